What follows belongs to an exercise in optimizing a design on an open flow for small area, a short achievable clock period and few clock cycles per item; a production flow would make more cautious choices. Where RTL was checked, it was by simulation tests only, not by an equivalence proof against the original. The runs stand in the order in which they began. Some may have run side by side, so a run need not build on the results above it, and the first need not be the original design. Some runs may be left out. An edit can pass the tests and still lose a function that they never use. For runs 4 and 7 to 9, only the layout was checked, not whether the RTL still works.

**flow/run.sh**
```bash
#!/bin/bash
# synth_recipe.tcl (not shown) runs the flow's synth.tcl, then flattens the netlist and writes it again
# the make line also repeats each setting of config.mk as NAME=value (left out here)
make -C /OpenROAD-flow-scripts/flow DESIGN_CONFIG=/design/flow/config.mk WORK_HOME=/design/flow/orfs CLKGATE_MAP_FILE= SYNTH_SCRIPT=/design/flow/synth_recipe.tcl finish
```
**flow/config.mk**
```make
export PLATFORM = sky130hd
export DESIGN_NAME = sha256_core
export DESIGN_NICKNAME = sha256_core
export VERILOG_FILES = /design/flow/design.v
export SDC_FILE = /design/flow/constraint.sdc
export NUM_CORES = 4
export LEC_CHECK = 0
export CAP_MARGIN = 20
export CORE_MARGIN = 2
export CORE_UTILIZATION = 30
export SLEW_MARGIN = 20
```
**flow/constraint.sdc**
```tcl
create_clock -name core_clock -period 9.0 [get_ports {clk}]
set_input_delay 1.8000 -clock core_clock [delete_from_list [all_inputs] [get_ports {clk}]]
set_output_delay 1.8000 -clock core_clock [all_outputs]
set_load 0.01 [all_outputs]
```
**flow/design.v**
```verilog
module sha256_core (
    input  wire         clk,
    input  wire         rst,
    input  wire         start,
    input  wire         first,
    input  wire [511:0] block,
    output wire         ready,
    output reg          done,
    output reg  [255:0] digest
);
    reg [31:0] k_t;
    reg [5:0]  t;
    always @(*) begin
        case (t)
            6'd0:  k_t = 32'h428a2f98;  6'd1:  k_t = 32'h71374491;
            6'd2:  k_t = 32'hb5c0fbcf;  6'd3:  k_t = 32'he9b5dba5;
            6'd4:  k_t = 32'h3956c25b;  6'd5:  k_t = 32'h59f111f1;
            6'd6:  k_t = 32'h923f82a4;  6'd7:  k_t = 32'hab1c5ed5;
            6'd8:  k_t = 32'hd807aa98;  6'd9:  k_t = 32'h12835b01;
            6'd10: k_t = 32'h243185be;  6'd11: k_t = 32'h550c7dc3;
            6'd12: k_t = 32'h72be5d74;  6'd13: k_t = 32'h80deb1fe;
            6'd14: k_t = 32'h9bdc06a7;  6'd15: k_t = 32'hc19bf174;
            6'd16: k_t = 32'he49b69c1;  6'd17: k_t = 32'hefbe4786;
            6'd18: k_t = 32'h0fc19dc6;  6'd19: k_t = 32'h240ca1cc;
            6'd20: k_t = 32'h2de92c6f;  6'd21: k_t = 32'h4a7484aa;
            6'd22: k_t = 32'h5cb0a9dc;  6'd23: k_t = 32'h76f988da;
            6'd24: k_t = 32'h983e5152;  6'd25: k_t = 32'ha831c66d;
            6'd26: k_t = 32'hb00327c8;  6'd27: k_t = 32'hbf597fc7;
            6'd28: k_t = 32'hc6e00bf3;  6'd29: k_t = 32'hd5a79147;
            6'd30: k_t = 32'h06ca6351;  6'd31: k_t = 32'h14292967;
            6'd32: k_t = 32'h27b70a85;  6'd33: k_t = 32'h2e1b2138;
            6'd34: k_t = 32'h4d2c6dfc;  6'd35: k_t = 32'h53380d13;
            6'd36: k_t = 32'h650a7354;  6'd37: k_t = 32'h766a0abb;
            6'd38: k_t = 32'h81c2c92e;  6'd39: k_t = 32'h92722c85;
            6'd40: k_t = 32'ha2bfe8a1;  6'd41: k_t = 32'ha81a664b;
            6'd42: k_t = 32'hc24b8b70;  6'd43: k_t = 32'hc76c51a3;
            6'd44: k_t = 32'hd192e819;  6'd45: k_t = 32'hd6990624;
            6'd46: k_t = 32'hf40e3585;  6'd47: k_t = 32'h106aa070;
            6'd48: k_t = 32'h19a4c116;  6'd49: k_t = 32'h1e376c08;
            6'd50: k_t = 32'h2748774c;  6'd51: k_t = 32'h34b0bcb5;
            6'd52: k_t = 32'h391c0cb3;  6'd53: k_t = 32'h4ed8aa4a;
            6'd54: k_t = 32'h5b9cca4f;  6'd55: k_t = 32'h682e6ff3;
            6'd56: k_t = 32'h748f82ee;  6'd57: k_t = 32'h78a5636f;
            6'd58: k_t = 32'h84c87814;  6'd59: k_t = 32'h8cc70208;
            6'd60: k_t = 32'h90befffa;  6'd61: k_t = 32'ha4506ceb;
            6'd62: k_t = 32'hbef9a3f7;  default: k_t = 32'hc67178f2;
        endcase
    end
    localparam [255:0] IV = {32'h6a09e667, 32'hbb67ae85, 32'h3c6ef372, 32'ha54ff53a,
                             32'h510e527f, 32'h9b05688c, 32'h1f83d9ab, 32'h5be0cd19};
    reg         busy;
    reg         fin;             
    reg [255:0] hv;              
    reg [31:0]  ra, rb, rc, rd, re, rf, rg, rh;
    reg [511:0] w;               
    wire [31:0] w_t  = w[511:480];
    wire [31:0] s1   = {re[5:0], re[31:6]} ^ {re[10:0], re[31:11]} ^ {re[24:0], re[31:25]};
    wire [31:0] ch   = (re & rf) ^ (~re & rg);
    wire [31:0] s0   = {ra[1:0], ra[31:2]} ^ {ra[12:0], ra[31:13]} ^ {ra[21:0], ra[31:22]};
    wire [31:0] maj  = (ra & rb) ^ (ra & rc) ^ (rb & rc);
    wire [31:0] t1   = rh + s1 + ch + k_t + w_t;
    wire [31:0] t2   = s0 + maj;
    wire [31:0] w1   = w[479:448];
    wire [31:0] w9   = w[223:192];
    wire [31:0] w14  = w[63:32];
    wire [31:0] ss0  = {w1[6:0], w1[31:7]} ^ {w1[17:0], w1[31:18]} ^ (w1 >> 3);
    wire [31:0] ss1  = {w14[16:0], w14[31:17]} ^ {w14[18:0], w14[31:19]} ^ (w14 >> 10);
    wire [31:0] w_new = ss1 + w9 + ss0 + w_t;
    wire [255:0] chain = first ? IV : digest;
    assign ready = ~busy;
    always @(posedge clk) begin
        if (rst) begin
            busy   <= 1'b0;
            fin    <= 1'b0;
            done   <= 1'b0;
            t      <= 6'd0;
        end else begin
            done <= 1'b0;
            if (busy && !fin) begin
                rh <= rg;
                rg <= rf;
                rf <= re;
                re <= rd + t1;
                rd <= rc;
                rc <= rb;
                rb <= ra;
                ra <= t1 + t2;
                w  <= {w[479:0], w_new};
                t  <= t + 6'd1;
                if (t == 6'd63) fin <= 1'b1;
            end else if (busy && fin) begin
                digest <= {hv[255:224] + ra, hv[223:192] + rb, hv[191:160] + rc, hv[159:128] + rd,
                           hv[127:96]  + re, hv[95:64]    + rf, hv[63:32]    + rg, hv[31:0]     + rh};
                done   <= 1'b1;
                busy   <= 1'b0;
                fin    <= 1'b0;
            end else if (start) begin
                hv   <= chain;
                {ra, rb, rc, rd, re, rf, rg, rh} <= chain;
                w    <= block;
                t    <= 6'd0;
                busy <= 1'b1;
            end
        end
    end
endmodule
```
==> results of run 1 <==
[metal layers]
layer,global-route usage,vias to the layer above,share of wire
met2,0.338,2723,0.43
met5,0,-,0.0011
li1,-,28685,-
met1,0.329,31043,0.45
met4,0.0523,54,0.022
met3,0.0696,376,0.099
[stage by stage]
step                      worst slack [ns]  instance area [sq um]  instances
after CTS                             1.29                  95800      12278
final                                 1.24                  95900      12308
after detailed placement              1.38                  90700      11992
after floorplan                      -4.95                  79300       7992
after global placement                1.43                  90700      11991
after global routing                 0.654                  95900      12294
[registers in the layout, indices dropped and copies added, names as in the netlist, 6 cells and up]
| register | count |
|---|---|
| digest | 256 |
| hv | 256 |
| k_t | 32 |
| ra | 32 |
| rb | 32 |
| rc | 32 |
| rd | 32 |
| re | 32 |
| rf | 32 |
| rg | 32 |
| rh | 32 |
| t | 6 |
| w | 512 |
[tightest hold or removal path, stage by stage, from the launching register on]
cell	delay [ns]
sky130_fd_sc_hd__edfxtp_1	0.32
sky130_fd_sc_hd__nand2_1	0.05
sky130_fd_sc_hd__nand2_1	0.05
[cell type report]
class,instances,area [sq um],area share
repair buffers,837,8330,0.0868
diodes,29,72.6,0.000756
flip-flops and latches,1321,39300,0.409
inverters,487,1830,0.0191
clock inverters,95,1050,0.0110
clock buffers,191,4070,0.0424
well taps,3515,4400,0.0458
multi-input cells,5833,36900,0.385
[placed cells by master, fill, tap and decap left out, types with 32 or more instances in the layout]
cell type / n
sky130_fd_sc_hd__o211ai_1: 42
sky130_fd_sc_hd__edfxtp_1: 1280
sky130_fd_sc_hd__nor3_1: 78
sky130_fd_sc_hd__clkdlybuf4s50_1: 772
sky130_fd_sc_hd__a31oi_1: 55
sky130_fd_sc_hd__nand2_1: 2026
sky130_fd_sc_hd__dfxtp_1: 41
sky130_fd_sc_hd__or2_2: 151
sky130_fd_sc_hd__fa_1: 195
sky130_fd_sc_hd__nor2_1: 607
sky130_fd_sc_hd__clkinv_1: 32
sky130_fd_sc_hd__o21ai_1: 36
sky130_fd_sc_hd__mux2i_1: 36
sky130_fd_sc_hd__nand2b_1: 44
sky130_fd_sc_hd__clkbuf_16: 157
sky130_fd_sc_hd__xor2_1: 188
sky130_fd_sc_hd__nor2b_1: 147
sky130_fd_sc_hd__clkbuf_1: 33
sky130_fd_sc_hd__and3_1: 49
sky130_fd_sc_hd__ha_1: 389
sky130_fd_sc_hd__o21a_1: 56
sky130_fd_sc_hd__a21o_1: 144
sky130_fd_sc_hd__a211oi_1: 36
sky130_fd_sc_hd__o21ai_0: 295
sky130_fd_sc_hd__inv_1: 483
sky130_fd_sc_hd__a21oi_1: 389
sky130_fd_sc_hd__xnor2_1: 386
sky130_fd_sc_hd__nand3_1: 72
sky130_fd_sc_hd__buf_4: 54
[worst max-delay path by stage]
stage / startpoint / to / cells past startpoint / slack, ns
floorplan: rst / ra[0] / 4 / -4.95
global placement: w[482] / ra[31] / 29 / 1.43
detailed placement: re[27] / ra[31] / 28 / 1.38
CTS: re[27] / ra[29] / 28 / 1.29
global route: re[27] / ra[29] / 28 / 0.65
finish: re[27] / ra[29] / 28 / 1.24
[cells by family (layout without fill, tap and decap cells)]
group / Yosys count / count (layout)
buf+inv: 838 / 1610
xor+xnor: 575 / 575
other cells: 0 / 29
mux: 48 / 48
compound gates: 1322 / 1322
fa+ha+maj: 607 / 607
simple gates: 3281 / 3281
flops: 1321 / 1321
==> summary.txt, run 1 <==
Setup path
  • Critical path's top delay family: compound AO/OA/AOI/OAI gates
  • Crit path largest cell delay: 0.57 ns
  • WP buf/inv: 2
  • CP Data Arrival Time: between 8 and 9 ns
  • R2r setup slk: between 1 and 1.5 ns
  • Cell depth of the worst flop-to-flop path: 28
  • Worst setup path category: register to register
  • FF-to-FF End: ra[29]
  • Type of element capturing the critical path: register
  • Critical path's most frequent cell: sky130_fd_sc_hd__a21oi_1
  • Slowest stage cell on the critical path: sky130_fd_sc_hd__fa_1
  • Maximum net fanout on the critical path: 6
  • Sort of element at the start of the critical path: register
  • Data required time of the critical path: 9.48 ns
  • Reg-to-reg startpoint: re[27]

Timing
  • Final Slew Violations: 0
  • Slew at the pin closest to its max-slew limit: between 1 and 1.5 ns
  • Final critical delay including setup and external delays: around 7.8 ns
  • Skew final: about 0.076 ns
  • Setup_tns: 0 ns
  • Worst hold slack: ~0.5 ns
  • Setup violators final: 0
  • Rel. slew slack: 0.180
  • Fin crit share: 0.862
  • Final hold viol count: 0
  • Unrepaired setup endpoints after global routing: false
  • Maximum clock frequency: ~0.13 GHz

Synth
  • Ys async rst share: 0
  • Distinct cell type count of the synthesized netlist: 97
  • Number of enable-type register cells in the synthesized netlist: around 1300
  • Top cells by count, synth: sky130_fd_sc_hd__nand2_1 (2026), sky130_fd_sc_hd__edfxtp_1 (1280), sky130_fd_sc_hd__nor2_1 (610)
  • Share of Yosys cell area claimed by the top area cell type: 0.485
  • Synthesized net count: 9092
  • Post-synthesis instance total: about 8000
  • Leading cell types by total area after synthesis: sky130_fd_sc_hd__edfxtp_1 (48%), sky130_fd_sc_hd__nand2_1 (9.6%), sky130_fd_sc_hd__ha_1 (6.1%)
  • Yosys top cell by area: sky130_fd_sc_hd__edfxtp_1
  • #FFs+latches synth: 1321
  • Post-synthesis area per instance: approximately 10 sq um
  • Predominant post-synthesis flop cell: sky130_fd_sc_hd__edfxtp_1
  • Main combinational cell family by area after synthesis: simple AND/OR/NAND/NOR gates
  • Post-Synthesis Cell Area: 79300 sq um
  • Simple-gate share of the synthesized area: 0.175
  • Area share of fa/ha/maj cells after synthesis: 0.114
  • Multiplexer share of the synthesized area: 0.00639
  • Proportion of synthesized chip area in sequential cells: 0.495
  • Post-synthesis share of cell area spent on xor and xnor gates: 0.0635
  • Most repeated cell in the gate-level netlist after synthesis: sky130_fd_sc_hd__nand2_1
  • Yosys warning total: 1
  • Area fraction in compound gates after synthesis: 0.107

GRT
  • Global route overflow: 0
  • Antenna violations before repair: 73
  • Wire length of the first global-routing pass: ~450000 um
  • Pin count of the biggest net entering global routing: 161
  • Total routing resource utilization after global routing: 0.230
  • Via count of the first global-routing pass: 60718

Die
  • Die boundary height: 518 um
  • Boundary pin count: roughly 770
  • X dimension of the die: 518 um
  • Row count: roughly 190
  • Core Footprint: between 200000 and 300000 sq um
  • Initial standard-cell utilization of the core: 0.302
  • Total Die Area: around 270000 sq um

Finish
  • Number of nets at the end of the flow: between 9000 and 10000
  • Final core utilization: 0.365
  • Share of post-route cells with drive strength above 1: 0.0591
  • Layout fillers: roughly 26000
  • Signed area change from the synthesized netlist to the final layout: 21.0%

Clock network
  • Hold Buf Count CTS: 0
  • Number of sinks on the clock net: about 1300
  • Reg clk slew, reported paths: approximately 0.06 ns
  • Root Buffer: sky130_fd_sc_hd__clkbuf_16
  • Post_cts resized: 0
  • Number of buffers on the longest clock path: 3
  • Number of buffers added by the clock tree synthesis step: 157
  • CTS tree: done
  • H-Tree Depth: 4
  • Postcts setup bufs: 0
  • Worst skew pair latency: 0.84 ns

Min path
  • Startpoint of the lowest-slack hold path: w[266]
  • Worst Hold Path EP: w[298]
  • HP Class: register to register
  • Worst Hold Depth: 2

Placed design
  • Port buffer count: ~770
  • Routability congestion estimate from global placement: ~0.9
  • HPWL reported at the end of detailed placement: 246000 um

Detailed routing
  • Iter 0 DRT Violations: between 6000 and 7000
  • Via density per instance: slightly above 5
  • Post-Route WL: between 300000 and 400000 um
  • ANT nets after route: 0
  • Routed wire per std cell: around 26 um
  • # DRC: 0
  • Detailed-route via count: 62881
  • Drt first pass iters: 9

Run status
  • Outcome: timing/DRC/antenna clean

Flow run
  • Number of maximum-capacitance constraint violations: 0
Testbench counts, summed over its fixed seeds: cycles 84,480, items 1,280.
Power of run 1 is left out: the tool's default activity adds up to more than one toggle a clock period on the data nets, which glitch-free logic cannot reach.
==> run 2, diff against run 1 <==
==> flow/design.v (replaced) <==
module sha256_core (
    input  wire         clk,
    input  wire         rst,
    input  wire         start,
    input  wire         first,
    input  wire [511:0] block,
    output wire         ready,
    output reg          done,
    output reg  [255:0] digest
);
    reg [5:0]  c;                
    reg [31:0] kc;               
    always @(*) begin
        case (c)
            6'd0:  kc = 32'h428a2f98;  6'd1:  kc = 32'h71374491;
            6'd2:  kc = 32'hb5c0fbcf;  6'd3:  kc = 32'he9b5dba5;
            6'd4:  kc = 32'h3956c25b;  6'd5:  kc = 32'h59f111f1;
            6'd6:  kc = 32'h923f82a4;  6'd7:  kc = 32'hab1c5ed5;
            6'd8:  kc = 32'hd807aa98;  6'd9:  kc = 32'h12835b01;
            6'd10: kc = 32'h243185be;  6'd11: kc = 32'h550c7dc3;
            6'd12: kc = 32'h72be5d74;  6'd13: kc = 32'h80deb1fe;
            6'd14: kc = 32'h9bdc06a7;  6'd15: kc = 32'hc19bf174;
            6'd16: kc = 32'he49b69c1;  6'd17: kc = 32'hefbe4786;
            6'd18: kc = 32'h0fc19dc6;  6'd19: kc = 32'h240ca1cc;
            6'd20: kc = 32'h2de92c6f;  6'd21: kc = 32'h4a7484aa;
            6'd22: kc = 32'h5cb0a9dc;  6'd23: kc = 32'h76f988da;
            6'd24: kc = 32'h983e5152;  6'd25: kc = 32'ha831c66d;
            6'd26: kc = 32'hb00327c8;  6'd27: kc = 32'hbf597fc7;
            6'd28: kc = 32'hc6e00bf3;  6'd29: kc = 32'hd5a79147;
            6'd30: kc = 32'h06ca6351;  6'd31: kc = 32'h14292967;
            6'd32: kc = 32'h27b70a85;  6'd33: kc = 32'h2e1b2138;
            6'd34: kc = 32'h4d2c6dfc;  6'd35: kc = 32'h53380d13;
            6'd36: kc = 32'h650a7354;  6'd37: kc = 32'h766a0abb;
            6'd38: kc = 32'h81c2c92e;  6'd39: kc = 32'h92722c85;
            6'd40: kc = 32'ha2bfe8a1;  6'd41: kc = 32'ha81a664b;
            6'd42: kc = 32'hc24b8b70;  6'd43: kc = 32'hc76c51a3;
            6'd44: kc = 32'hd192e819;  6'd45: kc = 32'hd6990624;
            6'd46: kc = 32'hf40e3585;  6'd47: kc = 32'h106aa070;
            6'd48: kc = 32'h19a4c116;  6'd49: kc = 32'h1e376c08;
            6'd50: kc = 32'h2748774c;  6'd51: kc = 32'h34b0bcb5;
            6'd52: kc = 32'h391c0cb3;  6'd53: kc = 32'h4ed8aa4a;
            6'd54: kc = 32'h5b9cca4f;  6'd55: kc = 32'h682e6ff3;
            6'd56: kc = 32'h748f82ee;  6'd57: kc = 32'h78a5636f;
            6'd58: kc = 32'h84c87814;  6'd59: kc = 32'h8cc70208;
            6'd60: kc = 32'h90befffa;  6'd61: kc = 32'ha4506ceb;
            6'd62: kc = 32'hbef9a3f7;  default: kc = 32'hc67178f2;
        endcase
    end
    localparam [255:0] IV = {32'h6a09e667, 32'hbb67ae85, 32'h3c6ef372, 32'ha54ff53a,
                             32'h510e527f, 32'h9b05688c, 32'h1f83d9ab, 32'h5be0cd19};
    reg         prep;            
    reg         rnd;             
    reg         fin;             
    reg         use_iv;          
    reg [31:0]  ra, rb, rc, rd, re, rf, rg, rh;
    reg [31:0]  hkw;             
    reg [511:0] w;               
    wire last = rnd & (c == 6'd0);           
    assign ready = ~(prep | (rnd & ~last));
    wire accept = start & ready;
    wire [31:0] s1   = {re[5:0], re[31:6]} ^ {re[10:0], re[31:11]} ^ {re[24:0], re[31:25]};
    wire [31:0] ch   = (re & rf) ^ (~re & rg);
    wire [31:0] s0   = {ra[1:0], ra[31:2]} ^ {ra[12:0], ra[31:13]} ^ {ra[21:0], ra[31:22]};
    wire [31:0] maj  = (ra & rb) ^ (ra & rc) ^ (rb & rc);
    wire [31:0] m_s = s1 ^ ch ^ hkw;
    wire [31:0] m_c = {(s1[30:0] & ch[30:0]) | (s1[30:0] & hkw[30:0]) | (ch[30:0] & hkw[30:0]), 1'b0};
    wire [31:0] x_s = m_s ^ m_c ^ s0;
    wire [31:0] x_c = {(m_s[30:0] & m_c[30:0]) | (m_s[30:0] & s0[30:0]) | (m_c[30:0] & s0[30:0]), 1'b0};
    wire [31:0] y_s = x_s ^ x_c ^ maj;
    wire [31:0] y_c = {(x_s[30:0] & x_c[30:0]) | (x_s[30:0] & maj[30:0]) | (x_c[30:0] & maj[30:0]), 1'b0};
    wire [31:0] a_nx = y_s + y_c;
    wire [31:0] v_s = m_s ^ m_c ^ rd;
    wire [31:0] v_c = {(m_s[30:0] & m_c[30:0]) | (m_s[30:0] & rd[30:0]) | (m_c[30:0] & rd[30:0]), 1'b0};
    wire [31:0] e_nx = v_s + v_c;
    wire [31:0] w0   = w[511:480];
    wire [31:0] w1   = w[479:448];
    wire [31:0] w9   = w[223:192];
    wire [31:0] w14  = w[63:32];
    wire [31:0] ss0  = {w1[6:0], w1[31:7]} ^ {w1[17:0], w1[31:18]} ^ (w1 >> 3);
    wire [31:0] ss1  = {w14[16:0], w14[31:17]} ^ {w14[18:0], w14[31:19]} ^ (w14 >> 10);
    wire [31:0] w_new = ss1 + w9 + ss0 + w0;
    wire        step = fin | (rnd & ((c == 6'd62) | (c == 6'd63) | (c == 6'd0)));
    reg  [31:0] iv_a, iv_e;
    always @(*) begin
        if (fin) begin
            iv_a = IV[255:224]; iv_e = IV[127:96];
        end else begin
            case (c[1:0])
                2'd2:    begin iv_a = IV[159:128]; iv_e = IV[31:0];  end
                2'd3:    begin iv_a = IV[191:160]; iv_e = IV[63:32]; end
                default: begin iv_a = IV[223:192]; iv_e = IV[95:64]; end
            endcase
        end
    end
    reg         fin_iv;          
    wire        cur_iv = fin ? fin_iv : use_iv;
    wire [31:0] h_a   = cur_iv ? iv_a : digest[159:128];
    wire [31:0] h_e   = cur_iv ? iv_e : digest[31:0];
    wire [31:0] sum_a = h_a + ra;
    wire [31:0] sum_e = h_e + re;
    wire [255:0] chain = fin ? {sum_a, digest[255:160], sum_e, digest[127:32]} : digest;
    wire [255:0] init  = use_iv ? IV : chain;
    wire [31:0]  h0    = init[31:0];
    wire [31:0] hkw_nx = (prep ? h0 : rg) + kc + w0;
    always @(posedge clk) begin
        hkw <= hkw_nx;
        if (prep) begin
            {ra, rb, rc, rd, re, rf, rg, rh} <= init;
        end else begin
            rh <= rg;
            rg <= rf;
            rf <= re;
            re <= e_nx;
            rd <= rc;
            rc <= rb;
            rb <= ra;
            ra <= a_nx;
        end
        if (accept)
            w <= block;
        else
            w <= {w[479:0], w_new};
        if (step)
            digest <= {sum_a, digest[255:160], sum_e, digest[127:32]};
        if (accept)
            use_iv <= first;
        if (last)
            fin_iv <= use_iv;
        if (rst) begin
            prep <= 1'b0;
            rnd  <= 1'b0;
            fin  <= 1'b0;
            done <= 1'b0;
            c    <= 6'd0;
        end else begin
            done <= fin;
            fin  <= last;
            prep <= accept;
            if (prep)
                rnd <= 1'b1;
            else if (last)
                rnd <= 1'b0;
            if (prep | (rnd & ~last))
                c <= c + 6'd1;
        end
    end
endmodule
==> flow/flow/run.sh (new file) <==
#!/bin/bash
# The standard layout, with the port buffers made of the smallest buffer cell.
set -euo pipefail
bash standard.sh "BUFFER_PORTS_ARGS=-buffer_cell sky130_fd_sc_hd__buf_1" finish > standard_flow.log 2>&1
==> flow/standard.sh (new file) <==
#!/bin/bash
# synth_recipe.tcl (not shown) runs the flow's synth.tcl, then flattens the netlist and writes it again
# the make line also repeats each setting of config.mk as NAME=value (left out here)
make -C /OpenROAD-flow-scripts/flow DESIGN_CONFIG=/design/flow/config.mk WORK_HOME=/design/flow/orfs CLKGATE_MAP_FILE= SYNTH_SCRIPT=/design/flow/synth_recipe.tcl "${@:-finish}"
--- a/flow/config.mk
+++ b/flow/config.mk
@@ -10,2 +10,3 @@
 export CORE_UTILIZATION = 30
+export SETUP_SLACK_MARGIN = 4.6
 export SLEW_MARGIN = 20
removed: flow/run.sh
==> run 2 against run 1 <==
Still clean. Clock skew decreased by 0.024 ns. Global-route usage increased by 1.6 points. Area after synthesis decreased by 29%. Cell count decreased by 22%.
==> summary.txt, run 2 <==
Run status
  • Outcome: timing/DRC/antenna clean

GRT
  • Via count of the first global-routing pass: 47124 (-22%)
  • Global route overflow: 0 (unchanged)
  • Antenna violations before repair: 18 (-75%)
  • Pin count of the biggest net entering global routing: 230 (+43%)
  • Total routing resource utilization after global routing: 0.245 (+0.0155)
  • Wire length of the first global-routing pass: 339000 um (-24%)

Placed design
  • HPWL reported at the end of detailed placement: 189000 um (-23%)
  • Port buffer count: 773 (unchanged)
  • Routability congestion estimate from global placement: 0.980 (+6.3%)

Timing
  • Setup violators final: 0 (unchanged)
  • Final Slew Violations: 0 (unchanged)
  • Final hold viol count: 0 (unchanged)
  • Rel. slew slack: 0.216 (+0.0361)
  • Skew final: 0.0520 ns (-0.0241 ns)
  • Setup_tns: 0 ns (unchanged)
  • Maximum clock frequency: 0.205 GHz (+59%)
  • Slew at the pin closest to its max-slew limit: 1.18 ns (-0.0542 ns)
  • Unrepaired setup endpoints after global routing: true
  • Worst hold slack: 0.410 ns (-0.0820 ns)
  • Fin crit share: 0.542 (-0.320)
  • Final critical delay including setup and external delays: 4.88 ns (-2.88 ns)

Die
  • Core Footprint: 186000 sq um (-29%)
  • Boundary pin count: 774 (unchanged)
  • Die boundary height: 437 um (-16%)
  • Row count: 158 (-16%)
  • Total Die Area: 191000 sq um (-29%)
  • X dimension of the die: 437 um (-16%)
  • Initial standard-cell utilization of the core: 0.302 (+0.000342)

Min path
  • Worst Hold Path EP: w[425]
  • Worst Hold Depth: 2 (unchanged)
  • Startpoint of the lowest-slack hold path: w[393]
  • HP Class: register to register

Synth
  • Post-Synthesis Cell Area: 56200 sq um (-29%)
  • Post-synthesis area per instance: 9.03 sq um (-9.0%)
  • Post-synthesis instance total: 6225 (-22%)
  • Ys async rst share: 0 (unchanged)
  • Yosys warning total: 1 (unchanged)
  • Leading cell types by total area after synthesis: sky130_fd_sc_hd__dfxtp_1 (29%), sky130_fd_sc_hd__edfxtp_1 (14%), sky130_fd_sc_hd__nand2_1 (11%)
  • Share of Yosys cell area claimed by the top area cell type: 0.289 (-0.196)
  • Most repeated cell in the gate-level netlist after synthesis: sky130_fd_sc_hd__nand2_1
  • Predominant post-synthesis flop cell: sky130_fd_sc_hd__dfxtp_1
  • Synthesized net count: 7137 (-22%)
  • Top cells by count, synth: sky130_fd_sc_hd__nand2_1 (1627), sky130_fd_sc_hd__dfxtp_1 (810), sky130_fd_sc_hd__a21oi_1 (366)
  • #FFs+latches synth: 1068 (-19%)
  • Distinct cell type count of the synthesized netlist: 94 (-3.1%)
  • Yosys top cell by area: sky130_fd_sc_hd__dfxtp_1
  • Number of enable-type register cells in the synthesized netlist: 258 (-80%)
  • Proportion of synthesized chip area in sequential cells: 0.426 (-0.0687)

Finish
  • Layout fillers: 18952 (-28%)
  • Share of post-route cells with drive strength above 1: 0.116 (+0.0568)
  • Register with the most flip-flops: w
  • Commonest non-fill, non-tap cell in the layout: sky130_fd_sc_hd__nand2_1
  • Top library cells by usage in the layout, fill and taps aside: sky130_fd_sc_hd__nand2_1 (1621), sky130_fd_sc_hd__buf_1 (773), sky130_fd_sc_hd__dfxtp_1 (752)
  • Final core utilization: 0.373 (+0.00709)
  • Register area: 24100 sq um (-39%)
  • Number of nets at the end of the flow: 7900 (-19%)
  • Area of the multi-input gates: 31800 sq um (-14%)
  • Max FFs per register: 512 (unchanged)
  • Signed area change from the synthesized netlist to the final layout: 23.2%
  • Leading registers by flop count: w x512, digest x256

Flow run
  • Number of maximum-capacitance constraint violations: 0 (unchanged)

Setup path
  • Source of the critical timing path: re[7]
  • Maximum net fanout on the critical path: 3 (-3)
  • R2r setup slk: 4.12 ns (+2.88 ns)
  • List of cells traversed by the critical path: xnor2_4 > xnor2_4 > fa_2 > xor2_4 > xnor2_2 > fa_1 > inv_1 > ha_2 > inv_2 > fa_2 > nor2b_2 > o21ai_2 > a211oi_4 > buf_4 > o211a_1 > o21a_1 > a221o_1 > a21o_1 > a211oi_2 > nor3_1 > a221o_1
  • Data required time of the critical path: 9.65 ns (+0.17 ns)
  • Reg-to-reg startpoint: re[7]
  • Type of element capturing the critical path: register
  • Worst setup path category: register to register
  • FF-to-FF End: ra[21]
  • Crit path largest cell delay: 0.54 ns (-0.03 ns)
  • Cell depth of the worst flop-to-flop path: 21 (-25%)
  • WP buf/inv: 3 (+1)
  • Sort of element at the start of the critical path: register
  • Slowest stage cell on the critical path: sky130_fd_sc_hd__fa_2
  • CP Data Arrival Time: 5.53 ns (-2.70 ns)
  • Critical path's top delay family: compound AO/OA/AOI/OAI gates

Clock network
  • Root Buffer: sky130_fd_sc_hd__clkbuf_16
  • CTS tree: done
  • Hold Buf Count CTS: 0 (unchanged)
  • Number of buffers added by the clock tree synthesis step: 121 (-23%)
  • Reg clk slew, reported paths: 0.06 ns (about the same)
  • Number of buffers on the longest clock path: 3 (unchanged)
  • H-Tree Depth: 3 (-1)
  • Number of sinks on the clock net: 1068 (-19%)
  • Worst skew pair latency: 0.81 ns (-0.03 ns)

Detailed routing
  • Iter 0 DRT Violations: 4103 (-40%)
  • ANT nets after route: 0 (unchanged)
  • Routed wire per std cell: 25.6 um (-1.6%)
  • Detailed-route via count: 48190 (-23%)
  • Drt first pass iters: 6 (-3)
  • Via density per instance: 5.03 (-1.6%)
  • Post-Route WL: 246000 um (-23%)
  • # DRC: 0 (unchanged)
[run 2: changes by cell type in the layout (fill, tap and decap cells not counted), sizes merged, moves of 174 or more]
cell           previous run  this run
nor2                    611       353
buf                      65       972
ha                      389       205
dfxtp                    41       810
clkdlybuf4s50           772         0
edfxtp                 1280       258
nand2                  2026      1630
mux2i                    36       245
inv                     492       318
[run 2: cell type report]
cell class              count  area share
repair buffers            976      0.0684
inverters                 317      0.0178
diodes                      8    0.000289
clock inverters            73      0.0128
flip-flops and latches   1068       0.348
clock buffers             155      0.0486
multi-input cells        4504       0.459
well taps                2480      0.0448
[run 2: metrics by stage]
step,cells,setup WS (ns),area (sq um)
after detailed placement,9197,3.18,61500
after floorplan,6225,4.54,56400
after CTS,9506,4.16,67700
after global placement,9197,3.31,61500
final,9581,4.12,69200
after global routing,9580,4.04,69200
[run 2: kinds of logic after synthesis]
logic type	after synthesis	synth area share
xor gates and xnor gates	465	0.0725
AOI/OAI and AO/OA	1106	0.127
and+or+nand+nor	2216	0.157
DFF	1068	0.426
muxes	276	0.0507
adders and majority gates	439	0.121
buffers and inverters	655	0.0445
[run 2: what timing repair did]
item,in CTS,in global routing
gates resized for setup,281,189
gates cloned,2,4
setup buffers,79,62
pin swaps,87,126
endpoints found under the setup margin,149,75
[run 2: worst min-delay path: stages (launching register included)]
cell,delay (ns)
sky130_fd_sc_hd__dfxtp_1,0.31
sky130_fd_sc_hd__nand2_1,0.04
sky130_fd_sc_hd__nand2_1,0.05
[run 2: worst max path at each step]
stage / slack, ns / cells past startpoint / end
2_1_floorplan: 4.54 / 16 / ra[30]
3_5_place_dp: 3.18 / 16 / digest[254]
5_1_grt: 4.04 / 21 / ra[29]
6_report: 4.12 / 21 / ra[21]
3_3_place_gp: 3.31 / 16 / ra[28]
4_1_cts: 4.16 / 20 / ra[29]
[run 2: layer usage]
| metal | share of wire | wire, um | vias to the layer above | GRT usage |
|---|---|---|---|---|
| li1 | - | - | 22388 | - |
| met1 | 0.38 | 93000 | 23162 | 0.285 |
| met2 | 0.49 | 121000 | 2092 | 0.428 |
| met3 | 0.062 | 15300 | 536 | 0.0405 |
| met4 | 0.065 | 16000 | 12 | 0.138 |
| met5 | 0.00033 | 81 | - | 0 |
Testbench counts for the RTL of run 2, summed over its fixed seeds: cycles 83,216, items 1,280.
Power of run 2 is left out for the same reason.
==> run 3, diff against run 2 <==
==> flow/run.sh (new file) <==
#!/bin/bash
# synth_recipe.tcl (not shown) runs the flow's synth.tcl, then flattens the netlist and writes it again
# the make line also repeats each setting of config.mk as NAME=value (left out here)
make -C /OpenROAD-flow-scripts/flow DESIGN_CONFIG=/design/flow/config.mk WORK_HOME=/design/flow/orfs CLKGATE_MAP_FILE= SYNTH_SCRIPT=/design/flow/synth_recipe.tcl finish
removed: flow/flow/run.sh
removed: flow/standard.sh
==> run 3 against run 2 <==
Largest cell class unchanged. Sequential cell count unchanged. Core utilization up 2.7 points. Clock skew down 0.010 ns. Global-route usage up 0.53 points. Highest routed layer unchanged. Worst hold slack better by 0.0064 ns. Maximum frequency up 2.5%. Area after synthesis unchanged. Cell count unchanged. Still clean. Sequential share of layout area down 2.4 points.
==> summary.txt, run 3 <==
Finish
  • Max FFs per register: 512 (unchanged)
  • Summed area of non-filler cells in the final layout: 74300 sq um (+7.3%)
  • Leading registers by flop count: w x512, digest x256
  • Top library cells by usage in the layout, fill and taps aside: sky130_fd_sc_hd__nand2_1 (1617), sky130_fd_sc_hd__clkdlybuf4s50_1 (772), sky130_fd_sc_hd__dfxtp_1 (753)
  • Commonest non-fill, non-tap cell in the layout: sky130_fd_sc_hd__nand2_1
  • Register with the most flip-flops: w
  • Filler-free cell count of the finished design: 9581 (unchanged)
  • Share of post-route cells with drive strength above 1: 0.115 (-0.00138)
  • Number of nets at the end of the flow: 7903 (+0.038%)
  • Area of the multi-input gates: 31800 sq um (+0.25%)
  • Signed area change from the synthesized netlist to the final layout: 32.2%
  • Register area: 24100 sq um (about the same)
  • Layout fillers: 18304 (-3.4%)

Setup path
  • Critical path's top delay family: adder cells
  • Data required time of the critical path: 9.66 ns (about the same)
  • Sort of element at the start of the critical path: register
  • FF-to-FF End: ra[30]
  • Worst setup path category: register to register
  • Type of element capturing the critical path: register
  • Slowest stage cell on the critical path: sky130_fd_sc_hd__fa_2
  • Cell depth of the worst flop-to-flop path: 17 (-19%)
  • Maximum net fanout on the critical path: 5 (+2)
  • R2r setup slk: 4.24 ns (+0.12 ns)
  • Reg-to-reg startpoint: re[12]
  • WP buf/inv: 1 (-2)
  • CP Data Arrival Time: 5.42 ns (-0.11 ns)
  • List of cells traversed by the critical path: buf_12 > xnor2_4 > xnor2_2 > fa_2 > fa_1 > fa_1 > ha_4 > nand3_2 > or3_4 > or3b_1 > o211a_1 > nand3_4 > a31oi_4 > o21a_1 > o31ai_2 > xnor2_1 > a21boi_1
  • Crit path largest cell delay: 0.62 ns (+0.08 ns)
  • Critical path's most frequent cell: sky130_fd_sc_hd__fa_1

Timing
  • Skew final: 0.0420 ns (-0.0100 ns)
  • Fin crit share: 0.529 (-0.0131)
  • Slew at the pin closest to its max-slew limit: 1.12 ns (-0.0556 ns)
  • Worst hold slack: 0.417 ns (+0.00635 ns)
  • Rel. slew slack: 0.250 (+0.0343)
  • Setup_tns: 0 ns (unchanged)
  • Final Slew Violations: 0 (unchanged)
  • Maximum clock frequency: 0.210 GHz (+2.5%)
  • Unrepaired setup endpoints after global routing: true
  • Final hold viol count: 0 (unchanged)
  • Setup violators final: 0 (unchanged)
  • Final critical delay including setup and external delays: 4.76 ns (-0.118 ns)

Clock network
  • Reg clk slew, reported paths: 0.06 ns (about the same)
  • Number of sinks on the clock net: 1068 (unchanged)
  • Number of buffers on the longest clock path: 3 (unchanged)
  • Number of buffers added by the clock tree synthesis step: 130 (+7.4%)
  • CTS tree: done
  • Root Buffer: sky130_fd_sc_hd__clkbuf_16
  • Hold Buf Count CTS: 0 (unchanged)
  • Worst skew pair latency: 0.80 ns (about the same)
  • H-Tree Depth: 4 (+1)

Synth
  • Share of Yosys cell area claimed by the top area cell type: 0.289 (unchanged)
  • Top cells by count, synth: sky130_fd_sc_hd__nand2_1 (1627), sky130_fd_sc_hd__dfxtp_1 (810), sky130_fd_sc_hd__a21oi_1 (366)
  • Post-Synthesis Cell Area: 56200 sq um (unchanged)
  • Post-synthesis instance total: 6225 (unchanged)
  • Predominant post-synthesis flop cell: sky130_fd_sc_hd__dfxtp_1
  • Proportion of synthesized chip area in sequential cells: 0.426 (unchanged)
  • #FFs+latches synth: 1068 (unchanged)
  • Yosys top cell by area: sky130_fd_sc_hd__dfxtp_1
  • Distinct cell type count of the synthesized netlist: 94 (unchanged)
  • Post-synthesis area per instance: 9.03 sq um (unchanged)
  • Number of enable-type register cells in the synthesized netlist: 258 (unchanged)
  • Ys async rst share: 0 (unchanged)
  • Yosys warning total: 1 (unchanged)
  • Synthesized net count: 7137 (unchanged)
  • Leading cell types by total area after synthesis: sky130_fd_sc_hd__dfxtp_1 (29%), sky130_fd_sc_hd__edfxtp_1 (14%), sky130_fd_sc_hd__nand2_1 (11%)
  • Most repeated cell in the gate-level netlist after synthesis: sky130_fd_sc_hd__nand2_1

Die
  • Boundary pin count: 774 (unchanged)
  • Total Die Area: 191000 sq um (unchanged)
  • Die boundary height: 437 um (unchanged)
  • Initial standard-cell utilization of the core: 0.302 (unchanged)
  • Row count: 158 (unchanged)
  • X dimension of the die: 437 um (unchanged)
  • Core Footprint: 186000 sq um (unchanged)

GRT
  • Via count of the first global-routing pass: 47759 (+1.3%)
  • Total routing resource utilization after global routing: 0.251 (+0.00530)
  • Wire length of the first global-routing pass: 346000 um (+2.1%)
  • Antenna violations before repair: 23 (+5)
  • Pin count of the biggest net entering global routing: 203 (-12%)
  • Global route overflow: 0 (unchanged)

Placed design
  • Routability congestion estimate from global placement: 0.965 (-1.6%)
  • Post-placement cell count: 9195 (-0.022%)
  • Cell area after placement: 66400 sq um (+7.8%)
  • Port buffer count: 773 (unchanged)
  • HPWL reported at the end of detailed placement: 191000 um (+0.84%)

Detailed routing
  • Post-Route WL: 250000 um (+1.8%)
  • # DRC: 0 (unchanged)
  • Drt first pass iters: 6 (unchanged)
  • Routed wire per std cell: 26.1 um (+1.8%)
  • ANT nets after route: 0 (unchanged)
  • Via density per instance: 5.05 (+0.37%)
  • Iter 0 DRT Violations: 3965 (-3.4%)
  • Detailed-route via count: 48366 (+0.37%)

Flow run
  • Number of maximum-capacitance constraint violations: 0 (unchanged)

Min path
  • Worst Hold Path EP: w[55]
  • Startpoint of the lowest-slack hold path: w[23]
  • HP Class: register to register
  • Worst Hold Depth: 2 (unchanged)

Run status
  • Outcome: timing/DRC/antenna clean
-- run 3: cell counts after synthesis --
Identical to the previous run, type by type.
-- run 3: worst max path at each step --
stage               startpoint      to  slack (ns)  depth (start not counted)
global placement           fin  ra[29]        2.73                         15
CTS                      re[9]  ra[21]        4.29                         18
global route            re[12]  ra[29]        4.14                         21
floorplan               re[15]  ra[30]        4.54                         16
finish                  re[12]  ra[30]        4.24                         17
detailed placement         fin  ra[31]        2.70                         15
-- run 3: area by class of cell --
type,count,area share
multi-input combinational,4503,0.429
sequential,1068,0.325
timing repair buffer,971,0.131
clock buffer,180,0.0498
tap,2480,0.0418
inverter,317,0.0164
clock inverter,52,0.00723
antenna,10,0.000337
-- run 3: per-stage QoR --
step | util | setup slack, ns
final | 0.400 | 4.24
after global routing | 0.400 | 4.14
after CTS | 0.392 | 4.29
after detailed placement | 0.357 | 2.70
after global placement | 0.357 | 2.73
after floorplan | - | 4.54
-- run 3: routing by layer --
| layer | vias up | track usage | wire length, um |
|---|---|---|---|
| li1 | 22398 | - | - |
| met1 | 23413 | 0.285 | 94200 |
| met2 | 1983 | 0.443 | 124000 |
| met3 | 558 | 0.0452 | 15500 |
| met4 | 14 | 0.136 | 16100 |
| met5 | - | 0 | 94 |
-- run 3: tightest hold or removal path, cell delays in order, from the launching register on --
cell,delay [ns]
sky130_fd_sc_hd__dfxtp_1,0.31
sky130_fd_sc_hd__nand2_1,0.05
sky130_fd_sc_hd__nand2_1,0.06
-- run 3: cell families after synthesis --
logic type / share of synthesized area
buffers and inverters: 0.0445
adders and majority gates: 0.121
muxes: 0.0507
AOI/OAI and AO/OA: 0.127
xor gates and xnor gates: 0.0725
DFF: 0.426
and+or+nand+nor: 0.157
-- run 3: what timing repair did --
item	4_1_cts	5_1_grt
gates cloned	5	5
setup buffers	69	65
gates resized for setup	318	170
pin swaps	96	122
endpoints found under the setup margin	170	74
Power of run 3 is left out for the same reason.
==> run 4, diff against run 3 <==
==> flow/design.v (replaced) <==
module sha256_core (
    input  wire         clk,
    input  wire         rst,
    input  wire         start,
    input  wire         first,
    input  wire [511:0] block,
    output wire         ready,
    output reg          done,
    output reg  [255:0] digest
);
    reg [5:0]  m;                
    reg [31:0] kc;               
    always @(*) begin
        case (m)
            6'd0:  kc = 32'h428a2f98;  6'd1:  kc = 32'h71374491;
            6'd2:  kc = 32'hb5c0fbcf;  6'd3:  kc = 32'he9b5dba5;
            6'd4:  kc = 32'h3956c25b;  6'd5:  kc = 32'h59f111f1;
            6'd6:  kc = 32'h923f82a4;  6'd7:  kc = 32'hab1c5ed5;
            6'd8:  kc = 32'hd807aa98;  6'd9:  kc = 32'h12835b01;
            6'd10: kc = 32'h243185be;  6'd11: kc = 32'h550c7dc3;
            6'd12: kc = 32'h72be5d74;  6'd13: kc = 32'h80deb1fe;
            6'd14: kc = 32'h9bdc06a7;  6'd15: kc = 32'hc19bf174;
            6'd16: kc = 32'he49b69c1;  6'd17: kc = 32'hefbe4786;
            6'd18: kc = 32'h0fc19dc6;  6'd19: kc = 32'h240ca1cc;
            6'd20: kc = 32'h2de92c6f;  6'd21: kc = 32'h4a7484aa;
            6'd22: kc = 32'h5cb0a9dc;  6'd23: kc = 32'h76f988da;
            6'd24: kc = 32'h983e5152;  6'd25: kc = 32'ha831c66d;
            6'd26: kc = 32'hb00327c8;  6'd27: kc = 32'hbf597fc7;
            6'd28: kc = 32'hc6e00bf3;  6'd29: kc = 32'hd5a79147;
            6'd30: kc = 32'h06ca6351;  6'd31: kc = 32'h14292967;
            6'd32: kc = 32'h27b70a85;  6'd33: kc = 32'h2e1b2138;
            6'd34: kc = 32'h4d2c6dfc;  6'd35: kc = 32'h53380d13;
            6'd36: kc = 32'h650a7354;  6'd37: kc = 32'h766a0abb;
            6'd38: kc = 32'h81c2c92e;  6'd39: kc = 32'h92722c85;
            6'd40: kc = 32'ha2bfe8a1;  6'd41: kc = 32'ha81a664b;
            6'd42: kc = 32'hc24b8b70;  6'd43: kc = 32'hc76c51a3;
            6'd44: kc = 32'hd192e819;  6'd45: kc = 32'hd6990624;
            6'd46: kc = 32'hf40e3585;  6'd47: kc = 32'h106aa070;
            6'd48: kc = 32'h19a4c116;  6'd49: kc = 32'h1e376c08;
            6'd50: kc = 32'h2748774c;  6'd51: kc = 32'h34b0bcb5;
            6'd52: kc = 32'h391c0cb3;  6'd53: kc = 32'h4ed8aa4a;
            6'd54: kc = 32'h5b9cca4f;  6'd55: kc = 32'h682e6ff3;
            6'd56: kc = 32'h748f82ee;  6'd57: kc = 32'h78a5636f;
            6'd58: kc = 32'h84c87814;  6'd59: kc = 32'h8cc70208;
            6'd60: kc = 32'h90befffa;  6'd61: kc = 32'ha4506ceb;
            6'd62: kc = 32'hbef9a3f7;  default: kc = 32'hc67178f2;
        endcase
    end
    localparam [255:0] IV = {32'h6a09e667, 32'hbb67ae85, 32'h3c6ef372, 32'ha54ff53a,
                             32'h510e527f, 32'h9b05688c, 32'h1f83d9ab, 32'h5be0cd19};
    reg         p1, p2;          
    reg         rnd;             
    reg  [5:0]  c;               
    reg         r0, r61, r62, r63, c64, c65;
    reg         rdy;
    reg         use_iv;          
    reg         blk_iv;          
    assign ready = rdy;
    wire accept = start & rdy;
    reg [31:0]  ra, rb, rc;      
    reg [31:0]  re, rf, rg;      
    reg [31:0]  t1;              
    reg [31:0]  hkw;             
    reg [31:0]  dhkw;            
    reg [31:0]  kw;              
    reg [31:0]  kr;              
    reg [511:0] w;               
    wire [31:0] s1   = {re[5:0], re[31:6]} ^ {re[10:0], re[31:11]} ^ {re[24:0], re[31:25]};
    wire [31:0] ch   = (re & rf) ^ (~re & rg);
    wire [31:0] s0   = {ra[1:0], ra[31:2]} ^ {ra[12:0], ra[31:13]} ^ {ra[21:0], ra[31:22]};
    wire [31:0] maj  = (ra & rb) ^ (ra & rc) ^ (rb & rc);
    wire [31:0] e_nx  = dhkw + s1 + ch;
    wire [31:0] t1_nx = hkw + s1 + ch;
    wire [31:0] a_nx  = t1 + s0 + maj;
    wire [31:0] w0   = w[511:480];
    wire [31:0] w1   = w[479:448];
    wire [31:0] w9   = w[223:192];
    wire [31:0] w14  = w[63:32];
    wire [31:0] ss0  = {w1[6:0], w1[31:7]} ^ {w1[17:0], w1[31:18]} ^ (w1 >> 3);
    wire [31:0] ss1  = {w14[16:0], w14[31:17]} ^ {w14[18:0], w14[31:19]} ^ (w14 >> 10);
    wire [31:0] w_new = ss1 + w9 + ss0 + w0;
    wire [31:0] da0 = digest[255:224], da1 = digest[223:192], da2 = digest[191:160], da3 = digest[159:128];
    wire [31:0] de0 = digest[127:96],  de1 = digest[95:64],   de2 = digest[63:32],   de3 = digest[31:0];
    reg  step_e;                 
    reg  step_a;                 
    wire [31:0] iv_a = ({32{r62}} & IV[159:128]) | ({32{r63}} & IV[191:160]) |
                       ({32{c64}} & IV[223:192]) | ({32{c65}} & IV[255:224]);
    wire [31:0] iv_e = ({32{r61}} & IV[31:0])    | ({32{r62}} & IV[63:32]) |
                       ({32{r63}} & IV[95:64])   | ({32{c64}} & IV[127:96]);
    wire [31:0] sum_a = (blk_iv ? iv_a : da3) + ra;
    wire [31:0] sum_e = (blk_iv ? iv_e : de3) + re;
    wire [127:0] a_nxt = step_a ? {sum_a, da0, da1, da2} : digest[255:128];
    wire [127:0] e_nxt = step_e ? {sum_e, de0, de1, de2} : digest[127:0];
    wire [95:0] ini_e = use_iv ? IV[127:32]  : e_nxt[127:32];
    wire [31:0] ini_h = use_iv ? IV[31:0]    : e_nxt[31:0];
    wire [31:0] ini_d = use_iv ? IV[159:128] : (c64 ? da1 : da3);
    wire [95:0] ini_a = use_iv ? IV[255:160] : a_nxt[127:32];
    wire [31:0] ini_c = use_iv ? IV[191:160] : a_nxt[63:32];
    wire [31:0] h_src   = p2 ? ini_h : rg;
    wire [31:0] d_src   = p2 ? ini_d : (r0 ? ini_c : rb);
    wire [31:0] hkw_nx  = h_src + kw;
    wire [31:0] dhkw_nx = d_src + h_src + kw;
    wire [31:0] kw_nx   = (p1 ? 32'h428a2f98 : kr) + w0;
    always @(posedge clk) begin
        kr   <= kc;
        kw   <= kw_nx;
        hkw  <= hkw_nx;
        dhkw <= dhkw_nx;
        t1   <= t1_nx;
        if (p2) begin
            {re, rf, rg} <= ini_e;
        end else begin
            re <= e_nx;
            rf <= re;
            rg <= rf;
        end
        if (r0) begin
            {ra, rb, rc} <= ini_a;
        end else begin
            ra <= a_nx;
            rb <= ra;
            rc <= rb;
        end
        if (accept)
            w <= block;
        else
            w <= {w[479:0], w_new};
        digest <= {a_nxt, e_nxt};
        if (accept)
            use_iv <= first;
        if (rnd & (c == 6'd60))
            blk_iv <= use_iv;
        m <= accept ? 6'd1 : m + 6'd1;
        c <= rnd ? c + 6'd1 : 6'd0;
        if (rst) begin
            p1   <= 1'b0;
            p2   <= 1'b0;
            rnd  <= 1'b0;
            r0   <= 1'b0;
            r61  <= 1'b0;
            r62  <= 1'b0;
            r63  <= 1'b0;
            c64  <= 1'b0;
            c65  <= 1'b0;
            done <= 1'b0;
            rdy  <= 1'b1;
            step_e <= 1'b0;
            step_a <= 1'b0;
        end else begin
            p1   <= accept;
            p2   <= p1;
            r0   <= p2;
            rnd  <= p2 | (rnd & ~r63);
            r61  <= rnd & (c == 6'd60);
            r62  <= r61;
            r63  <= r62;
            c64  <= r63;
            c65  <= c64;
            done <= c65;
            step_e <= (rnd & (c == 6'd60)) | r61 | r62 | r63;
            step_a <= r61 | r62 | r63 | c64;
            rdy  <= ~(accept | p1 | ((p2 | (rnd & ~r63)) & ~r61));
        end
    end
endmodule
==> flow/flow/run.sh (new file) <==
#!/bin/bash
# The standard layout, with the port buffers made of the smallest buffer cell.
set -euo pipefail
bash standard.sh "BUFFER_PORTS_ARGS=-buffer_cell sky130_fd_sc_hd__buf_1" finish > standard_flow.log 2>&1
==> flow/standard.sh (new file) <==
#!/bin/bash
# synth_recipe.tcl (not shown) runs the flow's synth.tcl, then flattens the netlist and writes it again
# the make line also repeats each setting of config.mk as NAME=value (left out here)
make -C /OpenROAD-flow-scripts/flow DESIGN_CONFIG=/design/flow/config.mk WORK_HOME=/design/flow/orfs CLKGATE_MAP_FILE= SYNTH_SCRIPT=/design/flow/synth_recipe.tcl "${@:-finish}"
--- a/flow/config.mk
+++ b/flow/config.mk
@@ -10,3 +10,3 @@
 export CORE_UTILIZATION = 30
-export SETUP_SLACK_MARGIN = 4.6
+export SETUP_SLACK_MARGIN = 5
 export SLEW_MARGIN = 20
removed: flow/run.sh
==> run 4 against run 3 <==
Critical endpoint is now dhkw[31]. Critical path depth rose by 3. Register-to-register slack gained 0.21 ns. Global-route usage increased by 0.26 points. Sequential share of layout area decreased by 1.3 points.
==> summary.txt, run 4 <==
Detailed routing
  • # DRC: 0 (unchanged)
  • Iter 0 DRT Violations: 5251 (+32%)
  • Max layer used: met5
  • Routed met3 length: 18100 um (+17%)
  • ANT nets after route: 0 (unchanged)
  • Detailed-route via count: 54697 (+13%)
  • Post-Route WL: 273000 um (+9.2%)
  • Amount of wire on met2 after detailed routing: 129000 um (+4.2%)
  • M1 WL: 106000 um (+12%)
  • Drt first pass iters: 7 (+1)
  • Routed wire per std cell: 25.5 um (-2.2%)
  • Via density per instance: 5.11 (+1.3%)

Synth
  • Proportion of synthesized chip area in sequential cells: 0.382 (-0.0441)
  • Yosys warning total: 1 (unchanged)
  • Most repeated cell in the gate-level netlist after synthesis: sky130_fd_sc_hd__nand2_1
  • Distinct cell type count of the synthesized netlist: 94 (unchanged)
  • Number of enable-type register cells in the synthesized netlist: 34 (-87%)
  • Predominant post-synthesis flop cell: sky130_fd_sc_hd__dfxtp_1
  • Ys async rst share: 0 (unchanged)
  • Post-synthesis instance total: 7140 (+15%)
  • Leading cell types by total area after synthesis: sky130_fd_sc_hd__dfxtp_1 (37%), sky130_fd_sc_hd__nand2_1 (11%), sky130_fd_sc_hd__fa_1 (6.4%)
  • Top cells by count, synth: sky130_fd_sc_hd__nand2_1 (1713), sky130_fd_sc_hd__dfxtp_1 (1113), sky130_fd_sc_hd__inv_1 (606)
  • Post-Synthesis Cell Area: 60900 sq um (+8.4%)
  • #FFs+latches synth: 1147 (+7.4%)
  • Share of Yosys cell area claimed by the top area cell type: 0.366 (+0.0771)
  • Yosys top cell by area: sky130_fd_sc_hd__dfxtp_1
  • Post-synthesis area per instance: 8.53 sq um (-5.4%)
  • Synthesized net count: 8144 (+14%)

Finish
  • Register with the most flip-flops: w
  • Final core utilization: 0.374 (-0.0258)
  • Layout fillers: 20640 (+13%)
  • Max FFs per register: 512 (unchanged)
  • Share of post-route cells with drive strength above 1: 0.138 (+0.0236)
  • Filler-free cell count of the finished design: 10701 (+12%)
  • Leading registers by flop count: w x512, digest x256
  • Signed area change from the synthesized netlist to the final layout: 24.0%
  • Top library cells by usage in the layout, fill and taps aside: sky130_fd_sc_hd__nand2_1 (1705), sky130_fd_sc_hd__dfxtp_1 (1023), sky130_fd_sc_hd__buf_1 (773)
  • Commonest non-fill, non-tap cell in the layout: sky130_fd_sc_hd__nand2_1
  • Number of nets at the end of the flow: 8911 (+13%)
  • Register area: 23500 sq um (-2.4%)
  • Area of the multi-input gates: 36400 sq um (+14%)

GRT
  • Total routing resource utilization after global routing: 0.253 (+0.00261)
  • Pin count of the biggest net entering global routing: 173 (-15%)
  • Antenna violations before repair: 31 (+35%)
  • Via count of the first global-routing pass: 53681 (+12%)
  • Wire length of the first global-routing pass: 379000 um (+9.4%)
  • Global route overflow: 0 (unchanged)

Setup path
  • Data required time of the critical path: 9.67 ns (about the same)
  • Type of element capturing the critical path: register
  • CP Data Arrival Time: 5.21 ns (-0.21 ns)
  • Maximum net fanout on the critical path: 5 (unchanged)
  • Worst setup path category: register to register
  • Sort of element at the start of the critical path: register

Die
  • Boundary pin count: 774 (unchanged)
  • Total Die Area: 207000 sq um (+8.4%)
  • Row count: 165 (+4.4%)
  • Die boundary height: 455 um (+4.1%)
  • Core Footprint: 202000 sq um (+8.8%)
  • X dimension of the die: 455 um (+4.1%)
  • Initial standard-cell utilization of the core: 0.301 (-0.000875)

Clock network
  • Hold Buf Count CTS: 0 (unchanged)
  • Worst skew pair latency: 0.82 ns (+0.02 ns)
  • Root Buffer: sky130_fd_sc_hd__clkbuf_16
  • H-Tree Depth: 4 (unchanged)
  • Number of sinks on the clock net: 1147 (+7.4%)
  • Number of buffers on the longest clock path: 3 (unchanged)
  • Reg clk slew, reported paths: 0.06 ns (about the same)
  • Number of buffers added by the clock tree synthesis step: 136 (+4.6%)
  • CTS tree: done

Timing
  • Rel. slew slack: 0.235 (-0.0155)
  • Maximum clock frequency: 0.220 GHz (+4.7%)
  • Fin crit share: 0.505 (-0.0235)
  • Final Slew Violations: 0 (unchanged)
  • Setup_tns: 0 ns (unchanged)
  • Unrepaired setup endpoints after global routing: true
  • Setup violators final: 0 (unchanged)
  • Final hold viol count: 0 (unchanged)
  • Worst hold slack: 0.417 ns (+0.000225 ns)
  • Slew at the pin closest to its max-slew limit: 1.14 ns (+0.0192 ns)
  • Final critical delay including setup and external delays: 4.55 ns (-0.212 ns)
  • Skew final: 0.0714 ns (+0.0294 ns)

Flow run
  • Number of maximum-capacitance constraint violations: 0 (unchanged)

Placed design
  • Routability congestion estimate from global placement: 1.05 (+8.8%)
  • Post-placement cell count: 10300 (+12%)
  • Port buffer count: 773 (unchanged)
  • HPWL reported at the end of detailed placement: 213000 um (+12%)

Run status
  • Outcome: timing/DRC/antenna clean

Min path
  • HP Class: register to register
run 4: worst paths after layout:
path                              from       end  slack [ns]  cells after the start
worst max-delay path            use_iv  dhkw[31]        4.45                     20
worst min-delay path            w[278]    w[310]        0.42                      2
worst max register to register  use_iv  dhkw[31]        4.45                     20
worst min register to register  w[278]    w[310]        0.42                      2
run 4: area by class of cell:
type	instances	share of cell area
well taps	2672	0.0443
repair inverters	1	0.000116
multi-input cells	5043	0.482
diodes	15	0.000497
clock inverters	59	0.0119
clock buffers	186	0.0514
flip-flops and latches	1147	0.311
inverters	609	0.0308
repair buffers	969	0.0675
run 4: what timing repair did:
item,in CTS,in global routing
gates cloned,7,8
setup endpoints to repair,156,93
setup buffers,75,51
endpoints found under the hold margin,0,0
pin swaps,89,131
resized for setup,334,284
run 4: kinds of logic (layout without fill, tap and decap cells):
family / count (synthesis) / count (layout) / synth area share
mux: 276 / 276 / 0.0516
buf+inv: 952 / 1824 / 0.0587
fa+ha+maj: 493 / 493 / 0.125
simple gates: 2398 / 2400 / 0.161
xor+xnor: 499 / 499 / 0.0717
other cells: 0 / 15 / 0
flops: 1147 / 1147 / 0.382
compound gates: 1375 / 1375 / 0.149
run 4: layer usage:
layer,vias up,track usage
met5,-,0
met4,30,0.153
met3,666,0.0387
met1,26216,0.301
met2,2588,0.429
li1,25197,-
run 4: through the flow:
| stage | cell area, sq um | worst slack, ns |
|---|---|---|
| after floorplan | 61000 | 4.71 |
| after global placement | 66500 | 3.50 |
| after detailed placement | 66500 | 3.46 |
| after CTS | 73500 | 4.52 |
| after global routing | 75500 | 4.37 |
| final | 75500 | 4.45 |
run 4: worst max-delay path: stages, from the launching register on:
cell                        delay [ns]
sky130_fd_sc_hd__edfxtp_1         0.40
sky130_fd_sc_hd__buf_6            0.14
sky130_fd_sc_hd__buf_8            0.11
sky130_fd_sc_hd__nor2_4           0.04
sky130_fd_sc_hd__buf_12           0.13
sky130_fd_sc_hd__buf_8            0.12
sky130_fd_sc_hd__buf_12           0.12
sky130_fd_sc_hd__a22o_4           0.24
sky130_fd_sc_hd__o2bb2ai_4        0.13
sky130_fd_sc_hd__fa_2             0.37
sky130_fd_sc_hd__ha_4             0.18
sky130_fd_sc_hd__fa_2             0.35
sky130_fd_sc_hd__a211oi_2         0.30
sky130_fd_sc_hd__nor3_2           0.11
sky130_fd_sc_hd__or4b_4           0.51
sky130_fd_sc_hd__a31oi_4          0.34
sky130_fd_sc_hd__o221ai_4         0.19
sky130_fd_sc_hd__a211oi_4         0.29
sky130_fd_sc_hd__buf_6            0.15
sky130_fd_sc_hd__o31ai_2          0.06
sky130_fd_sc_hd__xnor2_1          0.13
Power of run 4 is left out for the same reason.
==> run 5, diff against run 4 <==
--- a/flow/design.v
+++ b/flow/design.v
@@ -57,2 +57,4 @@
     reg         blk_iv;          
+    reg         sh_iv, sh_d2, sh_d3, sh_rg;
+    reg         sd_iv3, sd_iv2, sd_a1, sd_a2, sd_a3, sd_rb;
     assign ready = rdy;
@@ -65,3 +67,2 @@
     reg [31:0]  kw;              
-    reg [31:0]  kr;              
     reg [511:0] w;               
@@ -94,13 +95,12 @@
     wire [95:0] ini_e = use_iv ? IV[127:32]  : e_nxt[127:32];
-    wire [31:0] ini_h = use_iv ? IV[31:0]    : e_nxt[31:0];
-    wire [31:0] ini_d = use_iv ? IV[159:128] : (c64 ? da1 : da3);
     wire [95:0] ini_a = use_iv ? IV[255:160] : a_nxt[127:32];
-    wire [31:0] ini_c = use_iv ? IV[191:160] : a_nxt[63:32];
-    wire [31:0] h_src   = p2 ? ini_h : rg;
-    wire [31:0] d_src   = p2 ? ini_d : (r0 ? ini_c : rb);
+    wire [31:0] h_src = ({32{sh_iv}} & IV[31:0]) | ({32{sh_d2}} & de2) |
+                        ({32{sh_d3}} & de3)      | ({32{sh_rg}} & rg);
+    wire [31:0] d_src = ({32{sd_iv3}} & IV[159:128]) | ({32{sd_iv2}} & IV[191:160]) |
+                        ({32{sd_a1}} & da1) | ({32{sd_a2}} & da2) |
+                        ({32{sd_a3}} & da3) | ({32{sd_rb}} & rb);
     wire [31:0] hkw_nx  = h_src + kw;
     wire [31:0] dhkw_nx = d_src + h_src + kw;
-    wire [31:0] kw_nx   = (p1 ? 32'h428a2f98 : kr) + w0;
+    wire [31:0] kw_nx   = kc + w0;
     always @(posedge clk) begin
-        kr   <= kc;
         kw   <= kw_nx;
@@ -132,3 +132,13 @@
             blk_iv <= use_iv;
-        m <= accept ? 6'd1 : m + 6'd1;
+        m <= accept ? 6'd0 : m + 6'd1;
+        sh_iv  <= p1 & use_iv;
+        sh_d2  <= p1 & ~use_iv & r63;
+        sh_d3  <= p1 & ~use_iv & ~r63;
+        sh_rg  <= ~p1;
+        sd_iv3 <= p1 & use_iv;
+        sd_iv2 <= p2 & use_iv;
+        sd_a1  <= (p1 & ~use_iv & r63) | (p2 & ~use_iv & c64);
+        sd_a2  <= p2 & ~use_iv & ~c64;
+        sd_a3  <= p1 & ~use_iv & ~r63;
+        sd_rb  <= ~p1 & ~p2;
         c <= rnd ? c + 6'd1 : 6'd0;
==> run 5 against run 4 <==
Worst setup slack better by 0.23 ns. Critical path type unchanged. Non-clock buffer count is 47 higher. Critical path depth is 3 lower. Via count is 0.52% higher.
==> summary.txt, run 5 <==
Timing
  • Maximum clock frequency: 0.232 GHz (+5.4%)
  • Final critical delay including setup and external delays: 4.31 ns (-0.234 ns)
  • Setup_tns: 0 ns (unchanged)
  • Final Slew Violations: 0 (unchanged)
  • Final hold viol count: 0 (unchanged)
  • Slew at the pin closest to its max-slew limit: 1.12 ns (-0.0203 ns)
  • Rel. slew slack: 0.254 (+0.0190)
  • Fin crit share: 0.479 (-0.0260)
  • Worst hold slack: 0.399 ns (-0.0178 ns)
  • Setup violators final: 0 (unchanged)
  • Unrepaired setup endpoints after global routing: true
  • Min setup slack post-route: 4.69 ns (+0.234 ns)
  • Skew final: 0.0321 ns (-0.0393 ns)

Min path
  • HP Class: register to register
  • Worst Hold Depth: 2 (unchanged)

Clock network
  • Worst skew pair latency: 0.79 ns (-0.03 ns)
  • Reg clk slew, reported paths: 0.06 ns (about the same)
  • Number of sinks on the clock net: 1155 (+0.70%)
  • Root Buffer: sky130_fd_sc_hd__clkbuf_16
  • CTS tree: done
  • Hold Buf Count CTS: 0 (unchanged)
  • Number of buffers on the longest clock path: 3 (unchanged)
  • Number of buffers added by the clock tree synthesis step: 138 (+1.5%)
  • H-Tree Depth: 4 (unchanged)

Flow run
  • Number of maximum-capacitance constraint violations: 0 (unchanged)

Detailed routing
  • Drt first pass iters: 8 (+1)
  • M1 WL: 104000 um (-1.3%)
  • Via density per instance: 5.11 (about the same)
  • Routed wire per std cell: 25.6 um (+0.49%)
  • # DRC: 0 (unchanged)
  • Detailed-route via count: 54979 (+0.52%)
  • Iter 0 DRT Violations: 4387 (-16%)
  • Post-Route WL: 276000 um (+0.97%)
  • ANT nets after route: 0 (unchanged)
  • Amount of wire on met2 after detailed routing: 133000 um (+2.4%)
  • Max layer used: met5
  • Routed met3 length: 16800 um (-7.2%)

Synth
  • Proportion of synthesized chip area in sequential cells: 0.389 (+0.00623)
  • Number of enable-type register cells in the synthesized netlist: 66 (+94%)
  • Distinct cell type count of the synthesized netlist: 96 (+2.1%)
  • Synthesized net count: 8161 (+0.21%)
  • Post-synthesis instance total: 7157 (+0.24%)
  • Most repeated cell in the gate-level netlist after synthesis: sky130_fd_sc_hd__nand2_1
  • Post-synthesis area per instance: 8.55 sq um (+0.19%)
  • Share of Yosys cell area claimed by the top area cell type: 0.356 (-0.00940)
  • Top cells by count, synth: sky130_fd_sc_hd__nand2_1 (1715), sky130_fd_sc_hd__dfxtp_1 (1089), sky130_fd_sc_hd__inv_1 (622)
  • Yosys warning total: 1 (unchanged)
  • Leading cell types by total area after synthesis: sky130_fd_sc_hd__dfxtp_1 (36%), sky130_fd_sc_hd__nand2_1 (11%), sky130_fd_sc_hd__fa_1 (6.3%)
  • #FFs+latches synth: 1155 (+0.70%)
  • Post-Synthesis Cell Area: 61200 sq um (+0.43%)
  • Predominant post-synthesis flop cell: sky130_fd_sc_hd__dfxtp_1
  • Ys async rst share: 0 (unchanged)
  • Yosys top cell by area: sky130_fd_sc_hd__dfxtp_1

Setup path
  • Cell depth of the worst flop-to-flop path: 17 (-15%)
  • Slowest stage cell on the critical path: sky130_fd_sc_hd__fa_2
  • Data required time of the critical path: 9.65 ns (-0.02 ns)
  • List of cells traversed by the critical path: xor2_4 > xnor2_2 > fa_2 > inv_2 > fa_1 > ha_2 > buf_6 > a21oi_4 > and4b_1 > o211a_1 > o21ai_2 > a31o_4 > o211a_4 > nand2_8 > a221oi_4 > xor2_1 > o21ai_1
  • Critical path's top delay family: compound AO/OA/AOI/OAI gates
  • Crit path largest cell delay: 0.65 ns (+0.14 ns)
  • WP buf/inv: 2 (-4)
  • CP Data Arrival Time: 4.96 ns (-0.25 ns)
  • Stages on the worst setup path: 17 (-15%)
  • Worst setup path category: register to register
  • Type of element capturing the critical path: register
  • Sort of element at the start of the critical path: register
  • Maximum net fanout on the critical path: 4 (-1)

Run status
  • Outcome: timing/DRC/antenna clean

Finish
  • Layout fillers: 20694 (+0.26%)
  • Register with the most flip-flops: w
  • Number of nets at the end of the flow: 8971 (+0.67%)
  • Area of the multi-input gates: 36400 sq um (-0.12%)
  • Signed area change from the synthesized netlist to the final layout: 24.2%
  • Leading registers by flop count: w x512, digest x256
  • Summed area of non-filler cells in the final layout: 76000 sq um (+0.58%)
  • Share of post-route cells with drive strength above 1: 0.143 (+0.00442)
  • Top library cells by usage in the layout, fill and taps aside: sky130_fd_sc_hd__nand2_1 (1698), sky130_fd_sc_hd__dfxtp_1 (993), sky130_fd_sc_hd__buf_1 (772)
  • Commonest non-fill, non-tap cell in the layout: sky130_fd_sc_hd__nand2_1
  • Max FFs per register: 512 (unchanged)
  • Register area: 24000 sq um (+2.1%)

Die
  • Die boundary height: 456 um (+0.21%)
  • Boundary pin count: 774 (unchanged)
  • X dimension of the die: 456 um (+0.21%)
  • Core Footprint: 203000 sq um (+0.20%)
  • Row count: 165 (unchanged)
  • Total Die Area: 208000 sq um (+0.42%)
  • Initial standard-cell utilization of the core: 0.302 (+0.000664)

GRT
  • Pin count of the biggest net entering global routing: 222 (+28%)
  • Via count of the first global-routing pass: 54393 (+1.3%)
  • Antenna violations before repair: 11 (-65%)
  • Total routing resource utilization after global routing: 0.255 (+0.00157)
  • Global route overflow: 0 (unchanged)
  • Wire length of the first global-routing pass: 385000 um (+1.8%)

Placed design
  • Port buffer count: 773 (unchanged)
  • Worst slack at placement: 3.17 ns (-0.294 ns)
  • Cell area after placement: 66800 sq um (+0.38%)
  • Routability congestion estimate from global placement: 0.976 (-7.0%)
  • HPWL reported at the end of detailed placement: 213000 um (about the same)
run 5: cell count changes in the layout (fill, tap and decap cells not counted), moves of 15 or more:
cell                       before  now
sky130_fd_sc_hd__buf_4        134  193
sky130_fd_sc_hd__edfxtp_1      34   66
sky130_fd_sc_hd__dfxtp_1     1023  993
sky130_fd_sc_hd__a222oi_1       0   26
sky130_fd_sc_hd__mux2_2       209  184
sky130_fd_sc_hd__a21oi_1      315  293
sky130_fd_sc_hd__a211oi_1      16   37
sky130_fd_sc_hd__or2_2         26    6
sky130_fd_sc_hd__a21o_1       141  159
sky130_fd_sc_hd__nor2b_1       58   40
sky130_fd_sc_hd__mux2i_1       39   22
sky130_fd_sc_hd__a22o_1        61   45
sky130_fd_sc_hd__nand3_1       63   78
run 5: cell families (layout without fill, tap and decap cells):
kind of cell,after synthesis,after routing,synth area share
mux,221,221,0.0401
simple gates,2395,2397,0.161
buf+inv,974,1889,0.0598
xor+xnor,490,490,0.0701
flops,1155,1155,0.389
other cells,0,7,0
compound gates,1429,1429,0.156
fa+ha+maj,493,493,0.124
run 5: routing by layer:
metal / vias to the layer above / GRT usage
met3: 596 / 0.0420
met2: 2208 / 0.439
met5: - / 0
met1: 26720 / 0.289
met4: 8 / 0.171
li1: 25447 / -
run 5: area by class of cell:
cell class / count / area share
well taps: 2672 / 0.0440
clock inverters: 57 / 0.00970
flip-flops and latches: 1155 / 0.316
repair inverters: 2 / 0.000231
diodes: 7 / 0.000231
inverters: 624 / 0.0312
repair buffers: 1016 / 0.0682
clock buffers: 190 / 0.0516
multi-input cells: 5030 / 0.479
run 5: stage by stage:
step,util,cells
6_report,0.375,10753
4_1_cts,0.367,10691
5_1_grt,0.375,10748
2_1_floorplan,-,7157
3_5_place_dp,0.330,10325
3_3_place_gp,0.330,10323
run 5: final timing paths:
check	start	end	slack (ns)
max reg2reg	w[452]	w[30]	4.69
min	w[440]	w[472]	0.40
max	w[452]	w[30]	4.69
min reg2reg	w[440]	w[472]	0.40
run 5: worst register-to-register path: cells and delay by family (launching register included):
family	cells	cell delay (ns)
DFF	1	0.39
adders and majority gates	3	1.32
buffers and inverters	2	0.17
xor gates and xnor gates	3	0.62
and+or+nand+nor	2	0.31
AOI/OAI and AO/OA	7	1.37
run 5: repair_timing:
action	4_1_cts	5_1_grt
pin swaps	161	178
setup buffers	110	54
cloned	9	1
endpoints found under the setup margin	343	86
resized for setup	432	258
Testbench counts for the RTL of run 5, summed over its fixed seeds: cycles 83,232, items 1,280.
Power of run 5 is left out for the same reason.
==> run 6, diff against run 5 <==
--- a/flow/config.mk
+++ b/flow/config.mk
@@ -9,3 +9,5 @@
 export CORE_MARGIN = 2
-export CORE_UTILIZATION = 30
+export CORE_UTILIZATION = 50
+export CTS_BUF_LIST = sky130_fd_sc_hd__clkbuf_8
+export CTS_CLUSTER_SIZE = 20
 export SETUP_SLACK_MARGIN = 5
==> run 6 against run 5 <==
Still clean on timing, DRC and antenna. Global-route usage up 12 points. Area after synthesis did not move. Maximum frequency increased by 4.0%. Wire length shrank 11%. Clock skew grew 0.010 ns. Synthesized cell count unchanged. Critical endpoint unchanged. Die area shrank 40%. Critical path depth fell by 1.
==> summary.txt, run 6 <==
Synth
  • Yosys top cell by area: sky130_fd_sc_hd__dfxtp_1
  • Area fraction in compound gates after synthesis: 0.156 (unchanged)
  • Multiplexer share of the synthesized area: 0.0401 (unchanged)
  • Post-synthesis share of cell area spent on xor and xnor gates: 0.0701 (unchanged)
  • Ys async rst share: 0 (unchanged)
  • Most repeated cell in the gate-level netlist after synthesis: sky130_fd_sc_hd__nand2_1
  • Synthesized net count: 8161 (unchanged)
  • Top cells by count, synth: sky130_fd_sc_hd__nand2_1 (1715), sky130_fd_sc_hd__dfxtp_1 (1089), sky130_fd_sc_hd__inv_1 (622)
  • Share of Yosys cell area claimed by the top area cell type: 0.356 (unchanged)
  • Post-Synthesis Cell Area: 61200 sq um (unchanged)
  • Simple-gate share of the synthesized area: 0.161 (unchanged)
  • Number of enable-type register cells in the synthesized netlist: 66 (unchanged)
  • Main combinational cell family by area after synthesis: simple AND/OR/NAND/NOR gates
  • #FFs+latches synth: 1155 (unchanged)
  • Area share of fa/ha/maj cells after synthesis: 0.124 (unchanged)
  • Yosys warning total: 1 (unchanged)
  • Post-synthesis instance total: 7157 (unchanged)
  • Leading cell types by total area after synthesis: sky130_fd_sc_hd__dfxtp_1 (36%), sky130_fd_sc_hd__nand2_1 (11%), sky130_fd_sc_hd__fa_1 (6.3%)
  • Post-synthesis area per instance: 8.55 sq um (unchanged)
  • Predominant post-synthesis flop cell: sky130_fd_sc_hd__dfxtp_1
  • Proportion of synthesized chip area in sequential cells: 0.389 (unchanged)
  • Distinct cell type count of the synthesized netlist: 96 (unchanged)

Detailed routing
  • Iter 0 DRT Violations: 5304 (+21%)
  • Detailed-route via count: 54683 (-0.54%)
  • Drt first pass iters: 6 (-2)
  • # DRC: 0 (unchanged)
  • Via density per instance: 5.60 (+9.6%)
  • Post-Route WL: 246000 um (-11%)
  • Routed wire per std cell: 25.2 um (-1.5%)
  • ANT nets after route: 0 (unchanged)

Clock network
  • Worst skew pair latency: 0.92 ns (+0.13 ns)
  • CTS tree: done
  • Reg clk slew, reported paths: 0.06 ns (about the same)
  • H-Tree Depth: 4 (unchanged)
  • Number of sinks on the clock net: 1155 (unchanged)
  • Number of buffers added by the clock tree synthesis step: 191 (+38%)
  • Hold Buf Count CTS: 0 (unchanged)
  • Root Buffer: sky130_fd_sc_hd__clkbuf_8
  • Number of buffers on the longest clock path: 3 (unchanged)

Setup path
  • Type of element capturing the critical path: register
  • CP Data Arrival Time: 4.93 ns (-0.03 ns)
  • Data required time of the critical path: 9.78 ns (+0.13 ns)
  • Sort of element at the start of the critical path: register
  • Maximum net fanout on the critical path: 3 (-1)
  • Worst setup path category: register to register

Timing
  • Final Slew Violations: 0 (unchanged)
  • Skew final: 0.0426 ns (+0.0105 ns)
  • Fin crit share: 0.461 (-0.0182)
  • Slew at the pin closest to its max-slew limit: 1.21 ns (+0.0888 ns)
  • Min setup slack post-route: 4.85 ns (+0.164 ns)
  • Unrepaired setup endpoints after global routing: true
  • Maximum clock frequency: 0.241 GHz (+4.0%)
  • Setup_tns: 0 ns (unchanged)
  • Setup violators final: 0 (unchanged)
  • Final hold viol count: 0 (unchanged)
  • Final critical delay including setup and external delays: 4.15 ns (-0.164 ns)
  • Rel. slew slack: 0.194 (-0.0592)

Finish
  • Leading registers by flop count: w x512, digest x256
  • Signed area change from the synthesized netlist to the final layout: 19.2%
  • Share of post-route cells with drive strength above 1: 0.133 (-0.00944)
  • Max FFs per register: 512 (unchanged)
  • Register with the most flip-flops: w
  • Top library cells by usage in the layout, fill and taps aside: sky130_fd_sc_hd__nand2_1 (1699), sky130_fd_sc_hd__dfxtp_1 (1001), sky130_fd_sc_hd__buf_1 (773)
  • Number of nets at the end of the flow: 8972 (+0.011%)
  • Commonest non-fill, non-tap cell in the layout: sky130_fd_sc_hd__nand2_1

GRT
  • Global route overflow: 0 (unchanged)
  • Met3 GRT Util: 0.0558 (+0.0137)
  • Wire length of the first global-routing pass: 345000 um (-10%)
  • Antenna violations before repair: 17 (+6)
  • Met1 GRT Util: 0.445 (+0.156)
  • Via count of the first global-routing pass: 52317 (-3.8%)
  • Total routing resource utilization after global routing: 0.376 (+0.121)
  • Grt peak-use layer: met2
  • Pin count of the biggest net entering global routing: 234 (+5.4%)
  • Global Route met2 Usage: 0.631 (+0.192)

Die
  • Total Die Area: 125000 sq um (-40%)
  • Core Footprint: 122000 sq um (-40%)
  • Row count: 128 (-22%)
  • X dimension of the die: 354 um (-22%)
  • Die boundary height: 354 um (-22%)
  • Initial standard-cell utilization of the core: 0.503 (+0.201)
  • Boundary pin count: 774 (unchanged)

Placed design
  • HPWL reported at the end of detailed placement: 189000 um (-11%)
  • Worst slack at placement: 3.26 ns (+0.0924 ns)
  • Port buffer count: 773 (unchanged)
  • Routability congestion estimate from global placement: 0.996 (+2.0%)

Run status
  • Outcome: timing/DRC/antenna clean

Min path
  • HP Class: register to register

Flow run
  • Number of maximum-capacitance constraint violations: 0 (unchanged)
-- run 6: cell counts after synthesis --
Identical to the previous run, type by type.
-- run 6: kinds of logic (layout without fill, tap and decap cells) --
logic type,after synthesis,after routing
buf+inv,974,1936
simple gates,2395,2397
flops,1155,1155
xor+xnor,490,490
other cells,0,13
fa+ha+maj,493,493
compound gates,1429,1429
mux,221,221
-- run 6: worst paths after layout --
kind | startpoint | end | slack (ns) | cells after the start
worst max-delay path | w[462] | w[30] | 4.85 | 16
worst min-delay path | w[421] | w[453] | 0.41 | 2
worst max register to register | w[462] | w[30] | 4.85 | 16
worst min register to register | w[421] | w[453] | 0.41 | 2
-- run 6: cell type report --
| cell class | count | area (sq um) |
|---|---|---|
| repair buffers | 966 | 4740 |
| clock inverters | 113 | 732 |
| diodes | 13 | 32.5 |
| fillers | 11203 | 48600 |
| flip-flops and latches | 1155 | 24000 |
| multi-input cells | 5030 | 35900 |
| inverters | 624 | 2370 |
| clock buffers | 233 | 3210 |
| well taps | 1625 | 2030 |
-- run 6: per-stage QoR --
stage	instances	area, sq um	hold WS, ns	util
after floorplan	7157	61200	0.394	-
after global placement	9273	65400	0.402	0.538
after detailed placement	9273	65400	0.404	0.538
after CTS	9678	71200	0.412	0.585
after global routing	9754	73000	0.429	0.600
final	9759	73000	0.414	0.600
-- run 6: timing repair --
action	4_1_cts	5_1_grt
hold endpoints to repair	0	0
endpoints found under the setup margin	243	168
resized for setup	325	256
setup buffers	56	63
cloned	3	5
pin swaps	96	155
-- run 6: worst max-delay path, stage by stage, from the launching register on --
cell	delay, ns
sky130_fd_sc_hd__dfxtp_4	0.37
sky130_fd_sc_hd__xor2_2	0.18
sky130_fd_sc_hd__xnor2_1	0.20
sky130_fd_sc_hd__fa_1	0.51
sky130_fd_sc_hd__fa_1	0.53
sky130_fd_sc_hd__inv_2	0.06
sky130_fd_sc_hd__ha_4	0.21
sky130_fd_sc_hd__a21o_1	0.15
sky130_fd_sc_hd__a21o_1	0.17
sky130_fd_sc_hd__a2111o_1	0.40
sky130_fd_sc_hd__o21ai_2	0.20
sky130_fd_sc_hd__a31o_4	0.20
sky130_fd_sc_hd__o211a_4	0.21
sky130_fd_sc_hd__nand2_4	0.07
sky130_fd_sc_hd__a221oi_2	0.24
sky130_fd_sc_hd__xor2_1	0.21
sky130_fd_sc_hd__o21ai_1	0.09
-- run 6: per-layer routing --
metal	routed length, um	vias to the layer above
met2	117000	2479
li1	-	25466
met4	19800	8
met1	93300	26085
met3	16600	645
met5	50	-
Power of run 6 is left out for the same reason.
==> run 7, diff against run 6 <==
--- a/flow/design.v
+++ b/flow/design.v
@@ -68,2 +68,3 @@
     reg [511:0] w;               
+    reg [31:0]  wc;              
     wire [31:0] s1   = {re[5:0], re[31:6]} ^ {re[10:0], re[31:11]} ^ {re[24:0], re[31:25]};
@@ -81,3 +82,7 @@
     wire [31:0] ss1  = {w14[16:0], w14[31:17]} ^ {w14[18:0], w14[31:19]} ^ (w14 >> 10);
-    wire [31:0] w_new = ss1 + w9 + ss0 + w0;
+    wire [31:0] q_s  = ss1 ^ w9 ^ ss0;
+    wire [31:0] q_c  = {(ss1[30:0] & w9[30:0]) | (ss1[30:0] & ss0[30:0]) | (w9[30:0] & ss0[30:0]), 1'b0};
+    wire [31:0] n_s  = q_s ^ q_c ^ w0;
+    wire [31:0] n_c  = {(q_s[30:0] & q_c[30:0]) | (q_s[30:0] & w0[30:0]) | (q_c[30:0] & w0[30:0]), 1'b0};
+    wire [31:0] w15  = w[31:0] + wc;
     wire [31:0] da0 = digest[255:224], da1 = digest[223:192], da2 = digest[191:160], da3 = digest[159:128];
@@ -123,6 +128,9 @@
         end
-        if (accept)
-            w <= block;
-        else
-            w <= {w[479:0], w_new};
+        if (accept) begin
+            w  <= block;
+            wc <= 32'd0;
+        end else begin
+            w  <= {w[479:32], w15, n_s};
+            wc <= n_c;
+        end
         digest <= {a_nxt, e_nxt};
==> run 7 against run 6 <==
Largest cell class unchanged. Still clean on timing, DRC and antenna. Clock skew increased by 0.022 ns. Sequential share of layout area increased by 0.70 points. Via count decreased by 0.71%. Synthesized cell count decreased by 1.6%. Critical endpoint is now dhkw[29]. Cell count decreased by 0.93%. Register-to-register slack got worse by 0.13 ns. Highest routed layer unchanged. Critical path depth increased by 2.
==> summary.txt, run 7 <==
Run status
  • Outcome: timing/DRC/antenna clean

Setup path
  • Stages on the worst setup path: 18 (+2)
  • CP Data Arrival Time: 5.14 ns (+0.21 ns)
  • Type of element capturing the critical path: register
  • WP buf/inv: 3 (+2)
  • Sort of element at the start of the critical path: register
  • Worst setup path category: register to register
  • Crit path largest cell delay: 0.55 ns (+0.02 ns)
  • Critical path's most frequent cell: sky130_fd_sc_hd__nand2_1
  • Critical path's top delay family: compound AO/OA/AOI/OAI gates
  • Cell depth of the worst flop-to-flop path: 18 (+2)
  • Maximum net fanout on the critical path: 9 (+6)
  • Data required time of the critical path: 9.86 ns (+0.08 ns)
  • List of cells traversed by the critical path: buf_16 > buf_12 > a22oi_1 > nand2_1 > fa_1 > ha_4 > fa_2 > a21oi_4 > o22ai_2 > o22a_1 > a41o_1 > and2_4 > a41o_4 > a211oi_4 > buf_4 > nor4b_2 > mux2i_1 > nand2_1
  • Slowest stage cell on the critical path: sky130_fd_sc_hd__fa_1

Flow run
  • Number of maximum-capacitance constraint violations: 0 (unchanged)

Clock network
  • CTS tree: done
  • Number of buffers on the longest clock path: 3 (unchanged)
  • Number of buffers added by the clock tree synthesis step: 198 (+3.7%)
  • Hold Buf Count CTS: 0 (unchanged)
  • Worst skew pair latency: 0.99 ns (+0.07 ns)
  • Reg clk slew, reported paths: 0.07 ns (about the same)
  • Number of sinks on the clock net: 1186 (+2.7%)
  • Root Buffer: sky130_fd_sc_hd__clkbuf_8
  • H-Tree Depth: 4 (unchanged)

Finish
  • Commonest non-fill, non-tap cell in the layout: sky130_fd_sc_hd__nand2_1
  • Max FFs per register: 512 (unchanged)
  • Register with the most flip-flops: w
  • Signed area change from the synthesized netlist to the final layout: 19.6%
  • Share of post-route cells with drive strength above 1: 0.128 (-0.00473)
  • Top library cells by usage in the layout, fill and taps aside: sky130_fd_sc_hd__nand2_1 (1739), sky130_fd_sc_hd__dfxtp_1 (1052), sky130_fd_sc_hd__buf_1 (773)
  • Leading registers by flop count: w x512, digest x256
  • Number of nets at the end of the flow: 8875 (-1.1%)

GRT
  • Met1 GRT Util: 0.432 (-0.0136)
  • Global Route met2 Usage: 0.649 (+0.0184)
  • Grt peak-use layer: met2
  • Via count of the first global-routing pass: 53319 (+1.9%)
  • Met3 GRT Util: 0.0639 (+0.00809)
  • Pin count of the biggest net entering global routing: 239 (+2.1%)
  • Antenna violations before repair: 20 (+3)
  • Wire length of the first global-routing pass: 353000 um (+2.2%)
  • Global route overflow: 0 (unchanged)
  • Total routing resource utilization after global routing: 0.385 (+0.00852)

Min path
  • Worst Hold Depth: 2 (unchanged)
  • HP Class: register to register

Detailed routing
  • Detailed-route via count: 54297 (-0.71%)
  • Routed wire per std cell: 25.8 um (+2.1%)
  • # DRC: 0 (unchanged)
  • ANT nets after route: 0 (unchanged)
  • Iter 0 DRT Violations: 4948 (-6.7%)
  • Post-Route WL: 249000 um (+1.1%)
  • Via density per instance: 5.62 (+0.23%)
  • Drt first pass iters: 9 (+3)

Placed design
  • HPWL reported at the end of detailed placement: 189000 um (-0.14%)
  • Port buffer count: 773 (unchanged)
  • Routability congestion estimate from global placement: 1.00 (+0.69%)

Synth
  • Most repeated cell in the gate-level netlist after synthesis: sky130_fd_sc_hd__nand2_1
  • Yosys warning total: 1 (unchanged)
  • Share of Yosys cell area claimed by the top area cell type: 0.366 (+0.0101)
  • #FFs+latches synth: 1186 (+2.7%)
  • Ys async rst share: 0 (unchanged)
  • Post-Synthesis Cell Area: 61200 sq um (about the same)
  • Post-synthesis instance total: 7043 (-1.6%)
  • Synthesized net count: 8047 (-1.4%)
  • Proportion of synthesized chip area in sequential cells: 0.399 (+0.0101)
  • Yosys top cell by area: sky130_fd_sc_hd__dfxtp_1
  • Distinct cell type count of the synthesized netlist: 94 (-2.1%)
  • Post-synthesis area per instance: 8.69 sq um (+1.6%)
  • Predominant post-synthesis flop cell: sky130_fd_sc_hd__dfxtp_1
  • Number of enable-type register cells in the synthesized netlist: 66 (unchanged)
  • Top cells by count, synth: sky130_fd_sc_hd__nand2_1 (1752), sky130_fd_sc_hd__dfxtp_1 (1120), sky130_fd_sc_hd__inv_1 (494)
  • Leading cell types by total area after synthesis: sky130_fd_sc_hd__dfxtp_1 (37%), sky130_fd_sc_hd__nand2_1 (11%), sky130_fd_sc_hd__fa_1 (6.3%)

Die
  • Core Footprint: 122000 sq um (unchanged)
  • Initial standard-cell utilization of the core: 0.504 (about the same)
  • Die boundary height: 354 um (about the same)
  • Boundary pin count: 774 (unchanged)
  • Total Die Area: 125000 sq um (about the same)
  • X dimension of the die: 354 um (about the same)
  • Row count: 128 (unchanged)

Timing
  • Maximum clock frequency: 0.234 GHz (-3.1%)
  • Final critical delay including setup and external delays: 4.28 ns (+0.131 ns)
  • Final Slew Violations: 0 (unchanged)
  • Fin crit share: 0.475 (+0.0145)
  • Final hold viol count: 0 (unchanged)
  • Skew final: 0.0649 ns (+0.0224 ns)
  • Setup_tns: 0 ns (unchanged)
  • Slew at the pin closest to its max-slew limit: 1.16 ns (-0.0524 ns)
  • Rel. slew slack: 0.229 (+0.0349)
  • Setup violators final: 0 (unchanged)
  • Unrepaired setup endpoints after global routing: true
[run 7: cell count changes after synthesis, sizes merged, moves of 12 or more]
cell / previous run / this run
inv: 622 / 494
o21ai: 337 / 260
nand2: 1715 / 1752
and2: 27 / 63
dfxtp: 1089 / 1120
xnor2: 322 / 353
a22o: 46 / 65
clkbuf: 310 / 329
xor2: 168 / 149
nand2b: 47 / 29
nand4: 30 / 18
nor3: 50 / 62
[run 7: path summary, 6_finish.rpt]
| kind | from | end | slack, ns |
|---|---|---|---|
| worst max-delay path | sd_a3 | dhkw[29] | 4.72 |
| worst min-delay path | w[421] | w[453] | 0.41 |
| worst max register to register | sd_a3 | dhkw[29] | 4.72 |
| worst min register to register | w[421] | w[453] | 0.41 |
[run 7: timing repair]
item / CTS / global route
pin swaps: 75 / 102
setup buffers: 82 / 52
resized for setup: 306 / 202
gates cloned: 8 / 1
setup endpoints to repair: 146 / 172
[run 7: final cells by class]
| class | instances | area [sq um] |
|---|---|---|
| fill | 11110 | 48300 |
| multi-input combinational | 5002 | 35600 |
| sequential | 1186 | 24600 |
| timing repair buffer | 987 | 5020 |
| clock buffer | 234 | 3220 |
| tap | 1625 | 2030 |
| inverter | 496 | 1880 |
| clock inverter | 126 | 868 |
| antenna | 12 | 30.0 |
[run 7: logic make-up (layout without fill, tap and decap cells)]
kind of cell,Yosys count,count (layout),share of synthesized area
simple gates,2431,2431,0.162
compound gates,1362,1362,0.151
flops,1186,1186,0.399
buf+inv,855,1843,0.0526
xor+xnor,502,502,0.0718
fa+ha+maj,491,491,0.124
mux,216,216,0.0390
other cells,0,12,0
[run 7: per-layer routing]
layer / up-vias / share of wire
met5: - / 0.00022
met4: 8 / 0.092
met3: 725 / 0.063
met2: 2354 / 0.48
met1: 25980 / 0.37
li1: 25230 / -
[run 7: metrics by stage]
step / area (sq um) / hold WS [ns] / instances / worst slack (ns) / util
after floorplan: 61200 / 0.394 / 7043 / 5.00 / -
after global placement: 65400 / 0.401 / 9150 / 3.86 / 0.538
after detailed placement: 65400 / 0.404 / 9153 / 3.80 / 0.538
after CTS: 71800 / 0.419 / 9603 / 4.86 / 0.590
after global routing: 73200 / 0.433 / 9665 / 4.70 / 0.602
final: 73200 / 0.414 / 9668 / 4.72 / 0.602
[run 7: worst reg2reg max path: cells and delay by family (launching register included)]
kind / cells / cell delay (ns)
AO/OA/AOI/OAI: 7 / 1.45
buffers and inverters: 3 / 0.48
AND/OR/NAND/NOR: 4 / 0.56
multiplexers: 1 / 0.17
flip-flops: 1 / 0.37
adder cells (fa/ha/maj): 3 / 1.13
Power of run 7 is left out for the same reason.
==> run 8, diff against run 7 <==
--- a/flow/config.mk
+++ b/flow/config.mk
@@ -9,3 +9,3 @@
 export CORE_MARGIN = 2
-export CORE_UTILIZATION = 50
+export CORE_UTILIZATION = 65
 export CTS_BUF_LIST = sky130_fd_sc_hd__clkbuf_8
==> run 8 against run 7 <==
Synthesized cell count is the same. Design area shrank 1.6%. Register-to-register slack gained 0.05 ns.
==> summary.txt, run 8 <==
Finish
  • Share of post-route cells with drive strength above 1: 0.126 (-0.00242)
  • Signed area change from the synthesized netlist to the final layout: 17.7%
  • Top library cells by usage in the layout, fill and taps aside: sky130_fd_sc_hd__nand2_1 (1743), sky130_fd_sc_hd__dfxtp_1 (1050), sky130_fd_sc_hd__buf_1 (772)
  • Register with the most flip-flops: w
  • Final core utilization: 0.772 (+0.170)
  • Max FFs per register: 512 (unchanged)
  • Number of nets at the end of the flow: 8855 (-0.23%)
  • Commonest non-fill, non-tap cell in the layout: sky130_fd_sc_hd__nand2_1
  • Leading registers by flop count: w x512, digest x256
  • Layout fillers: 6375 (-43%)
  • Filler-free cell count of the finished design: 9284 (-4.0%)

Detailed routing
  • Iter 0 DRT Violations: 7151 (+45%)
  • # DRC: 0 (unchanged)
  • Routed wire per std cell: 26.2 um (+1.8%)
  • Detailed-route via count: 57908 (+6.7%)
  • ANT nets after route: 0 (unchanged)
  • Drt first pass iters: 7 (-2)
  • Via density per instance: 6.24 (+11%)
  • Post-Route WL: 243000 um (-2.3%)

GRT
  • Pin count of the biggest net entering global routing: 222 (-7.1%)
  • Total routing resource utilization after global routing: 0.469 (+0.0847)
  • Antenna violations before repair: 28 (+40%)
  • Global route overflow: 0 (unchanged)
  • Wire length of the first global-routing pass: 340000 um (-3.7%)
  • Via count of the first global-routing pass: 55596 (+4.3%)

Setup path
  • Sort of element at the start of the critical path: register
  • Maximum net fanout on the critical path: 7 (-2)
  • List of cells traversed by the critical path: xor2_1 > xnor2_2 > fa_1 > inv_1 > ha_2 > a21oi_1 > nor2_1 > a311oi_4 > a2111oi_4 > buf_4 > o31ai_4 > a21oi_4 > o41ai_4 > mux2i_1 > nor3_2 > a21o_1
  • Type of element capturing the critical path: register
  • Data required time of the critical path: 9.78 ns (-0.08 ns)
  • Crit path largest cell delay: 0.52 ns (-0.03 ns)
  • Slowest stage cell on the critical path: sky130_fd_sc_hd__fa_1
  • Worst setup path category: register to register
  • CP Data Arrival Time: 5.01 ns (-0.13 ns)

Flow run
  • Number of maximum-capacitance constraint violations: 0 (unchanged)

Placed design
  • Routability congestion estimate from global placement: 1.04 (+3.3%)
  • HPWL reported at the end of detailed placement: 174000 um (-7.8%)
  • Post-placement cell count: 8763 (-4.3%)
  • Port buffer count: 773 (unchanged)

Die
  • Initial standard-cell utilization of the core: 0.656 (+0.152)
  • Core Footprint: 93300 sq um (-23%)
  • Row count: 112 (-13%)
  • X dimension of the die: 311 um (-12%)
  • Boundary pin count: 774 (unchanged)
  • Total Die Area: 96600 sq um (-23%)
  • Die boundary height: 311 um (-12%)

Synth
  • Most repeated cell in the gate-level netlist after synthesis: sky130_fd_sc_hd__nand2_1
  • Post-synthesis instance total: 7043 (unchanged)
  • Top cells by count, synth: sky130_fd_sc_hd__nand2_1 (1752), sky130_fd_sc_hd__dfxtp_1 (1120), sky130_fd_sc_hd__inv_1 (494)
  • Distinct cell type count of the synthesized netlist: 94 (unchanged)
  • Ys async rst share: 0 (unchanged)
  • Predominant post-synthesis flop cell: sky130_fd_sc_hd__dfxtp_1
  • Share of Yosys cell area claimed by the top area cell type: 0.366 (unchanged)
  • Proportion of synthesized chip area in sequential cells: 0.399 (unchanged)
  • Synthesized net count: 8047 (unchanged)
  • Post-Synthesis Cell Area: 61200 sq um (unchanged)
  • #FFs+latches synth: 1186 (unchanged)
  • Yosys warning total: 1 (unchanged)
  • Leading cell types by total area after synthesis: sky130_fd_sc_hd__dfxtp_1 (37%), sky130_fd_sc_hd__nand2_1 (11%), sky130_fd_sc_hd__fa_1 (6.3%)
  • Yosys top cell by area: sky130_fd_sc_hd__dfxtp_1
  • Post-synthesis area per instance: 8.69 sq um (unchanged)
  • Number of enable-type register cells in the synthesized netlist: 66 (unchanged)

Timing
  • Setup_tns: 0 ns (unchanged)
  • Maximum clock frequency: 0.236 GHz (+1.1%)
  • Final critical delay including setup and external delays: 4.23 ns (-0.0458 ns)
  • Final hold viol count: 0 (unchanged)
  • Worst hold slack: 0.399 ns (-0.0149 ns)
  • Rel. slew slack: 0.248 (+0.0188)
  • Fin crit share: 0.470 (-0.00509)
  • Unrepaired setup endpoints after global routing: true
  • Slew at the pin closest to its max-slew limit: 1.13 ns (-0.0282 ns)
  • Setup violators final: 0 (unchanged)
  • Skew final: 0.0454 ns (-0.0195 ns)
  • Final Slew Violations: 0 (unchanged)

Clock network
  • Number of buffers on the longest clock path: 3 (unchanged)
  • Number of sinks on the clock net: 1186 (unchanged)
  • Worst skew pair latency: 0.91 ns (-0.08 ns)
  • H-Tree Depth: 4 (unchanged)
  • Number of buffers added by the clock tree synthesis step: 189 (-4.5%)
  • Reg clk slew, reported paths: 0.08 ns (about the same)
  • CTS tree: done
  • Root Buffer: sky130_fd_sc_hd__clkbuf_8
  • Hold Buf Count CTS: 0 (unchanged)

Run status
  • Outcome: timing/DRC/antenna clean

Min path
  • HP Class: register to register
## run 8: cell counts after synthesis
No cell type changed its count.
## run 8: final cells by class
cell class,instances,area (sq um),area share
inverter,496,1900,0.0263
timing repair buffer,974,4800,0.0666
tap,1254,1570,0.0218
antenna,27,67.6,0.000938
clock inverter,122,787,0.0109
timing repair inverter,1,11.3,0.000156
multi-input combinational,5003,35300,0.490
sequential,1186,24600,0.341
clock buffer,221,3040,0.0422
## run 8: logic make-up after synthesis
| kind of cell | after synthesis | share of synthesized area |
|---|---|---|
| simple gates | 2431 | 0.162 |
| compound gates | 1362 | 0.151 |
| flops | 1186 | 0.399 |
| buf+inv | 855 | 0.0526 |
| xor+xnor | 502 | 0.0718 |
| fa+ha+maj | 491 | 0.124 |
| mux | 216 | 0.0390 |
## run 8: repair_timing
action	4_1_cts	5_1_grt
setup buffers	66	77
cloned	5	2
gates resized for setup	228	236
endpoints found under the setup margin	298	126
pin swaps	75	104
## run 8: worst max-delay path: cells and delay by family (launching register included)
family	cells	cell delay (ns)
flops	1	0.44
buf+inv	2	0.27
fa+ha+maj	2	0.85
simple gates	2	0.18
compound gates	7	1.66
xor+xnor	2	0.43
mux	1	0.26
## run 8: stage by stage
stage | setup WS (ns) | cell area, sq um
6_report | 4.77 | 72100
4_1_cts | 4.85 | 70300
3_3_place_gp | 3.20 | 64800
2_1_floorplan | 5.00 | 61200
3_5_place_dp | 3.46 | 64800
5_1_grt | 4.61 | 72000
## run 8: path summary, 6_finish.rpt
path | from | to | slack (ns) | cells after the start
max | ra[7] | ra[31] | 4.77 | 16
min | w[374] | w[406] | 0.40 | 2
max reg2reg | ra[7] | ra[31] | 4.77 | 16
min reg2reg | w[374] | w[406] | 0.40 | 2
## run 8: layer usage
layer  part of all wire  global-route usage
met5            0.00017                   0
met4               0.12               0.472
met1               0.33               0.512
met3               0.10              0.0986
met2               0.45               0.749
Power of run 8 is left out for the same reason.
==> run 9, diff against run 8 <==
--- a/flow/design.v
+++ b/flow/design.v
@@ -58,3 +58,3 @@
     reg         sh_iv, sh_d2, sh_d3, sh_rg;
-    reg         sd_iv3, sd_iv2, sd_a1, sd_a2, sd_a3, sd_rb;
+    reg         sd_iv3, sd_a1, sd_a3, sd_rb;
     assign ready = rdy;
@@ -101,10 +101,10 @@
     wire [95:0] ini_a = use_iv ? IV[255:160] : a_nxt[127:32];
+    wire [31:0] ini_c2 = use_iv ? IV[191:160] : (c64 ? da0 : da2);      
     wire [31:0] h_src = ({32{sh_iv}} & IV[31:0]) | ({32{sh_d2}} & de2) |
                         ({32{sh_d3}} & de3)      | ({32{sh_rg}} & rg);
-    wire [31:0] d_src = ({32{sd_iv3}} & IV[159:128]) | ({32{sd_iv2}} & IV[191:160]) |
-                        ({32{sd_a1}} & da1) | ({32{sd_a2}} & da2) |
-                        ({32{sd_a3}} & da3) | ({32{sd_rb}} & rb);
+    wire [31:0] d_src = ({32{sd_iv3}} & IV[159:128]) | ({32{sd_a1}} & da1) |
+                        ({32{sd_a3}} & da3)          | ({32{sd_rb}} & rb);
     wire [31:0] hkw_nx  = h_src + kw;
     wire [31:0] dhkw_nx = d_src + h_src + kw;
-    wire [31:0] kw_nx   = kc + w0;
+    wire [31:0] kw_nx   = (p1 ? 32'h428a2f98 : kc) + w0;      
     always @(posedge clk) begin
@@ -125,3 +125,3 @@
             ra <= a_nx;
-            rb <= ra;
+            rb <= p2 ? ini_c2 : ra;
             rc <= rb;
@@ -140,3 +140,3 @@
             blk_iv <= use_iv;
-        m <= accept ? 6'd0 : m + 6'd1;
+        m <= p1 ? 6'd1 : m + 6'd1;
         sh_iv  <= p1 & use_iv;
@@ -146,7 +146,5 @@
         sd_iv3 <= p1 & use_iv;
-        sd_iv2 <= p2 & use_iv;
-        sd_a1  <= (p1 & ~use_iv & r63) | (p2 & ~use_iv & c64);
-        sd_a2  <= p2 & ~use_iv & ~c64;
+        sd_a1  <= p1 & ~use_iv & r63;
         sd_a3  <= p1 & ~use_iv & ~r63;
-        sd_rb  <= ~p1 & ~p2;
+        sd_rb  <= ~p1;
         c <= rnd ? c + 6'd1 : 6'd0;
--- a/flow/config.mk
+++ b/flow/config.mk
@@ -9,3 +9,3 @@
 export CORE_MARGIN = 2
-export CORE_UTILIZATION = 65
+export CORE_UTILIZATION = 50
 export CTS_BUF_LIST = sky130_fd_sc_hd__clkbuf_8
==> run 9 against run 8 <==
Non-clock buffer count is 24 lower. Clock-buffer cell count is 14 higher. First-iteration DRC count fell by 26%. Critical path depth unchanged. Die area grew 31%. Synthesized cell count up 1.6%. Core utilization shrank 18 points. Highest routed layer unchanged. Area after synthesis increased by 1.3%. Worst hold slack better by 0.013 ns. Global-route usage shrank 8.9 points. Maximum frequency up 2.3%. Cell count rose by 4.9%.
==> summary.txt, run 9 <==
Timing
  • Final Slew Violations: 0 (unchanged)
  • Final critical delay including setup and external delays: 4.14 ns (-0.0968 ns)
  • Slew at the pin closest to its max-slew limit: 1.22 ns (+0.0900 ns)
  • Skew final: 0.0385 ns (-0.00696 ns)
  • Min setup slack post-route: 4.86 ns (+0.0968 ns)
  • Final hold viol count: 0 (unchanged)
  • Rel. slew slack: 0.188 (-0.0600)
  • Maximum clock frequency: 0.242 GHz (+2.3%)
  • Setup violators final: 0 (unchanged)
  • Setup_tns: 0 ns (unchanged)
  • Unrepaired setup endpoints after global routing: true
  • Fin crit share: 0.460 (-0.0108)

Die
  • Row count: 129 (+15%)
  • X dimension of the die: 356 um (+15%)
  • Total Die Area: 127000 sq um (+31%)
  • Boundary pin count: 774 (unchanged)
  • Die boundary height: 356 um (+15%)
  • Core Footprint: 123000 sq um (+32%)
  • Initial standard-cell utilization of the core: 0.502 (-0.153)

Finish
  • Register area: 24500 sq um (-0.45%)
  • Top library cells by usage in the layout, fill and taps aside: sky130_fd_sc_hd__nand2_1 (1731), sky130_fd_sc_hd__dfxtp_1 (1050), sky130_fd_sc_hd__buf_1 (773)
  • Number of nets at the end of the flow: 8939 (+0.95%)
  • Commonest non-fill, non-tap cell in the layout: sky130_fd_sc_hd__nand2_1
  • Area of the multi-input gates: 35900 sq um (+1.8%)
  • Layout fillers: 11303 (+77%)
  • Register with the most flip-flops: w
  • Share of post-route cells with drive strength above 1: 0.123 (-0.00262)
  • Signed area change from the synthesized netlist to the final layout: 17.8% (about the same)
  • Leading registers by flop count: w x512, digest x256
  • Max FFs per register: 512 (unchanged)

Setup path
  • Maximum net fanout on the critical path: 11 (+4)
  • Sort of element at the start of the critical path: register
  • Critical path's most frequent cell: sky130_fd_sc_hd__a211oi_4
  • CP Data Arrival Time: 4.94 ns (-0.07 ns)
  • Worst setup path category: register to register
  • Type of element capturing the critical path: register
  • Crit path largest cell delay: 0.46 ns (-0.06 ns)
  • Data required time of the critical path: 9.80 ns (+0.02 ns)
  • List of cells traversed by the critical path: buf_16 > a22o_1 > a211oi_4 > fa_1 > inv_1 > ha_2 > o21ai_2 > nor2_2 > o31a_1 > a31o_2 > a221o_1 > a31oi_4 > o21ai_4 > a211oi_4 > o41ai_1 > xor2_1
  • Slowest stage cell on the critical path: sky130_fd_sc_hd__fa_1

Synth
  • Area fraction in compound gates after synthesis: 0.152 (+0.00108)
  • Share of Yosys cell area claimed by the top area cell type: 0.360 (-0.00615)
  • Top cells by count, synth: sky130_fd_sc_hd__nand2_1 (1738), sky130_fd_sc_hd__dfxtp_1 (1116), sky130_fd_sc_hd__inv_1 (477)
  • Synthesized net count: 8163 (+1.4%)
  • Yosys warning total: 1 (unchanged)
  • Post-Synthesis Cell Area: 62000 sq um (+1.3%)
  • Proportion of synthesized chip area in sequential cells: 0.392 (-0.00658)
  • Predominant post-synthesis flop cell: sky130_fd_sc_hd__dfxtp_1
  • Ys async rst share: 0 (unchanged)
  • Main combinational cell family by area after synthesis: simple AND/OR/NAND/NOR gates
  • Number of enable-type register cells in the synthesized netlist: 66 (unchanged)
  • Most repeated cell in the gate-level netlist after synthesis: sky130_fd_sc_hd__nand2_1
  • Distinct cell type count of the synthesized netlist: 102 (+8.5%)
  • #FFs+latches synth: 1182 (-0.34%)
  • Area share of fa/ha/maj cells after synthesis: 0.123 (-0.00124)
  • Post-synthesis instance total: 7157 (+1.6%)
  • Leading cell types by total area after synthesis: sky130_fd_sc_hd__dfxtp_1 (36%), sky130_fd_sc_hd__nand2_1 (11%), sky130_fd_sc_hd__fa_1 (6.3%)
  • Post-synthesis share of cell area spent on xor and xnor gates: 0.0723 (+0.000459)
  • Yosys top cell by area: sky130_fd_sc_hd__dfxtp_1
  • Multiplexer share of the synthesized area: 0.0442 (+0.00519)
  • Post-synthesis area per instance: 8.67 sq um (-0.27%)
  • Simple-gate share of the synthesized area: 0.164 (+0.00174)

Clock network
  • Hold Buf Count CTS: 0 (unchanged)
  • Number of buffers added by the clock tree synthesis step: 197 (+4.2%)
  • Worst skew pair latency: 0.95 ns (+0.04 ns)
  • CTS tree: done
  • Reg clk slew, reported paths: 0.06 ns (-0.02 ns)
  • H-Tree Depth: 4 (unchanged)
  • Number of sinks on the clock net: 1182 (-0.34%)
  • Number of buffers on the longest clock path: 3 (unchanged)
  • Root Buffer: sky130_fd_sc_hd__clkbuf_8

GRT
  • Antenna violations before repair: 13 (-54%)
  • Pin count of the biggest net entering global routing: 254 (+14%)
  • Grt peak-use layer: met2
  • Global route overflow: 0 (unchanged)
  • Global Route met2 Usage: 0.645 (-0.104)
  • Met1 GRT Util: 0.423 (-0.0887)
  • Via count of the first global-routing pass: 53345 (-4.0%)
  • Met3 GRT Util: 0.0720 (-0.0266)
  • Total routing resource utilization after global routing: 0.380 (-0.0895)
  • Wire length of the first global-routing pass: 352000 um (+3.5%)

Placed design
  • Routability congestion estimate from global placement: 1.02 (-1.6%)
  • Port buffer count: 773 (unchanged)
  • HPWL reported at the end of detailed placement: 190000 um (+9.2%)
  • Worst slack at placement: 4.03 ns (+0.573 ns)

Detailed routing
  • Drt first pass iters: 10 (+3)
  • Routed wire per std cell: 25.7 um (-2.0%)
  • Post-Route WL: 250000 um (+2.8%)
  • Via density per instance: 5.63 (-9.8%)
  • Iter 0 DRT Violations: 5284 (-26%)
  • Detailed-route via count: 54787 (-5.4%)
  • ANT nets after route: 0 (unchanged)
  • # DRC: 0 (unchanged)

Min path
  • HP Class: register to register

Flow run
  • Number of maximum-capacitance constraint violations: 0 (unchanged)

Run status
  • Outcome: timing/DRC/antenna clean
run 9: path summary, 6_finish.rpt:
kind / from / to / slack (ns) / cells past startpoint
worst max-delay path: sd_a3 / dhkw[30] / 4.86 / 16
worst min-delay path: w[134] / w[166] / 0.41 / 2
worst max register to register: sd_a3 / dhkw[30] / 4.86 / 16
worst min register to register: w[134] / w[166] / 0.41 / 2
run 9: kinds of logic after synthesis:
kind of cell,after synthesis
buffers and inverters,855
adder cells (fa/ha/maj),493
XOR/XNOR,512
AND/OR/NAND/NOR,2474
multiplexers,248
AO/OA/AOI/OAI,1393
flip-flops,1182
run 9: area by class of cell:
cell class / instances / share of cell area
tap: 1637 / 0.0280
clock buffer: 235 / 0.0443
multi-input combinational: 5120 / 0.492
sequential: 1182 / 0.335
inverter: 482 / 0.0249
antenna: 9 / 0.000308
clock inverter: 123 / 0.0124
timing repair buffer: 950 / 0.0633
run 9: metrics by stage:
step / hold slack [ns] / area, sq um / utilization / instances
6_report: 0.413 / 73100 / 0.592 / 9738
5_1_grt: 0.423 / 73100 / 0.592 / 9736
4_1_cts: 0.414 / 71600 / 0.580 / 9654
3_5_place_dp: 0.404 / 66100 / 0.535 / 9248
3_3_place_gp: 0.404 / 66100 / 0.535 / 9247
2_1_floorplan: 0.399 / 62000 / - / 7157
run 9: what timing repair did:
action                                  4_1_cts  5_1_grt
gates resized for setup                     206      178
endpoints found under the setup margin      123       66
pin swaps                                    44       81
cloned                                        5        3
setup buffers                                43       72
run 9: worst max-delay path: cells and delay by family (launching register included):
kind	cells	cell delay, ns
AOI/OAI and AO/OA	10	2.32
xor gates and xnor gates	1	0.14
adders and majority gates	2	0.77
buffers and inverters	2	0.26
DFF	1	0.42
and+or+nand+nor	1	0.07
run 9: per-layer routing:
metal,share of wire,vias to the layer above
met4,0.088,6
met5,0.00014,-
li1,-,25531
met1,0.37,26137
met2,0.48,2382
met3,0.068,731
Power of run 9 is left out for the same reason.
==> run 10, diff against run 9 <==
--- a/flow/design.v
+++ b/flow/design.v
@@ -57,4 +57,7 @@
     reg         blk_iv;          
-    reg         sh_iv, sh_d2, sh_d3, sh_rg;
-    reg         sd_iv3, sd_a1, sd_a3, sd_rb;
+    reg         sd_iv3, sd_a1, sd_a3, sd_rb;    
+    reg         g61, g62, g63, g64, g65;        
+    reg         ide, ida;                       
+    reg         q_iv, q_sum, q_d0, q_nx;        
+    reg         u_iv, u_sum, u_d0, u_nx;        
     assign ready = rdy;
@@ -91,8 +94,10 @@
     reg  step_a;                 
-    wire [31:0] iv_a = ({32{r62}} & IV[159:128]) | ({32{r63}} & IV[191:160]) |
-                       ({32{c64}} & IV[223:192]) | ({32{c65}} & IV[255:224]);
-    wire [31:0] iv_e = ({32{r61}} & IV[31:0])    | ({32{r62}} & IV[63:32]) |
-                       ({32{r63}} & IV[95:64])   | ({32{c64}} & IV[127:96]);
-    wire [31:0] sum_a = (blk_iv ? iv_a : da3) + ra;
-    wire [31:0] sum_e = (blk_iv ? iv_e : de3) + re;
+    wire [31:0] h_a = ({32{g62}} & IV[159:128]) | ({32{g63}} & IV[191:160]) |
+                      ({32{g64}} & IV[223:192]) | ({32{g65}} & IV[255:224]) |
+                      ({32{ida}} & da3);
+    wire [31:0] h_e = ({32{g61}} & IV[31:0])    | ({32{g62}} & IV[63:32]) |
+                      ({32{g63}} & IV[95:64])   | ({32{g64}} & IV[127:96]) |
+                      ({32{ide}} & de3);
+    wire [31:0] sum_a = h_a + ra;
+    wire [31:0] sum_e = h_e + re;
     wire [127:0] a_nxt = step_a ? {sum_a, da0, da1, da2} : digest[255:128];
@@ -102,8 +107,7 @@
     wire [31:0] ini_c2 = use_iv ? IV[191:160] : (c64 ? da0 : da2);      
-    wire [31:0] h_src = ({32{sh_iv}} & IV[31:0]) | ({32{sh_d2}} & de2) |
-                        ({32{sh_d3}} & de3)      | ({32{sh_rg}} & rg);
+    wire [31:0] ini_g7 = use_iv ? IV[31:0]    : (r63 ? de1 : de3);      
     wire [31:0] d_src = ({32{sd_iv3}} & IV[159:128]) | ({32{sd_a1}} & da1) |
                         ({32{sd_a3}} & da3)          | ({32{sd_rb}} & rb);
-    wire [31:0] hkw_nx  = h_src + kw;
-    wire [31:0] dhkw_nx = d_src + h_src + kw;
+    wire [31:0] hkw_nx  = rg + kw;
+    wire [31:0] dhkw_nx = d_src + rg + kw;
     wire [31:0] kw_nx   = (p1 ? 32'h428a2f98 : kc) + w0;      
@@ -114,17 +118,11 @@
         t1   <= t1_nx;
-        if (p2) begin
-            {re, rf, rg} <= ini_e;
-        end else begin
-            re <= e_nx;
-            rf <= re;
-            rg <= rf;
-        end
-        if (r0) begin
-            {ra, rb, rc} <= ini_a;
-        end else begin
-            ra <= a_nx;
-            rb <= p2 ? ini_c2 : ra;
-            rc <= rb;
-        end
-        if (accept) begin
+        re <= ({32{q_iv}} & IV[127:96]) | ({32{q_sum}} & sum_e) |
+              ({32{q_d0}} & de0)        | ({32{q_nx}} & e_nx);
+        rf <= p2 ? ini_e[63:32] : re;
+        rg <= p2 ? ini_e[31:0] : (p1 ? ini_g7 : rf);
+        ra <= ({32{u_iv}} & IV[255:224]) | ({32{u_sum}} & sum_a) |
+              ({32{u_d0}} & da0)         | ({32{u_nx}} & a_nx);
+        rb <= r0 ? ini_a[63:32] : (p2 ? ini_c2 : ra);
+        rc <= r0 ? ini_a[31:0] : rb;
+        if (rdy) begin
             w  <= block;
@@ -141,6 +139,2 @@
         m <= p1 ? 6'd1 : m + 6'd1;
-        sh_iv  <= p1 & use_iv;
-        sh_d2  <= p1 & ~use_iv & r63;
-        sh_d3  <= p1 & ~use_iv & ~r63;
-        sh_rg  <= ~p1;
         sd_iv3 <= p1 & use_iv;
@@ -149,2 +143,17 @@
         sd_rb  <= ~p1;
+        g61    <= rnd & (c == 6'd60) & use_iv;
+        g62    <= r61 & blk_iv;
+        g63    <= r62 & blk_iv;
+        g64    <= r63 & blk_iv;
+        g65    <= c64 & blk_iv;
+        ide    <= ~((rnd & (c == 6'd60) & use_iv) | ((r61 | r62 | r63) & blk_iv));
+        ida    <= ~((r61 | r62 | r63 | c64) & blk_iv);
+        q_iv   <= p1 & use_iv;
+        q_sum  <= p1 & ~use_iv & r63;
+        q_d0   <= p1 & ~use_iv & ~r63;
+        q_nx   <= ~p1;
+        u_iv   <= p2 & use_iv;
+        u_sum  <= p2 & ~use_iv & c64;
+        u_d0   <= p2 & ~use_iv & ~c64;
+        u_nx   <= ~p2;
         c <= rnd ? c + 6'd1 : 6'd0;
==> run 10 against run 9 <==
First-iteration DRC count shrank 1.8%. Worst setup slack improved by 0.035 ns. Global-route usage increased by 0.91 points. Critical endpoint is now ra[27]. Cell count down 11%. Clock-buffer cell count rose by 8. Design area shrank 1.2%.
==> summary.txt, run 10 <==
Detailed routing
  • Iter 0 DRT Violations: 5189 (-1.8%)
  • Amount of wire on met2 after detailed routing: 118000 um (-0.91%)
  • Max layer used: met5
  • Drt first pass iters: 8 (-2)
  • M1 WL: 95400 um (+4.1%)
  • Detailed-route via count: 50807 (-7.3%)
  • Post-Route WL: 254000 um (+1.4%)
  • # DRC: 0 (unchanged)
  • ANT nets after route: 0 (unchanged)
  • Via density per instance: 5.86 (+4.2%)
  • Routed wire per std cell: 29.3 um (+14%)
  • Routed met3 length: 20700 um (+22%)

Finish
  • Share of post-route cells with drive strength above 1: 0.189 (+0.0660)
  • Signed area change from the synthesized netlist to the final layout: 16.5%
  • Max FFs per register: 512 (unchanged)
  • Number of nets at the end of the flow: 7861 (-12%)
  • Top library cells by usage in the layout, fill and taps aside: sky130_fd_sc_hd__dfxtp_1 (981), sky130_fd_sc_hd__buf_1 (773), sky130_fd_sc_hd__mux2_2 (626)
  • Commonest non-fill, non-tap cell in the layout: sky130_fd_sc_hd__dfxtp_1
  • Layout fillers: 11039 (-2.3%)
  • Leading registers by flop count: w x512, digest x256
  • Filler-free cell count of the finished design: 8670 (-11%)
  • Register with the most flip-flops: w

Timing
  • Maximum clock frequency: 0.244 GHz (+0.84%)
  • Fin crit share: 0.456 (-0.00384)
  • Min setup slack post-route: 4.90 ns (+0.0346 ns)
  • Setup violators final: 0 (unchanged)
  • Final hold viol count: 0 (unchanged)
  • Slew at the pin closest to its max-slew limit: 1.18 ns (-0.0338 ns)
  • Skew final: 0.0631 ns (+0.0247 ns)
  • Final Slew Violations: 0 (unchanged)
  • Final critical delay including setup and external delays: 4.10 ns (-0.0346 ns)
  • Setup_tns: 0 ns (unchanged)
  • Rel. slew slack: 0.211 (+0.0225)
  • Unrepaired setup endpoints after global routing: true

Synth
  • Post-Synthesis Cell Area: 62000 sq um (-0.11%)
  • Distinct cell type count of the synthesized netlist: 87 (-15%)
  • Yosys warning total: 1 (unchanged)
  • Share of Yosys cell area claimed by the top area cell type: 0.343 (-0.0167)
  • Most repeated cell in the gate-level netlist after synthesis: sky130_fd_sc_hd__dfxtp_1
  • Leading cell types by total area after synthesis: sky130_fd_sc_hd__dfxtp_1 (34%), sky130_fd_sc_hd__mux2_2 (11%), sky130_fd_sc_hd__edfxtp_1 (6.3%)
  • Number of enable-type register cells in the synthesized netlist: 130 (+97%)
  • Proportion of synthesized chip area in sequential cells: 0.406 (+0.0143)
  • Yosys top cell by area: sky130_fd_sc_hd__dfxtp_1
  • Ys async rst share: 0 (unchanged)
  • Post-synthesis area per instance: 10.2 sq um (+18%)
  • Top cells by count, synth: sky130_fd_sc_hd__dfxtp_1 (1063), sky130_fd_sc_hd__mux2_2 (626), sky130_fd_sc_hd__nand2_1 (414)
  • Post-synthesis instance total: 6082 (-15%)
  • Synthesized net count: 7089 (-13%)
  • Predominant post-synthesis flop cell: sky130_fd_sc_hd__dfxtp_1
  • #FFs+latches synth: 1193 (+0.93%)

Setup path
  • Critical path's top delay family: compound AO/OA/AOI/OAI gates
  • Worst setup path category: register to register
  • Maximum net fanout on the critical path: 7 (-4)
  • CP Data Arrival Time: 4.92 ns (-0.02 ns)
  • Slowest stage cell on the critical path: sky130_fd_sc_hd__fa_1
  • Cell depth of the worst flop-to-flop path: 15 (-1)
  • List of cells traversed by the critical path: xor2_2 > xnor2_2 > fa_1 > inv_1 > ha_1 > nor3_1 > nor3b_1 > o211ai_1 > o211ai_1 > o211ai_1 > o31a_1 > o221ai_4 > a31oi_2 > xnor2_1 > a221o_1
  • Crit path largest cell delay: 0.46 ns (about the same)
  • Sort of element at the start of the critical path: register
  • Critical path's most frequent cell: sky130_fd_sc_hd__o211ai_1
  • Data required time of the critical path: 9.82 ns (+0.02 ns)
  • WP buf/inv: 1 (-1)
  • Stages on the worst setup path: 15 (-1)
  • Type of element capturing the critical path: register

Die
  • Total Die Area: 127000 sq um (-0.11%)
  • Initial standard-cell utilization of the core: 0.502 (about the same)
  • Die boundary height: 356 um (about the same)
  • X dimension of the die: 356 um (about the same)
  • Core Footprint: 123000 sq um (-0.13%)
  • Row count: 129 (unchanged)
  • Boundary pin count: 774 (unchanged)

Clock network
  • Number of buffers on the longest clock path: 3 (unchanged)
  • Worst skew pair latency: 0.96 ns (about the same)
  • Number of sinks on the clock net: 1193 (+0.93%)
  • Reg clk slew, reported paths: 0.06 ns (about the same)
  • Number of buffers added by the clock tree synthesis step: 202 (+2.5%)
  • Root Buffer: sky130_fd_sc_hd__clkbuf_8
  • H-Tree Depth: 4 (unchanged)
  • CTS tree: done
  • Hold Buf Count CTS: 0 (unchanged)

Placed design
  • Post-placement cell count: 8229 (-11%)
  • Routability congestion estimate from global placement: 1.03 (+0.79%)
  • HPWL reported at the end of detailed placement: 201000 um (+5.6%)
  • Port buffer count: 773 (unchanged)
  • Worst slack at placement: 4.06 ns (+0.0255 ns)

GRT
  • Via count of the first global-routing pass: 49478 (-7.2%)
  • Antenna violations before repair: 29 (+16)
  • Total routing resource utilization after global routing: 0.389 (+0.00915)
  • Wire length of the first global-routing pass: 354000 um (+0.68%)
  • Global route overflow: 0 (unchanged)
  • Pin count of the biggest net entering global routing: 202 (-20%)

Flow run
  • Number of maximum-capacitance constraint violations: 0 (unchanged)

Min path
  • Worst Hold Depth: 1 (-1)
  • HP Class: register to register

Run status
  • Outcome: timing/DRC/antenna clean
==> run 10: cells by family after synthesis <==
family | Yosys count | synth area share
flip-flops | 1193 | 0.406
adder cells (fa/ha/maj) | 493 | 0.123
multiplexers | 684 | 0.123
XOR/XNOR | 508 | 0.0718
AND/OR/NAND/NOR | 1090 | 0.0808
AO/OA/AOI/OAI | 1392 | 0.151
buffers and inverters | 722 | 0.0438
==> run 10: layout make-up <==
class,instances,area [sq um],area share
Timing Repair Buffer,887,3850,0.0534
Multi-Input combinational cell,4167,35200,0.487
Sequential cell,1193,25400,0.352
Inverter,403,1520,0.0211
Antenna cell,14,35.0,0.000485
Clock buffer,243,3340,0.0463
Tap cell,1637,2050,0.0284
Clock inverter,126,801,0.0111
==> run 10: what timing repair did <==
action,4_1_cts,5_1_grt
setup buffers,27,30
gates resized for setup,179,165
pin swaps,34,63
endpoints found under the setup margin,92,73
endpoints found under the hold margin,0,0
gates cloned,0,1
==> run 10: metrics by stage <==
step	hold slack (ns)	instance area, sq um	utilization
2_1_floorplan	0.414	62000	-
4_1_cts	0.447	71200	0.577
6_report	0.442	72200	0.585
5_1_grt	0.451	72200	0.585
3_5_place_dp	0.436	66200	0.537
3_3_place_gp	0.425	66200	0.537
==> run 10: routing by layer <==
layer / global-route usage / vias to the layer above
li1: - / 22923
met1: 0.464 / 24644
met2: 0.633 / 2559
met3: 0.0845 / 655
met4: 0.254 / 26
met5: 0 / -
==> run 10: worst paths after layout <==
kind	startpoint	endpoint	slack (ns)
worst min-delay path	c65	done	0.44
worst max-delay path	ra[8]	ra[27]	4.90
worst min register to register	c65	done	0.44
worst max register to register	ra[8]	ra[27]	4.90
Testbench counts for the RTL of run 10, summed over its fixed seeds: cycles 83,232, items 1,280.
Power of run 10 is left out for the same reason.
==> run 11, diff against run 10 <==
--- a/flow/design.v
+++ b/flow/design.v
@@ -11,2 +11,3 @@
     reg [5:0]  m;                
+    reg [5:0]  m1;               
     reg [31:0] kc;               
@@ -138,3 +139,4 @@
             blk_iv <= use_iv;
-        m <= p1 ? 6'd1 : m + 6'd1;
+        m  <= p1 ? 6'd1 : m1;
+        m1 <= p1 ? 6'd2 : m1 + 6'd1;
         sd_iv3 <= p1 & use_iv;
==> run 11 against run 10 <==
Still clean. Clock skew is 0.019 ns higher. Non-clock buffer count is 30 higher. Synthesized cell count up 2.7%. Area after synthesis grew 1.4%. Maximum frequency decreased by 2.0%. Critical path depth is 2 higher.
==> summary.txt, run 11 <==
GRT
  • Global route overflow: 0 (unchanged)
  • Pin count of the biggest net entering global routing: 195 (-3.5%)
  • Wire length of the first global-routing pass: 369000 um (+4.3%)
  • Total routing resource utilization after global routing: 0.406 (+0.0165)
  • Via count of the first global-routing pass: 50636 (+2.3%)
  • Antenna violations before repair: 42 (+45%)

Synth
  • Ys async rst share: 0 (unchanged)
  • Share of Yosys cell area claimed by the top area cell type: 0.339 (-0.00479)
  • Distinct cell type count of the synthesized netlist: 82 (-5.7%)
  • Leading cell types by total area after synthesis: sky130_fd_sc_hd__dfxtp_1 (34%), sky130_fd_sc_hd__mux2_2 (11%), sky130_fd_sc_hd__edfxtp_1 (6.2%)
  • Yosys warning total: 1 (unchanged)
  • Post-Synthesis Cell Area: 62800 sq um (+1.4%)
  • Top cells by count, synth: sky130_fd_sc_hd__dfxtp_1 (1063), sky130_fd_sc_hd__mux2_2 (627), sky130_fd_sc_hd__nand2_1 (425)
  • Most repeated cell in the gate-level netlist after synthesis: sky130_fd_sc_hd__dfxtp_1
  • Yosys top cell by area: sky130_fd_sc_hd__dfxtp_1
  • Post-synthesis instance total: 6249 (+2.7%)
  • #FFs+latches synth: 1193 (unchanged)
  • Number of enable-type register cells in the synthesized netlist: 130 (unchanged)
  • Post-synthesis area per instance: 10.1 sq um (-1.3%)
  • Synthesized net count: 7256 (+2.4%)
  • Proportion of synthesized chip area in sequential cells: 0.401 (-0.00567)
  • Predominant post-synthesis flop cell: sky130_fd_sc_hd__dfxtp_1

Detailed routing
  • Drt first pass iters: 9 (+1)
  • Post-Route WL: 269000 um (+6.1%)
  • Detailed-route via count: 52907 (+4.1%)
  • Routed wire per std cell: 30.4 um (+4.0%)
  • Iter 0 DRT Violations: 6060 (+17%)
  • # DRC: 0 (unchanged)
  • Via density per instance: 5.98 (+2.0%)
  • ANT nets after route: 0 (unchanged)

Finish
  • Commonest non-fill, non-tap cell in the layout: sky130_fd_sc_hd__dfxtp_1
  • Max FFs per register: 512 (unchanged)
  • Leading registers by flop count: w x512, digest x256
  • Top library cells by usage in the layout, fill and taps aside: sky130_fd_sc_hd__dfxtp_1 (973), sky130_fd_sc_hd__buf_1 (773), sky130_fd_sc_hd__mux2_2 (627)
  • Share of post-route cells with drive strength above 1: 0.191 (+0.00174)
  • Number of nets at the end of the flow: 8020 (+2.0%)
  • Signed area change from the synthesized netlist to the final layout: 17.1%
  • Layout fillers: 11138 (+0.90%)
  • Register with the most flip-flops: w

Clock network
  • Reg clk slew, reported paths: 0.07 ns (about the same)
  • Root Buffer: sky130_fd_sc_hd__clkbuf_8
  • Number of sinks on the clock net: 1193 (unchanged)
  • H-Tree Depth: 4 (unchanged)
  • CTS tree: done
  • Number of buffers added by the clock tree synthesis step: 198 (-2.0%)
  • Hold Buf Count CTS: 0 (unchanged)
  • Number of buffers on the longest clock path: 3 (unchanged)
  • Worst skew pair latency: 0.99 ns (+0.03 ns)

Die
  • Boundary pin count: 774 (unchanged)
  • X dimension of the die: 359 um (+0.70%)
  • Die boundary height: 359 um (+0.70%)
  • Total Die Area: 129000 sq um (+1.4%)
  • Core Footprint: 125000 sq um (+1.6%)
  • Initial standard-cell utilization of the core: 0.502 (-0.000747)
  • Row count: 130 (+0.78%)

Setup path
  • WP buf/inv: 2 (+1)
  • Critical path's top delay family: compound AO/OA/AOI/OAI gates
  • Maximum net fanout on the critical path: 3 (-4)
  • Worst setup path category: register to register
  • Sort of element at the start of the critical path: register
  • Crit path largest cell delay: 0.51 ns (+0.05 ns)
  • CP Data Arrival Time: 5.02 ns (+0.10 ns)
  • Source of the critical timing path: ra[14]
  • Type of element capturing the critical path: register
  • Reg-to-reg startpoint: ra[14]
  • Slowest stage cell on the critical path: sky130_fd_sc_hd__or4_1
  • List of cells traversed by the critical path: xor2_1 > xnor2_1 > fa_1 > inv_1 > ha_2 > fa_2 > a21oi_4 > o21ai_2 > a21oi_4 > nor3_4 > a2111oi_4 > buf_4 > a31oi_4 > a21o_1 > a2111oi_4 > nor4b_1 > or4_1
  • Data required time of the critical path: 9.83 ns (about the same)

Timing
  • Final Slew Violations: 0 (unchanged)
  • Final hold viol count: 0 (unchanged)
  • Slew at the pin closest to its max-slew limit: 1.19 ns (+0.00761 ns)
  • Skew final: 0.0821 ns (+0.0190 ns)
  • Setup violators final: 0 (unchanged)
  • Maximum clock frequency: 0.239 GHz (-2.0%)
  • Final critical delay including setup and external delays: 4.19 ns (+0.0853 ns)
  • Rel. slew slack: 0.200 (-0.0108)
  • Fin crit share: 0.465 (+0.00948)
  • Setup_tns: 0 ns (unchanged)
  • Unrepaired setup endpoints after global routing: true

Placed design
  • Port buffer count: 773 (unchanged)
  • HPWL reported at the end of detailed placement: 213000 um (+5.9%)
  • Routability congestion estimate from global placement: 1.04 (+1.3%)

Min path
  • HP Class: register to register
  • Startpoint of the lowest-slack hold path: w[324]

Run status
  • Outcome: timing/DRC/antenna clean

Flow run
  • Number of maximum-capacitance constraint violations: 0 (unchanged)
[run 11: cell types whose count changed in the layout (fill, tap and decap cells not counted), moves of 9 or more]
cell | before | now
sky130_fd_sc_hd__buf_4 | 99 | 133
sky130_fd_sc_hd__nand3_1 | 66 | 81
sky130_fd_sc_hd__dfxtp_2 | 38 | 52
sky130_fd_sc_hd__and3_1 | 23 | 36
sky130_fd_sc_hd__a21oi_1 | 343 | 355
sky130_fd_sc_hd__nand2_1 | 412 | 424
sky130_fd_sc_hd__inv_1 | 459 | 470
sky130_fd_sc_hd__o21bai_1 | 35 | 46
sky130_fd_sc_hd__o211ai_1 | 49 | 40
sky130_fd_sc_hd__o21ai_2 | 3 | 12
[run 11: worst register-to-register path: stages (launching register included)]
cell and delay, ns:
sky130_fd_sc_hd__dfxtp_4 0.36, sky130_fd_sc_hd__xor2_1 0.17, sky130_fd_sc_hd__xnor2_1 0.16, sky130_fd_sc_hd__fa_1 0.50, sky130_fd_sc_hd__inv_1 0.05, sky130_fd_sc_hd__ha_2 0.18
sky130_fd_sc_hd__fa_2 0.38, sky130_fd_sc_hd__a21oi_4 0.18, sky130_fd_sc_hd__o21ai_2 0.10, sky130_fd_sc_hd__a21oi_4 0.20, sky130_fd_sc_hd__nor3_4 0.09, sky130_fd_sc_hd__a2111oi_4 0.27
sky130_fd_sc_hd__buf_4 0.18, sky130_fd_sc_hd__a31oi_4 0.13, sky130_fd_sc_hd__a21o_1 0.25, sky130_fd_sc_hd__a2111oi_4 0.31, sky130_fd_sc_hd__nor4b_1 0.10, sky130_fd_sc_hd__or4_1 0.51
[run 11: metal layers]
| metal | global-route usage | vias up | share of wire |
|---|---|---|---|
| met2 | 0.628 | 2971 | 0.44 |
| li1 | - | 23551 | - |
| met5 | 0 | - | 0.00090 |
| met1 | 0.495 | 25568 | 0.38 |
| met3 | 0.0958 | 779 | 0.090 |
| met4 | 0.292 | 38 | 0.085 |
[run 11: timing repair]
action                                  in CTS  in global routing
cloned                                       0                  0
endpoints found under the setup margin      92                 61
pin swaps                                   40                 54
gates resized for setup                    185                157
setup buffers                               37                 46
[run 11: worst paths after layout]
check / slack (ns) / depth (start not counted) / endpoint
setup / recovery: 4.81 / 17 / ra[31]
hold / removal: 0.45 / 1 / w[356]
setup reg to reg: 4.81 / 17 / ra[31]
hold reg to reg: 0.45 / 1 / w[356]
[run 11: through the flow]
step / cells / setup slack [ns] / hold WS [ns] / area (sq um) / util
after global routing: 8840 / 4.70 / 0.457 / 73500 / 0.587
after global placement: 8380 / 4.18 / 0.420 / 67100 / 0.535
after floorplan: 6249 / 4.96 / 0.414 / 62900 / -
after CTS: 8784 / 4.88 / 0.420 / 72300 / 0.577
after detailed placement: 8380 / 4.13 / 0.438 / 67100 / 0.535
final: 8847 / 4.81 / 0.451 / 73500 / 0.587
[run 11: area by class of cell]
class,instances,area [sq um],share of cell area
repair buffers,917,4070,0.0553
well taps,1650,2060,0.0281
multi-input cells,4288,36100,0.491
flip-flops and latches,1193,25400,0.345
inverters,415,1570,0.0213
clock buffers,244,3360,0.0457
diodes,17,42.5,0.000578
clock inverters,123,958,0.0130
[run 11: cell families (layout without fill, tap and decap cells)]
| family | count (synthesis) | count (layout) | synth area share |
|---|---|---|---|
| buffers and inverters | 768 | 1699 | 0.0459 |
| DFF | 1193 | 1193 | 0.401 |
| other | 0 | 17 | 0 |
| and+or+nand+nor | 1142 | 1142 | 0.0844 |
| muxes | 688 | 688 | 0.122 |
| xor gates and xnor gates | 499 | 499 | 0.0696 |
| AOI/OAI and AO/OA | 1466 | 1466 | 0.156 |
| adders and majority gates | 493 | 493 | 0.121 |
Testbench counts for the RTL of run 11, summed over its fixed seeds: cycles 83,232, items 1,280.
Power of run 11 is left out for the same reason.
==> run 12, diff against run 11 <==
--- a/flow/config.mk
+++ b/flow/config.mk
@@ -12,3 +12,3 @@
 export CTS_CLUSTER_SIZE = 20
-export SETUP_SLACK_MARGIN = 5
+export SETUP_SLACK_MARGIN = 4.5
 export SLEW_MARGIN = 20
==> run 12 against run 11 <==
Still clean on timing, DRC and antenna. Worst hold slack worse by 0.012 ns. Die area stayed put. Area after synthesis unchanged. Design area decreased by 2.1%. Worst setup slack worse by 0.33 ns. Via count decreased by 1.3%. Register-to-register slack worse by 0.33 ns. Cell count is 0.61% lower. Critical path depth shrank 3. Clock skew decreased by 0.0031 ns. Synthesized cell count unchanged. Core utilization down 1.3 points.
==> summary.txt, run 12 <==
Timing
  • Setup_tns: 0 ns (unchanged)
  • Slew at the pin closest to its max-slew limit: 1.28 ns (+0.0863 ns)
  • Setup violators final: 0 (unchanged)
  • Fin crit share: 0.502 (+0.0365)
  • Maximum clock frequency: 0.221 GHz (-7.3%)
  • Rel. slew slack: 0.142 (-0.0579)
  • Unrepaired setup endpoints after global routing: true
  • Final critical delay including setup and external delays: 4.51 ns (+0.328 ns)
  • Final hold viol count: 0 (unchanged)
  • Skew final: 0.0790 ns (-0.00310 ns)
  • Final Slew Violations: 0 (unchanged)

Synth
  • Yosys warning total: 1 (unchanged)
  • Most repeated cell in the gate-level netlist after synthesis: sky130_fd_sc_hd__dfxtp_1
  • Top cells by count, synth: sky130_fd_sc_hd__dfxtp_1 (1063), sky130_fd_sc_hd__mux2_2 (627), sky130_fd_sc_hd__nand2_1 (425)
  • Predominant post-synthesis flop cell: sky130_fd_sc_hd__dfxtp_1
  • Yosys top cell by area: sky130_fd_sc_hd__dfxtp_1
  • Number of enable-type register cells in the synthesized netlist: 130 (unchanged)
  • Post-synthesis area per instance: 10.1 sq um (unchanged)
  • #FFs+latches synth: 1193 (unchanged)
  • Leading cell types by total area after synthesis: sky130_fd_sc_hd__dfxtp_1 (34%), sky130_fd_sc_hd__mux2_2 (11%), sky130_fd_sc_hd__edfxtp_1 (6.2%)
  • Post-Synthesis Cell Area: 62800 sq um (unchanged)
  • Distinct cell type count of the synthesized netlist: 82 (unchanged)
  • Ys async rst share: 0 (unchanged)
  • Synthesized net count: 7256 (unchanged)
  • Share of Yosys cell area claimed by the top area cell type: 0.339 (unchanged)
  • Post-synthesis instance total: 6249 (unchanged)
  • Proportion of synthesized chip area in sequential cells: 0.401 (unchanged)

Die
  • Initial standard-cell utilization of the core: 0.502 (unchanged)
  • Boundary pin count: 774 (unchanged)
  • Total Die Area: 129000 sq um (unchanged)
  • Core Footprint: 125000 sq um (unchanged)
  • Die boundary height: 359 um (unchanged)
  • X dimension of the die: 359 um (unchanged)
  • Row count: 130 (unchanged)

Detailed routing
  • Routed wire per std cell: 30.2 um (-0.70%)
  • ANT nets after route: 0 (unchanged)
  • Detailed-route via count: 52193 (-1.3%)
  • Via density per instance: 5.94 (-0.74%)
  • Iter 0 DRT Violations: 5481 (-9.6%)
  • Post-Route WL: 266000 um (-1.3%)
  • Drt first pass iters: 8 (-1)
  • # DRC: 0 (unchanged)

GRT
  • Pin count of the biggest net entering global routing: 154 (-21%)
  • Antenna violations before repair: 34 (-19%)
  • Via count of the first global-routing pass: 49985 (-1.3%)
  • Wire length of the first global-routing pass: 365000 um (-1.2%)
  • Total routing resource utilization after global routing: 0.400 (-0.00544)
  • Global route overflow: 0 (unchanged)

Placed design
  • Routability congestion estimate from global placement: 1.06 (+2.2%)
  • Port buffer count: 773 (unchanged)
  • Cell area after placement: 67100 sq um (about the same)
  • HPWL reported at the end of detailed placement: 211000 um (-0.92%)

Clock network
  • Hold Buf Count CTS: 0 (unchanged)
  • Number of buffers added by the clock tree synthesis step: 198 (unchanged)
  • Number of sinks on the clock net: 1193 (unchanged)
  • H-Tree Depth: 4 (unchanged)
  • Root Buffer: sky130_fd_sc_hd__clkbuf_8
  • Worst skew pair latency: 0.97 ns (-0.02 ns)
  • CTS tree: done
  • Number of buffers on the longest clock path: 3 (unchanged)
  • Reg clk slew, reported paths: 0.07 ns (about the same)

Min path
  • Worst Hold Depth: 1 (unchanged)
  • HP Class: register to register

Finish
  • Leading registers by flop count: w x512, digest x256
  • Register with the most flip-flops: w
  • Max FFs per register: 512 (unchanged)
  • Signed area change from the synthesized netlist to the final layout: 14.6%
  • Top library cells by usage in the layout, fill and taps aside: sky130_fd_sc_hd__dfxtp_1 (1019), sky130_fd_sc_hd__buf_1 (773), sky130_fd_sc_hd__mux2_2 (627)
  • Number of nets at the end of the flow: 7964 (-0.70%)
  • Summed area of non-filler cells in the final layout: 72000 sq um (-2.1%)
  • Commonest non-fill, non-tap cell in the layout: sky130_fd_sc_hd__dfxtp_1
  • Share of post-route cells with drive strength above 1: 0.162 (-0.0290)

Setup path
  • R2r setup slk: 4.49 ns (-0.33 ns)
  • Capturing instance or port of the critical path: re[30]
  • Type of element capturing the critical path: register
  • Sort of element at the start of the critical path: register
  • Worst setup path category: register to register
  • Cell depth of the worst flop-to-flop path: 14 (-3)
  • CP Data Arrival Time: 5.32 ns (+0.30 ns)
  • Maximum net fanout on the critical path: 6 (+3)
  • Data required time of the critical path: 9.81 ns (-0.02 ns)
  • FF-to-FF End: re[30]
  • Source of the critical timing path: re[28]
  • Reg-to-reg startpoint: re[28]

Run status
  • Outcome: timing/DRC/antenna clean

Flow run
  • Number of maximum-capacitance constraint violations: 0 (unchanged)
## run 12: kinds of logic after synthesis
| kind of cell | after synthesis | share of synthesized area |
|---|---|---|
| mux | 688 | 0.122 |
| xor+xnor | 499 | 0.0696 |
| simple gates | 1142 | 0.0844 |
| buf+inv | 768 | 0.0459 |
| flops | 1193 | 0.401 |
| fa+ha+maj | 493 | 0.121 |
| compound gates | 1466 | 0.156 |
## run 12: timing repair
action / 4_1_cts / 5_1_grt
gates resized for setup: 38 / 75
cloned: 0 / 3
pin swaps: 4 / 19
setup buffers: 3 / 12
endpoints found under the setup margin: 41 / 37
## run 12: through the flow
stage	instances	hold slack (ns)	util	setup slack, ns
global route	8777	0.441	0.574	4.29
floorplan	6249	0.414	-	4.68
CTS	8754	0.442	0.571	4.50
global placement	8389	0.421	0.536	3.98
detailed placement	8389	0.440	0.536	3.87
finish	8793	0.439	0.575	4.49
## run 12: critical path: stages, from the launching register on
cell and delay [ns]:
sky130_fd_sc_hd__dfxtp_1 0.64, sky130_fd_sc_hd__xor2_1 0.23, sky130_fd_sc_hd__xnor2_1 0.73, sky130_fd_sc_hd__fa_1 0.33
sky130_fd_sc_hd__inv_1 0.06, sky130_fd_sc_hd__ha_1 0.37, sky130_fd_sc_hd__a21o_1 0.19, sky130_fd_sc_hd__a21o_1 0.17
sky130_fd_sc_hd__a21o_1 0.19, sky130_fd_sc_hd__a21oi_1 0.14, sky130_fd_sc_hd__o21bai_1 0.09, sky130_fd_sc_hd__or4b_1 0.56
sky130_fd_sc_hd__a31oi_1 0.26, sky130_fd_sc_hd__mux2i_1 0.30, sky130_fd_sc_hd__nand4b_1 0.12
## run 12: metal layers
| metal | vias up | track usage | share of wire |
|---|---|---|---|
| li1 | 23438 | - | - |
| met4 | 32 | 0.289 | 0.084 |
| met5 | - | 0 | 0.00085 |
| met2 | 2737 | 0.622 | 0.45 |
| met1 | 25283 | 0.489 | 0.38 |
| met3 | 703 | 0.0916 | 0.085 |
## run 12: how the worst min path moves through the flow
stage | startpoint | to | slack [ns]
6_report | w[277] | w[309] | 0.44
5_1_grt | w[277] | w[309] | 0.44
4_1_cts | w[327] | w[359] | 0.44
3_5_place_dp | digest[52] | digest[20] | 0.44
3_3_place_gp | c65 | done | 0.42
2_1_floorplan | c65 | done | 0.41
## run 12: area by class of cell
type,count,area [sq um]
clock buffers,246,3390
multi-input cells,4288,35100
clock inverters,116,847
flip-flops and latches,1193,25300
diodes,24,60.1
repair buffers,861,3680
fillers,11266,53300
inverters,415,1560
well taps,1650,2060
Power of run 12 is left out for the same reason.
==> run 13, diff against run 12 <==
--- a/flow/design.v
+++ b/flow/design.v
@@ -11,3 +11,2 @@
     reg [5:0]  m;                
-    reg [5:0]  m1;               
     reg [31:0] kc;               
@@ -139,4 +138,3 @@
             blk_iv <= use_iv;
-        m  <= p1 ? 6'd1 : m1;
-        m1 <= p1 ? 6'd2 : m1 + 6'd1;
+        m <= p1 ? 6'd1 : m + 6'd1;
         sd_iv3 <= p1 & use_iv;
==> flow/flow/run.sh (replaced) <==
#!/bin/bash
# The standard layout, with the port buffers made of the smallest buffer
# cell and a clock tree without dummy loads.
set -euo pipefail
bash standard.sh "BUFFER_PORTS_ARGS=-buffer_cell sky130_fd_sc_hd__buf_1" \
  "CTS_ARGS=-sink_clustering_enable -repair_clock_nets -dont_use_dummy_load -sink_clustering_size 20 -buf_list sky130_fd_sc_hd__clkbuf_8" \
  finish > standard_flow.log 2>&1
--- a/flow/config.mk
+++ b/flow/config.mk
@@ -12,3 +12,3 @@
 export CTS_CLUSTER_SIZE = 20
-export SETUP_SLACK_MARGIN = 4.5
+export SETUP_SLACK_MARGIN = 5
 export SLEW_MARGIN = 20
==> run 13 against run 12 <==
Core utilization barely moved. Largest cell class unchanged. Still clean. Synthesized cell count fell by 2.7%. Critical endpoint is now ra[27]. Wire length fell by 4.6%.
==> summary.txt, run 13 <==
Run status
  • Outcome: timing/DRC/antenna clean

Setup path
  • Worst setup path category: register to register
  • Maximum net fanout on the critical path: 7 (+1)
  • Crit path largest cell delay: 0.52 ns (-0.21 ns)
  • WP buf/inv: 1 (unchanged)
  • Slowest stage cell on the critical path: sky130_fd_sc_hd__fa_1
  • Sort of element at the start of the critical path: register
  • List of cells traversed by the critical path: xor2_1 > xnor2_1 > fa_1 > inv_1 > ha_1 > a21o_1 > a21oi_2 > o21a_1 > o211ai_1 > o211ai_1 > o31a_1 > o221ai_4 > a31oi_2 > xnor2_1 > a221o_1
  • Data required time of the critical path: 9.79 ns (-0.02 ns)
  • Type of element capturing the critical path: register
  • CP Data Arrival Time: 4.84 ns (-0.48 ns)
  • Critical path's top delay family: compound AO/OA/AOI/OAI gates

Synth
  • Yosys top cell by area: sky130_fd_sc_hd__dfxtp_1
  • #FFs+latches synth: 1193 (unchanged)
  • Most repeated cell in the gate-level netlist after synthesis: sky130_fd_sc_hd__dfxtp_1
  • Post-synthesis instance total: 6082 (-2.7%)
  • Distinct cell type count of the synthesized netlist: 87 (+6.1%)
  • Yosys warning total: 1 (unchanged)
  • Proportion of synthesized chip area in sequential cells: 0.406 (+0.00567)
  • Leading cell types by total area after synthesis: sky130_fd_sc_hd__dfxtp_1 (34%), sky130_fd_sc_hd__mux2_2 (11%), sky130_fd_sc_hd__edfxtp_1 (6.3%)
  • Ys async rst share: 0 (unchanged)
  • Synthesized net count: 7089 (-2.3%)
  • Post-synthesis area per instance: 10.2 sq um (+1.3%)
  • Number of enable-type register cells in the synthesized netlist: 130 (unchanged)
  • Share of Yosys cell area claimed by the top area cell type: 0.343 (+0.00479)
  • Predominant post-synthesis flop cell: sky130_fd_sc_hd__dfxtp_1
  • Top cells by count, synth: sky130_fd_sc_hd__dfxtp_1 (1063), sky130_fd_sc_hd__mux2_2 (626), sky130_fd_sc_hd__nand2_1 (414)
  • Post-Synthesis Cell Area: 62000 sq um (-1.4%)

GRT
  • Global route overflow: 0 (unchanged)
  • Pin count of the biggest net entering global routing: 202 (+31%)
  • Antenna violations before repair: 28 (-18%)
  • Via count of the first global-routing pass: 49093 (-1.8%)
  • Wire length of the first global-routing pass: 352000 um (-3.6%)
  • Total routing resource utilization after global routing: 0.388 (-0.0124)

Timing
  • Setup_tns: 0 ns (unchanged)
  • Setup violators final: 0 (unchanged)
  • Fin crit share: 0.450 (-0.0515)
  • Worst hold slack: 0.428 ns (-0.0107 ns)
  • Final critical delay including setup and external delays: 4.05 ns (-0.464 ns)
  • Slew at the pin closest to its max-slew limit: 1.26 ns (-0.0184 ns)
  • Unrepaired setup endpoints after global routing: true
  • Skew final: 0.0989 ns (+0.0198 ns)
  • Maximum clock frequency: 0.247 GHz (+11%)
  • Rel. slew slack: 0.160 (+0.0184)
  • Final hold viol count: 0 (unchanged)
  • Final Slew Violations: 0 (unchanged)

Finish
  • Commonest non-fill, non-tap cell in the layout: sky130_fd_sc_hd__dfxtp_1
  • Signed area change from the synthesized netlist to the final layout: 14.4%
  • Leading registers by flop count: w x512, digest x256
  • Share of post-route cells with drive strength above 1: 0.180 (+0.0178)
  • Number of nets at the end of the flow: 7867 (-1.2%)
  • Top library cells by usage in the layout, fill and taps aside: sky130_fd_sc_hd__dfxtp_1 (984), sky130_fd_sc_hd__buf_1 (773), sky130_fd_sc_hd__mux2_2 (626)
  • Max FFs per register: 512 (unchanged)
  • Register with the most flip-flops: w

Clock network
  • Number of buffers added by the clock tree synthesis step: 202 (+2.0%)
  • Hold Buf Count CTS: 0 (unchanged)
  • Reg clk slew, reported paths: 0.06 ns (about the same)
  • Worst skew pair latency: 0.97 ns (about the same)
  • Root Buffer: sky130_fd_sc_hd__clkbuf_8
  • H-Tree Depth: 4 (unchanged)
  • Number of sinks on the clock net: 1193 (unchanged)
  • Number of buffers on the longest clock path: 3 (unchanged)
  • CTS tree: done

Placed design
  • HPWL reported at the end of detailed placement: 201000 um (-4.7%)
  • Port buffer count: 773 (unchanged)
  • Routability congestion estimate from global placement: 1.03 (-3.4%)

Detailed routing
  • Detailed-route via count: 50696 (-2.9%)
  • Drt first pass iters: 7 (-1)
  • Routed wire per std cell: 29.8 um (-1.4%)
  • Via density per instance: 5.96 (+0.41%)
  • Post-Route WL: 254000 um (-4.6%)
  • Iter 0 DRT Violations: 4991 (-8.9%)
  • # DRC: 0 (unchanged)
  • ANT nets after route: 0 (unchanged)

Flow run
  • Number of maximum-capacitance constraint violations: 0 (unchanged)

Die
  • Die boundary height: 356 um (-0.69%)
  • Row count: 129 (-0.77%)
  • Core Footprint: 123000 sq um (-1.5%)
  • Boundary pin count: 774 (unchanged)
  • Total Die Area: 127000 sq um (-1.4%)
  • Initial standard-cell utilization of the core: 0.502 (+0.000747)
  • X dimension of the die: 356 um (-0.69%)

Min path
  • HP Class: register to register
==> run 13: changes by cell type after synthesis, sizes merged, moves of 12 or more <==
cell | before | now
o21ai | 284 | 264
nand3 | 82 | 67
and3 | 36 | 24
clkbuf | 319 | 297
a21oi | 375 | 363
buf | 34 | 22
==> run 13: cell families after synthesis <==
family | synth area share
AND/OR/NAND/NOR | 0.0808
flip-flops | 0.406
AO/OA/AOI/OAI | 0.151
XOR/XNOR | 0.0718
adder cells (fa/ha/maj) | 0.123
multiplexers | 0.123
buffers and inverters | 0.0438
==> run 13: per-stage QoR <==
step	cell area (sq um)	worst slack (ns)	util	std cells
6_report	70900	4.95	0.575	8506
5_1_grt	70800	4.82	0.575	8503
4_1_cts	69700	4.94	0.565	8448
3_5_place_dp	66200	4.06	0.537	8229
3_3_place_gp	66200	4.10	0.537	8229
2_1_floorplan	62000	5.04	-	6082
==> run 13: path summary, 6_finish.rpt <==
kind | depth (start not counted) | start | slack, ns | to
worst max-delay path | 15 | ra[16] | 4.95 | ra[27]
worst min-delay path | 1 | w[430] | 0.43 | w[462]
worst max register to register | 15 | ra[16] | 4.95 | ra[27]
worst min register to register | 1 | w[430] | 0.43 | w[462]
==> run 13: what timing repair did <==
item	in CTS	in global routing
hold endpoints to repair	0	0
resized for setup	159	166
pin swaps	23	62
setup endpoints to repair	91	69
gates cloned	0	2
setup buffers	17	45
==> run 13: worst reg2reg max path, delay by kind of cell (launching register included) <==
| family | cells | cell delay [ns] |
|---|---|---|
| AOI/OAI and AO/OA | 9 | 2.07 |
| adders and majority gates | 2 | 0.86 |
| xor gates and xnor gates | 3 | 0.56 |
| DFF | 1 | 0.45 |
| buffers and inverters | 1 | 0.04 |
==> run 13: metal layers <==
metal  vias up  track usage  wire length, um
met5         -            0              215
met4        34        0.259            20000
met3       706       0.0796            19800
met1     24627        0.462            95700
li1      22788            -                -
met2      2541        0.632           118000
==> run 13: final cells by class <==
type                            count  area [sq um]
Antenna cell                       11          27.5
Tap cell                         1637          2050
Inverter                          403          1520
Timing Repair Buffer              893          3950
Multi-Input combinational cell   4167         35200
Clock buffer                      202          2780
Sequential cell                  1193         25400
Fill cell                       11149         52500
Testbench counts for the RTL of run 13, summed over its fixed seeds: cycles 83,232, items 1,280.
Power of run 13 is left out for the same reason.
==> run 14, diff against run 13 <==
--- a/flow/config.mk
+++ b/flow/config.mk
@@ -12,2 +12,3 @@
 export CTS_CLUSTER_SIZE = 20
+export PLACE_DENSITY = 0.75
 export SETUP_SLACK_MARGIN = 5
==> run 14 against run 13 <==
Largest cell class unchanged. Clock skew grew 0.047 ns. Wire length shrank 0.33%. Global-route usage shrank 0.42 points. Sequential share of layout area shrank 0.070 points. Critical endpoint is now re[31].
==> summary.txt, run 14 <==
Run status
  • Outcome: timing/DRC/antenna clean

Clock network
  • Number of buffers added by the clock tree synthesis step: 196 (-3.0%)
  • Root Buffer: sky130_fd_sc_hd__clkbuf_8
  • Worst skew pair latency: 0.93 ns (-0.04 ns)
  • Number of buffers on the longest clock path: 3 (unchanged)
  • H-Tree Depth: 4 (unchanged)
  • Hold Buf Count CTS: 0 (unchanged)
  • CTS tree: done
  • Reg clk slew, reported paths: 0.06 ns (about the same)
  • Number of sinks on the clock net: 1193 (unchanged)

GRT
  • Pin count of the biggest net entering global routing: 161 (-20%)
  • Antenna violations before repair: 36 (+29%)
  • Wire length of the first global-routing pass: 348000 um (-0.98%)
  • Global route overflow: 0 (unchanged)
  • Via count of the first global-routing pass: 50243 (+2.3%)
  • Total routing resource utilization after global routing: 0.383 (-0.00424)

Setup path
  • Worst setup path category: register to register
  • Maximum net fanout on the critical path: 6 (-1)
  • Type of element capturing the critical path: register
  • CP Data Arrival Time: 4.83 ns (about the same)
  • Sort of element at the start of the critical path: register
  • Data required time of the critical path: 9.77 ns (-0.02 ns)

Die
  • Die boundary height: 356 um (unchanged)
  • Boundary pin count: 774 (unchanged)
  • Core Footprint: 123000 sq um (unchanged)
  • X dimension of the die: 356 um (unchanged)
  • Initial standard-cell utilization of the core: 0.502 (unchanged)
  • Row count: 129 (unchanged)
  • Total Die Area: 127000 sq um (unchanged)

Finish
  • Layout fillers: 10796 (-3.2%)
  • Commonest non-fill, non-tap cell in the layout: sky130_fd_sc_hd__dfxtp_1
  • Signed area change from the synthesized netlist to the final layout: 14.6%
  • Final core utilization: 0.576 (+0.00127)
  • Share of post-route cells with drive strength above 1: 0.183 (+0.00304)
  • Max FFs per register: 512 (unchanged)
  • Filler-free cell count of the finished design: 8508 (+0.024%)
  • Leading registers by flop count: w x512, digest x256
  • Top library cells by usage in the layout, fill and taps aside: sky130_fd_sc_hd__dfxtp_1 (985), sky130_fd_sc_hd__buf_1 (773), sky130_fd_sc_hd__mux2_2 (626)
  • Number of nets at the end of the flow: 7868 (+0.013%)
  • Register with the most flip-flops: w

Detailed routing
  • Routed met3 length: 26000 um (+31%)
  • # DRC: 0 (unchanged)
  • Routed wire per std cell: 29.7 um (-0.35%)
  • Drt first pass iters: 10 (+3)
  • Amount of wire on met2 after detailed routing: 113000 um (-4.0%)
  • Detailed-route via count: 51743 (+2.1%)
  • ANT nets after route: 0 (unchanged)
  • M1 WL: 90400 um (-5.5%)
  • Iter 0 DRT Violations: 6204 (+24%)
  • Max layer used: met5
  • Via density per instance: 6.08 (+2.0%)
  • Post-Route WL: 253000 um (-0.33%)

Timing
  • Maximum clock frequency: 0.246 GHz (-0.26%)
  • Unrepaired setup endpoints after global routing: true
  • Rel. slew slack: 0.240 (+0.0794)
  • Final critical delay including setup and external delays: 4.06 ns (+0.0105 ns)
  • Final Slew Violations: 0 (unchanged)
  • Setup_tns: 0 ns (unchanged)
  • Skew final: 0.146 ns (+0.0473 ns)
  • Slew at the pin closest to its max-slew limit: 1.14 ns (-0.121 ns)
  • Fin crit share: 0.451 (+0.00116)
  • Final hold viol count: 0 (unchanged)
  • Setup violators final: 0 (unchanged)

Synth
  • Distinct cell type count of the synthesized netlist: 87 (unchanged)
  • Yosys warning total: 1 (unchanged)
  • Synthesized net count: 7089 (unchanged)
  • Yosys top cell by area: sky130_fd_sc_hd__dfxtp_1
  • Number of enable-type register cells in the synthesized netlist: 130 (unchanged)
  • Leading cell types by total area after synthesis: sky130_fd_sc_hd__dfxtp_1 (34%), sky130_fd_sc_hd__mux2_2 (11%), sky130_fd_sc_hd__edfxtp_1 (6.3%)
  • Share of Yosys cell area claimed by the top area cell type: 0.343 (unchanged)
  • Post-synthesis area per instance: 10.2 sq um (unchanged)
  • Post-synthesis instance total: 6082 (unchanged)
  • Ys async rst share: 0 (unchanged)
  • #FFs+latches synth: 1193 (unchanged)
  • Most repeated cell in the gate-level netlist after synthesis: sky130_fd_sc_hd__dfxtp_1
  • Predominant post-synthesis flop cell: sky130_fd_sc_hd__dfxtp_1
  • Top cells by count, synth: sky130_fd_sc_hd__dfxtp_1 (1063), sky130_fd_sc_hd__mux2_2 (626), sky130_fd_sc_hd__nand2_1 (414)
  • Proportion of synthesized chip area in sequential cells: 0.406 (unchanged)
  • Post-Synthesis Cell Area: 62000 sq um (unchanged)

Min path
  • HP Class: register to register

Placed design
  • Port buffer count: 773 (unchanged)
  • Post-placement cell count: 8222 (-0.085%)
  • Routability congestion estimate from global placement: 1.03 (+0.25%)
  • HPWL reported at the end of detailed placement: 196000 um (-2.4%)

Flow run
  • Number of maximum-capacitance constraint violations: 0 (unchanged)
-- run 14: changes by cell type in the layout (fill, tap and decap cells not counted), moves of 4 or more --
| cell | before | now |
|---|---|---|
| sky130_fd_sc_hd__dfxtp_2 | 42 | 38 |
| sky130_fd_sc_hd__ha_2 | 10 | 17 |
| sky130_fd_sc_hd__xor2_1 | 150 | 143 |
| sky130_fd_sc_hd__ha_1 | 277 | 273 |
| sky130_fd_sc_hd__xor2_2 | 10 | 19 |
| sky130_fd_sc_hd__o21ai_1 | 18 | 12 |
| sky130_fd_sc_hd__o21ai_0 | 243 | 248 |
| sky130_fd_sc_hd__buf_4 | 104 | 108 |
| sky130_fd_sc_hd__clkbuf_8 | 202 | 196 |
-- run 14: worst max-delay path, cell delays in order, from the launching register on --
cell and delay, ns:
sky130_fd_sc_hd__dfxtp_4 0.41, sky130_fd_sc_hd__xnor2_4 0.16, sky130_fd_sc_hd__xnor2_2 0.18, sky130_fd_sc_hd__inv_1 0.08
sky130_fd_sc_hd__fa_1 0.49, sky130_fd_sc_hd__inv_1 0.05, sky130_fd_sc_hd__ha_2 0.19, sky130_fd_sc_hd__fa_2 0.40
sky130_fd_sc_hd__a211oi_4 0.28, sky130_fd_sc_hd__o21ai_2 0.11, sky130_fd_sc_hd__a211oi_2 0.35, sky130_fd_sc_hd__o21a_4 0.20
sky130_fd_sc_hd__o31ai_4 0.10, sky130_fd_sc_hd__a221oi_2 0.23, sky130_fd_sc_hd__buf_4 0.17, sky130_fd_sc_hd__o21ai_1 0.08
sky130_fd_sc_hd__xnor2_1 0.15, sky130_fd_sc_hd__nor2_1 0.06, sky130_fd_sc_hd__a221o_1 0.28
-- run 14: timing repair --
action / in CTS / in global routing
pin swaps: 29 / 61
resized for setup: 181 / 178
endpoints found under the setup margin: 91 / 72
setup buffers: 22 / 53
cloned: 0 / 1
-- run 14: cell type report --
| type | instances | area (sq um) | share of cell area |
|---|---|---|---|
| Sequential cell | 1193 | 25400 | 0.357 |
| Tap cell | 1637 | 2050 | 0.0288 |
| Clock buffer | 196 | 2700 | 0.0380 |
| Timing Repair Buffer | 900 | 4030 | 0.0567 |
| Antenna cell | 12 | 30.0 | 0.000423 |
| Inverter | 403 | 1520 | 0.0214 |
| Multi-Input combinational cell | 4167 | 35300 | 0.497 |
-- run 14: layer usage --
layer | global-route usage | up-vias
met1 | 0.449 | 24721
li1 | - | 22771
met2 | 0.604 | 3300
met3 | 0.0981 | 907
met5 | 0 | -
met4 | 0.291 | 44
-- run 14: path summary, 6_finish.rpt --
path | from | to | slack, ns | cells after the start
setup / recovery | re[7] | re[31] | 4.94 | 18
hold / removal | w[428] | w[460] | 0.40 | 1
setup reg to reg | re[7] | re[31] | 4.94 | 18
hold reg to reg | w[428] | w[460] | 0.40 | 1
-- run 14: stage by stage --
stage | cell area (sq um) | hold slack [ns] | setup slack [ns]
finish | 71000 | 0.396 | 4.94
global route | 71000 | 0.445 | 4.85
CTS | 69700 | 0.415 | 4.95
detailed placement | 66100 | 0.427 | 3.93
global placement | 66100 | 0.420 | 4.04
floorplan | 62000 | 0.414 | 5.04
-- run 14: kinds of logic (layout without fill, tap and decap cells) --
family	after synthesis	after routing	synth area share
AOI/OAI and AO/OA	1392	1392	0.151
xor gates and xnor gates	508	508	0.0718
adders and majority gates	493	493	0.123
buffers and inverters	722	1499	0.0438
DFF	1193	1193	0.406
muxes	684	684	0.123
other	0	12	0
and+or+nand+nor	1090	1090	0.0808
Power of run 14 is left out for the same reason.
==> run 15, diff against run 14 <==
--- a/flow/config.mk
+++ b/flow/config.mk
@@ -7,3 +7,3 @@
 export LEC_CHECK = 0
-export CAP_MARGIN = 20
+export CAP_MARGIN = 10
 export CORE_MARGIN = 2
@@ -12,4 +12,3 @@
 export CTS_CLUSTER_SIZE = 20
-export PLACE_DENSITY = 0.75
 export SETUP_SLACK_MARGIN = 5
-export SLEW_MARGIN = 20
+export SLEW_MARGIN = 10
==> run 15 against run 14 <==
Design area down 0.23%. Worst hold slack better by 0.033 ns. Wire length up 0.37%. Die area unchanged. Global-route usage up 0.42 points. First-iteration DRC count down 19%. Maximum frequency up 0.47%. Clock-buffer cell count up 6. Non-clock buffer count down 7. Still clean on timing, DRC and antenna.
==> summary.txt, run 15 <==
Detailed routing
  • # DRC: 0 (unchanged)
  • Drt first pass iters: 7 (-3)
  • Via density per instance: 5.96 (-2.0%)
  • Post-Route WL: 254000 um (+0.37%)
  • ANT nets after route: 0 (unchanged)
  • Iter 0 DRT Violations: 5000 (-19%)
  • Routed wire per std cell: 29.8 um (+0.39%)
  • Detailed-route via count: 50719 (-2.0%)

Timing
  • Rel. slew slack: 0.190 (-0.0494)
  • Unrepaired setup endpoints after global routing: true
  • Final Slew Violations: 0 (unchanged)
  • Setup_tns: 0 ns (unchanged)
  • Final critical delay including setup and external delays: 4.04 ns (-0.0189 ns)
  • Slew at the pin closest to its max-slew limit: 1.18 ns (+0.0419 ns)
  • Fin crit share: 0.449 (-0.00210)
  • Skew final: 0.101 ns (-0.0450 ns)
  • Final hold viol count: 0 (unchanged)
  • Setup violators final: 0 (unchanged)
  • Maximum clock frequency: 0.247 GHz (+0.47%)

Setup path
  • CP Data Arrival Time: 4.83 ns (about the same)
  • Maximum net fanout on the critical path: 7 (+1)
  • Type of element capturing the critical path: register
  • Worst setup path category: register to register
  • Data required time of the critical path: 9.79 ns (+0.02 ns)
  • Sort of element at the start of the critical path: register

Synth
  • Simple-gate share of the synthesized area: 0.0808 (unchanged)
  • Most repeated cell in the gate-level netlist after synthesis: sky130_fd_sc_hd__dfxtp_1
  • Predominant post-synthesis flop cell: sky130_fd_sc_hd__dfxtp_1
  • Leading cell types by total area after synthesis: sky130_fd_sc_hd__dfxtp_1 (34%), sky130_fd_sc_hd__mux2_2 (11%), sky130_fd_sc_hd__edfxtp_1 (6.3%)
  • Post-synthesis instance total: 6082 (unchanged)
  • Synthesized net count: 7089 (unchanged)
  • Distinct cell type count of the synthesized netlist: 87 (unchanged)
  • #FFs+latches synth: 1193 (unchanged)
  • Post-synthesis area per instance: 10.2 sq um (unchanged)
  • Multiplexer share of the synthesized area: 0.123 (unchanged)
  • Ys async rst share: 0 (unchanged)
  • Main combinational cell family by area after synthesis: compound AO/OA/AOI/OAI gates
  • Post-Synthesis Cell Area: 62000 sq um (unchanged)
  • Proportion of synthesized chip area in sequential cells: 0.406 (unchanged)
  • Post-synthesis share of cell area spent on xor and xnor gates: 0.0718 (unchanged)
  • Area share of fa/ha/maj cells after synthesis: 0.123 (unchanged)
  • Yosys warning total: 1 (unchanged)
  • Area fraction in compound gates after synthesis: 0.151 (unchanged)
  • Number of enable-type register cells in the synthesized netlist: 130 (unchanged)
  • Share of Yosys cell area claimed by the top area cell type: 0.343 (unchanged)
  • Yosys top cell by area: sky130_fd_sc_hd__dfxtp_1
  • Top cells by count, synth: sky130_fd_sc_hd__dfxtp_1 (1063), sky130_fd_sc_hd__mux2_2 (626), sky130_fd_sc_hd__nand2_1 (414)

Die
  • Boundary pin count: 774 (unchanged)
  • Core Footprint: 123000 sq um (unchanged)
  • Initial standard-cell utilization of the core: 0.502 (unchanged)
  • X dimension of the die: 356 um (unchanged)
  • Die boundary height: 356 um (unchanged)
  • Row count: 129 (unchanged)
  • Total Die Area: 127000 sq um (unchanged)

GRT
  • Global route overflow: 0 (unchanged)
  • Antenna violations before repair: 28 (-22%)
  • Total routing resource utilization after global routing: 0.388 (+0.00424)
  • Pin count of the biggest net entering global routing: 202 (+25%)
  • Via count of the first global-routing pass: 49093 (-2.3%)
  • Wire length of the first global-routing pass: 352000 um (+0.99%)

Clock network
  • CTS tree: done
  • Number of buffers added by the clock tree synthesis step: 202 (+3.1%)
  • Number of buffers on the longest clock path: 3 (unchanged)
  • Worst skew pair latency: 0.97 ns (+0.04 ns)
  • Hold Buf Count CTS: 0 (unchanged)
  • Number of sinks on the clock net: 1193 (unchanged)
  • Reg clk slew, reported paths: 0.06 ns (about the same)
  • Root Buffer: sky130_fd_sc_hd__clkbuf_8
  • H-Tree Depth: 4 (unchanged)

Placed design
  • Routability congestion estimate from global placement: 1.03 (-0.25%)
  • HPWL reported at the end of detailed placement: 201000 um (+2.4%)
  • Port buffer count: 773 (unchanged)

Finish
  • Number of nets at the end of the flow: 7867 (-0.013%)
  • Max FFs per register: 512 (unchanged)
  • Register area: 25400 sq um (about the same)
  • Leading registers by flop count: w x512, digest x256
  • Layout fillers: 11150 (+3.3%)
  • Area of the multi-input gates: 35200 sq um (-0.44%)
  • Register with the most flip-flops: w
  • Commonest non-fill, non-tap cell in the layout: sky130_fd_sc_hd__dfxtp_1
  • Top library cells by usage in the layout, fill and taps aside: sky130_fd_sc_hd__dfxtp_1 (984), sky130_fd_sc_hd__buf_1 (773), sky130_fd_sc_hd__mux2_2 (626)
  • Share of post-route cells with drive strength above 1: 0.180 (-0.00318)
  • Signed area change from the synthesized netlist to the final layout: 14.3%

Min path
  • HP Class: register to register

Run status
  • Outcome: timing/DRC/antenna clean

Flow run
  • Number of maximum-capacitance constraint violations: 0 (unchanged)
==> run 15: cell families (layout without fill, tap and decap cells) <==
family                     after synthesis  in the layout
buffers and inverters                  722           1498
DFF                                   1193           1193
muxes                                  684            684
AOI/OAI and AO/OA                     1392           1392
xor gates and xnor gates               508            508
adders and majority gates              493            493
and+or+nand+nor                       1090           1090
other                                    0             11
==> run 15: critical path, cell delays in order, from the launching register on <==
cell and delay (ns):
sky130_fd_sc_hd__dfxtp_2 0.46, sky130_fd_sc_hd__xor2_1 0.22, sky130_fd_sc_hd__xnor2_1 0.18, sky130_fd_sc_hd__fa_1 0.52, sky130_fd_sc_hd__inv_1 0.04, sky130_fd_sc_hd__ha_1 0.34
sky130_fd_sc_hd__a21o_1 0.14, sky130_fd_sc_hd__a21oi_2 0.07, sky130_fd_sc_hd__o21a_1 0.22, sky130_fd_sc_hd__o211ai_1 0.21, sky130_fd_sc_hd__o211ai_1 0.28, sky130_fd_sc_hd__o31a_1 0.45
sky130_fd_sc_hd__o221ai_4 0.25, sky130_fd_sc_hd__a31oi_2 0.14, sky130_fd_sc_hd__xnor2_1 0.16, sky130_fd_sc_hd__a221o_1 0.29
==> run 15: layer usage <==
layer / wire length (um) / GRT usage
met1: 95300 / 0.462
met2: 118000 / 0.632
met3: 20200 / 0.0796
met4: 20000 / 0.259
met5: 194 / 0
==> run 15: area by class of cell <==
class,instances,area share
Clock buffer,202,0.0392
Inverter,403,0.0214
Timing Repair Buffer,893,0.0557
Multi-Input combinational cell,4167,0.496
Tap cell,1637,0.0289
Sequential cell,1193,0.358
Antenna cell,11,0.000389
==> run 15: worst paths after layout <==
check | depth (start not counted) | slack [ns] | startpoint | end
hold / removal | 1 | 0.43 | w[430] | w[462]
setup reg to reg | 15 | 4.96 | ra[16] | ra[27]
hold reg to reg | 1 | 0.43 | w[430] | w[462]
setup / recovery | 15 | 4.96 | ra[16] | ra[27]
==> run 15: stage by stage <==
| stage | instances | hold WS [ns] | util | worst slack [ns] | instance area [sq um] |
|---|---|---|---|---|---|
| after floorplan | 6082 | 0.414 | - | 5.04 | 62000 |
| after CTS | 8448 | 0.429 | 0.565 | 4.94 | 69700 |
| after global placement | 8229 | 0.425 | 0.537 | 4.10 | 66200 |
| final | 8506 | 0.428 | 0.575 | 4.96 | 70800 |
| after detailed placement | 8229 | 0.436 | 0.537 | 4.06 | 66200 |
| after global routing | 8503 | 0.450 | 0.574 | 4.82 | 70800 |
==> run 15: what timing repair did <==
action | 4_1_cts | 5_1_grt
endpoints found under the setup margin | 91 | 69
gates cloned | 0 | 2
setup buffers | 17 | 45
gates resized for setup | 159 | 166
pin swaps | 23 | 62
Power of run 15 is left out for the same reason.

[what the ideal ports hide]
Ports are ideal in the flow. The routed layouts listed here were re-timed in OpenROAD. Step 1 sets driving cells, clkbuf_16 on the clock port and buf_2 on the other inputs (assumed; they add their load-dependent delay and slew). Step 2 times the ports against the registers' clock, not the clock port: input delays grow and output delays shrink by t, the midpoint of the rising clock arrivals with the driver on. Three values: ideal, step 1, step 2; two values: the first two.
run	t (ns)	setup slack, ns	worst setup path after step 2
run 1	0.903	1.243 / 1.243 / 1.243	register to register
run 2	0.866	4.125 / 4.125 / 3.930	input to register
run 3	0.865	4.243 / 4.243 / 3.780	input to register
run 4	0.860	4.454 / 4.454 / 4.454	register to register
run 5	0.857	4.688 / 4.688 / 4.261	input to register
run 6	0.985	4.852 / 4.852 / 4.133	input to register
run 7	1.041	4.722 / 4.722 / 4.151	input to register
run 8	0.949	4.767 / 4.767 / 4.124	input to register
run 9	1.018	4.864 / 4.864 / 4.386	input to register
run 10	1.011	4.899 / 4.899 / 4.899	register to register
run 11	1.033	4.814 / 4.814 / 4.814	register to register
run 12	1.014	4.485 / 4.485 / 4.485	register to register
run 13	0.982	4.949 / 4.949 / 4.949	register to register
run 14	0.941	4.938 / 4.938 / 4.938	register to register
run 15	0.982	4.957 / 4.957 / 4.957	register to register
After both steps every run listed still meets setup and hold. The setup slack of run 6, which loses most, moves by 0.000 ns with the drivers and by -0.719 ns with both steps.
